This is an optimization exercise on Yosys and OpenROAD, whose aim is small area, a short achievable clock period and few clock cycles, not a production implementation. The RTL was checked by simulation tests, not by an equivalence proof against the original design. Runs are listed by start time; runs that overlapped did not see each other's results, and the first one shown may already differ from the original design. Not every run is shown, and edits may drop behaviour that the tests do not exercise.

--- flow/design.v ---
module qr_alnum (
    input  wire [5:0] idx,
    output reg  [7:0] chr
);
  always @(*) begin
    if (idx < 6'd10)      chr = 8'h30 + {2'd0, idx};
    else if (idx < 6'd36) chr = 8'h37 + {2'd0, idx};
    else begin
      case (idx)
        6'd36:   chr = 8'h20;
        6'd37:   chr = 8'h24;
        6'd38:   chr = 8'h25;
        6'd39:   chr = 8'h2A;
        6'd40:   chr = 8'h2B;
        6'd41:   chr = 8'h2D;
        6'd42:   chr = 8'h2E;
        6'd43:   chr = 8'h2F;
        default: chr = 8'h3A;
      endcase
    end
  end
endmodule
module qr_segdec (
    input  wire        clk,
    input  wire        rst,
    input  wire        start,
    input  wire [5:0]  version,
    input  wire [11:0] ndata,
    output wire        busy,
    input  wire        in_valid,
    input  wire [7:0]  in_data,
    output wire        in_ready,
    output reg         out_valid,
    output reg  [7:0]  out_char,
    output reg         seg_valid,
    output reg  [1:0]  seg_cls,
    output reg  [3:0]  seg_ind,
    output reg  [15:0] seg_len,
    output reg         seg_trunc,
    output reg         seg_bad,
    output reg  [12:0] seg_n,
    output reg  [14:0] seg_pos
);
  localparam S_IDLE = 3'd0;
  localparam S_RUN  = 3'd1;
  localparam S_EMIT = 3'd2;
  localparam S_DONE = 3'd3;
  localparam S_FIN  = 3'd4;
  localparam P_MODE = 2'd0;
  localparam P_LEN  = 2'd1;
  localparam P_DATA = 2'd2;
  reg [2:0]  state;
  reg [1:0]  phase;
  assign busy = (state != S_IDLE);
  reg [5:0]  ver;
  reg [14:0] nbits;       
  reg [15:0] rem;         
  reg [23:0] bbuf;        
  reg [4:0]  cnt;
  assign in_ready = (state == S_RUN || state == S_EMIT) && (cnt <= 5'd16);
  wire take = in_valid && in_ready;
  reg [4:0] gw;           
  reg [1:0] gk;           
  always @(*) begin
    gk = 2'd1;
    case (phase)
      P_MODE: gw = 5'd4;
      P_LEN: begin
        if (seg_cls == 2'd0)      gw = (ver <= 6'd9) ? 5'd10 : (ver <= 6'd26) ? 5'd12 : 5'd14;
        else if (seg_cls == 2'd1) gw = (ver <= 6'd9) ? 5'd9  : (ver <= 6'd26) ? 5'd11 : 5'd13;
        else                      gw = (ver <= 6'd9) ? 5'd8  : 5'd16;
      end
      default: begin
        if (seg_cls == 2'd0) begin
          if (rem >= 16'd3)      begin gw = 5'd10; gk = 2'd3; end
          else if (rem == 16'd2) begin gw = 5'd7;  gk = 2'd2; end
          else                   begin gw = 5'd4;  gk = 2'd1; end
        end else if (seg_cls == 2'd1) begin
          if (rem >= 16'd2)      begin gw = 5'd11; gk = 2'd2; end
          else                   begin gw = 5'd6;  gk = 2'd1; end
        end else begin
          gw = 5'd8;
        end
      end
    endcase
  end
  wire [23:0] shifted = bbuf >> (cnt - gw);
  wire [15:0] fmask   = (16'd1 << gw) - 16'd1;
  wire [15:0] x       = shifted[15:0] & fmask;
  wire        fits    = ({1'b0, seg_pos} + {11'd0, gw}) <= {1'b0, nbits};
  wire        have    = (cnt >= gw);
  wire [10:0] x11  = x[10:0];
  wire [10:0] a_q  = x11 / 11'd45;
  wire [10:0] a_r  = x11 % 11'd45;
  wire [5:0]  a_hi = a_q[5:0];
  wire [5:0]  a_lo = a_r[5:0];
  wire [7:0]  c_hi, c_lo;
  qr_alnum u_alnum_hi (.idx(a_hi), .chr(c_hi));
  qr_alnum u_alnum_lo (.idx(a_lo), .chr(c_lo));
  wire [9:0]  x10  = x[9:0];
  wire [9:0]  n_q2 = x10 / 10'd100;
  wire [9:0]  n_q1 = (x10 / 10'd10) % 10'd10;
  wire [9:0]  n_q0 = x10 % 10'd10;
  wire [3:0]  d2   = n_q2[3:0];
  wire [3:0]  d1   = n_q1[3:0];
  wire [3:0]  d0   = n_q0[3:0];
  reg        bad;
  reg [7:0]  q0, q1, q2;   
  always @(*) begin
    bad = 1'b0;
    q0 = 8'd0; q1 = 8'd0; q2 = 8'd0;
    if (seg_cls == 2'd2) begin
      q0 = x[7:0];
    end else if (seg_cls == 2'd1) begin
      if (gk == 2'd2) begin
        bad = (x >= 16'd2025);
        q0 = c_hi; q1 = c_lo;
      end else begin
        bad = (x >= 16'd45);
        q0 = c_lo;
      end
    end else begin
      if (gk == 2'd3) begin
        bad = (x >= 16'd1000);
        q0 = 8'h30 + {4'd0, d2}; q1 = 8'h30 + {4'd0, d1}; q2 = 8'h30 + {4'd0, d0};
      end else if (gk == 2'd2) begin
        bad = (x >= 16'd100);
        q0 = 8'h30 + {4'd0, d1}; q1 = 8'h30 + {4'd0, d0};
      end else begin
        bad = (x >= 16'd10);
        q0 = 8'h30 + {4'd0, d0};
      end
    end
  end
  reg [7:0] q [0:2];
  reg [1:0] qn;           
  reg [1:0] qi;           
  wire       extract = (state == S_RUN) && fits && have &&
                       !(phase == P_DATA && rem == 16'd0);
  wire [4:0] cnt_after = extract ? cnt - gw : cnt;
  always @(posedge clk) begin
    if (rst) begin
      state     <= S_IDLE;
      out_valid <= 1'b0;
      seg_valid <= 1'b0;
    end else begin
      out_valid <= 1'b0;
      seg_valid <= 1'b0;
      if (take) begin
        bbuf <= {bbuf[15:0], in_data};
        cnt  <= cnt_after + 5'd8;
      end else begin
        cnt  <= cnt_after;
      end
      case (state)
        S_IDLE: begin
          if (start) begin
            ver       <= version;
            nbits     <= {ndata, 3'b000};
            cnt       <= 5'd0;
            phase     <= P_MODE;
            seg_cls   <= 2'd3;
            seg_ind   <= 4'd0;
            seg_len   <= 16'd0;
            seg_trunc <= 1'b0;
            seg_bad   <= 1'b0;
            seg_n     <= 13'd0;
            seg_pos   <= 15'd0;
            rem       <= 16'd0;
            state     <= S_RUN;
          end
        end
        S_RUN: begin
          if (phase == P_DATA && rem == 16'd0) begin
            state <= S_DONE;
          end else if (!fits) begin
            seg_trunc <= 1'b1;
            state     <= S_DONE;
          end else if (have) begin
            seg_pos <= seg_pos + {10'd0, gw};
            case (phase)
              P_MODE: begin
                seg_ind <= x[3:0];
                case (x[3:0])
                  4'b0001: begin seg_cls <= 2'd0; phase <= P_LEN; end
                  4'b0010: begin seg_cls <= 2'd1; phase <= P_LEN; end
                  4'b0100: begin seg_cls <= 2'd2; phase <= P_LEN; end
                  default: begin seg_cls <= 2'd3; state <= S_DONE; end
                endcase
              end
              P_LEN: begin
                seg_len <= x;
                rem     <= x;
                phase   <= P_DATA;
              end
              default: begin
                if (bad) begin
                  seg_bad <= 1'b1;
                  state   <= S_DONE;
                end else begin
                  q[0]  <= q0;
                  q[1]  <= q1;
                  q[2]  <= q2;
                  qn    <= gk;
                  qi    <= 2'd0;
                  rem   <= rem - {14'd0, gk};
                  seg_n <= seg_n + {11'd0, gk};
                  state <= S_EMIT;
                end
              end
            endcase
          end
        end
        S_EMIT: begin
          out_valid <= 1'b1;
          out_char  <= q[qi];
          qi        <= qi + 2'd1;
          if (qi + 2'd1 == qn)
            state <= S_RUN;
        end
        S_DONE: begin
          seg_valid <= 1'b1;
          state     <= S_FIN;
        end
        S_FIN:    state <= S_IDLE;
        default:  state <= S_IDLE;
      endcase
    end
  end
endmodule
--- flow/run.sh ---
#!/bin/bash
# synth_recipe.tcl (not shown) runs the flow's synth.tcl, then flattens the netlist and writes it again
# the make line also repeats each setting of config.mk as NAME=value (left out here)
make -C /OpenROAD-flow-scripts/flow DESIGN_CONFIG=/design/flow/config.mk WORK_HOME=/design/flow/orfs CLKGATE_MAP_FILE= SYNTH_SCRIPT=/design/flow/synth_recipe.tcl finish
--- flow/config.mk ---
export PLATFORM = sky130hd
export DESIGN_NAME = qr_segdec
export DESIGN_NICKNAME = qr_segdec
export VERILOG_FILES = /design/flow/design.v
export SDC_FILE = /design/flow/constraint.sdc
export NUM_CORES = 4
export LEC_CHECK = 0
export CAP_MARGIN = 20
export CORE_MARGIN = 2
export CORE_UTILIZATION = 40
export PLACE_DENSITY = 0.6
export SLEW_MARGIN = 20
--- flow/constraint.sdc ---
create_clock -name core_clock -period 11.0 [get_ports {clk}]
set_input_delay 2.2000 -clock core_clock [delete_from_list [all_inputs] [get_ports {clk}]]
set_output_delay 2.2000 -clock core_clock [all_outputs]
set_load 0.01 [all_outputs]
==> results of run 1 <==
==> worst paths after layout <==
kind / from / endpoint / cells past startpoint
worst max-delay path: rem[13]$_SDFFCE_PN0P_ / q[0][2]$_DFFE_PP_ / 33
worst min-delay path: bbuf[0]$_DFFE_PP_ / bbuf[8]$_DFFE_PP_ / 0
worst max register to register: rem[13]$_SDFFCE_PN0P_ / q[0][2]$_DFFE_PP_ / 33
worst min register to register: bbuf[0]$_DFFE_PP_ / bbuf[8]$_DFFE_PP_ / 0
==> flip-flops by register name, indices dropped and copies added, names as in the netlist, 3 cells and up <==
name / flops
seg_len: 16
out_char: 8
cnt: 5
seg_ind: 4
ver: 6
seg_n: 13
rem: 16
seg_pos: 15
bbuf: 24
nbits: 12
q: 20
state: 3
==> worst max-delay path: cells and delay by family (launching register included) <==
family | cells | cell delay (ns)
DFF | 1 | 0.47
AOI/OAI and AO/OA | 13 | 3.28
muxes | 2 | 0.67
buffers and inverters | 3 | 0.67
xor gates and xnor gates | 2 | 0.44
adders and majority gates | 3 | 0.94
and+or+nand+nor | 10 | 3.67
==> layout make-up <==
| class | count | area share, % |
|---|---|---|
| Multi-Input combinational cell | 1252 | 54.1 |
| Sequential cell | 154 | 28.4 |
| Timing Repair Buffer | 150 | 8.50 |
| Tap cell | 448 | 3.48 |
| Clock buffer | 17 | 2.64 |
| Inverter | 71 | 1.67 |
| Clock inverter | 15 | 1.20 |
==> layer usage <==
layer | up-vias | wire length, um | share of wire (%) | global-route usage (%)
met3 | 43 | 3210 | 7.6 | 3.45
met4 | 0 | 573 | 1.4 | 5.20
li1 | 6026 | - | - | -
met2 | 582 | 18900 | 45 | 36.5
met5 | - | 0 | 0 | 0
met1 | 6185 | 19600 | 46 | 34.8
==> metrics by stage <==
stage | util [%] | area (um^2)
floorplan | - | 13700
global route | 48.0 | 16100
global placement | 45.6 | 15300
finish | 48.0 | 16100
detailed placement | 45.6 | 15300
CTS | 47.5 | 16000
==> cell usage in the layout, fill, tap and decap left out, types with 40 or more instances in the layout <==
cell | Yosys | layout
nand2_1 | 158 | 158
xnor2_1 | 57 | 53
nor2_1 | 166 | 163
o21ai_0 | 78 | 75
buf_4 | 0 | 56
edfxtp_1 | 149 | 149
clkdlybuf4s50_1 | 0 | 93
ha_1 | 55 | 55
inv_1 | 63 | 63
a21oi_1 | 87 | 86
mux2i_1 | 40 | 40
nor3_1 | 47 | 45
==> what timing repair did <==
action,in CTS,in global routing
resized for setup,0,30
hold buffers,0,0
endpoints found under the setup margin,0,14
setup buffers,0,2
==> cells by family after synthesis <==
kind of cell    after synthesis  synth area share, %
flops                       154                 33.3
compound gates              456                 23.7
xor+xnor                     85                 6.00
simple gates                576                 20.6
buf+inv                     146                 4.29
mux                          68                 6.00
fa+ha+maj                    65                 6.04
other cells                   1               0.0273
==> out/summary.md, run 1 <==
* count of input and output buffers: 93
* Final Hold Viols: 0
* placed wire-length estimate after detailed placement: 32200 um
* top cell type's share of synthesized area: 32.6%
* maximum operating frequency: 0.0956 GHz
* number of standard-cell rows in the floorplan: 67
* multi-input gate area in the final layout: 0.00873 mm^2
* fin. max-slew vios: 0
* result of the run: timing/DRC/antenna clean
* worst slew margin relative to its limit: 29.2%
* area of the die: 0.0358 mm^2
* worst setup timing slack at the placement stage: 0.239 ns
* unique cell type count in the Yosys netlist: 120
* commonest cells in the synthesized netlist: nor2_1 (166), nand2_1 (158), edfxtp_1 (149)
* critical path start-end classification: register to register
* pin count of the biggest net entering global routing: 39
* drt drc: 0
* Arr. time, crit path: 10.63 ns
* initial cell density of the core: 40.8%
* synthesis-to-finish area growth: 17.5%
* Yosys top cell by area: edfxtp_1
* clock tree skew after final layout: 0.0152 ns
* drt wl/cell: 20.1 um
* transition time at the pin with the least slew margin: 1.05 ns
* Antenna diodes: 0
* internal reg-to-reg setup slack: 0.54 ns
* Post-Synthesis Cells: 1551
* maximum buffer depth of the clock tree: 2
* cell types occupying the most area after synthesis: edfxtp_1 (33%), ha_1 (5.0%), nor2_1 (4.5%)
* count leader, synth: nor2_1
* post-layout min period: 10.46 ns
* Max H-tree Level: 4
* Setup crit start kind: register
* final antenna-violating net count: 0
* remaining global-route overflow: 0
* setup repair after global routing missed its margin: no
* Sink Count: 154
* die extent in x: 189 um
* register bit total from synthesis: 154
* number of setup violations in the final report: 0
* prevailing post-synth register cell: edfxtp_1
* overall routed net length: 42300 um
* count of warnings emitted by yosys: 3
* delay of the slowest cell on the worst path: 0.97 ns
* count of vias placed by the detailed router: 12800
* clock tree from TritonCTS: built
* worst hold slack after final layout: 0.446 ns
* area of the core: 0.0336 mm^2
* clock-pin slew on the worst setup and hold paths: 0.07 ns
* netlist area before placement: 0.0137 mm^2
* CP Max Fanout: 32
* overall global routing resource usage: 23.6%
* CP Capture Type: register
* average footprint of a synthesized cell: 8.84 um^2
* fraction of final layout cells sized beyond drive strength 1: 12.5%
* number of top-level pins: 94
* total clock buffers created by CTS: 17
* CTS Root Cell: clkbuf_16
* combined flip-flop and latch cell area: 0.00457 mm^2
* nets: 1735
* Post-synth EDFFs: 149
* number of global-route vias before repair: 11800
* number of antenna violations at the first check in global routing: 0
* Initial DRC Count: 1405
* die extent in y: 189 um
* 1st-pass router iterations: 8
* final critical-path setup slack: 0.544 ns
* Worst Path Required: 11.18 ns
* placer congestion estimate: 0.921
* wire length of the first global-routing pass: 66900 um
* via density per instance: 6.09
* type of the most critical hold path: register to register
* Filler cells: 3201
* number of cells after detailed placement: 2073
* setup total negative slack: 0 ns
* fin crit share: 95.1%
* async set-or-reset flop fraction in the synthesized netlist: 0%
* Max-Cap Viols: 0
* slowest cell on the critical path: nor4_1
* post-route insts no fill: 2107
* sequential area share after synthesis: 33.3%
* insertion delay of the later-clocked pin in the worst-skew pair: 0.45 ns
Testbench counts, summed over its fixed seeds: cycles 121,601.
Power of run 1 is left out: the tool's default activity adds up to more than one toggle a clock period on the data nets, which glitch-free logic cannot reach.
==> inputs of run 2 (changes only) <==
==> flow/design.v (replaced) <==
module qr_alnum (
    input  wire [5:0] idx,
    output reg  [7:0] chr
);
  always @(*) begin
    if (idx < 6'd10)      chr = 8'h30 + {2'd0, idx};
    else if (idx < 6'd36) chr = 8'h37 + {2'd0, idx};
    else begin
      case (idx)
        6'd36:   chr = 8'h20;
        6'd37:   chr = 8'h24;
        6'd38:   chr = 8'h25;
        6'd39:   chr = 8'h2A;
        6'd40:   chr = 8'h2B;
        6'd41:   chr = 8'h2D;
        6'd42:   chr = 8'h2E;
        6'd43:   chr = 8'h2F;
        default: chr = 8'h3A;
      endcase
    end
  end
endmodule
module qr_segdec (
    input  wire        clk,
    input  wire        rst,
    input  wire        start,
    input  wire [5:0]  version,
    input  wire [11:0] ndata,
    output wire        busy,
    input  wire        in_valid,
    input  wire [7:0]  in_data,
    output wire        in_ready,
    output reg         out_valid,
    output reg  [7:0]  out_char,
    output reg         seg_valid,
    output reg  [1:0]  seg_cls,
    output reg  [3:0]  seg_ind,
    output reg  [15:0] seg_len,
    output reg         seg_trunc,
    output reg         seg_bad,
    output reg  [12:0] seg_n,
    output reg  [14:0] seg_pos
);
  localparam BW = 24;                  
  localparam P_MODE = 2'd0;
  localparam P_LEN  = 2'd1;
  localparam P_DATA = 2'd2;
  function [16:0] addc(input [15:0] a, input [15:0] b, input ci);
    integer i;
    reg c;
    reg [15:0] s;
    begin
      c = ci;
      for (i = 0; i < 16; i = i + 1) begin
        s[i] = a[i] ^ b[i] ^ c;
        c    = (a[i] & b[i]) | (c & (a[i] ^ b[i]));
      end
      addc = {c, s};
    end
  endfunction
  function ge(input [15:0] a, input [15:0] b);    
    reg [16:0] t;
    begin
      t  = addc(a, ~b, 1'b1);
      ge = t[16];
    end
  endfunction
  function [15:0] add(input [15:0] a, input [15:0] b);
    reg [16:0] t;
    begin
      t   = addc(a, b, 1'b0);
      add = t[15:0];
    end
  endfunction
  function [15:0] sub(input [15:0] a, input [15:0] b);
    reg [16:0] t;
    begin
      t   = addc(a, ~b, 1'b1);
      sub = t[15:0];
    end
  endfunction
  function [3:0] add3(input [3:0] v);
    begin
      add3[3] = v[3] | (v[2] & (v[1] | v[0]));
      add3[2] = (v[3] & v[0]) | (v[2] & ~v[1] & ~v[0]);
      add3[1] = (v[3] & ~v[0]) | (~v[2] & v[1]) | (v[1] & v[0]);
      add3[0] = (v[3] & ~v[0]) | (~v[3] & ~v[2] & v[0]) | (v[2] & v[1] & ~v[0]);
    end
  endfunction
  function [11:0] bcd10(input [9:0] v);
    integer i;
    reg [21:0] s;
    begin
      s = {12'd0, v};
      for (i = 0; i < 10; i = i + 1) begin
        s[13:10] = add3(s[13:10]);
        s[17:14] = add3(s[17:14]);
        s[21:18] = add3(s[21:18]);
        s = s << 1;
      end
      bcd10 = s[21:10];
    end
  endfunction
  function [12:0] d45a(input [10:0] v);
    reg [5:0] q1, r1;
    reg [15:0] s;
    begin
      case (v[10:6])
      5'd0: begin q1 = 6'd0; r1 = 6'd0; end
      5'd1: begin q1 = 6'd1; r1 = 6'd19; end
      5'd2: begin q1 = 6'd2; r1 = 6'd38; end
      5'd3: begin q1 = 6'd4; r1 = 6'd12; end
      5'd4: begin q1 = 6'd5; r1 = 6'd31; end
      5'd5: begin q1 = 6'd7; r1 = 6'd5; end
      5'd6: begin q1 = 6'd8; r1 = 6'd24; end
      5'd7: begin q1 = 6'd9; r1 = 6'd43; end
      5'd8: begin q1 = 6'd11; r1 = 6'd17; end
      5'd9: begin q1 = 6'd12; r1 = 6'd36; end
      5'd10: begin q1 = 6'd14; r1 = 6'd10; end
      5'd11: begin q1 = 6'd15; r1 = 6'd29; end
      5'd12: begin q1 = 6'd17; r1 = 6'd3; end
      5'd13: begin q1 = 6'd18; r1 = 6'd22; end
      5'd14: begin q1 = 6'd19; r1 = 6'd41; end
      5'd15: begin q1 = 6'd21; r1 = 6'd15; end
      5'd16: begin q1 = 6'd22; r1 = 6'd34; end
      5'd17: begin q1 = 6'd24; r1 = 6'd8; end
      5'd18: begin q1 = 6'd25; r1 = 6'd27; end
      5'd19: begin q1 = 6'd27; r1 = 6'd1; end
      5'd20: begin q1 = 6'd28; r1 = 6'd20; end
      5'd21: begin q1 = 6'd29; r1 = 6'd39; end
      5'd22: begin q1 = 6'd31; r1 = 6'd13; end
      5'd23: begin q1 = 6'd32; r1 = 6'd32; end
      5'd24: begin q1 = 6'd34; r1 = 6'd6; end
      5'd25: begin q1 = 6'd35; r1 = 6'd25; end
      5'd26: begin q1 = 6'd36; r1 = 6'd44; end
      5'd27: begin q1 = 6'd38; r1 = 6'd18; end
      5'd28: begin q1 = 6'd39; r1 = 6'd37; end
      5'd29: begin q1 = 6'd41; r1 = 6'd11; end
      5'd30: begin q1 = 6'd42; r1 = 6'd30; end
      5'd31: begin q1 = 6'd44; r1 = 6'd4; end
        default: begin q1 = 6'd0; r1 = 6'd0; end
      endcase
      s    = add({10'd0, r1}, {10'd0, v[5:0]});
      d45a = {q1, s[6:0]};
    end
  endfunction
  function [11:0] d45b(input [12:0] v);
    reg g1, g2;
    reg [15:0] r, q;
    begin
      g2   = ge({9'd0, v[6:0]}, 16'd90);
      g1   = ge({9'd0, v[6:0]}, 16'd45);
      r    = sub({9'd0, v[6:0]}, g2 ? 16'd90 : g1 ? 16'd45 : 16'd0);
      q    = add({10'd0, v[12:7]}, {14'd0, g2, g1 & ~g2});
      d45b = {q[5:0], r[5:0]};
    end
  endfunction
  reg          busy_r;
  reg          fin;         
  reg  [1:0]   phase;
  reg  [1:0]   vcl;         
  reg  [BW-1:0] bbuf;       
  reg  [4:0]   cnt;
  reg  [11:0]  rcw;         
  reg          rdy;
  reg  [12:0]  rem;         
  reg          xv;
  reg          xs;          
  reg  [1:0]   xk;          
  reg  [12:0]  xx;          
  reg  [1:0]   dn;          
  reg  [11:0]  dd;          
  assign busy     = busy_r;
  assign in_ready = rdy;
  wire take = in_valid && rdy;
  wire rem0  = (rem == 13'd0);
  wire rem1  = (rem == 13'd1);
  wire rem2  = (rem == 13'd2);
  wire rem3p = !rem0 && !rem1 && !rem2;
  reg [4:0] gw;
  reg [1:0] gk;
  always @(*) begin
    gk = 2'd1;
    case (phase)
      P_MODE: gw = 5'd4;
      P_LEN:  gw = rem[4] ? {1'b0, rem[3:0]} : 5'd8;
      default: begin
        if (seg_cls == 2'd0) begin
          if (rem3p)     begin gw = 5'd10; gk = 2'd3; end
          else if (rem2) begin gw = 5'd7;  gk = 2'd2; end
          else           begin gw = 5'd4;  gk = 2'd1; end
        end else if (seg_cls == 2'd1) begin
          if (rem1)      begin gw = 5'd6;  gk = 2'd1; end
          else           begin gw = 5'd11; gk = 2'd2; end
        end else begin
          gw = 5'd8;
        end
      end
    endcase
  end
  wire [16:0] shd     = addc({11'd0, cnt}, ~{11'd0, gw}, 1'b1);
  wire        have    = shd[16];
  wire [4:0]  sh      = shd[4:0];
  wire [BW-1:0] shifted = bbuf >> sh;
  reg  [10:0] x;
  integer j;
  always @(*) begin
    for (j = 0; j < 11; j = j + 1)
      x[j] = shifted[j] && (gw > j);
  end
  reg [3:0] lw8;
  always @(*) begin
    case (x[3:0])
      4'b0001: lw8 = (vcl == 2'd0) ? 4'd2 : (vcl == 2'd1) ? 4'd4 : 4'd6;
      4'b0010: lw8 = (vcl == 2'd0) ? 4'd1 : (vcl == 2'd1) ? 4'd3 : 4'd5;
      default: lw8 = (vcl == 2'd0) ? 4'd0 : 4'd8;
    endcase
  end
  wire [15:0] tail = add({11'd0, cnt}, {12'd0, rcw[0], 3'd0});
  wire        fits = (rcw[11:1] != 11'd0) || ge(tail, {11'd0, gw});
  reg xbad;
  always @(*) begin
    if (seg_cls == 2'd0)
      xbad = (xk == 2'd3) ? ge({6'd0, xx[9:0]}, 16'd1000) :
             (xk == 2'd2) ? ge({9'd0, xx[6:0]}, 16'd100) : ge({12'd0, xx[3:0]}, 16'd10);
    else if (seg_cls == 2'd1)
      xbad = (xk == 2'd2) ? ge({5'd0, xx[10:0]}, 16'd2025) : ge({10'd0, xx[5:0]}, 16'd45);
    else
      xbad = 1'b0;
  end
  wire        alnum = (seg_cls == 2'd1);
  wire [11:0] xdd   = (seg_cls == 2'd0) ? bcd10(xx[9:0]) :
                      alnum ? d45b(xx) : {4'd0, xx[7:0]};
  wire d_free  = !dn[1];                     
  wire x_bad   = xv && !xs && xbad;
  wire x_step  = xv && !xs && !xbad && alnum;
  wire retire  = xv && d_free && (alnum ? xs : !xbad);
  wire x_ready = !xv || retire;
  reg [5:0] idx;
  always @(*) begin
    if (alnum)
      idx = dn[1] ? dd[11:6] : dd[5:0];
    else
      idx = {2'd0, dn[1] ? (dn[0] ? dd[11:8] : dd[7:4]) : dd[3:0]};
  end
  wire [7:0] c_tab;
  qr_alnum u_alnum (.idx(idx), .chr(c_tab));
  wire [7:0] head = (seg_cls == 2'd2) ? dd[7:0] : c_tab;
  wire run     = busy_r && !fin;
  wire e_mode  = run && (phase == P_MODE) && have;
  wire e_len   = run && (phase == P_LEN) && have;
  wire e_data  = run && (phase == P_DATA) && x_ready;
  wire e_end   = e_data && rem0;
  wire e_tr    = e_data && !rem0 && !fits;
  wire e_grp   = e_data && !rem0 && fits && have;
  wire e_cons  = e_mode || e_len || e_grp;
  wire [4:0]  cnt_after = e_cons ? sh : cnt;
  wire [15:0] cnt_plus  = add({11'd0, cnt_after}, 16'd8);
  wire [4:0]  cnt_next  = take ? cnt_plus[4:0] : cnt_after;
  wire [15:0] len_next  = {seg_len[7:0], x[7:0]};
  wire [15:0] rcw_dec   = sub({4'd0, rcw}, 16'd1);
  wire [15:0] pos_add   = add({1'b0, seg_pos}, {11'd0, gw});
  wire [15:0] rem_sub   = sub({3'd0, rem}, {14'd0, gk});
  wire [15:0] n_inc     = add({3'd0, seg_n}, 16'd1);
  always @(posedge clk) begin
    if (take) bbuf <= {bbuf[BW-9:0], in_data};
    cnt <= cnt_next;
    if (take) rcw <= rcw_dec[11:0];
    if (rst) begin
      busy_r    <= 1'b0;
      rdy       <= 1'b0;
      out_valid <= 1'b0;
      seg_valid <= 1'b0;
    end else if (!busy_r) begin
      out_valid <= 1'b0;
      seg_valid <= 1'b0;
      if (start) begin
        busy_r    <= 1'b1;
        rdy       <= 1'b1;
        fin       <= 1'b0;
        phase     <= P_MODE;
        vcl       <= !ge({10'd0, version}, 16'd10) ? 2'd0 :
                     !ge({10'd0, version}, 16'd27) ? 2'd1 : 2'd2;
        cnt       <= 5'd0;
        rcw       <= ndata;
        xv        <= 1'b0;
        dn        <= 2'd0;
        seg_len   <= 16'd0;
        seg_trunc <= 1'b0;
        seg_bad   <= 1'b0;
        seg_n     <= 13'd0;
        seg_pos   <= 15'd0;
      end
    end else begin
      rdy <= !fin && !ge({11'd0, cnt_next}, BW - 7);
      if (e_cons) seg_pos <= pos_add[14:0];
      if (e_mode) begin
        seg_ind <= x[3:0];
        rem     <= {8'd0, 1'b1, lw8};
        phase   <= P_LEN;
        case (x[3:0])
          4'b0001: seg_cls <= 2'd0;
          4'b0010: seg_cls <= 2'd1;
          4'b0100: seg_cls <= 2'd2;
          default: begin seg_cls <= 2'd3; fin <= 1'b1; end
        endcase
      end
      if (e_len) begin
        if (!rem[4]) begin
          seg_len <= len_next;
          rem     <= (len_next[15:13] != 3'd0) ? 13'h1fff : len_next[12:0];
          phase   <= P_DATA;
        end else begin
          seg_len <= {8'd0, x[7:0]};
          rem     <= 13'd0;
        end
      end
      if (e_end) fin <= 1'b1;
      if (e_tr) begin fin <= 1'b1; seg_trunc <= 1'b1; end
      if (retire) xv <= 1'b0;
      if (x_step) begin
        xs <= 1'b1;
        xx <= d45a(xx[10:0]);
      end
      if (x_bad) begin
        xv      <= 1'b0;
        seg_bad <= 1'b1;
        fin     <= 1'b1;
      end
      if (e_grp) begin
        xv  <= 1'b1;
        xs  <= 1'b0;
        xk  <= gk;
        xx  <= {2'd0, x};
        rem <= rem_sub[12:0];
      end
      out_valid <= (dn != 2'd0);
      if (dn != 2'd0) begin
        out_char <= head;
        dn       <= dn - 2'd1;
        seg_n    <= n_inc[12:0];
      end
      if (retire) begin
        dn <= xk;
        dd <= xdd;
      end
      seg_valid <= fin && !xv && (dn == 2'd0) && !seg_valid;
      if (seg_valid) begin
        busy_r <= 1'b0;
        rdy    <= 1'b0;
      end
    end
  end
endmodule
==> out/summary.md, run 2 <==
* count of vias placed by the detailed router: 9251, -28%
* most common library cell in the layout ignoring fill and taps: edfxtp_1
* setup total negative slack: 0 ns, unchanged
* Worst Path Required: 11.36 ns, +0.18 ns
* Sink Count: 165, +7.1%
* remaining global-route overflow: 0, unchanged
* CP Max Fanout: 23, -28%
* post-CTS setup buffers: 0, unchanged
* worst slew margin relative to its limit: 32.1%, +2.9 points
* cell types occupying the most area after synthesis: edfxtp_1 (34%), ha_1 (7.4%), dfxtp_1 (5.4%)
* CP cell instances: nor2b_1, nand4_1, o211ai_1, or2_1, ha_1, fa_1, inv_1, fa_1, fa_1, mux4_2, mux2_2, a2bb2o_1, a2bb2oi_1, a211o_1, inv_1, ha_1, inv_1, nor2_1, a211o_1, a32oi_1
* CP Capture Type: register
* drt drc: 0, unchanged
* Crit. path cell count: 20, -39%
* number of top-level pins: 94, unchanged
* overall global routing resource usage: 18.4%, -5.2 points
* Antenna diodes: 0, unchanged
* fin crit share: 60.6%, -34 points
* Worst Hold Launch: bbuf[0]$_DFFE_PP_
* overall routed net length: 28400 um, -33%
* register bit total from synthesis: 165, +7.1%
* clock tree skew after final layout: 0.0182 ns, +0.00305 ns
* combined buffer and inverter count along the critical path: 3, unchanged
* die extent in y: 176 um, -6.8%
* drt wl/cell: 17.2 um, -14%
* wire length of the first global-routing pass: 45800 um, -32%
* CTS Root Cell: clkbuf_16
* reg2reg path depth: 20, -39%
* Largest delay share family, worst path: compound AO/OA/AOI/OAI gates
* fin. max-slew vios: 0, unchanged
* Initial DRC Count: 833, -41%
* flip-flop count of the largest register after layout: 24, unchanged
* placer congestion estimate: 0.856, -7.1%
* sequential area share after synthesis: 39.0%, +5.6 points
* Arr. time, crit path: 7.03 ns, -3.60 ns
* count of input and output buffers: 93, unchanged
* total clock buffers created by CTS: 17, unchanged
* pin count of the biggest net entering global routing: 39, unchanged
* die extent in x: 176 um, -6.8%
* Post-Synthesis Cells: 1210, -22%
* type of the most critical hold path: register to register
* area of the core: 0.0295 mm^2, -12%
* internal reg-to-reg setup slack: 4.33 ns, +3.79 ns
* count leader, synth: edfxtp_1
* number of antenna violations at the first check in global routing: 0, unchanged
* unique cell type count in the Yosys netlist: 102, -15%
* number of setup violations in the final report: 0, unchanged
* transition time at the pin with the least slew margin: 1.01 ns, -0.0375 ns
* slowest cell on the critical path: edfxtp_1
* Top Registers: bbuf x24, seg_len x16, seg_pos x15
* commonest non-fill, non-tap cells in the layout: edfxtp_1 (133), nand2_1 (100), nor2_1 (96)
* number of standard-cell rows in the floorplan: 63, -6.0%
* post-layout min period: 6.67 ns, -3.79 ns
* Yosys top cell by area: edfxtp_1
* Critical path origin: seg_cls[1]$_DFFE_PP_
* 1st-pass router iterations: 5, -3
* setup repair after global routing missed its margin: no
* synthesis-to-finish area growth: 13.9%
* Setup crit start kind: register
* via density per instance: 5.60, -8.0%
* async set-or-reset flop fraction in the synthesized netlist: 0%, unchanged
* Max-Cap Viols: 0, unchanged
* CTS Hold Bufs: 0, unchanged
* delay of the slowest cell on the worst path: 0.73 ns, -0.24 ns
* prevailing post-synth register cell: edfxtp_1
* average footprint of a synthesized cell: 9.83 um^2, +11%
* insertion delay of the later-clocked pin in the worst-skew pair: 0.44 ns, about the same
* Post-synth EDFFs: 133, -11%
* clock tree from TritonCTS: built
* commonest cells in the synthesized netlist: edfxtp_1 (133), nand2_1 (100), nor2_1 (97)
* area of the die: 0.0311 mm^2, -13%
* number of cells upsized or downsized after cts: 0, unchanged
* Reg2Reg Launch Point: seg_cls[1]$_DFFE_PP_
* Largest Register: bbuf
* top cell type's share of synthesized area: 33.6%, +0.97 points
* maximum buffer depth of the clock tree: 2, unchanged
* initial cell density of the core: 40.3%, -0.48 points
* instance count along the most critical hold path: 0, unchanged
* number of global-route vias before repair: 8613, -27%
* Min-Delay Endpoint: bbuf[8]$_DFFE_PP_
* clock-pin slew on the worst setup and hold paths: 0.07 ns, about the same
* final antenna-violating net count: 0, unchanged
* Max H-tree Level: 4, unchanged
* nets: 1365, -21%
* Final Hold Viols: 0, unchanged
* count of warnings emitted by yosys: 2, -1
* critical path start-end classification: register to register
* maximum operating frequency: 0.150 GHz, +57%
* netlist area before placement: 0.0119 mm^2, -13%
* placed wire-length estimate after detailed placement: 20700 um, -36%
* fraction of final layout cells sized beyond drive strength 1: 9.67%, -2.8 points
* result of the run: timing/DRC/antenna clean
## run 2: changes by cell type after synthesis, moves of 16 or more
| cell | delta |
|---|---|
| xnor2_1 | -40 |
| nor2_1 | -69 |
| edfxtp_1 | -16 |
| a31oi_1 | -19 |
| a21oi_1 | -32 |
| inv_1 | +17 |
| o22ai_1 | -19 |
| nor3_1 | -30 |
| nand2_1 | -58 |
| nand4_1 | -19 |
| dfxtp_1 | +27 |
## run 2: worst max path at each step
stage | endpoint | slack, ns
finish | register | 4.33
global route | register | 3.89
CTS | register | 4.34
detailed placement | register | 4.40
global placement | register | 4.56
floorplan | register | 5.46
## run 2: cells by family after synthesis
kind of cell | after synthesis | share of synthesized area (%)
AND/OR/NAND/NOR | 366 | 15.3
AO/OA/AOI/OAI | 308 | 18.2
buffers and inverters | 176 | 6.44
flip-flops | 165 | 39.0
adder cells (fa/ha/maj) | 91 | 10.6
multiplexers | 78 | 8.50
XOR/XNOR | 26 | 1.98
## run 2: layout make-up
cell class              count  area [um^2]
flip-flops and latches    165         4630
inverters                  89          337
well taps                 390          488
multi-input cells         869         6500
clock inverters            15          136
repair buffers            106         1030
clock buffers              17          425
fillers                  2820        15900
## run 2: routing by layer
layer  GRT usage [%]  wire [um]  vias to the layer above
li1                -          -                     4528
met1            26.3      13500                     4428
met2            29.2      13000                      269
met3            3.47       1550                       26
met4            3.51        305                        0
met5               0          0                        -
## run 2: metrics by stage
stage / instance area [um^2] / instances / util [%] / worst slack (ns) / hold slack [ns]
3_5_place_dp: 13000 / 1619 / 44.0 / 4.40 / 0.442
4_1_cts: 13500 / 1651 / 45.9 / 4.34 / 0.460
3_3_place_gp: 13000 / 1619 / 44.0 / 4.56 / 0.431
6_report: 13500 / 1651 / 45.9 / 4.33 / 0.454
5_1_grt: 13500 / 1651 / 45.9 / 3.89 / 0.471
2_1_floorplan: 11900 / 1210 / - / 5.46 / 0.426
Testbench counts for the RTL of run 2, summed over its fixed seeds: cycles 81,257.
Power of run 2 is not shown: the default activity estimate is doubtful for this run.
==> inputs of run 3 (changes only) <==
--- a/flow/config.mk
+++ b/flow/config.mk
@@ -6,4 +6,5 @@
 export NUM_CORES = 4
 export LEC_CHECK = 0
+export ABC_AREA = 1
 export CAP_MARGIN = 20
 export CORE_MARGIN = 2
==> out/summary.md, run 3 <==
* overall global routing resource usage: 19.4%, +1.0 points
* fraction of final layout cells sized beyond drive strength 1: 8.80%, -0.87 points
* clock tree from TritonCTS: built
* post-CTS setup buffers: 0, unchanged
* setup repair after global routing missed its margin: no
* Post-Synthesis Cells: 1439, +19%
* Max H-tree Level: 4, unchanged
* cell types occupying the most area after synthesis: edfxtp_1 (35%), nand2_1 (14%), ha_1 (7.7%)
* CP Max Fanout: 15, -35%
* fin crit share: 48.9%, -12 points
* synthesis-to-finish area growth: 16.0%
* Initial DRC Count: 792, -4.9%
* 1st-pass router iterations: 5, unchanged
* number of antenna violations at the first check in global routing: 0, unchanged
* netlist area before placement: 0.0113 mm^2, -4.6%
* Yosys top cell by area: edfxtp_1
* flip-flop count of the largest register after layout: 24, unchanged
* Setup crit start kind: register
* Antenna diodes: 0, unchanged
* Reg2Reg Launch Point: rem[3]$_DFFE_PP_
* drt drc: 0, unchanged
* CTS Hold Bufs: 0, unchanged
* setup total negative slack: 0 ns, unchanged
* overall routed net length: 27900 um, -1.7%
* reg2reg path depth: 24, +20%
* register bit total from synthesis: 165, unchanged
* count leader, synth: nand2_1
* placed wire-length estimate after detailed placement: 21200 um, +2.3%
* top cell type's share of synthesized area: 35.2%, +1.6 points
* number of cells upsized or downsized after cts: 0, unchanged
* remaining global-route overflow: 0, unchanged
* Top Registers: bbuf x24, seg_len x16, seg_pos x15
* pin count of the biggest net entering global routing: 39, unchanged
* count of input and output buffers: 93, unchanged
* drt wl/cell: 14.7 um, -15%
* final antenna-violating net count: 0, unchanged
* prevailing post-synth register cell: edfxtp_1
* average footprint of a synthesized cell: 7.88 um^2, -20%
* Max-Cap Viols: 0, unchanged
* async set-or-reset flop fraction in the synthesized netlist: 0%, unchanged
* number of top-level pins: 94, unchanged
* number of standard-cell rows in the floorplan: 61, -3.2%
* Arr. time, crit path: 5.52 ns, -1.51 ns
* Placed Instance Area: 0.0125 mm^2, -3.5%
* via density per instance: 5.04, -10%
* Largest Register: bbuf
* capturing instance or port of the critical path: fin$_DFFE_PP_
* Filler cells: 2738, -2.9%
* initial cell density of the core: 40.7%, +0.40 points
* critical path start-end classification: register to register
* total clock buffers created by CTS: 17, unchanged
* placer congestion estimate: 0.878, +2.6%
* Final Hold Viols: 0, unchanged
* CTS Root Cell: clkbuf_16
* die extent in y: 172 um, -2.3%
* internal reg-to-reg setup slack: 5.62 ns, +1.29 ns
* clock-pin slew on the worst setup and hold paths: 0.08 ns, about the same
* count of warnings emitted by yosys: 2, unchanged
* unique cell type count in the Yosys netlist: 52, -49%
* Worst Path Required: 11.14 ns, -0.22 ns
* Critical path origin: rem[3]$_DFFE_PP_
* number of global-route vias before repair: 9087, +5.5%
* Post-synth EDFFs: 133, unchanged
* CP Capture Type: register
* post-route cell area: 0.0132 mm^2, -2.9%
* maximum operating frequency: 0.186 GHz, +24%
* commonest non-fill, non-tap cells in the layout: nand2_1 (421), inv_1 (169), edfxtp_1 (133)
* area of the die: 0.0297 mm^2, -4.5%
* transition time at the pin with the least slew margin: 1.02 ns, +0.00248 ns
* clock tree skew after final layout: 0.0185 ns, +0.000291 ns
* maximum buffer depth of the clock tree: 2, unchanged
* nets: 1626, +19%
* area of the core: 0.0279 mm^2, -5.5%
* type of the most critical hold path: register to register
* Sink Count: 165, unchanged
* count of vias placed by the detailed router: 9577, +3.5%
* die extent in x: 172 um, -2.3%
* worst slew margin relative to its limit: 31.7%, -0.44 points
* wire length of the first global-routing pass: 45500 um, -0.63%
* FF-to-FF End: fin$_DFFE_PP_
* commonest cells in the synthesized netlist: nand2_1 (421), inv_1 (169), edfxtp_1 (133)
* insertion delay of the later-clocked pin in the worst-skew pair: 0.44 ns, about the same
* number of setup violations in the final report: 0, unchanged
* most common library cell in the layout ignoring fill and taps: nand2_1
* fin. max-slew vios: 0, unchanged
* post-layout min period: 5.38 ns, -1.29 ns
* result of the run: timing/DRC/antenna clean
* sequential area share after synthesis: 40.8%, +1.9 points
run 3: changes by cell type in the layout (fill, tap and decap cells not counted), moves of 15 or more:
cell | previous run | this run
nand3_1 | 30 | 117
inv_2 | 6 | 25
nand2_2 | 1 | 27
mux4_2 | 16 | 0
o211ai_1 | 14 | 29
inv_1 | 80 | 169
mux2_2 | 24 | 0
and2_1 | 36 | 0
mux2i_1 | 38 | 1
nand2_1 | 100 | 421
run 3: worst max-delay path, stage by stage (launching register included):
cell	delay, ns
edfxtp_1	0.41
nor2_1	0.21
inv_1	0.09
nor3_2	0.18
nand3_1	0.13
nand3_1	0.16
nand2_1	0.19
ha_1	0.25
fa_1	0.35
inv_1	0.07
fa_1	0.21
fa_1	0.67
inv_1	0.40
o21ai_0	0.15
o21ai_0	0.18
nand2_1	0.07
o21ai_0	0.10
nand2_1	0.08
o21ai_0	0.12
nand2_1	0.24
nand2_1	0.18
nor2_2	0.08
nor2_1	0.24
nand3_1	0.15
a21oi_1	0.16
run 3: how the worst min path moves through the flow:
stage | start | to | slack [ns] | depth (start not counted)
finish | bbuf[15]$_DFFE_PP_ | bbuf[23]$_DFFE_PP_ | 0.46 | 0
global route | bbuf[0]$_DFFE_PP_ | bbuf[8]$_DFFE_PP_ | 0.48 | 0
CTS | bbuf[15]$_DFFE_PP_ | bbuf[23]$_DFFE_PP_ | 0.46 | 0
detailed placement | bbuf[15]$_DFFE_PP_ | bbuf[23]$_DFFE_PP_ | 0.44 | 0
global placement | bbuf[15]$_DFFE_PP_ | bbuf[23]$_DFFE_PP_ | 0.43 | 0
floorplan | bbuf[7]$_DFFE_PP_ | bbuf[15]$_DFFE_PP_ | 0.43 | 0
run 3: area by class of cell:
cell class                      instances  area (um^2)  share of cell area, %
Inverter                              198          751                   5.71
Clock inverter                         15          201                   1.53
Tap cell                              378          473                   3.59
Clock buffer                           17          425                   3.23
Timing Repair Buffer                  101          991                   7.53
Sequential cell                       165         4630                   35.2
Multi-Input combinational cell       1026         5680                   43.2
run 3: routing by layer:
metal	vias up	GRT usage, %	share of wire (%)
li1	4894	-	-
met1	4390	26.6	47
met2	268	32.0	47
met3	25	3.48	5.2
met4	0	4.42	1.1
met5	-	0	0
run 3: cell families after synthesis:
| family | Yosys count | synth area share [%] |
|---|---|---|
| DFF | 165 | 40.8 |
| and+or+nand+nor | 720 | 27.8 |
| AOI/OAI and AO/OA | 208 | 10.7 |
| buffers and inverters | 248 | 9.12 |
| muxes | 1 | 0.0882 |
| xor gates and xnor gates | 10 | 0.772 |
| adders and majority gates | 87 | 10.7 |
run 3: metrics by stage:
step,setup WS [ns],util (%),std cells,hold slack (ns)
CTS,5.71,47.2,1900,0.457
global route,5.24,47.2,1900,0.480
floorplan,6.58,-,1439,0.426
detailed placement,5.75,45.0,1868,0.435
finish,5.62,47.2,1900,0.457
global placement,5.77,45.0,1868,0.434
Power of run 3 is not shown: the default activity estimate is doubtful for this run.
==> inputs of run 4 (changes only) <==
--- a/flow/design.v
+++ b/flow/design.v
@@ -4,19 +4,18 @@
 );
   always @(*) begin
-    if (idx < 6'd10)      chr = 8'h30 + {2'd0, idx};
-    else if (idx < 6'd36) chr = 8'h37 + {2'd0, idx};
-    else begin
-      case (idx)
-        6'd36:   chr = 8'h20;
-        6'd37:   chr = 8'h24;
-        6'd38:   chr = 8'h25;
-        6'd39:   chr = 8'h2A;
-        6'd40:   chr = 8'h2B;
-        6'd41:   chr = 8'h2D;
-        6'd42:   chr = 8'h2E;
-        6'd43:   chr = 8'h2F;
-        default: chr = 8'h3A;
-      endcase
-    end
+    case (idx)
+      6'd0:  chr = 8'h30; 6'd1:  chr = 8'h31; 6'd2:  chr = 8'h32; 6'd3:  chr = 8'h33;
+      6'd4:  chr = 8'h34; 6'd5:  chr = 8'h35; 6'd6:  chr = 8'h36; 6'd7:  chr = 8'h37;
+      6'd8:  chr = 8'h38; 6'd9:  chr = 8'h39; 6'd10: chr = 8'h41; 6'd11: chr = 8'h42;
+      6'd12: chr = 8'h43; 6'd13: chr = 8'h44; 6'd14: chr = 8'h45; 6'd15: chr = 8'h46;
+      6'd16: chr = 8'h47; 6'd17: chr = 8'h48; 6'd18: chr = 8'h49; 6'd19: chr = 8'h4A;
+      6'd20: chr = 8'h4B; 6'd21: chr = 8'h4C; 6'd22: chr = 8'h4D; 6'd23: chr = 8'h4E;
+      6'd24: chr = 8'h4F; 6'd25: chr = 8'h50; 6'd26: chr = 8'h51; 6'd27: chr = 8'h52;
+      6'd28: chr = 8'h53; 6'd29: chr = 8'h54; 6'd30: chr = 8'h55; 6'd31: chr = 8'h56;
+      6'd32: chr = 8'h57; 6'd33: chr = 8'h58; 6'd34: chr = 8'h59; 6'd35: chr = 8'h5A;
+      6'd36: chr = 8'h20; 6'd37: chr = 8'h24; 6'd38: chr = 8'h25; 6'd39: chr = 8'h2A;
+      6'd40: chr = 8'h2B; 6'd41: chr = 8'h2D; 6'd42: chr = 8'h2E; 6'd43: chr = 8'h2F;
+      default: chr = 8'h3A;
+    endcase
   end
 endmodule
@@ -42,5 +41,5 @@
     output reg  [14:0] seg_pos
 );
-  localparam BW = 24;                  
+  localparam BW = 22;                  
   localparam P_MODE = 2'd0;
   localparam P_LEN  = 2'd1;
@@ -174,7 +173,5 @@
   assign in_ready = rdy;
   wire take = in_valid && rdy;
-  wire rem0  = (rem == 13'd0);
-  wire rem1  = (rem == 13'd1);
-  wire rem2  = (rem == 13'd2);
+  reg  rem0, rem1, rem2;     
   wire rem3p = !rem0 && !rem1 && !rem2;
   reg [4:0] gw;
@@ -207,5 +204,5 @@
   always @(*) begin
     for (j = 0; j < 11; j = j + 1)
-      x[j] = shifted[j] && (gw > j);
+      x[j] = shifted[j] && ge({11'd0, gw}, j + 1);
   end
   reg [3:0] lw8;
@@ -237,14 +234,9 @@
   wire retire  = xv && d_free && (alnum ? xs : !xbad);
   wire x_ready = !xv || retire;
-  reg [5:0] idx;
-  always @(*) begin
-    if (alnum)
-      idx = dn[1] ? dd[11:6] : dd[5:0];
-    else
-      idx = {2'd0, dn[1] ? (dn[0] ? dd[11:8] : dd[7:4]) : dd[3:0]};
-  end
+  wire [5:0] idx   = dn[1] ? dd[11:6] : dd[5:0];
+  wire [3:0] digit = dn[1] ? (dn[0] ? dd[11:8] : dd[7:4]) : dd[3:0];
   wire [7:0] c_tab;
   qr_alnum u_alnum (.idx(idx), .chr(c_tab));
-  wire [7:0] head = (seg_cls == 2'd2) ? dd[7:0] : c_tab;
+  wire [7:0] head = (seg_cls == 2'd2) ? dd[7:0] : alnum ? c_tab : {4'h3, digit};
   wire run     = busy_r && !fin;
   wire e_mode  = run && (phase == P_MODE) && have;
@@ -310,4 +302,7 @@
           seg_len <= len_next;
           rem     <= (len_next[15:13] != 3'd0) ? 13'h1fff : len_next[12:0];
+          rem0    <= (len_next == 16'd0);
+          rem1    <= (len_next == 16'd1);
+          rem2    <= (len_next == 16'd2);
           phase   <= P_DATA;
         end else begin
@@ -333,10 +328,13 @@
         xk  <= gk;
         xx  <= {2'd0, x};
-        rem <= rem_sub[12:0];
+        rem  <= rem_sub[12:0];
+        rem0 <= (rem == {11'd0, gk});
+        rem1 <= (rem == add({14'd0, gk}, 16'd1));
+        rem2 <= (rem == add({14'd0, gk}, 16'd2));
       end
       out_valid <= (dn != 2'd0);
       if (dn != 2'd0) begin
         out_char <= head;
-        dn       <= dn - 2'd1;
+        dn       <= {dn[1] & dn[0], !dn[0]};
         seg_n    <= n_inc[12:0];
       end
@@ -345,5 +343,5 @@
         dd <= xdd;
       end
-      seg_valid <= fin && !xv && (dn == 2'd0) && !seg_valid;
+      seg_valid <= fin && !xv && !dn[1] && !seg_valid;
       if (seg_valid) begin
         busy_r <= 1'b0;
==> out/summary.md, run 4 <==
* overall global routing resource usage: 20.8%, +1.4 points
* Max-Cap Viols: 0, unchanged
* sequential area share after synthesis: 41.5%, +0.69 points
* Yosys top cell by area: edfxtp_1
* critical path start-end classification: register to register
* remaining global-route overflow: 0, unchanged
* unique cell type count in the Yosys netlist: 54, +3.8%
* number of setup violations in the final report: 0, unchanged
* clock tree from TritonCTS: built
* commonest cells in the synthesized netlist: nand2_1 (420), inv_1 (195), edfxtp_1 (134)
* combined flip-flop and latch cell area: 0.00466 mm^2, +0.65%
* fin. max-slew vios: 0, unchanged
* Max H-tree Level: 4, unchanged
* post-CTS setup buffers: 0, unchanged
* Initial DRC Count: 733, -7.4%
* number of antenna violations at the first check in global routing: 0, unchanged
* count of warnings emitted by yosys: 2, unchanged
* CTS Hold Bufs: 0, unchanged
* transition time at the pin with the least slew margin: 0.965 ns, -0.0521 ns
* clock-pin slew on the worst setup and hold paths: 0.07 ns, about the same
* placer congestion estimate: 0.958, +9.1%
* top cell type's share of synthesized area: 35.8%, +0.63 points
* fin crit share: 50.2%, +1.2 points
* result of the run: timing/DRC/antenna clean
* fraction of final layout cells sized beyond drive strength 1: 5.96%, -2.8 points
* maximum buffer depth of the clock tree: 2, unchanged
* setup total negative slack: 0 ns, unchanged
* Post-Synthesis Cells: 1440, +0.069%
* total clock buffers created by CTS: 17, unchanged
* clock tree skew after final layout: 0.0215 ns, +0.00297 ns
* post-layout min period: 5.52 ns, +0.136 ns
* Antenna diodes: 0, unchanged
* type of the most critical hold path: register to register
* area of the die: 0.0294 mm^2, -1.0%
* 1st-pass router iterations: 5, unchanged
* Top Registers: bbuf x22, seg_len x16, seg_pos x15
* pin count of the biggest net entering global routing: 44, +13%
* Arr. time, crit path: 5.86 ns, +0.34 ns
* flip-flop count of the largest register after layout: 22, -8.3%
* CP Max Fanout: 43, +28
* setup repair after global routing missed its margin: no
* netlist area before placement: 0.0112 mm^2, -1.0%
* number of global-route vias before repair: 9309, +2.4%
* Sink Count: 166, +0.61%
* placed wire-length estimate after detailed placement: 22000 um, +3.8%
* die extent in x: 172 um, -0.50%
* Filler cells: 2761, +0.84%
* Worst Path Required: 11.34 ns, +0.20 ns
* nets: 1629, +0.18%
* average footprint of a synthesized cell: 7.80 um^2, -1.1%
* synthesis-to-finish area growth: 16.0%, about the same
* Post-synth EDFFs: 134, +0.75%
* Setup crit start kind: register
* initial cell density of the core: 40.5%, -0.19 points
* drt drc: 0, unchanged
* maximum operating frequency: 0.181 GHz, -2.5%
* async set-or-reset flop fraction in the synthesized netlist: 0%, unchanged
* number of top-level pins: 94, unchanged
* number of standard-cell rows in the floorplan: 61, unchanged
* area of the core: 0.0277 mm^2, -0.55%
* final antenna-violating net count: 0, unchanged
* worst slew margin relative to its limit: 35.4%, +3.8 points
* CP Capture Type: register
* register bit total from synthesis: 166, +0.61%
* count of input and output buffers: 93, unchanged
* cell types occupying the most area after synthesis: edfxtp_1 (36%), nand2_1 (14%), ha_1 (7.7%)
* CTS Root Cell: clkbuf_16
* via density per instance: 5.04, about the same
* overall routed net length: 29000 um, +3.8%
* wire length of the first global-routing pass: 47800 um, +5.2%
* Final Hold Viols: 0, unchanged
* count of vias placed by the detailed router: 9592, +0.16%
* Largest Register: bbuf
* multi-input gate area in the final layout: 0.00551 mm^2, -3.0%
* drt wl/cell: 15.2 um, +3.6%
* prevailing post-synth register cell: edfxtp_1
* count leader, synth: nand2_1
* insertion delay of the later-clocked pin in the worst-skew pair: 0.45 ns, about the same
* die extent in y: 172 um, -0.50%
* most common library cell in the layout ignoring fill and taps: nand2_1
* number of cells upsized or downsized after cts: 0, unchanged
* commonest non-fill, non-tap cells in the layout: nand2_1 (420), inv_1 (195), edfxtp_1 (134)
-- run 4: cell types whose count changed in the layout (fill, tap and decap cells not counted), moves of 6 or more --
cell / before / now
inv_1: 169 / 195
nor2_1: 92 / 111
o21ai_0: 88 / 106
nand2_2: 27 / 11
nand3_1: 117 / 104
inv_2: 25 / 13
o21ai_1: 16 / 7
clkinv_8: 8 / 1
nor2_2: 11 / 4
a21oi_1: 41 / 47
-- run 4: cell families (layout without fill, tap and decap cells) --
family	Yosys count	count (layout)	share of synthesized area, %
flip-flops	166	166	41.5
AND/OR/NAND/NOR	699	699	26.1
adder cells (fa/ha/maj)	86	86	10.7
buffers and inverters	259	345	9.46
multiplexers	3	3	0.267
AO/OA/AOI/OAI	217	217	11.1
XOR/XNOR	10	10	0.780
-- run 4: final cells by class --
| cell class | count | area share, % |
|---|---|---|
| flip-flops and latches | 166 | 35.8 |
| multi-input cells | 1015 | 42.3 |
| clock buffers | 18 | 3.29 |
| inverters | 213 | 6.17 |
| repair buffers | 100 | 7.55 |
| clock inverters | 14 | 1.27 |
| well taps | 378 | 3.63 |
-- run 4: routing by layer --
metal / vias to the layer above / wire, um / global-route usage [%]
li1: 4885 / - / -
met1: 4437 / 13500 / 27.1
met2: 223 / 13500 / 34.5
met3: 47 / 1410 / 4.30
met4: 0 / 612 / 6.74
met5: - / 0 / 0
-- run 4: final timing paths --
kind                                      endpoint  depth (start not counted)                 start  slack, ns
worst max-delay path                      register                         26  seg_cls[1]$_DFFE_PP_       5.48
worst min-delay path            bbuf[19]$_DFFE_PP_                          0    bbuf[11]$_DFFE_PP_       0.45
worst max register to register            register                         26  seg_cls[1]$_DFFE_PP_       5.48
worst min register to register  bbuf[19]$_DFFE_PP_                          0    bbuf[11]$_DFFE_PP_       0.45
-- run 4: metrics by stage --
stage	utilization [%]	cell area (um^2)	cells	hold slack, ns	worst slack [ns]
2_1_floorplan	-	11200	1440	0.426	6.62
3_3_place_gp	44.9	12400	1872	0.433	5.72
3_5_place_dp	44.9	12400	1872	0.435	5.55
4_1_cts	47.0	13000	1904	0.453	5.52
5_1_grt	47.0	13000	1904	0.465	4.90
6_report	47.0	13000	1904	0.453	5.48
-- run 4: worst max-delay path, stage by stage (launching register included) --
cell      delay, ns
edfxtp_1       0.56
nor2_2         0.49
nand3b_1       0.12
nand2_1        0.18
nand2_1        0.19
fa_1           0.45
fa_1           0.37
inv_1          0.10
fa_1           0.16
inv_1          0.05
ha_1           0.21
nor2_1         0.19
nand3_4        0.42
inv_4          0.29
nand2_4        0.09
nand2_4        0.29
inv_1          0.13
nand2_1        0.08
nand2_1        0.17
ha_1           0.36
inv_1          0.05
nand2_1        0.14
nand2_1        0.07
inv_1          0.06
nand2_1        0.05
nand3_1        0.07
nand2_1        0.05
Testbench counts for the RTL of run 4, summed over its fixed seeds: cycles 80,985.
Power of run 4 is not shown: the default activity estimate is doubtful for this run.
==> inputs of run 5 (changes only) <==
--- a/flow/design.v
+++ b/flow/design.v
@@ -161,4 +161,6 @@
   reg  [BW-1:0] bbuf;       
   reg  [4:0]   cnt;
+  reg  [5:0]   sh;          
+  reg          shv;         
   reg  [11:0]  rcw;         
   reg          rdy;
@@ -196,8 +198,6 @@
     endcase
   end
-  wire [16:0] shd     = addc({11'd0, cnt}, ~{11'd0, gw}, 1'b1);
-  wire        have    = shd[16];
-  wire [4:0]  sh      = shd[4:0];
-  wire [BW-1:0] shifted = bbuf >> sh;
+  wire        have    = !sh[5];
+  wire [BW-1:0] shifted = bbuf >> sh[4:0];
   reg  [10:0] x;
   integer j;
@@ -206,7 +206,8 @@
       x[j] = shifted[j] && ge({11'd0, gw}, j + 1);
   end
+  wire [3:0] mode = bbuf[7:4];
   reg [3:0] lw8;
   always @(*) begin
-    case (x[3:0])
+    case (mode)
       4'b0001: lw8 = (vcl == 2'd0) ? 4'd2 : (vcl == 2'd1) ? 4'd4 : 4'd6;
       4'b0010: lw8 = (vcl == 2'd0) ? 4'd1 : (vcl == 2'd1) ? 4'd3 : 4'd5;
@@ -214,6 +215,5 @@
     endcase
   end
-  wire [15:0] tail = add({11'd0, cnt}, {12'd0, rcw[0], 3'd0});
-  wire        fits = (rcw[11:1] != 11'd0) || ge(tail, {11'd0, gw});
+  wire        fits = (rcw[11:1] != 11'd0) || (rcw[0] ? (!sh[5] || sh[4:3] == 2'b11) : !sh[5]);
   reg xbad;
   always @(*) begin
@@ -244,18 +244,40 @@
   wire e_data  = run && (phase == P_DATA) && x_ready;
   wire e_end   = e_data && rem0;
-  wire e_tr    = e_data && !rem0 && !fits;
-  wire e_grp   = e_data && !rem0 && fits && have;
+  wire e_tr    = e_data && shv && !rem0 && !fits;
+  wire e_grp   = e_data && shv && !rem0 && fits && have;
   wire e_cons  = e_mode || e_len || e_grp;
-  wire [4:0]  cnt_after = e_cons ? sh : cnt;
-  wire [15:0] cnt_plus  = add({11'd0, cnt_after}, 16'd8);
-  wire [4:0]  cnt_next  = take ? cnt_plus[4:0] : cnt_after;
+  wire [15:0] gk1 = add({14'd0, gk}, 16'd1);
+  wire [15:0] gk2 = add({14'd0, gk}, 16'd2);
+  wire g_rem0 = (rem == {11'd0, gk});
+  wire g_rem1 = (rem == gk1[12:0]);
+  wire g_rem2 = (rem == gk2[12:0]);
+  reg [4:0] gw_post;
+  always @(*) begin
+    if (phase == P_MODE)
+      gw_post = {1'b0, lw8};
+    else if (phase == P_LEN && rem[4])
+      gw_post = 5'd8;
+    else if (seg_cls == 2'd0)
+      gw_post = (phase == P_DATA && g_rem2) ? 5'd7 : (phase == P_DATA && g_rem1) ? 5'd4 : 5'd10;
+    else if (seg_cls == 2'd1)
+      gw_post = (phase == P_DATA && g_rem1) ? 5'd6 : 5'd11;
+    else
+      gw_post = 5'd8;
+  end
+  wire [4:0]  cnt_after = e_cons ? sh[4:0] : cnt;
+  wire [4:0]  cnt_next  = take ? cnt_after + 5'd8 : cnt_after;
+  wire [5:0]  sh_base   = !shv   ? {1'b0, cnt} - {1'b0, gw} :
+                          e_cons ? sh - {1'b0, gw_post} : sh;
+  wire [5:0]  sh_next   = take ? sh_base + 6'd8 : sh_base;
   wire [15:0] len_next  = {seg_len[7:0], x[7:0]};
-  wire [15:0] rcw_dec   = sub({4'd0, rcw}, 16'd1);
-  wire [15:0] pos_add   = add({1'b0, seg_pos}, {11'd0, gw});
-  wire [15:0] rem_sub   = sub({3'd0, rem}, {14'd0, gk});
-  wire [15:0] n_inc     = add({3'd0, seg_n}, 16'd1);
+  wire        len_small = (len_next[15:2] == 14'd0) && (len_next[1:0] != 2'd0);
+  wire [11:0] rcw_dec   = rcw - 12'd1;
+  wire [14:0] pos_add   = seg_pos + {10'd0, gw};
+  wire [12:0] rem_sub   = rem - {11'd0, gk};
+  wire [12:0] n_inc     = seg_n + 13'd1;
   always @(posedge clk) begin
     if (take) bbuf <= {bbuf[BW-9:0], in_data};
     cnt <= cnt_next;
+    sh  <= sh_next;
     if (take) rcw <= rcw_dec[11:0];
     if (rst) begin
@@ -265,9 +287,15 @@
       seg_valid <= 1'b0;
     end else if (!busy_r) begin
+      busy_r    <= start;
+      rdy       <= start;
       out_valid <= 1'b0;
       seg_valid <= 1'b0;
-      if (start) begin
-        busy_r    <= 1'b1;
-        rdy       <= 1'b1;
+    end else begin
+      rdy       <= !fin && !ge({11'd0, cnt_next}, BW - 7) && !seg_valid;
+      out_valid <= (dn != 2'd0);
+      seg_valid <= fin && !xv && !dn[1] && !seg_valid;
+      if (seg_valid) busy_r <= 1'b0;
+    end
+    if (!busy_r) begin
         fin       <= 1'b0;
         phase     <= P_MODE;
@@ -275,4 +303,6 @@
                      !ge({10'd0, version}, 16'd27) ? 2'd1 : 2'd2;
         cnt       <= 5'd0;
+        sh        <= 6'b111100;
+        shv       <= 1'b1;
         rcw       <= ndata;
         xv        <= 1'b0;
@@ -283,13 +313,12 @@
         seg_n     <= 13'd0;
         seg_pos   <= 15'd0;
-      end
     end else begin
-      rdy <= !fin && !ge({11'd0, cnt_next}, BW - 7);
       if (e_cons) seg_pos <= pos_add[14:0];
+      shv <= 1'b1;
       if (e_mode) begin
-        seg_ind <= x[3:0];
+        seg_ind <= mode;
         rem     <= {8'd0, 1'b1, lw8};
         phase   <= P_LEN;
-        case (x[3:0])
+        case (mode)
           4'b0001: seg_cls <= 2'd0;
           4'b0010: seg_cls <= 2'd1;
@@ -306,4 +335,5 @@
           rem2    <= (len_next == 16'd2);
           phase   <= P_DATA;
+          shv     <= !len_small;
         end else begin
           seg_len <= {8'd0, x[7:0]};
@@ -329,9 +359,8 @@
         xx  <= {2'd0, x};
         rem  <= rem_sub[12:0];
-        rem0 <= (rem == {11'd0, gk});
-        rem1 <= (rem == add({14'd0, gk}, 16'd1));
-        rem2 <= (rem == add({14'd0, gk}, 16'd2));
+        rem0 <= g_rem0;
+        rem1 <= g_rem1;
+        rem2 <= g_rem2;
       end
-      out_valid <= (dn != 2'd0);
       if (dn != 2'd0) begin
         out_char <= head;
@@ -343,9 +372,4 @@
         dd <= xdd;
       end
-      seg_valid <= fin && !xv && !dn[1] && !seg_valid;
-      if (seg_valid) begin
-        busy_r <= 1'b0;
-        rdy    <= 1'b0;
-      end
     end
   end
==> out/summary.md, run 5 <==
* result of the run: timing/DRC/antenna clean
* number of global-route vias before repair: 10000, +7.9%
* Layout Utilization: 46.5%, -0.56 points
* synthesis-to-finish area growth: 15.1%
* Initial DRC Count: 1060, +45%
* CP Capture Type: register
* nets: 1743, +7.0%
* type of the most critical hold path: register to register
* count of warnings emitted by yosys: 2, unchanged
* die extent in x: 174 um, +1.1%
* Yosys top cell by area: edfxtp_1
* count leader, synth: nand2_1
* total clock buffers created by CTS: 17, unchanged
* worst slew margin relative to its limit: 34.8%, -0.64 points
* die extent in y: 174 um, +1.1%
* pin count of the biggest net entering global routing: 56, +27%
* placed wire-length estimate after detailed placement: 23900 um, +8.6%
* unique cell type count in the Yosys netlist: 59, +9.3%
* Max H-tree Level: 4, unchanged
* fraction of final layout cells sized beyond drive strength 1: 6.46%, +0.50 points
* Antenna diodes: 0, unchanged
* initial cell density of the core: 40.4%, -0.17 points
* final antenna-violating net count: 0, unchanged
* maximum buffer depth of the clock tree: 2, unchanged
* via density per instance: 5.22, +3.6%
* setup repair after global routing missed its margin: no
* clock tree skew after final layout: 0.0181 ns, -0.00343 ns
* most common library cell in the layout ignoring fill and taps: nand2_1
* number of top-level pins: 94, unchanged
* count of vias placed by the detailed router: 10700, +12%
* Largest Register: bbuf
* number of setup violations in the final report: 0, unchanged
* commonest cells in the synthesized netlist: nand2_1 (441), inv_1 (157), nor2_1 (137)
* async set-or-reset flop fraction in the synthesized netlist: 0%, unchanged
* area of the core: 0.0285 mm^2, +2.8%
* drt drc: 0, unchanged
* remaining global-route overflow: 0, unchanged
* register bit total from synthesis: 173, +4.2%
* flip-flop count of the largest register after layout: 22, unchanged
* prevailing post-synth register cell: edfxtp_1
* Top Registers: bbuf x22, seg_len x16, seg_pos x15
* wire length of the first global-routing pass: 52200 um, +9.0%
* multi-input gate area in the final layout: 0.00607 mm^2, +10%
* number of antenna violations at the first check in global routing: 0, unchanged
* Final Hold Viols: 0, unchanged
* number of standard-cell rows in the floorplan: 62, +1.6%
* internal reg-to-reg setup slack: 6.51 ns, +1.03 ns
* sequential area share after synthesis: 38.3%, -3.2 points
* fin. max-slew vios: 0, unchanged
* CP Max Fanout: 16, -63%
* Sink Count: 173, +4.2%
* overall global routing resource usage: 21.6%, +0.77 points
* transition time at the pin with the least slew margin: 0.972 ns, +0.00715 ns
* Arr. time, crit path: 4.79 ns, -1.07 ns
* area of the die: 0.0301 mm^2, +2.3%
* post-CTS setup buffers: 0, unchanged
* average footprint of a synthesized cell: 7.20 um^2, -7.7%
* commonest non-fill, non-tap cells in the layout: nand2_1 (441), inv_1 (156), nor2_1 (137)
* instance count along the most critical hold path: 0, unchanged
* count of input and output buffers: 93, unchanged
* top cell type's share of synthesized area: 24.6%, -11 points
* CTS Root Cell: clkbuf_16
* number of cells upsized or downsized after cts: 0, unchanged
* fin crit share: 40.8%, -9.4 points
* Post-synth EDFFs: 94, -30%
* netlist area before placement: 0.0115 mm^2, +2.3%
* CTS Hold Bufs: 0, unchanged
* reg2reg path depth: 26, unchanged
* cell types occupying the most area after synthesis: edfxtp_1 (25%), nand2_1 (14%), dfxtp_1 (14%)
* 1st-pass router iterations: 5, unchanged
* critical path start-end classification: register to register
* maximum operating frequency: 0.223 GHz, +23%
* drt wl/cell: 15.6 um, +2.3%
* Setup crit start kind: register
* clock-pin slew on the worst setup and hold paths: 0.07 ns, about the same
* insertion delay of the later-clocked pin in the worst-skew pair: 0.44 ns, about the same
* setup total negative slack: 0 ns, unchanged
* Worst Path Required: 11.31 ns, -0.03 ns
* placer congestion estimate: 0.914, -4.5%
* Post-Synthesis Cells: 1597, +11%
* overall routed net length: 32000 um, +10%
* Max-Cap Viols: 0, unchanged
* combined flip-flop and latch cell area: 0.00440 mm^2, -5.6%
* Filler cells: 2873, +4.1%
* post-layout min period: 4.49 ns, -1.03 ns
* clock tree from TritonCTS: built
-- run 5: changes by cell type after synthesis, moves of 10 or more --
cell	previous run	this run
xor2_1	5	15
a21oi_1	47	99
o211ai_1	24	8
nand3_1	104	123
nand2_1	420	441
clkbuf_1	19	29
ha_1	69	40
nor2_1	111	137
o21ai_0	107	123
inv_1	195	157
dfxtp_1	32	79
o21ai_1	6	27
edfxtp_1	134	94
inv_2	13	30
-- run 5: final cells by class --
type | count | area share (%)
tap | 384 | 3.63
multi-input combinational | 1176 | 45.9
sequential | 173 | 33.3
clock buffer | 21 | 3.64
inverter | 193 | 5.50
clock inverter | 11 | 0.700
timing repair buffer | 98 | 7.32
-- run 5: cells by family after synthesis --
group / Yosys count / synth area share (%)
xor+xnor: 24 / 1.83
simple gates: 783 / 28.9
buf+inv: 248 / 8.83
mux: 2 / 0.174
fa+ha+maj: 54 / 6.79
flops: 173 / 38.3
compound gates: 313 / 15.1
-- run 5: critical path, cell delays in order, from the launching register on --
cell	delay, ns
edfxtp_1	0.51
nor2_2	0.59
nand3_1	0.16
nand3_1	0.14
a21oi_1	0.12
inv_1	0.12
ha_1	0.24
nor2_1	0.11
nand2_1	0.06
nor2_1	0.09
o21ai_0	0.13
nor2_1	0.12
nand2_1	0.09
o21ai_0	0.12
a21oi_1	0.09
a21oi_1	0.16
ha_1	0.21
fa_1	0.19
nor2_1	0.06
o21ai_0	0.16
nand3_1	0.12
a21oi_1	0.15
o21ai_0	0.10
o21ai_1	0.13
ha_1	0.26
nand2_1	0.07
nand3_1	0.09
-- run 5: layer usage --
layer  GRT usage, %  routed length, um
met1           28.8              14800
met2           35.1              14700
met3           4.52               1980
met4           6.50                543
met5              0                  0
-- run 5: stage by stage --
step	hold slack [ns]	instances	setup WS [ns]	area (um^2)
after floorplan	0.427	1597	7.31	11500
final	0.449	2056	6.51	13200
after global placement	0.434	2023	6.72	12600
after detailed placement	0.435	2023	6.60	12600
after global routing	0.463	2056	6.05	13200
after CTS	0.451	2055	6.58	13200
-- run 5: path summary, 6_finish.rpt --
path	startpoint	endpoint
worst min-delay path	bbuf[0]$_DFFE_PP_	bbuf[8]$_DFFE_PP_
worst max register to register	seg_cls[1]$_DFFE_PP_	sh[4]$_SDFF_PN1_
worst min register to register	bbuf[0]$_DFFE_PP_	bbuf[8]$_DFFE_PP_
worst max-delay path	seg_cls[1]$_DFFE_PP_	sh[4]$_SDFF_PN1_
Testbench counts for the RTL of run 5, summed over its fixed seeds: cycles 80,989.
Power of run 5 is not shown: the default activity estimate is doubtful for this run.
==> inputs of run 6 (changes only) <==
--- a/flow/design.v
+++ b/flow/design.v
@@ -101,56 +101,15 @@
     end
   endfunction
-  function [12:0] d45a(input [10:0] v);
-    reg [5:0] q1, r1;
-    reg [15:0] s;
+  function [11:0] div360(input [11:0] v);
+    integer k;
+    reg [11:0] t;
+    reg [2:0]  q;
     begin
-      case (v[10:6])
-      5'd0: begin q1 = 6'd0; r1 = 6'd0; end
-      5'd1: begin q1 = 6'd1; r1 = 6'd19; end
-      5'd2: begin q1 = 6'd2; r1 = 6'd38; end
-      5'd3: begin q1 = 6'd4; r1 = 6'd12; end
-      5'd4: begin q1 = 6'd5; r1 = 6'd31; end
-      5'd5: begin q1 = 6'd7; r1 = 6'd5; end
-      5'd6: begin q1 = 6'd8; r1 = 6'd24; end
-      5'd7: begin q1 = 6'd9; r1 = 6'd43; end
-      5'd8: begin q1 = 6'd11; r1 = 6'd17; end
-      5'd9: begin q1 = 6'd12; r1 = 6'd36; end
-      5'd10: begin q1 = 6'd14; r1 = 6'd10; end
-      5'd11: begin q1 = 6'd15; r1 = 6'd29; end
-      5'd12: begin q1 = 6'd17; r1 = 6'd3; end
-      5'd13: begin q1 = 6'd18; r1 = 6'd22; end
-      5'd14: begin q1 = 6'd19; r1 = 6'd41; end
-      5'd15: begin q1 = 6'd21; r1 = 6'd15; end
-      5'd16: begin q1 = 6'd22; r1 = 6'd34; end
-      5'd17: begin q1 = 6'd24; r1 = 6'd8; end
-      5'd18: begin q1 = 6'd25; r1 = 6'd27; end
-      5'd19: begin q1 = 6'd27; r1 = 6'd1; end
-      5'd20: begin q1 = 6'd28; r1 = 6'd20; end
-      5'd21: begin q1 = 6'd29; r1 = 6'd39; end
-      5'd22: begin q1 = 6'd31; r1 = 6'd13; end
-      5'd23: begin q1 = 6'd32; r1 = 6'd32; end
-      5'd24: begin q1 = 6'd34; r1 = 6'd6; end
-      5'd25: begin q1 = 6'd35; r1 = 6'd25; end
-      5'd26: begin q1 = 6'd36; r1 = 6'd44; end
-      5'd27: begin q1 = 6'd38; r1 = 6'd18; end
-      5'd28: begin q1 = 6'd39; r1 = 6'd37; end
-      5'd29: begin q1 = 6'd41; r1 = 6'd11; end
-      5'd30: begin q1 = 6'd42; r1 = 6'd30; end
-      5'd31: begin q1 = 6'd44; r1 = 6'd4; end
-        default: begin q1 = 6'd0; r1 = 6'd0; end
-      endcase
-      s    = add({10'd0, r1}, {10'd0, v[5:0]});
-      d45a = {q1, s[6:0]};
-    end
-  endfunction
-  function [11:0] d45b(input [12:0] v);
-    reg g1, g2;
-    reg [15:0] r, q;
-    begin
-      g2   = ge({9'd0, v[6:0]}, 16'd90);
-      g1   = ge({9'd0, v[6:0]}, 16'd45);
-      r    = sub({9'd0, v[6:0]}, g2 ? 16'd90 : g1 ? 16'd45 : 16'd0);
-      q    = add({10'd0, v[12:7]}, {14'd0, g2, g1 & ~g2});
-      d45b = {q[5:0], r[5:0]};
+      t = v;
+      for (k = 2; k >= 0; k = k - 1) begin
+        q[k] = (t >= (12'd360 << k));
+        if (q[k]) t = t - (12'd360 << k);
+      end
+      div360 = {q, t[8:0]};
     end
   endfunction
@@ -169,5 +128,5 @@
   reg          xs;          
   reg  [1:0]   xk;          
-  reg  [12:0]  xx;          
+  reg  [11:0]  xx;          
   reg  [1:0]   dn;          
   reg  [11:0]  dd;          
@@ -204,5 +163,5 @@
   always @(*) begin
     for (j = 0; j < 11; j = j + 1)
-      x[j] = shifted[j] && ge({11'd0, gw}, j + 1);
+      x[j] = shifted[j] && (gw > j);
   end
   wire [3:0] mode = bbuf[7:4];
@@ -219,14 +178,15 @@
   always @(*) begin
     if (seg_cls == 2'd0)
-      xbad = (xk == 2'd3) ? ge({6'd0, xx[9:0]}, 16'd1000) :
-             (xk == 2'd2) ? ge({9'd0, xx[6:0]}, 16'd100) : ge({12'd0, xx[3:0]}, 16'd10);
+      xbad = (xk == 2'd3) ? (xx[9:0] >= 10'd1000) :
+             (xk == 2'd2) ? (xx[6:0] >= 7'd100) : (xx[3:0] >= 4'd10);
     else if (seg_cls == 2'd1)
-      xbad = (xk == 2'd2) ? ge({5'd0, xx[10:0]}, 16'd2025) : ge({10'd0, xx[5:0]}, 16'd45);
+      xbad = (xk == 2'd2) ? (xx[10:0] >= 11'd2025) : (xx[5:0] >= 6'd45);
     else
       xbad = 1'b0;
   end
   wire        alnum = (seg_cls == 2'd1);
+  wire [11:0] dv    = div360(xs ? {xx[8:0], 3'd0} : {1'b0, xx[10:0]});
   wire [11:0] xdd   = (seg_cls == 2'd0) ? bcd10(xx[9:0]) :
-                      alnum ? d45b(xx) : {4'd0, xx[7:0]};
+                      alnum ? {xx[11:9], dv[11:9], dv[8:3]} : {4'd0, xx[7:0]};
   wire d_free  = !dn[1];                     
   wire x_bad   = xv && !xs && xbad;
@@ -247,10 +207,12 @@
   wire e_grp   = e_data && shv && !rem0 && fits && have;
   wire e_cons  = e_mode || e_len || e_grp;
-  wire [15:0] gk1 = add({14'd0, gk}, 16'd1);
-  wire [15:0] gk2 = add({14'd0, gk}, 16'd2);
-  wire g_rem0 = (rem == {11'd0, gk});
-  wire g_rem1 = (rem == gk1[12:0]);
-  wire g_rem2 = (rem == gk2[12:0]);
-  reg [4:0] gw_post;
+  wire req1 = (rem == 13'd1), req2 = (rem == 13'd2), req3 = (rem == 13'd3);
+  wire req4 = (rem == 13'd4), req5 = (rem == 13'd5);
+  wire g_rem0 = gk[1] ? (gk[0] ? req3 : req2) : req1;
+  wire g_rem1 = gk[1] ? (gk[0] ? req4 : req3) : req2;
+  wire g_rem2 = gk[1] ? (gk[0] ? req5 : req4) : req3;
+  wire       post_r1 = (phase == P_DATA) && g_rem1;
+  wire       post_r2 = (phase == P_DATA) && g_rem2;
+  reg  [4:0] gw_post;
   always @(*) begin
     if (phase == P_MODE)
@@ -259,14 +221,15 @@
       gw_post = 5'd8;
     else if (seg_cls == 2'd0)
-      gw_post = (phase == P_DATA && g_rem2) ? 5'd7 : (phase == P_DATA && g_rem1) ? 5'd4 : 5'd10;
+      gw_post = post_r2 ? 5'd7 : post_r1 ? 5'd4 : 5'd10;
     else if (seg_cls == 2'd1)
-      gw_post = (phase == P_DATA && g_rem1) ? 5'd6 : 5'd11;
+      gw_post = post_r1 ? 5'd6 : 5'd11;
     else
       gw_post = 5'd8;
   end
+  wire [5:0] sh_cons = sh - {1'b0, gw_post};
   wire [4:0]  cnt_after = e_cons ? sh[4:0] : cnt;
   wire [4:0]  cnt_next  = take ? cnt_after + 5'd8 : cnt_after;
   wire [5:0]  sh_base   = !shv   ? {1'b0, cnt} - {1'b0, gw} :
-                          e_cons ? sh - {1'b0, gw_post} : sh;
+                          e_cons ? sh_cons : sh;
   wire [5:0]  sh_next   = take ? sh_base + 6'd8 : sh_base;
   wire [15:0] len_next  = {seg_len[7:0], x[7:0]};
@@ -292,5 +255,5 @@
       seg_valid <= 1'b0;
     end else begin
-      rdy       <= !fin && !ge({11'd0, cnt_next}, BW - 7) && !seg_valid;
+      rdy       <= !fin && (take ? (cnt_after <= BW - 16) : (cnt_after <= BW - 8)) && !seg_valid;
       out_valid <= (dn != 2'd0);
       seg_valid <= fin && !xv && !dn[1] && !seg_valid;
@@ -300,6 +263,5 @@
         fin       <= 1'b0;
         phase     <= P_MODE;
-        vcl       <= !ge({10'd0, version}, 16'd10) ? 2'd0 :
-                     !ge({10'd0, version}, 16'd27) ? 2'd1 : 2'd2;
+        vcl       <= (version <= 6'd9) ? 2'd0 : (version <= 6'd26) ? 2'd1 : 2'd2;
         cnt       <= 5'd0;
         sh        <= 6'b111100;
@@ -346,5 +308,5 @@
       if (x_step) begin
         xs <= 1'b1;
-        xx <= d45a(xx[10:0]);
+        xx <= dv;
       end
       if (x_bad) begin
@@ -357,5 +319,5 @@
         xs  <= 1'b0;
         xk  <= gk;
-        xx  <= {2'd0, x};
+        xx  <= {1'd0, x};
         rem  <= rem_sub[12:0];
         rem0 <= g_rem0;
==> out/summary.md, run 6 <==
* result of the run: timing/DRC/antenna clean
* Sink Count: 161, -6.9%
* area of the core: 0.0271 mm^2, -4.8%
* Post-Synthesis Cells: 1569, -1.8%
* insertion delay of the later-clocked pin in the worst-skew pair: 0.44 ns, about the same
* CTS Root Cell: clkbuf_16
* top routing layer in use: met4
* overall routed net length: 30300 um, -5.6%
* async set-or-reset flop fraction in the synthesized netlist: 0%, unchanged
* netlist area before placement: 0.0111 mm^2, -3.6%
* fraction of final layout cells sized beyond drive strength 1: 6.20%, -0.26 points
* count of input and output buffers: 93, unchanged
* number of top-level pins: 94, unchanged
* transition time at the pin with the least slew margin: 1.01 ns, +0.0397 ns
* 1st-pass router iterations: 6, +1
* sequential area share after synthesis: 37.5%, -0.84 points
* Filler cells: 2667, -7.2%
* clock tree from TritonCTS: built
* Antenna diodes: 0, unchanged
* critical path start-end classification: register to register
* number of standard-cell rows in the floorplan: 60, -3.2%
* top cell type's share of synthesized area: 25.2%, +0.64 points
* number of global-route vias before repair: 9824, -2.2%
* via density per instance: 5.18, -0.68%
* Initial DRC Count: 982, -7.4%
* most common library cell in the layout ignoring fill and taps: nand2_1
* Post-Route M1 WL: 13800 um, -6.7%
* total clock buffers created by CTS: 17, unchanged
* setup repair after global routing missed its margin: no
* pin count of the biggest net entering global routing: 59, +5.4%
* drt wl/cell: 15.0 um, -3.7%
* unique cell type count in the Yosys netlist: 65, +10%
* average footprint of a synthesized cell: 7.06 um^2, -1.8%
* number of setup violations in the final report: 0, unchanged
* Arr. time, crit path: 5.21 ns, +0.42 ns
* post-CTS setup buffers: 0, unchanged
* placed wire-length estimate after detailed placement: 22900 um, -4.3%
* count of warnings emitted by yosys: 2, unchanged
* maximum buffer depth of the clock tree: 2, unchanged
* Worst Hold Launch: seg_trunc$_SDFFE_PN0P_
* commonest cells in the synthesized netlist: nand2_1 (426), inv_1 (178), nor2_1 (151)
* Yosys top cell by area: edfxtp_1
* die extent in x: 170 um, -1.8%
* Largest Register: bbuf
* cell types occupying the most area after synthesis: edfxtp_1 (25%), nand2_1 (14%), dfxtp_1 (12%)
* count of vias placed by the detailed router: 10500, -2.6%
* post-layout min period: 4.90 ns, +0.411 ns
* synthesis-to-finish area growth: 16.1%
* Final Hold Viols: 0, unchanged
* Critical path origin: seg_cls[1]$_DFFE_PP_
* met3 layer wire length in the routed design: 1470 um, -26%
* Post-synth EDFFs: 93, -1.1%
* maximum operating frequency: 0.204 GHz, -8.4%
* remaining global-route overflow: 0, unchanged
* multi-input gate area in the final layout: 0.00593 mm^2, -2.3%
* clock-pin slew on the worst setup and hold paths: 0.07 ns, about the same
* Worst Path Required: 11.31 ns, about the same
* wire length of the first global-routing pass: 49400 um, -5.4%
* clock tree skew after final layout: 0.0210 ns, +0.00294 ns
* prevailing post-synth register cell: edfxtp_1
* length of routed met2 wiring: 14200 um, -3.8%
* CP Capture Type: register
* initial cell density of the core: 40.9%, +0.53 points
* CP Max Fanout: 13, -3
* combined flip-flop and latch cell area: 0.00415 mm^2, -5.7%
* die extent in y: 170 um, -1.8%
* area of the die: 0.0291 mm^2, -3.5%
* register bit total from synthesis: 161, -6.9%
* Top Registers: bbuf x22, seg_len x16, seg_pos x15
* worst slew margin relative to its limit: 32.5%, -2.3 points
* number of antenna violations at the first check in global routing: 0, unchanged
* placer congestion estimate: 0.941, +2.9%
* fin. max-slew vios: 0, unchanged
* count leader, synth: nand2_1
* CTS Hold Bufs: 0, unchanged
* fin crit share: 44.5%, +3.7 points
* Max H-tree Level: 4, unchanged
* number of cells upsized or downsized after cts: 0, unchanged
* commonest non-fill, non-tap cells in the layout: nand2_1 (426), inv_1 (177), nor2_1 (151)
* drt drc: 0, unchanged
* overall global routing resource usage: 21.2%, -0.35 points
* final antenna-violating net count: 0, unchanged
* setup total negative slack: 0 ns, unchanged
* type of the most critical hold path: register to register
* Max-Cap Viols: 0, unchanged
* Setup crit start kind: register
* nets: 1696, -2.7%
* Reg2Reg Launch Point: seg_cls[1]$_DFFE_PP_
* flip-flop count of the largest register after layout: 22, unchanged
[run 6: changes by cell type after synthesis, sizes merged, moves of 5 or more]
cell / delta
a21oi: -15
a22oi: +9
a31oi: +5
dfxtp: -11
fa: -10
ha: -10
nand2: -9
nand3: -21
nand4: +13
nor2: +16
nor3: +10
nor4: -7
o21ai: -15
[run 6: routing by layer]
metal / global-route usage [%] / up-vias
li1: - / 5335
met1: 27.7 / 4743
met2: 35.4 / 320
met3: 3.37 / 54
met4: 7.77 / 0
met5: 0 / -
[run 6: logic make-up (layout without fill, tap and decap cells)]
kind of cell | after synthesis | count (layout) | share of synthesized area, %
flops | 161 | 161 | 37.5
xor+xnor | 29 | 29 | 2.29
simple gates | 790 | 790 | 31.3
mux | 1 | 1 | 0.0903
fa+ha+maj | 34 | 34 | 4.11
compound gates | 305 | 305 | 15.7
buf+inv | 249 | 325 | 9.01
[run 6: cell type report]
class | count | area share [%]
flip-flops and latches | 161 | 32.3
well taps | 372 | 3.62
multi-input cells | 1159 | 46.1
clock buffers | 18 | 3.34
clock inverters | 14 | 1.36
repair buffers | 101 | 7.70
inverters | 192 | 5.60
[run 6: metrics by stage]
stage / util [%] / setup WS, ns / hold slack [ns] / instances / cell area (um^2)
after floorplan: - / 7.24 / 0.427 / 1569 / 11100
after global placement: 45.2 / 6.40 / 0.439 / 1985 / 12300
after detailed placement: 45.2 / 6.20 / 0.449 / 1985 / 12300
after CTS: 47.5 / 6.18 / 0.458 / 2017 / 12900
after global routing: 47.5 / 5.63 / 0.490 / 2017 / 12900
final: 47.5 / 6.10 / 0.453 / 2017 / 12900
[run 6: path summary, 6_finish.rpt]
path / endpoint / slack [ns] / depth (start not counted)
worst max register to register: sh[4]$_SDFF_PN1_ / 6.10 / 25
worst min-delay path: seg_trunc$_SDFFE_PN0P_ / 0.45 / 2
worst min register to register: seg_trunc$_SDFFE_PN0P_ / 0.45 / 2
worst max-delay path: sh[4]$_SDFF_PN1_ / 6.10 / 25
[run 6: worst max-delay path, stage by stage, from the launching register on]
cell	delay, ns
edfxtp_1	0.56
nor2_1	0.66
inv_1	0.24
nor2_1	0.23
nand2_1	0.07
nand2_1	0.09
nor2_1	0.12
inv_1	0.13
a41oi_1	0.05
o21ai_0	0.09
o21ai_0	0.13
nor2_1	0.16
inv_1	0.07
o31ai_1	0.30
o21ai_0	0.16
ha_1	0.33
a21oi_1	0.15
o21ai_0	0.12
or2_2	0.28
a31oi_1	0.16
o21ai_0	0.11
nand2_1	0.11
inv_1	0.05
ha_1	0.26
nor2_1	0.10
a31oi_1	0.04
Testbench counts for the RTL of run 6, summed over its fixed seeds: cycles 80,989.
Power of run 6 is not shown: the default activity estimate is doubtful for this run.
==> inputs of run 7 (changes only) <==
--- a/flow/design.v
+++ b/flow/design.v
@@ -214,18 +214,24 @@
   wire       post_r1 = (phase == P_DATA) && g_rem1;
   wire       post_r2 = (phase == P_DATA) && g_rem2;
-  reg  [4:0] gw_post;
+  reg  [4:0] g0, g1;
   always @(*) begin
+    g1 = (seg_cls == 2'd0) ? 5'd4 : 5'd6;
     if (phase == P_MODE)
-      gw_post = {1'b0, lw8};
+      g0 = {1'b0, lw8};
     else if (phase == P_LEN && rem[4])
-      gw_post = 5'd8;
+      g0 = 5'd8;
     else if (seg_cls == 2'd0)
-      gw_post = post_r2 ? 5'd7 : post_r1 ? 5'd4 : 5'd10;
+      g0 = 5'd10;
     else if (seg_cls == 2'd1)
-      gw_post = post_r1 ? 5'd6 : 5'd11;
+      g0 = 5'd11;
     else
-      gw_post = 5'd8;
+      g0 = 5'd8;
   end
-  wire [5:0] sh_cons = sh - {1'b0, gw_post};
+  wire [5:0] sh_g0 = sh - {1'b0, g0};
+  wire [5:0] sh_g1 = sh - {1'b0, g1};
+  wire [5:0] sh_g2 = sh - 6'd7;
+  wire       sel1  = post_r1 && seg_cls[1] == 1'b0;
+  wire       sel2  = post_r2 && seg_cls == 2'd0;
+  wire [5:0] sh_cons = sel2 ? sh_g2 : sel1 ? sh_g1 : sh_g0;
   wire [4:0]  cnt_after = e_cons ? sh[4:0] : cnt;
   wire [4:0]  cnt_next  = take ? cnt_after + 5'd8 : cnt_after;
==> flow/flow/run.sh (new file) <==
#!/bin/bash
# Standard layout, with timing repair aimed at a 7.5 ns setup margin (the
# clock period and constraints are the design's; only the repair target of
# the resizer's repair_timing steps changes).
set -euo pipefail
bash standard.sh SETUP_SLACK_MARGIN=7.5 finish > standard_make.log 2>&1
==> flow/standard.sh (new file) <==
#!/bin/bash
# synth_recipe.tcl (not shown) runs the flow's synth.tcl, then flattens the netlist and writes it again
# the make line also repeats each setting of config.mk as NAME=value (left out here)
make -C /OpenROAD-flow-scripts/flow DESIGN_CONFIG=/design/flow/config.mk WORK_HOME=/design/flow/orfs CLKGATE_MAP_FILE= SYNTH_SCRIPT=/design/flow/synth_recipe.tcl "${@:-finish}"
removed: flow/run.sh
==> out/summary.md, run 7 <==
* result of the run: timing/DRC/antenna clean
* CP Max Fanout: 4, -9
* fin. max-slew vios: 0, unchanged
* worst slew margin relative to its limit: 33.0%, +0.51 points
* overall global routing resource usage: 22.0%, +0.82 points
* Sink Count: 161, unchanged
* number of setup violations in the final report: 0, unchanged
* area of the core: 0.0270 mm^2, -0.28%
* transition time at the pin with the least slew margin: 1.00 ns, -0.0103 ns
* fin crit share: 32.4%, -12 points
* placed wire-length estimate after detailed placement: 23000 um, +0.60%
* delay of the slowest cell on the worst path: 0.45 ns, -0.21 ns
* nets: 1756, +3.5%
* via density per instance: 5.44, +5.0%
* number of global-route vias before repair: 9970, +1.5%
* overall routed net length: 32800 um, +8.5%
* clock-pin slew on the worst setup and hold paths: 0.07 ns, about the same
* register bit total from synthesis: 161, unchanged
* CTS Root Cell: clkbuf_16
* initial cell density of the core: 40.8%, -0.085 points
* fraction of final layout cells sized beyond drive strength 1: 15.2%, +9.0 points
* critical path start-end classification: register to output port
* total clock buffers created by CTS: 17, unchanged
* Post-Synthesis Cells: 1553, -1.0%
* Largest Register: bbuf
* Final Hold Viols: 0, unchanged
* netlist area before placement: 0.0110 mm^2, -0.49%
* multi-input gate area in the final layout: 0.00636 mm^2, +7.2%
* pin count of the biggest net entering global routing: 58, -1.7%
* flip-flop count of the largest register after layout: 22, unchanged
* unique cell type count in the Yosys netlist: 64, -1.5%
* maximum operating frequency: 0.281 GHz, +37%
* Setup crit start kind: register
* CP Capture Type: output port
* synthesis-to-finish area growth: 24.7%
* type of the most critical hold path: register to register
* number of antenna violations at the first check in global routing: 0, unchanged
* Yosys top cell by area: edfxtp_1
* Arr. time, crit path: 1.36 ns, -3.85 ns
* worst setup timing slack at the placement stage: 6.72 ns, +0.519 ns
* die extent in y: 170 um, -0.24%
* final antenna-violating net count: 0, unchanged
* count of input and output buffers: 93, unchanged
* average footprint of a synthesized cell: 7.10 um^2, +0.54%
* 1st-pass router iterations: 6, unchanged
* CTS Hold Bufs: 0, unchanged
* Max H-tree Level: 4, unchanged
* clock tree from TritonCTS: built
* maximum buffer depth of the clock tree: 2, unchanged
* count of warnings emitted by yosys: 2, unchanged
* final critical-path setup slack: 7.44 ns, +1.34 ns
* Initial DRC Count: 1241, +26%
* most common library cell in the layout ignoring fill and taps: nand2_1
* drt wl/cell: 16.0 um, +6.9%
* area of the die: 0.0289 mm^2, -0.47%
* setup repair after global routing missed its margin: yes
* combined flip-flop and latch cell area: 0.00417 mm^2, +0.30%
* post-layout min period: 3.56 ns, -1.34 ns
* commonest non-fill, non-tap cells in the layout: nand2_1 (381), inv_1 (169), o21ai_0 (132)
* Worst Path Required: 8.80 ns, -2.51 ns
* commonest cells in the synthesized netlist: nand2_1 (410), inv_1 (181), o21ai_0 (138)
* cell types occupying the most area after synthesis: edfxtp_1 (25%), nand2_1 (14%), dfxtp_1 (12%)
* Post-synth EDFFs: 93, unchanged
* async set-or-reset flop fraction in the synthesized netlist: 0%, unchanged
* top cell type's share of synthesized area: 25.3%, +0.12 points
* insertion delay of the later-clocked pin in the worst-skew pair: 0.44 ns, about the same
* count leader, synth: nand2_1
* number of standard-cell rows in the floorplan: 60, unchanged
* Filler cells: 2690, +0.86%
* count of vias placed by the detailed router: 11100, +6.5%
* die extent in x: 170 um, -0.24%
* Max-Cap Viols: 0, unchanged
* number of top-level pins: 94, unchanged
* Antenna diodes: 0, unchanged
* placer congestion estimate: 0.930, -1.1%
* wire length of the first global-routing pass: 51000 um, +3.4%
* sequential area share after synthesis: 37.7%, +0.18 points
* instance count along the most critical hold path: 1, -1
* slowest cell on the critical path: edfxtp_1
* clock tree skew after final layout: 0.0220 ns, +0.000961 ns
* drt drc: 0, unchanged
* reg2reg path depth: 23, -8.0%
* CP cell instances: buf_4, dlygate4sd2_1
* prevailing post-synth register cell: edfxtp_1
* setup total negative slack: 0 ns, unchanged
* remaining global-route overflow: 0, unchanged
* Top Registers: bbuf x22, seg_len x16, seg_pos x15
==> run 7: what timing repair did <==
item                                    in CTS  in global routing
gates cloned                                 3                  1
hold endpoints to repair                     0                  0
resized for setup                          101                108
pin swaps                                    6                 49
endpoints found under the setup margin     120                 63
setup buffers                               19                 48
==> run 7: layout make-up <==
type                    count  share of cell area [%]
clock buffers              19                    3.15
well taps                 341                    3.10
repair inverters            1                  0.0364
repair buffers            169                    11.0
flip-flops and latches    161                    30.3
multi-input cells        1151                    46.2
clock inverters            13                   0.855
inverters                 191                    5.39
==> run 7: metal layers <==
metal | vias to the layer above | share of wire, % | GRT usage (%)
li1 | 5503 | - | -
met1 | 5191 | 45 | 29.9
met2 | 378 | 47 | 36.7
met3 | 56 | 5.4 | 2.79
met4 | 0 | 2.3 | 6.65
met5 | - | 0 | 0
==> run 7: cells by family after synthesis <==
kind of cell             synth area share (%)
flip-flops                               37.7
adder cells (fa/ha/maj)                  4.13
AND/OR/NAND/NOR                          30.3
multiplexers                           0.0907
XOR/XNOR                                 1.99
buffers and inverters                    8.98
AO/OA/AOI/OAI                            16.9
==> run 7: worst paths after layout <==
check                                            start                     end  slack (ns)
worst max-delay path              seg_cls[0]$_DFFE_PP_              seg_cls[0]        7.44
worst min-delay path            seg_n[12]$_SDFFE_PN0N_  seg_n[12]$_SDFFE_PN0N_        0.45
worst max register to register        rem[5]$_DFFE_PP_        sh[5]$_SDFF_PN1_        7.52
worst min register to register  seg_n[12]$_SDFFE_PN0N_  seg_n[12]$_SDFFE_PN0N_        0.45
==> run 7: critical path: cells and delay by family (launching register included) <==
family                 cells  cell delay, ns
flip-flops                 1            0.45
buffers and inverters      2            0.48
==> run 7: metrics by stage <==
stage          hold slack [ns]  instances  area [um^2]  utilization [%]
2_1_floorplan            0.427       1553        11000                -
3_3_place_gp             0.439       1943        12200             45.1
3_5_place_dp             0.439       1943        12200             45.1
4_1_cts                  0.444       1997        13000             48.1
6_report                 0.445       2046        13800             50.9
5_1_grt                  0.481       2046        13800             50.9
Testbench counts for the RTL of run 7, summed over its fixed seeds: cycles 80,989.
Power of run 7 is not shown: the default activity estimate is doubtful for this run.
==> inputs of run 8 (changes only) <==
--- a/flow/config.mk
+++ b/flow/config.mk
@@ -9,5 +9,5 @@
 export CAP_MARGIN = 20
 export CORE_MARGIN = 2
-export CORE_UTILIZATION = 40
-export PLACE_DENSITY = 0.6
+export CORE_UTILIZATION = 60
+export PLACE_DENSITY = 0.75
 export SLEW_MARGIN = 20
==> out/summary.md, run 8 <==
* via density per instance: 5.92, +8.8%
* number of antenna violations at the first check in global routing: 0, unchanged
* synthesis-to-finish area growth: 21.1%
* clock-pin slew on the worst setup and hold paths: 0.07 ns, about the same
* initial cell density of the core: 61.2%, +20 points
* drt wl/cell: 16.5 um, +2.9%
* worst setup timing slack at the placement stage: 6.74 ns, +0.0177 ns
* placer congestion estimate: 0.965, +3.8%
* worst slew margin relative to its limit: 30.5%, -2.5 points
* transition time at the pin with the least slew margin: 1.04 ns, +0.0368 ns
* critical path start-end classification: register to output port
* cell types occupying the most area after synthesis: edfxtp_1 (25%), nand2_1 (14%), dfxtp_1 (12%)
* wire length of the first global-routing pass: 49600 um, -2.9%
* Post-Synthesis Cells: 1553, unchanged
* post-layout min period: 3.50 ns, -0.0617 ns
* final critical-path setup slack: 7.50 ns, +0.0617 ns
* setup total negative slack: 0 ns, unchanged
* Setup crit start kind: register
* number of setup violations in the final report: 0, unchanged
* remaining global-route overflow: 0, unchanged
* fin crit share: 31.8%, -0.56 points
* commonest non-fill, non-tap cells in the layout: nand2_1 (396), inv_1 (171), o21ai_0 (135)
* async set-or-reset flop fraction in the synthesized netlist: 0%, unchanged
* top cell type's share of synthesized area: 25.3%, unchanged
* average footprint of a synthesized cell: 7.10 um^2, unchanged
* overall routed net length: 31600 um, -3.8%
* register bit total from synthesis: 161, unchanged
* Final Hold Viols: 0, unchanged
* insertion delay of the later-clocked pin in the worst-skew pair: 0.44 ns, about the same
* CTS Root Cell: clkbuf_16
* area of the core: 0.0180 mm^2, -33%
* CP Capture Type: output port
* Post-synth EDFFs: 93, unchanged
* flip-flop count of the largest register after layout: 22, unchanged
* 1st-pass router iterations: 6, unchanged
* drt drc: 0, unchanged
* Antenna diodes: 0, unchanged
* Largest Register: bbuf
* count of warnings emitted by yosys: 2, unchanged
* number of top-level pins: 94, unchanged
* Initial DRC Count: 876, -29%
* area of the die: 0.0195 mm^2, -33%
* clock tree skew after final layout: 0.0104 ns, -0.0116 ns
* prevailing post-synth register cell: edfxtp_1
* Yosys top cell by area: edfxtp_1
* netlist area before placement: 0.0110 mm^2, unchanged
* Top Registers: bbuf x22, seg_len x16, seg_pos x15
* nets: 1734, -1.3%
* die extent in y: 140 um, -18%
* pin count of the biggest net entering global routing: 58, unchanged
* maximum buffer depth of the clock tree: 2, unchanged
* Placed Instance Area: 0.0121 mm^2, -1.1%
* CP cell instances: buf_4, dlygate4sd2_1
* placed wire-length estimate after detailed placement: 21800 um, -5.3%
* CTS Hold Bufs: 0, unchanged
* commonest cells in the synthesized netlist: nand2_1 (410), inv_1 (181), o21ai_0 (138)
* Sink Count: 161, unchanged
* Worst Path Required: 8.80 ns, about the same
* Max-Cap Viols: 0, unchanged
* clock tree from TritonCTS: built
* count of vias placed by the detailed router: 11300, +1.7%
* final antenna-violating net count: 0, unchanged
* count of input and output buffers: 93, unchanged
* most common library cell in the layout ignoring fill and taps: nand2_1
* sequential area share after synthesis: 37.7%, unchanged
* number of standard-cell rows in the floorplan: 49, -18%
* fin. max-slew vios: 0, unchanged
* type of the most critical hold path: register to register
* result of the run: timing/DRC/antenna clean
* die extent in x: 140 um, -18%
* slowest cell on the critical path: edfxtp_1
* overall global routing resource usage: 31.2%, +9.2 points
* count leader, synth: nand2_1
* post-route cell area: 0.0134 mm^2, -2.9%
* setup repair after global routing missed its margin: yes
* Max H-tree Level: 4, unchanged
* delay of the slowest cell on the worst path: 0.42 ns, -0.03 ns
* maximum operating frequency: 0.286 GHz, +1.8%
* CP Max Fanout: 3, -1
* Arr. time, crit path: 1.30 ns, -0.06 ns
* fraction of final layout cells sized beyond drive strength 1: 13.0%, -2.2 points
* number of global-route vias before repair: 10100, +1.4%
* total clock buffers created by CTS: 17, unchanged
* unique cell type count in the Yosys netlist: 64, unchanged
==> run 8: final timing paths <==
path | cells past startpoint | start | end | slack [ns]
max reg2reg | 24 | rem[5]$_DFFE_PP_ | sh[5]$_SDFF_PN1_ | 7.51
min reg2reg | 1 | seg_n[12]$_SDFFE_PN0N_ | seg_n[12]$_SDFFE_PN0N_ | 0.44
max | 2 | seg_cls[1]$_DFFE_PP_ | seg_cls[1] | 7.50
min | 1 | seg_n[12]$_SDFFE_PN0N_ | seg_n[12]$_SDFFE_PN0N_ | 0.44
==> run 8: repair_timing <==
| item | in CTS | in global routing |
|---|---|---|
| pin swaps | 5 | 41 |
| gates resized for setup | 93 | 83 |
| setup endpoints to repair | 111 | 38 |
| cloned | 2 | 1 |
| setup buffers | 13 | 32 |
==> run 8: cell type report <==
| cell class | instances | area (um^2) |
|---|---|---|
| Clock buffer | 19 | 475 |
| Clock inverter | 13 | 108 |
| Fill cell | 1496 | 4670 |
| Inverter | 191 | 739 |
| Multi-Input combinational cell | 1150 | 6230 |
| Sequential cell | 161 | 4170 |
| Tap cell | 229 | 287 |
| Timing Repair Buffer | 148 | 1350 |
| Timing Repair inverter | 1 | 5.00 |
==> run 8: metal layers <==
layer	share of wire [%]	global-route usage [%]	vias to the layer above
met5	0	0	-
met4	3.3	12.8	0
met3	6.9	4.61	93
met2	48	51.8	500
met1	42	41.2	5265
li1	-	-	5455
==> run 8: logic make-up after synthesis <==
group	synth area share, %
compound gates	16.9
simple gates	30.3
xor+xnor	1.99
buf+inv	8.98
flops	37.7
mux	0.0907
fa+ha+maj	4.13
==> run 8: worst max-delay path, delay by kind of cell, from the launching register on <==
kind	cells	cell delay (ns)
buffers and inverters	2	0.46
flip-flops	1	0.42
==> run 8: per-stage QoR <==
step / std cells / hold slack (ns) / utilization [%]
3_3_place_gp: 1832 / 0.439 / 66.9
3_5_place_dp: 1832 / 0.435 / 66.9
4_1_cts: 1879 / 0.447 / 71.0
6_report: 1912 / 0.443 / 74.1
5_1_grt: 1912 / 0.467 / 74.1
2_1_floorplan: 1553 / 0.427 / -
Power of run 8 is not shown: the default activity estimate is doubtful for this run.
==> inputs of run 9 (changes only) <==
==> flow/flow/run.sh (replaced) <==
#!/bin/bash
# Standard layout, with two changes to how it is made (the clock period and
# the constraints are the design's):
#  - the resizer's repair_timing steps aim at a 7.5 ns setup margin;
#  - every port still gets its buffer, but a plain buf_1 instead of the
#    delay cell that buffer_ports picks by default.
set -euo pipefail
bash standard.sh SETUP_SLACK_MARGIN=7.5 \
  "BUFFER_PORTS_ARGS=-buffer_cell sky130_fd_sc_hd__buf_1" finish > standard_make.log 2>&1
==> out/summary.md, run 9 <==
* Antenna diodes: 0, unchanged
* commonest cells in the synthesized netlist: nand2_1 (410), inv_1 (181), o21ai_0 (138)
* fin. max-slew vios: 0, unchanged
* overall global routing resource usage: 29.5%, -1.8 points
* setup repair after global routing missed its margin: yes
* Reg2Reg Launch Point: seg_cls[1]$_DFFE_PP_
* commonest non-fill, non-tap cells in the layout: nand2_1 (395), inv_1 (173), o21ai_0 (133)
* Max H-tree Level: 4, unchanged
* Critical path origin: seg_cls[0]$_DFFE_PP_
* nets: 1729, -0.29%
* count of vias placed by the detailed router: 11000, -2.5%
* average footprint of a synthesized cell: 7.10 um^2, unchanged
* worst hold slack after final layout: 0.459 ns, +0.0153 ns
* die extent in x: 140 um, unchanged
* Sink Count: 161, unchanged
* number of setup violations in the final report: 0, unchanged
* Post-synth EDFFs: 93, unchanged
* Initial DRC Count: 887, +1.3%
* number of global-route vias before repair: 9772, -3.3%
* CP cell instances: buf_4, buf_1
* clock tree skew after final layout: 0.0157 ns, +0.00528 ns
* total clock buffers created by CTS: 17, unchanged
* count leader, synth: nand2_1
* CTS Root Cell: clkbuf_16
* area of the die: 0.0195 mm^2, unchanged
* length of routed met2 wiring: 14400 um, -5.3%
* maximum operating frequency: 0.283 GHz, -1.1%
* prevailing post-synth register cell: edfxtp_1
* Post-Route M1 WL: 12300 um, -6.2%
* placer congestion estimate: 0.995, +3.1%
* clock tree from TritonCTS: built
* CTS Hold Bufs: 0, unchanged
* slowest cell on the critical path: edfxtp_1
* post-layout min period: 3.54 ns, +0.0378 ns
* wire length of the first global-routing pass: 47000 um, -5.1%
* register bit total from synthesis: 161, unchanged
* transition time at the pin with the least slew margin: 1.04 ns, +0.00325 ns
* Worst Path Required: 8.80 ns, about the same
* number of antenna violations at the first check in global routing: 0, unchanged
* Top Registers: bbuf x22, seg_len x16, seg_pos x15
* result of the run: timing/DRC/antenna clean
* Post-Synthesis Cells: 1553, unchanged
* insertion delay of the later-clocked pin in the worst-skew pair: 0.44 ns, about the same
* type of the most critical hold path: register to register
* count of warnings emitted by yosys: 2, unchanged
* Final Hold Viols: 0, unchanged
* drt drc: 0, unchanged
* die extent in y: 140 um, unchanged
* worst slew margin relative to its limit: 30.3%, -0.22 points
* critical path start-end classification: register to output port
* Setup crit start kind: register
* placed wire-length estimate after detailed placement: 21300 um, -2.1%
* async set-or-reset flop fraction in the synthesized netlist: 0%, unchanged
* Max-Cap Viols: 0, unchanged
* overall routed net length: 30000 um, -4.9%
* top routing layer in use: met4
* Arr. time, crit path: 1.34 ns, +0.04 ns
* number of standard-cell rows in the floorplan: 49, unchanged
* number of top-level pins: 94, unchanged
* netlist area before placement: 0.0110 mm^2, unchanged
* cell types occupying the most area after synthesis: edfxtp_1 (25%), nand2_1 (14%), dfxtp_1 (12%)
* 1st-pass router iterations: 5, -1
* met3 layer wire length in the routed design: 2390 um, +9.3%
* Largest Register: bbuf
* top cell type's share of synthesized area: 25.3%, unchanged
* synthesis-to-finish area growth: 15.3%
* drt wl/cell: 15.7 um, -4.6%
* delay of the slowest cell on the worst path: 0.51 ns, +0.09 ns
* sequential area share after synthesis: 37.7%, unchanged
* initial cell density of the core: 61.2%, unchanged
* Yosys top cell by area: edfxtp_1
* fin crit share: 32.2%, +0.34 points
* maximum buffer depth of the clock tree: 2, unchanged
* final antenna-violating net count: 0, unchanged
* most common library cell in the layout ignoring fill and taps: nand2_1
* flip-flop count of the largest register after layout: 22, unchanged
* clock-pin slew on the worst setup and hold paths: 0.07 ns, about the same
* CP Capture Type: output port
* area of the core: 0.0180 mm^2, unchanged
* setup total negative slack: 0 ns, unchanged
* remaining global-route overflow: 0, unchanged
* CP Max Fanout: 6, +3
* unique cell type count in the Yosys netlist: 64, unchanged
* fraction of final layout cells sized beyond drive strength 1: 12.2%, -0.86 points
* count of input and output buffers: 93, unchanged
* via density per instance: 5.78, -2.2%
* Worst Hold Launch: seg_n[12]$_SDFFE_PN0N_
* pin count of the biggest net entering global routing: 59, +1.7%
## run 9: cell count changes in the layout (fill, tap and decap cells not counted), moves of 4 or more
cell	before	now
buf_1	0	93
dlygate4sd2_1	60	0
clkdlybuf4s50_1	29	0
dfxtp_1	60	67
dfxtp_2	7	1
inv_4	5	1
nand2_2	30	34
## run 9: per-layer routing
metal	track usage [%]	up-vias
met5	0	-
met4	10.1	0
met3	5.26	86
met2	49.6	497
met1	38.6	4998
li1	-	5450
## run 9: kinds of logic (layout without fill, tap and decap cells)
| logic type | after synthesis | in the layout | share of synthesized area (%) |
|---|---|---|---|
| xor gates and xnor gates | 25 | 25 | 1.99 |
| DFF | 161 | 161 | 37.7 |
| AOI/OAI and AO/OA | 325 | 325 | 16.9 |
| adders and majority gates | 34 | 34 | 4.13 |
| buffers and inverters | 243 | 367 | 8.98 |
| and+or+nand+nor | 764 | 765 | 30.3 |
| muxes | 1 | 1 | 0.0907 |
## run 9: area by class of cell
class                   count  area, um^2
multi-input cells        1150        6210
fillers                  1533        5310
flip-flops and latches    161        4160
repair buffers            143         748
inverters                 191         728
clock buffers              18         439
well taps                 229         287
clock inverters            14         145
repair inverters            1        5.00
## run 9: path summary, 6_finish.rpt
kind,to,slack (ns),cells past startpoint
hold reg to reg,seg_n[12]$_SDFFE_PN0N_,0.46,1
setup reg to reg,sh[5]$_SDFF_PN1_,7.51,22
hold / removal,seg_n[12]$_SDFFE_PN0N_,0.46,1
setup / recovery,seg_cls[0],7.46,2
## run 9: metrics by stage
step                      cells  util (%)  cell area, um^2  setup WS, ns
final                      1907      70.5            12700          7.46
after global routing       1907      70.5            12700          7.26
after CTS                  1878      67.8            12200          7.48
after detailed placement   1832      63.6            11500          6.83
after global placement     1832      63.6            11500          7.03
after floorplan            1553         -            11000          7.53
## run 9: worst max-delay path, delay by kind of cell, from the launching register on
kind	cells	cell delay (ns)
flops	1	0.51
buf+inv	2	0.40
## run 9: what timing repair did
action | 4_1_cts | 5_1_grt
setup buffers | 14 | 27
pin swaps | 5 | 26
gates cloned | 0 | 2
resized for setup | 16 | 77
setup endpoints to repair | 34 | 46
Power of run 9 is not shown: the default activity estimate is doubtful for this run.
==> inputs of run 10 (changes only) <==
--- a/flow/design.v
+++ b/flow/design.v
@@ -135,4 +135,5 @@
   wire take = in_valid && rdy;
   reg  rem0, rem1, rem2;     
+  reg  rem3, rem4, rem5;     
   wire rem3p = !rem0 && !rem1 && !rem2;
   reg [4:0] gw;
@@ -207,11 +208,18 @@
   wire e_grp   = e_data && shv && !rem0 && fits && have;
   wire e_cons  = e_mode || e_len || e_grp;
-  wire req1 = (rem == 13'd1), req2 = (rem == 13'd2), req3 = (rem == 13'd3);
-  wire req4 = (rem == 13'd4), req5 = (rem == 13'd5);
-  wire g_rem0 = gk[1] ? (gk[0] ? req3 : req2) : req1;
-  wire g_rem1 = gk[1] ? (gk[0] ? req4 : req3) : req2;
-  wire g_rem2 = gk[1] ? (gk[0] ? req5 : req4) : req3;
-  wire       post_r1 = (phase == P_DATA) && g_rem1;
-  wire       post_r2 = (phase == P_DATA) && g_rem2;
+  wire remz = (rem[12:4] == 9'd0);
+  wire req6 = remz && (rem[3:0] == 4'd6);
+  wire req7 = remz && (rem[3:0] == 4'd7);
+  wire req8 = remz && (rem[3:0] == 4'd8);
+  wire numc = (seg_cls == 2'd0);
+  wire alnc = (seg_cls == 2'd1);
+  wire g_rem0 = numc ? (rem1 || rem2 || rem3) : alnc ? (rem1 || rem2) : rem1;
+  wire g_rem1 = numc ? rem4 : alnc ? rem3 : rem2;
+  wire g_rem2 = numc ? rem5 : alnc ? rem4 : rem3;
+  wire g_rem3 = numc ? req6 : alnc ? rem5 : rem4;
+  wire g_rem4 = numc ? req7 : alnc ? req6 : rem5;
+  wire g_rem5 = numc ? req8 : alnc ? req7 : req6;
+  wire       post_r1 = (phase == P_DATA) && (numc ? rem4 : rem3);
+  wire       post_r2 = (phase == P_DATA) && rem5;
   reg  [4:0] g0, g1;
   always @(*) begin
@@ -302,4 +310,7 @@
           rem1    <= (len_next == 16'd1);
           rem2    <= (len_next == 16'd2);
+          rem3    <= (len_next == 16'd3);
+          rem4    <= (len_next == 16'd4);
+          rem5    <= (len_next == 16'd5);
           phase   <= P_DATA;
           shv     <= !len_small;
@@ -330,4 +341,7 @@
         rem1 <= g_rem1;
         rem2 <= g_rem2;
+        rem3 <= g_rem3;
+        rem4 <= g_rem4;
+        rem5 <= g_rem5;
       end
       if (dn != 2'd0) begin
==> out/summary.md, run 10 <==
* Worst Hold Launch: seg_trunc$_SDFFE_PN0P_
* Arr. time, crit path: 1.24 ns, -0.10 ns
* Post-synth EDFFs: 96, +3.2%
* average footprint of a synthesized cell: 7.03 um^2, -0.99%
* commonest non-fill, non-tap cells in the layout: nand2_1 (421), inv_1 (183), o21ai_0 (147)
* transition time at the pin with the least slew margin: 0.957 ns, -0.0843 ns
* met3 layer wire length in the routed design: 2050 um, -14%
* setup repair after global routing missed its margin: yes
* critical path start-end classification: register to output port
* area of the die: 0.0198 mm^2, +1.6%
* setup total negative slack: 0 ns, unchanged
* count of vias placed by the detailed router: 11100, +0.84%
* CTS Hold Bufs: 0, unchanged
* worst slew margin relative to its limit: 36.0%, +5.6 points
* overall global routing resource usage: 29.7%, +0.21 points
* cell types occupying the most area after synthesis: edfxtp_1 (26%), nand2_1 (15%), dfxtp_1 (12%)
* Min-Delay Endpoint: seg_trunc$_SDFFE_PN0P_
* sequential area share after synthesis: 37.9%, +0.20 points
* final antenna-violating net count: 0, unchanged
* drt wl/cell: 15.5 um, -1.3%
* commonest cells in the synthesized netlist: nand2_1 (434), inv_1 (189), o21ai_0 (150)
* 1st-pass router iterations: 5, unchanged
* number of global-route vias before repair: 9924, +1.6%
* register bit total from synthesis: 164, +1.9%
* die extent in y: 141 um, +0.78%
* fraction of final layout cells sized beyond drive strength 1: 10.7%, -1.4 points
* Reg2Reg Launch Point: seg_cls[0]$_DFFE_PP_
* remaining global-route overflow: 0, unchanged
* netlist area before placement: 0.0112 mm^2, +1.6%
* type of the most critical hold path: register to register
* flip-flop count of the largest register after layout: 22, unchanged
* die extent in x: 141 um, +0.78%
* Setup crit start kind: register
* synthesis-to-finish area growth: 13.7%
* FF-to-FF End: rem3$_DFFE_PP_
* Max H-tree Level: 4, unchanged
* via density per instance: 5.74, -0.77%
* top cell type's share of synthesized area: 25.7%, +0.40 points
* number of top-level pins: 94, unchanged
* Largest Register: bbuf
* CTS Root Cell: clkbuf_16
* Sink Count: 164, +1.9%
* overall routed net length: 30100 um, +0.30%
* result of the run: timing/DRC/antenna clean
* Post-Synthesis Cells: 1594, +2.6%
* reg2reg path depth: 13, -41%
* CP Max Fanout: 44, +38
* clock tree skew after final layout: 0.0159 ns, +0.000244 ns
* pin count of the biggest net entering global routing: 50, -15%
* wire length of the first global-routing pass: 47900 um, +1.9%
* placed wire-length estimate after detailed placement: 21300 um, -0.21%
* Worst Path Required: 8.80 ns, about the same
* number of antenna violations at the first check in global routing: 0, unchanged
* Post-Route M1 WL: 13100 um, +6.4%
* Antenna diodes: 0, unchanged
* CP Capture Type: output port
* Top Registers: bbuf x22, seg_len x16, seg_pos x15
* fin. max-slew vios: 0, unchanged
* count leader, synth: nand2_1
* post-layout min period: 3.44 ns, -0.0941 ns
* count of input and output buffers: 93, unchanged
* most common library cell in the layout ignoring fill and taps: nand2_1
* insertion delay of the later-clocked pin in the worst-skew pair: 0.45 ns, about the same
* nets: 1760, +1.8%
* instance count along the most critical hold path: 2, +1
* number of standard-cell rows in the floorplan: 49, unchanged
* maximum buffer depth of the clock tree: 2, unchanged
* async set-or-reset flop fraction in the synthesized netlist: 0%, unchanged
* clock-pin slew on the worst setup and hold paths: 0.07 ns, about the same
* internal reg-to-reg setup slack: 7.60 ns, +0.09 ns
* fin crit share: 31.3%, -0.86 points
* area of the core: 0.0181 mm^2, +0.68%
* Initial DRC Count: 1032, +16%
* Yosys top cell by area: edfxtp_1
* total clock buffers created by CTS: 17, unchanged
* placer congestion estimate: 0.920, -7.5%
* prevailing post-synth register cell: edfxtp_1
* count of warnings emitted by yosys: 2, unchanged
* Max-Cap Viols: 0, unchanged
* maximum operating frequency: 0.290 GHz, +2.7%
* clock tree from TritonCTS: built
* number of setup violations in the final report: 0, unchanged
* Final Hold Viols: 0, unchanged
* unique cell type count in the Yosys netlist: 62, -3.1%
* length of routed met2 wiring: 14100 um, -1.7%
* initial cell density of the core: 61.8%, +0.57 points
* top routing layer in use: met4
* drt drc: 0, unchanged
[run 10: cell families after synthesis]
| kind of cell | share of synthesized area, % |
|---|---|
| AOI/OAI and AO/OA | 16.8 |
| and+or+nand+nor | 30.3 |
| adders and majority gates | 4.06 |
| xor gates and xnor gates | 1.64 |
| buffers and inverters | 9.31 |
| DFF | 37.9 |
[run 10: repair_timing]
item                                    in CTS  in global routing
cloned                                       0                  4
setup buffers                                5                 30
endpoints found under the setup margin      29                 46
pin swaps                                    0                 20
gates resized for setup                     11                 52
[run 10: through the flow]
stage	util [%]	setup WS [ns]	instances	cell area, um^2	hold WS, ns
finish	70.3	7.56	1938	12700	0.465
global route	70.3	7.43	1938	12700	0.484
CTS	67.9	7.50	1904	12300	0.463
detailed placement	64.2	6.97	1867	11600	0.451
global placement	64.2	7.13	1867	11600	0.439
floorplan	-	7.60	1594	11200	0.427
[run 10: layout make-up]
| cell class | count | area [um^2] |
|---|---|---|
| Multi-Input combinational cell | 1167 | 6080 |
| Fill cell | 1537 | 5400 |
| Sequential cell | 164 | 4250 |
| Inverter | 205 | 779 |
| Timing Repair Buffer | 139 | 742 |
| Clock buffer | 18 | 450 |
| Tap cell | 229 | 287 |
| Clock inverter | 14 | 154 |
| Timing Repair inverter | 2 | 12.5 |
[run 10: how the worst max path moves through the flow]
stage / startpoint / endpoint / cells after the start
3_5_place_dp: seg_cls[1]$_DFFE_PP_ / rdy$_SDFF_PP0_ / 17
2_1_floorplan: in_valid / sh[4]$_SDFF_PN1_ / 6
4_1_cts: busy_r$_SDFF_PP0_ / busy / 2
5_1_grt: bbuf[7]$_DFFE_PP_ / sh[4]$_SDFF_PN1_ / 17
6_report: busy_r$_SDFF_PP0_ / busy / 2
3_3_place_gp: seg_cls[1]$_DFFE_PP_ / rdy$_SDFF_PP0_ / 17
[run 10: critical path: stages (launching register included)]
cell,delay [ns]
dfxtp_1,0.38
buf_12,0.24
buf_1,0.17
[run 10: layer usage]
layer | GRT usage (%) | vias up
li1 | - | 5534
met1 | 40.0 | 5099
met2 | 49.6 | 426
met3 | 3.91 | 65
met4 | 10.3 | 0
met5 | 0 | -
Testbench counts for the RTL of run 10, summed over its fixed seeds: cycles 80,989.
Power of run 10 is not shown: the default activity estimate is doubtful for this run.
==> inputs of run 11 (changes only) <==
--- a/flow/design.v
+++ b/flow/design.v
@@ -26,5 +26,5 @@
     input  wire [5:0]  version,
     input  wire [11:0] ndata,
-    output wire        busy,
+    output reg         busy,
     input  wire        in_valid,
     input  wire [7:0]  in_data,
@@ -120,4 +120,5 @@
   reg  [BW-1:0] bbuf;       
   reg  [4:0]   cnt;
+  reg          cn, ca, cb;  
   reg  [5:0]   sh;          
   reg          shv;         
@@ -129,7 +130,7 @@
   reg  [1:0]   xk;          
   reg  [11:0]  xx;          
+  reg  [2:0]   xq;          
   reg  [1:0]   dn;          
   reg  [11:0]  dd;          
-  assign busy     = busy_r;
   assign in_ready = rdy;
   wire take = in_valid && rdy;
@@ -145,9 +146,9 @@
       P_LEN:  gw = rem[4] ? {1'b0, rem[3:0]} : 5'd8;
       default: begin
-        if (seg_cls == 2'd0) begin
+        if (cn) begin
           if (rem3p)     begin gw = 5'd10; gk = 2'd3; end
           else if (rem2) begin gw = 5'd7;  gk = 2'd2; end
           else           begin gw = 5'd4;  gk = 2'd1; end
-        end else if (seg_cls == 2'd1) begin
+        end else if (ca) begin
           if (rem1)      begin gw = 5'd6;  gk = 2'd1; end
           else           begin gw = 5'd11; gk = 2'd2; end
@@ -178,16 +179,16 @@
   reg xbad;
   always @(*) begin
-    if (seg_cls == 2'd0)
+    if (cn)
       xbad = (xk == 2'd3) ? (xx[9:0] >= 10'd1000) :
              (xk == 2'd2) ? (xx[6:0] >= 7'd100) : (xx[3:0] >= 4'd10);
-    else if (seg_cls == 2'd1)
+    else if (ca)
       xbad = (xk == 2'd2) ? (xx[10:0] >= 11'd2025) : (xx[5:0] >= 6'd45);
     else
       xbad = 1'b0;
   end
-  wire        alnum = (seg_cls == 2'd1);
-  wire [11:0] dv    = div360(xs ? {xx[8:0], 3'd0} : {1'b0, xx[10:0]});
-  wire [11:0] xdd   = (seg_cls == 2'd0) ? bcd10(xx[9:0]) :
-                      alnum ? {xx[11:9], dv[11:9], dv[8:3]} : {4'd0, xx[7:0]};
+  wire        alnum = ca;
+  wire [11:0] dv    = div360(xx);
+  wire [11:0] xdd   = cn ? bcd10(xx[9:0]) :
+                      alnum ? {xq, dv[11:9], dv[8:3]} : {4'd0, xx[7:0]};
   wire d_free  = !dn[1];                     
   wire x_bad   = xv && !xs && xbad;
@@ -199,5 +200,5 @@
   wire [7:0] c_tab;
   qr_alnum u_alnum (.idx(idx), .chr(c_tab));
-  wire [7:0] head = (seg_cls == 2'd2) ? dd[7:0] : alnum ? c_tab : {4'h3, digit};
+  wire [7:0] head = cb ? dd[7:0] : alnum ? c_tab : {4'h3, digit};
   wire run     = busy_r && !fin;
   wire e_mode  = run && (phase == P_MODE) && have;
@@ -212,6 +213,6 @@
   wire req7 = remz && (rem[3:0] == 4'd7);
   wire req8 = remz && (rem[3:0] == 4'd8);
-  wire numc = (seg_cls == 2'd0);
-  wire alnc = (seg_cls == 2'd1);
+  wire numc = cn;
+  wire alnc = ca;
   wire g_rem0 = numc ? (rem1 || rem2 || rem3) : alnc ? (rem1 || rem2) : rem1;
   wire g_rem1 = numc ? rem4 : alnc ? rem3 : rem2;
@@ -224,12 +225,12 @@
   reg  [4:0] g0, g1;
   always @(*) begin
-    g1 = (seg_cls == 2'd0) ? 5'd4 : 5'd6;
+    g1 = cn ? 5'd4 : 5'd6;
     if (phase == P_MODE)
       g0 = {1'b0, lw8};
     else if (phase == P_LEN && rem[4])
       g0 = 5'd8;
-    else if (seg_cls == 2'd0)
+    else if (cn)
       g0 = 5'd10;
-    else if (seg_cls == 2'd1)
+    else if (ca)
       g0 = 5'd11;
     else
@@ -239,6 +240,6 @@
   wire [5:0] sh_g1 = sh - {1'b0, g1};
   wire [5:0] sh_g2 = sh - 6'd7;
-  wire       sel1  = post_r1 && seg_cls[1] == 1'b0;
-  wire       sel2  = post_r2 && seg_cls == 2'd0;
+  wire       sel1  = post_r1 && !cb;
+  wire       sel2  = post_r2 && cn;
   wire [5:0] sh_cons = sel2 ? sh_g2 : sel1 ? sh_g1 : sh_g0;
   wire [4:0]  cnt_after = e_cons ? sh[4:0] : cnt;
@@ -258,4 +259,10 @@
     sh  <= sh_next;
     if (take) rcw <= rcw_dec[11:0];
+    if (rst)
+      busy <= 1'b0;
+    else if (!busy)
+      busy <= start;
+    else if (seg_valid)
+      busy <= 1'b0;
     if (rst) begin
       busy_r    <= 1'b0;
@@ -280,4 +287,7 @@
         cnt       <= 5'd0;
         sh        <= 6'b111100;
+        cn        <= 1'b0;
+        ca        <= 1'b0;
+        cb        <= 1'b0;
         shv       <= 1'b1;
         rcw       <= ndata;
@@ -297,7 +307,7 @@
         phase   <= P_LEN;
         case (mode)
-          4'b0001: seg_cls <= 2'd0;
-          4'b0010: seg_cls <= 2'd1;
-          4'b0100: seg_cls <= 2'd2;
+          4'b0001: begin seg_cls <= 2'd0; cn <= 1'b1; end
+          4'b0010: begin seg_cls <= 2'd1; ca <= 1'b1; end
+          4'b0100: begin seg_cls <= 2'd2; cb <= 1'b1; end
           default: begin seg_cls <= 2'd3; fin <= 1'b1; end
         endcase
@@ -325,5 +335,6 @@
       if (x_step) begin
         xs <= 1'b1;
-        xx <= dv;
+        xq <= dv[11:9];
+        xx <= {dv[8:0], 3'd0};
       end
       if (x_bad) begin
==> out/summary.md, run 11 <==
* count leader, synth: nand2_1
* Layout Utilization: 68.4%, -1.8 points
* type of the most critical hold path: register to register
* top cell type's share of synthesized area: 26.2%, +0.44 points
* synthesis-to-finish area growth: 12.3%
* met1 capacity usage during global routing: 40.2%, +0.18 points
* area of the die: 0.0201 mm^2, +1.3%
* count of warnings emitted by yosys: 2, unchanged
* FF-to-FF End: sh[5]$_SDFF_PN1_
* CP cell instances: inv_1, a21oi_1, nor3_1, inv_1, o21ai_0, o21ai_0, ha_1, fa_1, inv_1, nand2_1, nand2_1, a21oi_1, nand3_1, nand2_1, o21bai_1, ha_1, nand2_1, a21oi_1, o21ai_0
* CP most frequent cell: nand2_1
* count of input and output buffers: 93, unchanged
* count of vias placed by the detailed router: 11200, +0.32%
* unique cell type count in the Yosys netlist: 57, -8.1%
* Yosys top cell by area: edfxtp_1
* most common library cell in the layout ignoring fill and taps: nand2_1
* Initial DRC Count: 1021, -1.1%
* CP Capture Type: register
* reg2reg path depth: 19, +6
* nets: 1770, +0.57%
* Setup crit start kind: register
* pin count of the biggest net entering global routing: 58, +16%
* Placed Instance Area: 0.0118 mm^2, +1.3%
* clock tree skew after final layout: 0.0141 ns, -0.00176 ns
* setup total negative slack: 0 ns, unchanged
* sequential area share after synthesis: 38.8%, +0.98 points
* overall routed net length: 30200 um, +0.31%
* Top Usage Layer GRT: met2
* post-route cell area: 0.0128 mm^2, about the same
* total clock buffers created by CTS: 17, unchanged
* number of setup violations in the final report: 0, unchanged
* worst slew margin relative to its limit: 47.3%, +11 points
* insertion delay of the later-clocked pin in the worst-skew pair: 0.43 ns, -0.02 ns
* critical path start-end classification: register to register
* Max-Cap Viols: 0, unchanged
* Antenna diodes: 0, unchanged
* number of standard-cell rows in the floorplan: 50, +2.0%
* average footprint of a synthesized cell: 7.09 um^2, +0.81%
* setup repair after global routing missed its margin: yes
* met2 layer usage reported by global route: 49.0%, -0.62 points
* number of antenna violations at the first check in global routing: 0, unchanged
* netlist area before placement: 0.0114 mm^2, +1.4%
* placer congestion estimate: 0.939, +2.1%
* instance count along the most critical hold path: 1, -1
* slowest cell on the critical path: dfxtp_4
* worst hold slack after final layout: 0.454 ns, -0.0112 ns
* number of top-level pins: 94, unchanged
* remaining global-route overflow: 0, unchanged
* Worst Path Required: 11.31 ns, +2.51 ns
* result of the run: timing/DRC/antenna clean
* Reg2Reg Launch Point: cn$_SDFFE_PN0P_
* fin crit share: 30.7%, -0.63 points
* Final Hold Viols: 0, unchanged
* cell types occupying the most area after synthesis: edfxtp_1 (26%), nand2_1 (15%), dfxtp_1 (13%)
* via density per instance: 5.72, -0.34%
* transition time at the pin with the least slew margin: 0.787 ns, -0.170 ns
* Arr. time, crit path: 3.69 ns, +2.45 ns
* CTS Root Cell: clkbuf_16
* Largest Register: bbuf
* commonest cells in the synthesized netlist: nand2_1 (444), inv_1 (177), nor2_1 (152)
* prevailing post-synth register cell: edfxtp_1
* commonest non-fill, non-tap cells in the layout: nand2_1 (442), inv_1 (173), nor2_1 (147)
* drt wl/cell: 15.5 um, -0.36%
* Top Registers: bbuf x22, seg_len x16, seg_pos x15
* maximum buffer depth of the clock tree: 2, unchanged
* clock-pin slew on the worst setup and hold paths: 0.07 ns, about the same
* post-layout min period: 3.37 ns, -0.0689 ns
* Sink Count: 171, +4.3%
* maximum operating frequency: 0.296 GHz, +2.0%
* initial cell density of the core: 61.0%, -0.81 points
* die extent in x: 142 um, +0.67%
* CP Max Fanout: 21, -52%
* Min-Delay Endpoint: busy$_SDFF_PP0_
* register bit total from synthesis: 171, +4.3%
* Post-Synthesis Cells: 1603, +0.56%
* wire length of the first global-routing pass: 47900 um, -0.10%
* 1st-pass router iterations: 6, +1
* number of global-route vias before repair: 9912, -0.12%
* fraction of met3 tracks used by global routing: 4.56%, +0.65 points
* Max H-tree Level: 4, unchanged
* internal reg-to-reg setup slack: 7.63 ns, +0.03 ns
* die extent in y: 142 um, +0.67%
* overall global routing resource usage: 29.6%, -0.10 points
* placed wire-length estimate after detailed placement: 22100 um, +3.6%
* Worst Hold Launch: busy$_SDFF_PP0_
* Post-synth EDFFs: 99, +3.1%
* fin. max-slew vios: 0, unchanged
* fraction of final layout cells sized beyond drive strength 1: 7.86%, -2.8 points
* async set-or-reset flop fraction in the synthesized netlist: 0%, unchanged
* area of the core: 0.0186 mm^2, +2.7%
* clock tree from TritonCTS: built
* drt drc: 0, unchanged
* final antenna-violating net count: 0, unchanged
* flip-flop count of the largest register after layout: 22, unchanged
* delay of the slowest cell on the worst path: 0.43 ns, +0.05 ns
run 11: changes by cell type in the layout (fill, tap and decap cells not counted), moves of 6 or more:
cell / before / now
inv_2: 15 / 9
inv_1: 183 / 173
nand2_1: 421 / 442
o21ai_0: 147 / 131
nor3_1: 23 / 31
nor2_1: 131 / 147
nand2_2: 29 / 10
nand3_2: 10 / 2
a21oi_1: 90 / 105
o211ai_1: 19 / 12
run 11: cell families (layout without fill, tap and decap cells):
kind of cell	count (synthesis)	in the layout	share of synthesized area [%]
simple gates	797	797	30.0
compound gates	323	323	15.8
buf+inv	245	359	8.70
flops	171	171	38.8
fa+ha+maj	36	36	4.23
xor+xnor	28	28	2.16
mux	3	3	0.264
run 11: area by class of cell:
| cell class | count | area (um^2) |
|---|---|---|
| Sequential cell | 171 | 4420 |
| Clock buffer | 21 | 460 |
| Timing Repair Buffer | 138 | 691 |
| Tap cell | 234 | 293 |
| Fill cell | 1625 | 5890 |
| Timing Repair inverter | 1 | 5.00 |
| Inverter | 188 | 717 |
| Multi-Input combinational cell | 1187 | 6040 |
| Clock inverter | 11 | 131 |
run 11: worst max-delay path by stage:
stage                                 start                to  depth (start not counted)
final                       cn$_SDFFE_PN0P_  sh[5]$_SDFF_PN1_                         19
after CTS                 bbuf[7]$_DFFE_PP_  sh[4]$_SDFF_PN1_                         17
after detailed placement    ca$_SDFFE_PN0P_  sh[4]$_SDFF_PN1_                         18
after floorplan                    in_valid  sh[4]$_SDFF_PN1_                          6
after global placement             in_valid  sh[4]$_SDFF_PN1_                          7
after global routing      bbuf[7]$_DFFE_PP_  sh[4]$_SDFF_PN1_                         19
run 11: stage by stage:
step / std cells / worst slack, ns
2_1_floorplan: 1603 / 7.58
3_3_place_gp: 1883 / 7.18
5_1_grt: 1951 / 7.39
3_5_place_dp: 1883 / 7.09
6_report: 1951 / 7.63
4_1_cts: 1923 / 7.42
run 11: critical path: cells and delay by family (launching register included):
family          cells  cell delay [ns]
compound gates      7             0.93
fa+ha+maj           3             0.79
buf+inv             3             0.46
flops               1             0.43
simple gates        6             0.64
run 11: layer usage:
metal,routed length (um),up-vias
met4,747,0
met3,1920,67
li1,-,5562
met5,0,-
met1,13300,5108
met2,14200,423
run 11: what timing repair did:
item | 4_1_cts | 5_1_grt
cloned | 0 | 1
setup buffers | 8 | 27
setup endpoints to repair | 23 | 43
pin swaps | 1 | 8
hold buffers | 0 | 0
gates resized for setup | 6 | 26
Testbench counts for the RTL of run 11, summed over its fixed seeds: cycles 80,989.
Power of run 11 is not shown: the default activity estimate is doubtful for this run.
==> inputs of run 12 (changes only) <==
==> flow/flow/run.sh (replaced) <==
#!/bin/bash
# Standard layout, with two changes to how it is made (the clock period and
# the constraints are the design's):
#  - the resizer's repair_timing steps aim at a 7.75 ns setup margin;
#  - every port still gets its buffer, but a plain buf_1 instead of the
#    delay cell that buffer_ports picks by default.
set -euo pipefail
bash standard.sh SETUP_SLACK_MARGIN=7.75 \
  "BUFFER_PORTS_ARGS=-buffer_cell sky130_fd_sc_hd__buf_1" finish > standard_make.log 2>&1
==> out/summary.md, run 12 <==
* Arr. time, crit path: 1.01 ns, -2.68 ns
* Antenna diodes: 0, unchanged
* CP Max Fanout: 5, -76%
* CP Capture Type: output port
* count of vias placed by the detailed router: 11200, +0.77%
* sequential area share after synthesis: 38.8%, unchanged
* final critical-path setup slack: 7.79 ns, +0.169 ns
* final antenna-violating net count: 0, unchanged
* transition time at the pin with the least slew margin: 1.05 ns, +0.262 ns
* maximum buffer depth of the clock tree: 2, unchanged
* setup repair after global routing missed its margin: yes
* type of the most critical hold path: register to register
* length of routed met2 wiring: 14400 um, +1.1%
* number of top-level pins: 94, unchanged
* met3 layer wire length in the routed design: 2110 um, +10%
* placed wire-length estimate after detailed placement: 22000 um, -0.30%
* most common library cell in the layout ignoring fill and taps: nand2_1
* average footprint of a synthesized cell: 7.09 um^2, unchanged
* Setup crit start kind: register
* drt wl/cell: 15.8 um, +2.1%
* Post-Synthesis Cells: 1603, unchanged
* Sink Count: 171, unchanged
* unique cell type count in the Yosys netlist: 57, unchanged
* insertion delay of the later-clocked pin in the worst-skew pair: 0.43 ns, about the same
* clock tree skew after final layout: 0.0153 ns, +0.00117 ns
* worst setup timing slack at the placement stage: 7.13 ns, +0.0462 ns
* placer congestion estimate: 0.963, +2.6%
* CP cell instances: buf_1
* Max-Cap Viols: 0, unchanged
* CTS Hold Bufs: 0, unchanged
* Initial DRC Count: 989, -3.1%
* number of standard-cell rows in the floorplan: 50, unchanged
* Adder-Cell Fraction of Synth Area: 4.23%, unchanged
* clock-pin slew on the worst setup and hold paths: 0.07 ns, about the same
* Worst Hold Launch: bbuf[0]$_DFFE_PP_
* top routing layer in use: met4
* number of setup violations in the final report: 0, unchanged
* number of global-route vias before repair: 9942, +0.30%
* remaining global-route overflow: 0, unchanged
* die extent in x: 142 um, unchanged
* area of the core: 0.0186 mm^2, unchanged
* number of antenna violations at the first check in global routing: 0, unchanged
* Max H-tree Level: 4, unchanged
* overall routed net length: 31100 um, +3.0%
* initial cell density of the core: 61.0%, unchanged
* nets: 1786, +0.90%
* commonest non-fill, non-tap cells in the layout: nand2_1 (432), inv_1 (166), nor2_1 (143)
* delay of the slowest cell on the worst path: 0.40 ns, -0.03 ns
* cell types occupying the most area after synthesis: edfxtp_1 (26%), nand2_1 (15%), dfxtp_1 (13%)
* Largest delay share family, worst path: flip-flops
* commonest cells in the synthesized netlist: nand2_1 (444), inv_1 (177), nor2_1 (152)
* clock tree from TritonCTS: built
* netlist area before placement: 0.0114 mm^2, unchanged
* flip-flop count of the largest register after layout: 22, unchanged
* fin crit share: 29.1%, -1.5 points
* fin. max-slew vios: 0, unchanged
* multiplexer area fraction after synthesis: 0.264%, unchanged
* count of input and output buffers: 93, unchanged
* top cell type's share of synthesized area: 26.2%, unchanged
* slowest cell on the critical path: dfxtp_1
* count of warnings emitted by yosys: 2, unchanged
* pin count of the biggest net entering global routing: 57, -1.7%
* critical path start-end classification: register to output port
* count leader, synth: nand2_1
* Post-synth EDFFs: 99, unchanged
* overall global routing resource usage: 30.4%, +0.83 points
* drt drc: 0, unchanged
* CTS Root Cell: clkbuf_16
* post-layout min period: 3.21 ns, -0.169 ns
* Worst Path Required: 8.80 ns, -2.51 ns
* result of the run: timing/DRC/antenna clean
* synthesis-to-finish area growth: 14.3%
* worst slew margin relative to its limit: 29.8%, -18 points
* Placed Instance Area: 0.0118 mm^2, +0.17%
* share of the synthesized area in compound gates (AO/OA/AOI/OAI): 15.8%, unchanged
* post-synthesis simple-gate area fraction: 30.0%, unchanged
* async set-or-reset flop fraction in the synthesized netlist: 0%, unchanged
* xor/xnor cell area share of the yosys netlist: 2.16%, unchanged
* post-route cell area: 0.0130 mm^2, +1.8%
* setup total negative slack: 0 ns, unchanged
* main combinational cell family by area after synthesis: simple AND/OR/NAND/NOR gates
* Largest Register: bbuf
* Yosys top cell by area: edfxtp_1
* Top Registers: bbuf x22, seg_len x16, seg_pos x15
* via density per instance: 5.72, about the same
* 1st-pass router iterations: 8, +2
* maximum operating frequency: 0.312 GHz, +5.3%
* Reg2Reg Launch Point: xx[9]$_DFFE_PP_
* Final Hold Viols: 0, unchanged
* Post-Route M1 WL: 13600 um, +2.1%
* combined buffer and inverter count along the critical path: 1, -2
* area of the die: 0.0201 mm^2, unchanged
* wire length of the first global-routing pass: 49000 um, +2.3%
* die extent in y: 142 um, unchanged
* Critical path origin: seg_n[8]$_SDFFE_PN0N_
* prevailing post-synth register cell: edfxtp_1
* register bit total from synthesis: 171, unchanged
* total clock buffers created by CTS: 17, unchanged
* fraction of final layout cells sized beyond drive strength 1: 10.8%, +3.0 points
[run 12: cell counts after synthesis]
Identical to the previous run, type by type.
[run 12: layout make-up]
| class | instances | area, um^2 |
|---|---|---|
| Clock buffer | 23 | 478 |
| Clock inverter | 9 | 76.3 |
| Fill cell | 1579 | 5650 |
| Inverter | 188 | 731 |
| Multi-Input combinational cell | 1187 | 6150 |
| Sequential cell | 171 | 4440 |
| Tap cell | 234 | 293 |
| Timing Repair Buffer | 153 | 815 |
| Timing Repair inverter | 2 | 12.5 |
[run 12: cells by family (layout without fill, tap and decap cells)]
family                     count (synthesis)  count (layout)
adders and majority gates                 36              36
muxes                                      3               3
buffers and inverters                    245             375
AOI/OAI and AO/OA                        323             323
xor gates and xnor gates                  28              28
and+or+nand+nor                          797             797
DFF                                      171             171
[run 12: worst paths after layout]
| check | to | slack, ns | cells past startpoint |
|---|---|---|---|
| worst min-delay path | bbuf[8]$_DFFE_PP_ | 0.45 | 0 |
| worst max register to register | xx[6]$_DFFE_PP_ | 7.80 | 25 |
| worst max-delay path | seg_n[8] | 7.79 | 1 |
| worst min register to register | bbuf[8]$_DFFE_PP_ | 0.45 | 0 |
[run 12: through the flow]
stage / hold WS [ns] / util, % / std cells
final: 0.450 / 69.7 / 1967
after global routing: 0.470 / 69.7 / 1967
after CTS: 0.453 / 67.7 / 1940
after detailed placement: 0.434 / 63.4 / 1884
after global placement: 0.439 / 63.4 / 1884
after floorplan: 0.427 / - / 1603
[run 12: what timing repair did]
item,CTS,global route
cloned,0,2
setup buffers,24,25
pin swaps,10,17
gates resized for setup,20,63
setup endpoints to repair,43,35
[run 12: metal layers]
layer | vias to the layer above | track usage [%]
li1 | 5597 | -
met1 | 5106 | 41.2
met2 | 462 | 49.3
met3 | 81 | 4.52
met4 | 0 | 12.3
met5 | - | 0
Power of run 12 is not shown: the default activity estimate is doubtful for this run.
==> inputs of run 13 (changes only) <==
==> flow/flow/run.sh (replaced) <==
#!/bin/bash
# Standard layout, with two changes to how it is made (the clock period and
# the constraints are the design's):
#  - the resizer's repair_timing steps aim at a 7.5 ns setup margin;
#  - every port still gets its buffer, but a plain buf_1 instead of the
#    delay cell that buffer_ports picks by default.
set -euo pipefail
bash standard.sh SETUP_SLACK_MARGIN=7.5 \
  "BUFFER_PORTS_ARGS=-buffer_cell sky130_fd_sc_hd__buf_1" finish > standard_make.log 2>&1
--- a/flow/config.mk
+++ b/flow/config.mk
@@ -9,5 +9,5 @@
 export CAP_MARGIN = 20
 export CORE_MARGIN = 2
-export CORE_UTILIZATION = 60
-export PLACE_DENSITY = 0.75
+export CORE_UTILIZATION = 67
+export PLACE_DENSITY = 0.8
 export SLEW_MARGIN = 20
==> out/summary.md, run 13 <==
* Largest Register: bbuf
* clock-pin slew on the worst setup and hold paths: 0.07 ns, about the same
* Setup crit start kind: register
* async set-or-reset flop fraction in the synthesized netlist: 0%, unchanged
* drt wl/cell: 15.8 um, -0.33%
* fin. max-slew vios: 0, unchanged
* Filler cells: 1309, -17%
* number of standard-cell rows in the floorplan: 47, -6.0%
* final antenna-violating net count: 0, unchanged
* worst slew margin relative to its limit: 40.1%, +10 points
* Post-Synthesis Cells: 1603, unchanged
* CP most frequent cell: nand2_2
* Arr. time, crit path: 3.55 ns, +2.54 ns
* post-layout min period: 3.36 ns, +0.154 ns
* number of top-level pins: 94, unchanged
* combined flip-flop and latch cell area: 0.00442 mm^2, -0.34%
* setup total negative slack: 0 ns, unchanged
* FF-to-FF End: dd[1]$_DFFE_PP_
* type of the most critical hold path: register to register
* die extent in y: 134 um, -5.2%
* CTS Root Cell: clkbuf_16
* Top Usage Layer GRT: met2
* top cell type's share of synthesized area: 26.2%, unchanged
* Initial DRC Count: 1073, +8.5%
* via density per instance: 5.88, +2.8%
* CP Max Fanout: 7, +2
* delay of the slowest cell on the worst path: 0.51 ns, +0.11 ns
* die extent in x: 134 um, -5.2%
* Max-Cap Viols: 0, unchanged
* Worst Hold Launch: seg_bad$_SDFFE_PN0P_
* fraction of final layout cells sized beyond drive strength 1: 7.89%, -3.0 points
* Min-Delay Endpoint: seg_bad$_SDFFE_PN0P_
* Worst Path Required: 11.19 ns, +2.39 ns
* average footprint of a synthesized cell: 7.09 um^2, unchanged
* commonest cells in the synthesized netlist: nand2_1 (444), inv_1 (177), nor2_1 (152)
* placer congestion estimate: 0.949, -1.5%
* initial cell density of the core: 68.5%, +7.6 points
* most common library cell in the layout ignoring fill and taps: nand2_1
* instance count along the most critical hold path: 2, +2
* placed wire-length estimate after detailed placement: 21700 um, -1.2%
* count of warnings emitted by yosys: 2, unchanged
* count of vias placed by the detailed router: 11400, +0.98%
* slowest cell on the critical path: edfxtp_1
* maximum operating frequency: 0.298 GHz, -4.6%
* drt drc: 0, unchanged
* count leader, synth: nand2_1
* CP Capture Type: register
* overall global routing resource usage: 33.7%, +3.2 points
* Max H-tree Level: 4, unchanged
* reg2reg path depth: 24, -4.0%
* Antenna diodes: 0, unchanged
* fin crit share: 30.6%, +1.4 points
* fraction of met3 tracks used by global routing: 4.84%, +0.32 points
* insertion delay of the later-clocked pin in the worst-skew pair: 0.45 ns, +0.02 ns
* multi-input gate area in the final layout: 0.00605 mm^2, -1.7%
* number of antenna violations at the first check in global routing: 0, unchanged
* netlist area before placement: 0.0114 mm^2, unchanged
* critical path start-end classification: register to register
* unique cell type count in the Yosys netlist: 57, unchanged
* 1st-pass router iterations: 8, unchanged
* wire length of the first global-routing pass: 48900 um, -0.11%
* number of global-route vias before repair: 10400, +4.4%
* maximum buffer depth of the clock tree: 2, unchanged
* total clock buffers created by CTS: 17, unchanged
* number of setup violations in the final report: 0, unchanged
* nets: 1765, -1.2%
* Yosys top cell by area: edfxtp_1
* met2 layer usage reported by global route: 57.2%, +7.9 points
* result of the run: timing/DRC/antenna clean
* CTS Hold Bufs: 0, unchanged
* area of the core: 0.0166 mm^2, -11%
* prevailing post-synth register cell: edfxtp_1
* commonest non-fill, non-tap cells in the layout: nand2_1 (442), inv_1 (171), nor2_1 (149)
* pin count of the biggest net entering global routing: 57, unchanged
* CP cell instances: inv_4, nand2_2, nor2_2, nand2_2, nand2_4, nand2_1, and2_4, ha_1, nand3b_1, nor2_2, nand2_2, nand3_4, nand2_1, nand2_2, ha_1, nand3_1, nand3_1, nand2_1, nand2_2, nand2_4, nand2_4, nand2_1, nand3_1, nand3_1
* post-route insts no fill: 1932, -1.8%
* clock tree from TritonCTS: built
* Post-synth EDFFs: 99, unchanged
* area of the die: 0.0180 mm^2, -10%
* number of cells after detailed placement: 1868, -0.85%
* internal reg-to-reg setup slack: 7.64 ns, -0.16 ns
* met1 capacity usage during global routing: 44.0%, +2.8 points
* register bit total from synthesis: 171, unchanged
* cell types occupying the most area after synthesis: edfxtp_1 (26%), nand2_1 (15%), dfxtp_1 (13%)
* Reg2Reg Launch Point: xx[9]$_DFFE_PP_
* count of input and output buffers: 93, unchanged
* Top Registers: bbuf x22, seg_len x16, seg_pos x15
* synthesis-to-finish area growth: 12.1%
* setup repair after global routing missed its margin: no
* transition time at the pin with the least slew margin: 0.890 ns, -0.159 ns
* Sink Count: 171, unchanged
* flip-flop count of the largest register after layout: 22, unchanged
* sequential area share after synthesis: 38.8%, unchanged
* overall routed net length: 30500 um, -2.1%
* remaining global-route overflow: 0, unchanged
* Final Hold Viols: 0, unchanged
* clock tree skew after final layout: 0.0134 ns, -0.00190 ns
[run 13: cell counts after synthesis]
No cell type changed its count.
[run 13: layout make-up]
class | count | area share, %
well taps | 220 | 2.16
repair inverters | 1 | 0.0393
multi-input cells | 1187 | 47.5
inverters | 188 | 5.66
flip-flops and latches | 171 | 34.7
clock inverters | 15 | 1.47
repair buffers | 133 | 5.13
clock buffers | 17 | 3.34
[run 13: repair_timing]
| item | CTS | global route |
|---|---|---|
| resized for setup | 9 | 22 |
| endpoints found under the setup margin | 21 | 27 |
| gates cloned | 0 | 1 |
| pin swaps | 2 | 13 |
| setup buffers | 6 | 24 |
[run 13: cell families after synthesis]
| family | after synthesis | share of synthesized area, % |
|---|---|---|
| adder cells (fa/ha/maj) | 36 | 4.23 |
| XOR/XNOR | 28 | 2.16 |
| flip-flops | 171 | 38.8 |
| buffers and inverters | 245 | 8.70 |
| AND/OR/NAND/NOR | 797 | 30.0 |
| multiplexers | 3 | 0.264 |
| AO/OA/AOI/OAI | 323 | 15.8 |
[run 13: stage by stage]
| step | utilization [%] | setup slack [ns] | hold WS (ns) | area (um^2) |
|---|---|---|---|---|
| after floorplan | - | 7.58 | 0.427 | 11400 |
| after global placement | 71.0 | 7.21 | 0.438 | 11800 |
| after detailed placement | 71.1 | 7.11 | 0.446 | 11800 |
| after CTS | 75.2 | 7.52 | 0.457 | 12500 |
| after global routing | 76.8 | 7.43 | 0.475 | 12700 |
| final | 76.8 | 7.64 | 0.456 | 12700 |
[run 13: worst max-delay path, delay by kind of cell (launching register included)]
| kind | cells | cell delay [ns] |
|---|---|---|
| flip-flops | 1 | 0.51 |
| buffers and inverters | 1 | 0.12 |
| AND/OR/NAND/NOR | 21 | 2.13 |
| adder cells (fa/ha/maj) | 2 | 0.32 |
[run 13: how the worst max path moves through the flow]
| stage | start | to | depth (start not counted) |
|---|---|---|---|
| after floorplan | in_valid | sh[4]$_SDFF_PN1_ | 6 |
| after global placement | bbuf[7]$_DFFE_PP_ | sh[4]$_SDFF_PN1_ | 17 |
| after detailed placement | bbuf[7]$_DFFE_PP_ | sh[4]$_SDFF_PN1_ | 17 |
| after CTS | xx[9]$_DFFE_PP_ | dd[1]$_DFFE_PP_ | 24 |
| after global routing | xx[9]$_DFFE_PP_ | dd[1]$_DFFE_PP_ | 24 |
| final | xx[9]$_DFFE_PP_ | dd[1]$_DFFE_PP_ | 24 |
[run 13: per-layer routing]
metal	routed length [um]	share of wire, %	vias up
met3	2370	7.8	84
met2	14500	48	542
met4	1050	3.4	0
li1	-	-	5556
met5	0	0	-
met1	12500	41	5174
Power of run 13 is not shown: the default activity estimate is doubtful for this run.
==> inputs of run 14 (changes only) <==
==> flow/flow/run.sh (replaced) <==
#!/bin/bash
# Standard layout, with two changes to how it is made (the clock period and
# the constraints are the design's):
#  - the resizer's repair_timing steps aim at a 8.0 ns setup margin;
#  - every port still gets its buffer, but a plain buf_1 instead of the
#    delay cell that buffer_ports picks by default.
set -euo pipefail
bash standard.sh SETUP_SLACK_MARGIN=8.0 \
  "BUFFER_PORTS_ARGS=-buffer_cell sky130_fd_sc_hd__buf_1" finish > standard_make.log 2>&1
--- a/flow/config.mk
+++ b/flow/config.mk
@@ -9,5 +9,5 @@
 export CAP_MARGIN = 20
 export CORE_MARGIN = 2
-export CORE_UTILIZATION = 67
-export PLACE_DENSITY = 0.8
+export CORE_UTILIZATION = 60
+export PLACE_DENSITY = 0.75
 export SLEW_MARGIN = 20
==> out/summary.md, run 14 <==
* clock tree from TritonCTS: built
* transition time at the pin with the least slew margin: 0.809 ns, -0.0807 ns
* wire length of the first global-routing pass: 54500 um, +11%
* Critical path origin: xx[9]$_DFFE_PP_
* number of antenna violations at the first check in global routing: 0, unchanged
* clock-pin slew on the worst setup and hold paths: 0.07 ns, about the same
* Sink Count: 171, unchanged
* area of the die: 0.0201 mm^2, +11%
* number of cells after detailed placement: 1884, +0.86%
* CP cell instances: inv_4, nand2_4, nor2_4, nand2_4, nand2_4, nand2_4, and2_4, ha_4, nand3b_1, nor2_2, nand2_2, nand4_1, nand2_2, ha_2, nand3_2, nand3_2, nand2_1, nand2_2, nand2_4, nand2_8, nand2_4, nand2_2, nand2_1, nand2_1
* Layout Utilization: 77.4%, +0.58 points
* CTS Root Cell: clkbuf_16
* fin crit share: 29.3%, -1.3 points
* Final Hold Viols: 0, unchanged
* Largest Register: bbuf
* setup repair after global routing missed its margin: yes
* count of vias placed by the detailed router: 12100, +7.0%
* Worst Path Required: 11.17 ns, -0.02 ns
* post-layout min period: 3.22 ns, -0.139 ns
* drt wl/cell: 17.5 um, +11%
* commonest cells in the synthesized netlist: nand2_1 (444), inv_1 (177), nor2_1 (152)
* CP Max Fanout: 7, unchanged
* final antenna-violating net count: 0, unchanged
* synthesis-to-finish area growth: 26.9%
* maximum operating frequency: 0.310 GHz, +4.3%
* async set-or-reset flop fraction in the synthesized netlist: 0%, unchanged
* Worst Hold Launch: busy$_SDFF_PP0_
* Initial DRC Count: 1170, +9.0%
* prevailing post-synth register cell: edfxtp_1
* sequential area share after synthesis: 38.8%, unchanged
* 1st-pass router iterations: 9, +1
* final critical-path setup slack: 7.78 ns, +0.139 ns
* drt drc: 0, unchanged
* via density per instance: 5.95, +1.3%
* clock tree skew after final layout: 0.0172 ns, +0.00378 ns
* number of standard-cell rows in the floorplan: 50, +6.4%
* delay of the slowest cell on the worst path: 0.47 ns, -0.04 ns
* Max H-tree Level: 4, unchanged
* most common library cell in the layout ignoring fill and taps: nand2_1
* Top Registers: bbuf x22, seg_len x16, seg_pos x15
* commonest non-fill, non-tap cells in the layout: nand2_1 (405), inv_1 (160), nor2_1 (137)
* die extent in x: 142 um, +5.5%
* nets: 1860, +5.4%
* Yosys top cell by area: edfxtp_1
* critical path start-end classification: register to register
* die extent in y: 142 um, +5.5%
* total clock buffers created by CTS: 17, unchanged
* number of top-level pins: 94, unchanged
* Min-Delay Endpoint: busy$_SDFF_PP0_
* count of input and output buffers: 93, unchanged
* initial cell density of the core: 61.0%, -7.6 points
* fin. max-slew vios: 0, unchanged
* placer congestion estimate: 1.01, +6.3%
* fraction of final layout cells sized beyond drive strength 1: 24.1%, +16 points
* worst setup timing slack at the placement stage: 7.08 ns, -0.0214 ns
* CP most frequent cell: nand2_4
* Post-synth EDFFs: 99, unchanged
* setup total negative slack: 0 ns, unchanged
* FF-to-FF End: xx[9]$_DFFE_PP_
* placed wire-length estimate after detailed placement: 22700 um, +4.4%
* reg2reg path depth: 24, unchanged
* CP Capture Type: register
* instance count along the most critical hold path: 1, -1
* average footprint of a synthesized cell: 7.09 um^2, unchanged
* CTS Hold Bufs: 0, unchanged
* maximum buffer depth of the clock tree: 2, unchanged
* remaining global-route overflow: 0, unchanged
* result of the run: timing/DRC/antenna clean
* overall routed net length: 35600 um, +17%
* overall global routing resource usage: 33.8%, +0.15 points
* register bit total from synthesis: 171, unchanged
* internal reg-to-reg setup slack: 7.78 ns, +0.14 ns
* Setup crit start kind: register
* post-route insts no fill: 2041, +5.6%
* type of the most critical hold path: register to register
* unique cell type count in the Yosys netlist: 57, unchanged
* insertion delay of the later-clocked pin in the worst-skew pair: 0.44 ns, about the same
* flip-flop count of the largest register after layout: 22, unchanged
* Filler cells: 1375, +5.0%
* netlist area before placement: 0.0114 mm^2, unchanged
* count of warnings emitted by yosys: 2, unchanged
* top cell type's share of synthesized area: 26.2%, unchanged
* Antenna diodes: 0, unchanged
* Post-Synthesis Cells: 1603, unchanged
* Max-Cap Viols: 0, unchanged
* number of setup violations in the final report: 0, unchanged
* pin count of the biggest net entering global routing: 57, unchanged
* Reg2Reg Launch Point: xx[9]$_DFFE_PP_
* Arr. time, crit path: 3.39 ns, -0.16 ns
* slowest cell on the critical path: edfxtp_1
* worst slew margin relative to its limit: 45.5%, +5.4 points
* number of global-route vias before repair: 11000, +6.1%
* cell types occupying the most area after synthesis: edfxtp_1 (26%), nand2_1 (15%), dfxtp_1 (13%)
* count leader, synth: nand2_1
* area of the core: 0.0186 mm^2, +12%
-- run 14: changes by cell type in the layout (fill, tap and decap cells not counted), sizes merged --
cell / change
bufbuf: +1
buf: +79
inv: -5
clkbuf: +19
bufinv: -1
clkinvlp: +2
-- run 14: worst max-delay path by stage --
stage	endpoint	slack [ns]	cells past startpoint
global route	xx[9]$_DFFE_PP_	7.63	21
CTS	seg_cls[1]	7.84	1
global placement	sh[4]$_SDFF_PN1_	7.18	18
finish	xx[9]$_DFFE_PP_	7.78	24
floorplan	sh[4]$_SDFF_PN1_	7.81	6
detailed placement	sh[4]$_SDFF_PN1_	7.08	18
-- run 14: through the flow --
| step | instance area (um^2) | hold WS, ns |
|---|---|---|
| after CTS | 13900 | 0.446 |
| after floorplan | 11500 | 0.427 |
| final | 14400 | 0.461 |
| after global placement | 11900 | 0.437 |
| after detailed placement | 11900 | 0.442 |
| after global routing | 14400 | 0.462 |
-- run 14: kinds of logic after synthesis --
group,share of synthesized area [%]
buffers and inverters,8.70
muxes,0.264
adders and majority gates,4.23
DFF,38.8
AOI/OAI and AO/OA,15.8
and+or+nand+nor,30.0
xor gates and xnor gates,2.16
-- run 14: what timing repair did --
action / CTS / global route
resized for setup: 231 / 105
gates cloned: 3 / 1
endpoints found under the setup margin: 139 / 121
pin swaps: 29 / 40
setup buffers: 88 / 33
-- run 14: critical path, delay by kind of cell, from the launching register on --
kind | cells | cell delay, ns
and+or+nand+nor | 21 | 2.03
DFF | 1 | 0.47
adders and majority gates | 2 | 0.34
buffers and inverters | 1 | 0.11
-- run 14: area by class of cell --
type / count / area (um^2) / area share (%)
Multi-Input combinational cell: 1187 / 6460 / 44.8
Inverter: 188 / 729 / 5.06
Sequential cell: 171 / 4520 / 31.3
Tap cell: 234 / 293 / 2.03
Clock inverter: 10 / 81.3 / 0.564
Timing Repair inverter: 2 / 10.0 / 0.0694
Timing Repair Buffer: 227 / 1860 / 12.9
Clock buffer: 22 / 467 / 3.24
-- run 14: routing by layer --
metal	track usage (%)	wire length, um	up-vias
met5	0	0	-
met4	13.3	1480	0
met3	5.47	2890	149
met2	56.1	17000	658
met1	44.5	14300	5594
li1	-	-	5748
Power of run 14 is not shown: the default activity estimate is doubtful for this run.
==> inputs of run 15 (changes only) <==
==> flow/flow/run.sh (replaced) <==
#!/bin/bash
# Standard layout, with two changes to how it is made (the clock period and
# the constraints are the design's):
#  - the resizer's repair_timing steps aim at a 7.75 ns setup margin;
#  - every port still gets its buffer, but a plain buf_1 instead of the
#    delay cell that buffer_ports picks by default.
set -euo pipefail
bash standard.sh SETUP_SLACK_MARGIN=7.75 \
  "BUFFER_PORTS_ARGS=-buffer_cell sky130_fd_sc_hd__buf_1" finish > standard_make.log 2>&1
--- a/flow/config.mk
+++ b/flow/config.mk
@@ -9,5 +9,5 @@
 export CAP_MARGIN = 20
 export CORE_MARGIN = 2
-export CORE_UTILIZATION = 60
-export PLACE_DENSITY = 0.75
+export CORE_UTILIZATION = 67
+export PLACE_DENSITY = 0.8
 export SLEW_MARGIN = 20
==> out/summary.md, run 15 <==
* pin count of the biggest net entering global routing: 57, unchanged
* commonest non-fill, non-tap cells in the layout: nand2_1 (408), inv_1 (161), nor2_1 (140)
* met2 layer usage reported by global route: 56.5%, +0.39 points
* insertion delay of the later-clocked pin in the worst-skew pair: 0.44 ns, about the same
* transition time at the pin with the least slew margin: 0.806 ns, -0.00299 ns
* fin. max-slew vios: 0, unchanged
* Top Usage Layer GRT: met2
* netlist area before placement: 0.0114 mm^2, unchanged
* CP Capture Type: register
* placed wire-length estimate after detailed placement: 21900 um, -3.6%
* CTS Root Cell: clkbuf_16
* die extent in y: 134 um, -5.2%
* prevailing post-synth register cell: edfxtp_1
* setup total negative slack: 0 ns, unchanged
* count leader, synth: nand2_1
* overall global routing resource usage: 34.1%, +0.31 points
* nets: 1788, -3.9%
* count of input and output buffers: 93, unchanged
* combined buffer and inverter count along the critical path: 3, +2
* clock tree from TritonCTS: built
* Final Hold Viols: 0, unchanged
* drt wl/cell: 17.2 um, -1.5%
* initial cell density of the core: 68.5%, +7.6 points
* Initial DRC Count: 1391, +19%
* Arr. time, crit path: 3.56 ns, +0.17 ns
* Sink Count: 171, unchanged
* worst slew margin relative to its limit: 46.0%, +0.50 points
* Filler cells: 1167, -15%
* setup repair after global routing missed its margin: yes
* Antenna diodes: 0, unchanged
* area of the die: 0.0180 mm^2, -10%
* remaining global-route overflow: 0, unchanged
* async set-or-reset flop fraction in the synthesized netlist: 0%, unchanged
* unique cell type count in the Yosys netlist: 57, unchanged
* register bit total from synthesis: 171, unchanged
* Placed Instance Area: 0.0118 mm^2, -0.82%
* Top Registers: bbuf x22, seg_len x16, seg_pos x15
* met1 capacity usage during global routing: 43.8%, -0.72 points
* Max-Cap Viols: 0, unchanged
* Max H-tree Level: 4, unchanged
* internal reg-to-reg setup slack: 7.61 ns, -0.17 ns
* worst hold slack after final layout: 0.457 ns, -0.00371 ns
* top cell type's share of synthesized area: 26.2%, unchanged
* Post-synth EDFFs: 99, unchanged
* maximum operating frequency: 0.295 GHz, -4.9%
* result of the run: timing/DRC/antenna clean
* most common library cell in the layout ignoring fill and taps: nand2_1
* number of global-route vias before repair: 10700, -3.2%
* fraction of met3 tracks used by global routing: 6.46%, +1.0 points
* drt drc: 0, unchanged
* total clock buffers created by CTS: 17, unchanged
* synthesis-to-finish area growth: 16.7%
* CP Max Fanout: 7, unchanged
* cell types occupying the most area after synthesis: edfxtp_1 (26%), nand2_1 (15%), dfxtp_1 (13%)
* Largest delay share family, worst path: simple AND/OR/NAND/NOR gates
* placer congestion estimate: 0.978, -3.1%
* Critical path origin: xx[9]$_DFFE_PP_
* count of vias placed by the detailed router: 11900, -1.9%
* number of top-level pins: 94, unchanged
* area of the core: 0.0166 mm^2, -11%
* sequential area share after synthesis: 38.8%, unchanged
* via density per instance: 6.10, +2.5%
* instance count along the most critical hold path: 1, unchanged
* slowest cell on the critical path: edfxtp_1
* final antenna-violating net count: 0, unchanged
* Reg2Reg Launch Point: xx[9]$_DFFE_PP_
* post-route cell area: 0.0133 mm^2, -8.0%
* Post-Synthesis Cells: 1603, unchanged
* fraction of final layout cells sized beyond drive strength 1: 13.7%, -10 points
* clock tree skew after final layout: 0.0155 ns, -0.00165 ns
* overall routed net length: 33600 um, -5.6%
* Largest Register: bbuf
* 1st-pass router iterations: 7, -2
* critical path start-end classification: register to register
* average footprint of a synthesized cell: 7.09 um^2, unchanged
* Setup crit start kind: register
* count of warnings emitted by yosys: 2, unchanged
* capturing instance or port of the critical path: xx[6]$_DFFE_PP_
* number of antenna violations at the first check in global routing: 0, unchanged
* maximum buffer depth of the clock tree: 2, unchanged
* post-route insts no fill: 1955, -4.2%
* Crit. path cell count: 26, +8.3%
* number of cells after detailed placement: 1869, -0.80%
* Worst Path Required: 11.18 ns, about the same
* wire length of the first global-routing pass: 49700 um, -8.7%
* post-layout min period: 3.39 ns, +0.167 ns
* FF-to-FF End: xx[6]$_DFFE_PP_
* reg2reg path depth: 26, +8.3%
* fin crit share: 30.8%, +1.5 points
* CTS Hold Bufs: 0, unchanged
* commonest cells in the synthesized netlist: nand2_1 (444), inv_1 (177), nor2_1 (152)
* number of standard-cell rows in the floorplan: 47, -6.0%
* type of the most critical hold path: register to register
* clock-pin slew on the worst setup and hold paths: 0.07 ns, about the same
* Yosys top cell by area: edfxtp_1
* flip-flop count of the largest register after layout: 22, unchanged
* number of setup violations in the final report: 0, unchanged
* delay of the slowest cell on the worst path: 0.53 ns, +0.06 ns
* die extent in x: 134 um, -5.2%
==> run 15: routing by layer <==
layer  part of all wire, %  routed length [um]  vias up
met5                     0                   0        -
met4                   4.6                1540        0
met3                   9.7                3270      164
met2                    47               15700      752
met1                    39               13100     5413
li1                      -                   -     5594
==> run 15: cells by family (layout without fill, tap and decap cells) <==
group | Yosys count | after routing | synth area share [%]
AND/OR/NAND/NOR | 797 | 797 | 30.0
AO/OA/AOI/OAI | 323 | 323 | 15.8
buffers and inverters | 245 | 377 | 8.70
flip-flops | 171 | 171 | 38.8
adder cells (fa/ha/maj) | 36 | 36 | 4.23
XOR/XNOR | 28 | 28 | 2.16
multiplexers | 3 | 3 | 0.264
==> run 15: worst min path at each step <==
stage	start	to	slack [ns]
2_1_floorplan	bbuf[0]$_DFFE_PP_	bbuf[8]$_DFFE_PP_	0.43
3_3_place_gp	busy$_SDFF_PP0_	busy$_SDFF_PP0_	0.44
3_5_place_dp	busy$_SDFF_PP0_	busy$_SDFF_PP0_	0.44
4_1_cts	busy$_SDFF_PP0_	busy$_SDFF_PP0_	0.45
5_1_grt	seg_len[15]$_SDFFE_PN0P_	seg_len[15]$_SDFFE_PN0P_	0.48
6_report	busy$_SDFF_PP0_	busy$_SDFF_PP0_	0.46
==> run 15: final cells by class <==
class	count	area (um^2)	area share (%)
repair buffers	156	887	6.69
well taps	220	275	2.07
repair inverters	1	5.00	0.0377
clock inverters	14	143	1.08
inverters	188	724	5.46
multi-input cells	1187	6360	47.9
clock buffers	18	429	3.23
flip-flops and latches	171	4440	33.5
==> run 15: per-stage QoR <==
step           utilization [%]  worst slack (ns)
2_1_floorplan                -              7.75
3_3_place_gp              71.1              7.11
3_5_place_dp              71.2              7.05
4_1_cts                   76.0              7.70
5_1_grt                   80.0              7.48
6_report                  80.0              7.61
==> run 15: repair_timing <==
action / in CTS / in global routing
setup buffers: 22 / 28
hold endpoints to repair: 0 / 0
endpoints found under the setup margin: 57 / 42
pin swaps: 6 / 35
gates cloned: 0 / 3
gates resized for setup: 20 / 122
Power of run 15 is not shown: the default activity estimate is doubtful for this run.
==> inputs of run 16 (changes only) <==
==> flow/run.sh (new file) <==
#!/bin/bash
# synth_recipe.tcl (not shown) runs the flow's synth.tcl, then flattens the netlist and writes it again
# the make line also repeats each setting of config.mk as NAME=value (left out here)
make -C /OpenROAD-flow-scripts/flow DESIGN_CONFIG=/design/flow/config.mk WORK_HOME=/design/flow/orfs CLKGATE_MAP_FILE= SYNTH_SCRIPT=/design/flow/synth_recipe.tcl finish
removed: flow/flow/run.sh
removed: flow/standard.sh
==> out/summary.md, run 16 <==
* result of the run: timing/DRC/antenna clean
* fraction of final layout cells sized beyond drive strength 1: 4.83%, -8.8 points
* wire length of the first global-routing pass: 48100 um, -3.3%
* count of vias placed by the detailed router: 11100, -6.6%
* Post-synth EDFFs: 99, unchanged
* flip-flop count of the largest register after layout: 22, unchanged
* Arr. time, crit path: 4.38 ns, +0.82 ns
* drt wl/cell: 15.7 um, -8.7%
* CP most frequent cell: inv_1
* clock tree from TritonCTS: built
* Worst Hold Launch: seg_bad$_SDFFE_PN0P_
* post-layout min period: 4.05 ns, +0.662 ns
* Adder-Cell Fraction of Synth Area: 4.23%, unchanged
* CP Capture Type: register
* xor/xnor cell area share of the yosys netlist: 2.16%, unchanged
* CTS Root Cell: clkbuf_16
* Largest Register: bbuf
* Initial DRC Count: 1095, -21%
* multiplexer area fraction after synthesis: 0.264%, unchanged
* critical path start-end classification: register to register
* count of warnings emitted by yosys: 2, unchanged
* count leader, synth: nand2_1
* Filler cells: 1262, +8.1%
* internal reg-to-reg setup slack: 6.95 ns, -0.66 ns
* number of global-route vias before repair: 10200, -4.2%
* prevailing post-synth register cell: edfxtp_1
* number of setup violations in the final report: 0, unchanged
* delay of the slowest cell on the worst path: 0.56 ns, +0.03 ns
* commonest cells in the synthesized netlist: nand2_1 (444), inv_1 (177), nor2_1 (152)
* number of standard-cell rows in the floorplan: 47, unchanged
* Post-Synthesis Cells: 1603, unchanged
* fin. max-slew vios: 0, unchanged
* most common library cell in the layout ignoring fill and taps: nand2_1
* setup total negative slack: 0 ns, unchanged
* combined buffer and inverter count along the critical path: 7, +4
* reg2reg path depth: 18, -31%
* pin count of the biggest net entering global routing: 57, unchanged
* post-synthesis simple-gate area fraction: 30.0%, unchanged
* via density per instance: 5.87, -3.8%
* area of the die: 0.0180 mm^2, unchanged
* die extent in x: 134 um, unchanged
* Max-Cap Viols: 0, unchanged
* Yosys top cell by area: edfxtp_1
* sequential area share after synthesis: 38.8%, unchanged
* maximum buffer depth of the clock tree: 2, unchanged
* 1st-pass router iterations: 9, +2
* Worst Path Required: 11.33 ns, +0.15 ns
* synthesis-to-finish area growth: 13.6%
* final antenna-violating net count: 0, unchanged
* main combinational cell family by area after synthesis: simple AND/OR/NAND/NOR gates
* setup repair after global routing missed its margin: no
* Antenna diodes: 0, unchanged
* netlist area before placement: 0.0114 mm^2, unchanged
* Max H-tree Level: 4, unchanged
* number of antenna violations at the first check in global routing: 0, unchanged
* overall global routing resource usage: 33.0%, -1.1 points
* CP Max Fanout: 17, +10
* Min-Delay Endpoint: seg_bad$_SDFFE_PN0P_
* cell types occupying the most area after synthesis: edfxtp_1 (26%), nand2_1 (15%), dfxtp_1 (13%)
* Setup crit start kind: register
* drt drc: 0, unchanged
* Reg2Reg Launch Point: ca$_SDFFE_PN0P_
* average footprint of a synthesized cell: 7.09 um^2, unchanged
* placer congestion estimate: 0.974, -0.39%
* Final Hold Viols: 0, unchanged
* commonest non-fill, non-tap cells in the layout: nand2_1 (444), inv_1 (176), nor2_1 (150)
* insertion delay of the later-clocked pin in the worst-skew pair: 0.44 ns, about the same
* clock-pin slew on the worst setup and hold paths: 0.07 ns, about the same
* count of input and output buffers: 93, unchanged
* worst hold slack after final layout: 0.456 ns, -0.00159 ns
* worst slew margin relative to its limit: 35.6%, -10 points
* type of the most critical hold path: register to register
* slowest cell on the critical path: dfxtp_1
* fin crit share: 36.8%, +6.0 points
* FF-to-FF End: sh[4]$_SDFF_PN1_
* transition time at the pin with the least slew margin: 0.960 ns, +0.154 ns
* number of cells upsized or downsized after cts: 0, -100%
* register bit total from synthesis: 171, unchanged
* area of the core: 0.0166 mm^2, unchanged
* CTS Hold Bufs: 0, unchanged
* initial cell density of the core: 68.5%, unchanged
* Sink Count: 171, unchanged
* unique cell type count in the Yosys netlist: 57, unchanged
* remaining global-route overflow: 0, unchanged
* Largest delay share family, worst path: simple AND/OR/NAND/NOR gates
* instance count along the most critical hold path: 2, +1
* placed wire-length estimate after detailed placement: 21600 um, -1.1%
* nets: 1731, -3.2%
* total clock buffers created by CTS: 17, unchanged
* top cell type's share of synthesized area: 26.2%, unchanged
* maximum operating frequency: 0.247 GHz, -16%
* share of the synthesized area in compound gates (AO/OA/AOI/OAI): 15.8%, unchanged
* overall routed net length: 29800 um, -11%
* async set-or-reset flop fraction in the synthesized netlist: 0%, unchanged
* post-CTS setup buffers: 0, -100%
* Top Registers: bbuf x22, seg_len x16, seg_pos x15
* number of top-level pins: 94, unchanged
* CP cell instances: inv_2, nor2_4, inv_1, o211ai_1, inv_1, nor2_1, inv_1, ha_1, nand3_1, and2_1, or2_2, a21oi_1, inv_1, nand2_1, inv_1, ha_1, o22ai_1, inv_1
* Layout Utilization: 77.9%, -2.1 points
* die extent in y: 134 um, unchanged
* clock tree skew after final layout: 0.0130 ns, -0.00252 ns
[run 16: cell counts after synthesis]
Identical to the previous run, type by type.
[run 16: tightest hold or removal path: cells and delay by family, from the launching register on]
family                 cells  cell delay [ns]
buffers and inverters      1             0.05
AOI/OAI and AO/OA          1             0.05
DFF                        1             0.31
[run 16: cells by family after synthesis]
kind of cell | after synthesis
AO/OA/AOI/OAI | 323
XOR/XNOR | 28
adder cells (fa/ha/maj) | 36
buffers and inverters | 245
flip-flops | 171
multiplexers | 3
AND/OR/NAND/NOR | 797
[run 16: per-stage QoR]
stage               cell area, um^2  worst slack, ns  instances
floorplan                     11400             7.45       1603
global placement              12300             6.66       1866
detailed placement            12300             6.53       1866
CTS                           12900             7.01       1898
global route                  12900             6.80       1898
finish                        12900             6.95       1898
[run 16: area by class of cell]
class / instances / area (um^2) / area share [%]
sequential: 171 / 4410 / 34.2
tap: 220 / 275 / 2.13
multi-input combinational: 1187 / 5970 / 46.2
inverter: 188 / 708 / 5.48
clock inverter: 15 / 135 / 1.05
clock buffer: 17 / 425 / 3.29
timing repair buffer: 100 / 983 / 7.62
[run 16: worst max path at each step]
stage,from,cells after the start,slack [ns],to
2_1_floorplan,in_valid,4,7.45,rcw[0]$_DFFE_PP_
3_3_place_gp,in_valid,5,6.66,rcw[6]$_DFFE_PP_
3_5_place_dp,in_valid,5,6.53,rcw[3]$_DFFE_PP_
4_1_cts,in_valid,5,7.01,rcw[0]$_DFFE_PP_
5_1_grt,cn$_SDFFE_PN0P_,16,6.80,sh[5]$_SDFF_PN1_
6_report,ca$_SDFFE_PN0P_,18,6.95,sh[4]$_SDFF_PN1_
[run 16: per-layer routing]
metal  routed length [um]  global-route usage [%]
met1                12300                    42.9
met3                 2370                    5.29
met2                14300                    56.4
met5                    0                       0
met4                  775                    10.8
Power of run 16 is not shown: the default activity estimate is doubtful for this run.
==> inputs of run 17 (changes only) <==
==> flow/flow/run.sh (new file) <==
#!/bin/bash
# Standard layout, with two changes to how it is made (the clock period and
# the constraints are the design's):
#  - the resizer's repair_timing steps aim at a 7.7 ns setup margin;
#  - every port still gets its buffer, but a plain buf_1 instead of the
#    delay cell that buffer_ports picks by default.
set -euo pipefail
bash standard.sh SETUP_SLACK_MARGIN=7.7 \
  "BUFFER_PORTS_ARGS=-buffer_cell sky130_fd_sc_hd__buf_1" finish > standard_make.log 2>&1
==> flow/standard.sh (new file) <==
#!/bin/bash
# synth_recipe.tcl (not shown) runs the flow's synth.tcl, then flattens the netlist and writes it again
# the make line also repeats each setting of config.mk as NAME=value (left out here)
make -C /OpenROAD-flow-scripts/flow DESIGN_CONFIG=/design/flow/config.mk WORK_HOME=/design/flow/orfs CLKGATE_MAP_FILE= SYNTH_SCRIPT=/design/flow/synth_recipe.tcl "${@:-finish}"
--- a/flow/config.mk
+++ b/flow/config.mk
@@ -9,5 +9,5 @@
 export CAP_MARGIN = 20
 export CORE_MARGIN = 2
-export CORE_UTILIZATION = 67
-export PLACE_DENSITY = 0.8
+export CORE_UTILIZATION = 60
+export PLACE_DENSITY = 0.75
 export SLEW_MARGIN = 20
removed: flow/run.sh
==> out/summary.md, run 17 <==
* result of the run: timing/DRC/antenna clean
* clock-pin slew on the worst setup and hold paths: 0.07 ns, about the same
* reg2reg path depth: 25, +7
* async set-or-reset flop fraction in the synthesized netlist: 0%, unchanged
* top cell type's share of synthesized area: 26.2%, unchanged
* capturing instance or port of the critical path: seg_len[1]
* nets: 1791, +3.5%
* placed wire-length estimate after detailed placement: 22000 um, +1.7%
* remaining global-route overflow: 0, unchanged
* CTS Root Cell: clkbuf_16
* Yosys top cell by area: edfxtp_1
* placer congestion estimate: 0.963, -1.1%
* Top Registers: bbuf x22, seg_len x16, seg_pos x15
* average footprint of a synthesized cell: 7.09 um^2, unchanged
* number of top-level pins: 94, unchanged
* register bit total from synthesis: 171, unchanged
* combined flip-flop and latch cell area: 0.00443 mm^2, +0.26%
* main combinational cell family by area after synthesis: simple AND/OR/NAND/NOR gates
* overall global routing resource usage: 30.4%, -2.6 points
* count leader, synth: nand2_1
* clock tree from TritonCTS: built
* maximum buffer depth of the clock tree: 2, unchanged
* share of the synthesized area in compound gates (AO/OA/AOI/OAI): 15.8%, unchanged
* Sink Count: 171, unchanged
* Worst Hold Launch: seg_valid$_SDFF_PP0_
* slowest cell on the critical path: dfxtp_1
* Placed Instance Area: 0.0118 mm^2, -4.2%
* insertion delay of the later-clocked pin in the worst-skew pair: 0.43 ns, about the same
* cell types occupying the most area after synthesis: edfxtp_1 (26%), nand2_1 (15%), dfxtp_1 (13%)
* Crit. path cell count: 1, -17
* post-route cell area: 0.0130 mm^2, +0.73%
* critical path start-end classification: register to output port
* netlist area before placement: 0.0114 mm^2, unchanged
* multiplexer area fraction after synthesis: 0.264%, unchanged
* Initial DRC Count: 969, -12%
* Adder-Cell Fraction of Synth Area: 4.23%, unchanged
* sequential area share after synthesis: 38.8%, unchanged
* number of antenna violations at the first check in global routing: 0, unchanged
* most common library cell in the layout ignoring fill and taps: nand2_1
* fin crit share: 29.4%, -7.4 points
* commonest non-fill, non-tap cells in the layout: nand2_1 (429), inv_1 (166), nor2_1 (144)
* unique cell type count in the Yosys netlist: 57, unchanged
* flip-flop count of the largest register after layout: 22, unchanged
* synthesis-to-finish area growth: 14.4%
* transition time at the pin with the least slew margin: 1.04 ns, +0.0822 ns
* Largest Register: bbuf
* setup total negative slack: 0 ns, unchanged
* multi-input gate area in the final layout: 0.00614 mm^2, +2.8%
* die extent in x: 142 um, +5.5%
* number of setup violations in the final report: 0, unchanged
* commonest cells in the synthesized netlist: nand2_1 (444), inv_1 (177), nor2_1 (152)
* final antenna-violating net count: 0, unchanged
* fraction of final layout cells sized beyond drive strength 1: 10.7%, +5.9 points
* combined buffer and inverter count along the critical path: 1, -6
* fin. max-slew vios: 0, unchanged
* pin count of the biggest net entering global routing: 57, unchanged
* CP Max Fanout: 5, -12
* overall routed net length: 31100 um, +4.5%
* Setup crit start kind: register
* area of the core: 0.0186 mm^2, +12%
* Critical path origin: seg_len[1]$_SDFFE_PN0P_
* count of vias placed by the detailed router: 11400, +1.9%
* CP Capture Type: output port
* type of the most critical hold path: register to register
* setup repair after global routing missed its margin: yes
* Antenna diodes: 0, unchanged
* area of the die: 0.0201 mm^2, +11%
* die extent in y: 142 um, +5.5%
* prevailing post-synth register cell: edfxtp_1
* Filler cells: 1577, +25%
* Post-synth EDFFs: 99, unchanged
* Largest delay share family, worst path: flip-flops
* initial cell density of the core: 61.0%, -7.6 points
* Reg2Reg Launch Point: xx[9]$_DFFE_PP_
* xor/xnor cell area share of the yosys netlist: 2.16%, unchanged
* maximum operating frequency: 0.309 GHz, +25%
* worst slew margin relative to its limit: 30.2%, -5.3 points
* FF-to-FF End: dd[4]$_DFFE_PP_
* Max-Cap Viols: 0, unchanged
* delay of the slowest cell on the worst path: 0.43 ns, -0.13 ns
* internal reg-to-reg setup slack: 7.77 ns, +0.82 ns
* post-layout min period: 3.23 ns, -0.818 ns
* worst hold slack after final layout: 0.449 ns, -0.00654 ns
* post-synthesis simple-gate area fraction: 30.0%, unchanged
* wire length of the first global-routing pass: 49000 um, +1.8%
* drt drc: 0, unchanged
* 1st-pass router iterations: 7, -2
* Max H-tree Level: 4, unchanged
* Final Hold Viols: 0, unchanged
* CP cell instances: buf_1
* Layout Utilization: 69.8%, -8.1 points
* drt wl/cell: 15.8 um, +0.56%
* via density per instance: 5.76, -1.9%
* clock tree skew after final layout: 0.0127 ns, -0.000297 ns
* count of warnings emitted by yosys: 2, unchanged
* number of standard-cell rows in the floorplan: 50, +6.4%
* total clock buffers created by CTS: 17, unchanged
* Post-Synthesis Cells: 1603, unchanged
* Arr. time, crit path: 1.03 ns, -3.35 ns
* Worst Path Required: 8.80 ns, -2.53 ns
* number of global-route vias before repair: 9960, -2.4%
* count of input and output buffers: 93, unchanged
-- run 17: per-stage QoR --
stage,setup WS (ns),instances
detailed placement,7.13,1884
floorplan,7.75,1603
global route,7.58,1972
finish,7.77,1972
CTS,7.69,1938
global placement,7.20,1884
-- run 17: cell type report --
| type | instances | share of cell area, % |
|---|---|---|
| clock buffer | 23 | 3.67 |
| clock inverter | 9 | 0.587 |
| inverter | 188 | 5.63 |
| multi-input combinational | 1187 | 47.2 |
| sequential | 171 | 34.0 |
| tap | 234 | 2.25 |
| timing repair buffer | 159 | 6.58 |
| timing repair inverter | 1 | 0.0385 |
-- run 17: cell families (layout without fill, tap and decap cells) --
kind of cell	after synthesis	count (layout)
simple gates	797	797
compound gates	323	323
buf+inv	245	380
flops	171	171
fa+ha+maj	36	36
xor+xnor	28	28
mux	3	3
-- run 17: per-layer routing --
| metal | track usage (%) | up-vias | wire length [um] |
|---|---|---|---|
| li1 | - | 5600 | - |
| met3 | 4.69 | 96 | 2120 |
| met1 | 41.1 | 5177 | 13500 |
| met4 | 12.6 | 0 | 1200 |
| met2 | 49.1 | 481 | 14300 |
| met5 | 0 | - | 0 |
-- run 17: worst min path at each step --
stage | end | slack [ns] | depth (start not counted)
2_1_floorplan | bbuf[8]$_DFFE_PP_ | 0.43 | 0
3_3_place_gp | seg_trunc$_SDFFE_PN0P_ | 0.44 | 2
3_5_place_dp | bbuf[8]$_DFFE_PP_ | 0.43 | 0
4_1_cts | busy$_SDFF_PP0_ | 0.45 | 1
5_1_grt | busy$_SDFF_PP0_ | 0.47 | 1
6_report | busy$_SDFF_PP0_ | 0.45 | 1
-- run 17: what timing repair did --
item                       4_1_cts  5_1_grt
setup buffers                   22       33
hold buffers                     0        0
setup endpoints to repair       36       31
hold endpoints to repair         0        0
pin swaps                        6       25
cloned                           0        1
resized for setup               17       54
Power of run 17 is not shown: the default activity estimate is doubtful for this run.
==> inputs of run 18 (changes only) <==
==> flow/flow/run.sh (replaced) <==
#!/bin/bash
# Standard layout, with three changes to how it is made (the clock period and
# the constraints are the design's):
#  - the resizer's repair_timing steps aim at a 7.75 ns setup margin;
#  - every port still gets its buffer, but a plain buf_1 instead of the
#    delay cell that buffer_ports picks by default;
#  - clock tree synthesis adds no dummy loads (its other arguments are
#    the standard flow's).
set -euo pipefail
bash standard.sh SETUP_SLACK_MARGIN=7.75 \
  "BUFFER_PORTS_ARGS=-buffer_cell sky130_fd_sc_hd__buf_1" \
  "CTS_ARGS=-sink_clustering_enable -repair_clock_nets -dont_use_dummy_load" \
  finish > standard_make.log 2>&1
==> out/summary.md, run 18 <==
* prevailing post-synth register cell: edfxtp_1
* clock-pin slew on the worst setup and hold paths: 0.07 ns, about the same
* fin. max-slew vios: 0, unchanged
* type of the most critical hold path: register to register
* 1st-pass router iterations: 7, unchanged
* Yosys top cell by area: edfxtp_1
* overall global routing resource usage: 30.3%, -0.16 points
* die extent in x: 142 um, unchanged
* result of the run: timing/DRC/antenna clean
* flip-flop count of the largest register after layout: 22, unchanged
* delay of the slowest cell on the worst path: 0.38 ns, -0.05 ns
* sequential area share after synthesis: 38.8%, unchanged
* worst slew margin relative to its limit: 29.7%, -0.54 points
* CP Max Fanout: 4, -1
* Largest Register: bbuf
* clock tree from TritonCTS: built
* pin count of the biggest net entering global routing: 57, unchanged
* combined buffer and inverter count along the critical path: 1, unchanged
* commonest cells in the synthesized netlist: nand2_1 (444), inv_1 (177), nor2_1 (152)
* clock tree skew after final layout: 0.0221 ns, +0.00941 ns
* number of setup violations in the final report: 0, unchanged
* via density per instance: 5.76, about the same
* cell types occupying the most area after synthesis: edfxtp_1 (26%), nand2_1 (15%), dfxtp_1 (13%)
* setup repair after global routing missed its margin: yes
* placed wire-length estimate after detailed placement: 22000 um, unchanged
* placer congestion estimate: 0.963, unchanged
* Final Hold Viols: 0, unchanged
* number of cells after detailed placement: 1884, unchanged
* average footprint of a synthesized cell: 7.09 um^2, unchanged
* Arr. time, crit path: 1.00 ns, -0.03 ns
* Antenna diodes: 0, unchanged
* unique cell type count in the Yosys netlist: 57, unchanged
* Top Registers: bbuf x22, seg_len x16, seg_pos x15
* final antenna-violating net count: 0, unchanged
* synthesis-to-finish area growth: 13.4%
* Worst Hold Launch: seg_valid$_SDFF_PP0_
* Filler cells: 1575, -0.13%
* fin crit share: 29.1%, -0.29 points
* maximum buffer depth of the clock tree: 2, unchanged
* count of input and output buffers: 93, unchanged
* drt wl/cell: 15.8 um, +0.11%
* async set-or-reset flop fraction in the synthesized netlist: 0%, unchanged
* insertion delay of the later-clocked pin in the worst-skew pair: 0.43 ns, about the same
* number of global-route vias before repair: 9869, -0.91%
* nets: 1786, -0.28%
* Post-Synthesis Cells: 1603, unchanged
* slowest cell on the critical path: dfxtp_1
* commonest non-fill, non-tap cells in the layout: nand2_1 (429), inv_1 (165), nor2_1 (144)
* die extent in y: 142 um, unchanged
* area of the die: 0.0201 mm^2, unchanged
* Placed Instance Area: 0.0118 mm^2, unchanged
* count of warnings emitted by yosys: 2, unchanged
* Post-synth EDFFs: 99, unchanged
* overall routed net length: 30900 um, -0.91%
* count leader, synth: nand2_1
* Max-Cap Viols: 0, unchanged
* number of antenna violations at the first check in global routing: 0, unchanged
* netlist area before placement: 0.0114 mm^2, unchanged
* maximum operating frequency: 0.312 GHz, +0.99%
* critical path start-end classification: register to output port
* count of vias placed by the detailed router: 11200, -1.1%
* top cell type's share of synthesized area: 26.2%, unchanged
* CTS Root Cell: clkbuf_16
* Setup crit start kind: register
* area of the core: 0.0186 mm^2, unchanged
* Max H-tree Level: 4, unchanged
* setup total negative slack: 0 ns, unchanged
* post-route cell area: 0.0129 mm^2, -0.95%
* fraction of final layout cells sized beyond drive strength 1: 10.5%, -0.17 points
* CP Capture Type: output port
* CP cell instances: buf_1
* drt drc: 0, unchanged
* final critical-path setup slack: 7.80 ns, +0.0316 ns
* Initial DRC Count: 1010, +4.2%
* Sink Count: 171, unchanged
* number of standard-cell rows in the floorplan: 50, unchanged
* register bit total from synthesis: 171, unchanged
* Critical path origin: seg_n[1]$_SDFFE_PN0N_
* total clock buffers created by CTS: 17, unchanged
* post-route insts no fill: 1952, -1.0%
* most common library cell in the layout ignoring fill and taps: nand2_1
* initial cell density of the core: 61.0%, unchanged
* transition time at the pin with the least slew margin: 1.05 ns, +0.00803 ns
* remaining global-route overflow: 0, unchanged
* number of top-level pins: 94, unchanged
* post-layout min period: 3.20 ns, -0.0316 ns
* wire length of the first global-routing pass: 48700 um, -0.68%
* Reg2Reg Launch Point: bbuf[7]$_DFFE_PP_
* Worst Path Required: 8.80 ns, about the same
* worst setup timing slack at the placement stage: 7.13 ns, unchanged
* Largest delay share family, worst path: flip-flops
## run 18: cell counts after synthesis
Identical to the previous run, type by type.
## run 18: layer usage
layer	vias up	GRT usage [%]	part of all wire, %
met5	-	0	0
met3	89	4.59	6.8
met2	470	48.9	46
met1	5095	41.4	44
li1	5580	-	-
met4	0	11.4	3.4
## run 18: path summary, 6_finish.rpt
kind | end | slack [ns] | cells past startpoint
worst max register to register | sh[4]$_SDFF_PN1_ | 7.82 | 17
worst max-delay path | seg_n[1] | 7.80 | 1
worst min register to register | busy$_SDFF_PP0_ | 0.45 | 1
worst min-delay path | busy$_SDFF_PP0_ | 0.45 | 1
## run 18: cell families (layout without fill, tap and decap cells)
kind of cell	after synthesis	count (layout)	synth area share, %
buffers and inverters	245	360	8.70
XOR/XNOR	28	28	2.16
AND/OR/NAND/NOR	797	797	30.0
multiplexers	3	3	0.264
adder cells (fa/ha/maj)	36	36	4.23
flip-flops	171	171	38.8
AO/OA/AOI/OAI	323	323	15.8
## run 18: layout make-up
cell class / count / area [um^2] / share of cell area (%)
clock buffer: 17 / 425 / 3.30
inverter: 188 / 731 / 5.67
multi-input combinational: 1187 / 6160 / 47.8
sequential: 171 / 4440 / 34.5
tap: 234 / 293 / 2.27
timing repair buffer: 153 / 823 / 6.39
timing repair inverter: 2 / 12.5 / 0.0971
## run 18: what timing repair did
item / 4_1_cts / 5_1_grt
setup endpoints to repair: 41 / 34
gates cloned: 0 / 2
hold buffers: 0 / 0
hold endpoints to repair: 0 / 0
setup buffers: 25 / 24
pin swaps: 8 / 24
gates resized for setup: 20 / 66
## run 18: worst register-to-register path: stages, from the launching register on
cell and delay, ns:
edfxtp_1 0.46, nor2_2 0.13, inv_2 0.07, nor3_4 0.21, inv_1 0.11, o21ai_1 0.19, a21boi_1 0.11, ha_1 0.37
a21oi_2 0.18, o21ai_2 0.07, or2_2 0.28, a31oi_1 0.17, o21ai_1 0.09, nand2_1 0.10, inv_1 0.05, ha_1 0.26
o22ai_1 0.15, inv_1 0.05
## run 18: stage by stage
step	hold slack (ns)	util [%]
6_report	0.449	69.1
3_3_place_gp	0.439	63.4
4_1_cts	0.453	67.0
5_1_grt	0.470	69.1
2_1_floorplan	0.427	-
3_5_place_dp	0.434	63.4
Power of run 18 is not shown: the default activity estimate is doubtful for this run.
==> inputs of run 19 (changes only) <==
==> flow/flow/run.sh (replaced) <==
#!/bin/bash
# Standard layout, with two changes to how it is made (the clock period and
# the constraints are the design's):
#  - the resizer's repair_timing steps aim at a 7.75 ns setup margin;
#  - every port still gets its buffer, but a plain buf_1 instead of the
#    delay cell that buffer_ports picks by default.
set -euo pipefail
bash standard.sh SETUP_SLACK_MARGIN=7.75 \
  "BUFFER_PORTS_ARGS=-buffer_cell sky130_fd_sc_hd__buf_1" finish > standard_make.log 2>&1
--- a/flow/config.mk
+++ b/flow/config.mk
@@ -9,5 +9,5 @@
 export CAP_MARGIN = 20
 export CORE_MARGIN = 2
-export CORE_UTILIZATION = 60
-export PLACE_DENSITY = 0.75
+export CORE_UTILIZATION = 55
+export PLACE_DENSITY = 0.7
 export SLEW_MARGIN = 20
==> out/summary.md, run 19 <==
* result of the run: timing/DRC/antenna clean
* 1st-pass router iterations: 5, -2
* initial cell density of the core: 56.2%, -4.8 points
* CP Capture Type: output port
* number of standard-cell rows in the floorplan: 52, +4.0%
* Max-Cap Viols: 0, unchanged
* fin. max-slew vios: 0, unchanged
* worst slew margin relative to its limit: 47.3%, +18 points
* number of cells after detailed placement: 1921, +2.0%
* top cell type's share of synthesized area: 26.2%, unchanged
* placed wire-length estimate after detailed placement: 22100 um, +0.49%
* average footprint of a synthesized cell: 7.09 um^2, unchanged
* instance count along the most critical hold path: 0, -1
* wire length of the first global-routing pass: 49300 um, +1.3%
* Antenna diodes: 0, unchanged
* Post-synth EDFFs: 99, unchanged
* Top Registers: bbuf x22, seg_len x16, seg_pos x15
* count of warnings emitted by yosys: 2, unchanged
* pin count of the biggest net entering global routing: 57, unchanged
* number of setup violations in the final report: 0, unchanged
* register bit total from synthesis: 171, unchanged
* async set-or-reset flop fraction in the synthesized netlist: 0%, unchanged
* Placed Instance Area: 0.0119 mm^2, +0.44%
* delay of the slowest cell on the worst path: 0.40 ns, +0.02 ns
* total clock buffers created by CTS: 17, unchanged
* number of top-level pins: 94, unchanged
* fraction of final layout cells sized beyond drive strength 1: 12.8%, +2.3 points
* maximum operating frequency: 0.312 GHz, -0.13%
* count of input and output buffers: 93, unchanged
* remaining global-route overflow: 0, unchanged
* Reg2Reg Launch Point: xx[11]$_SDFFCE_PN0P_
* setup total negative slack: 0 ns, unchanged
* final antenna-violating net count: 0, unchanged
* sequential area share after synthesis: 38.8%, unchanged
* flip-flop count of the largest register after layout: 22, unchanged
* post-route insts no fill: 2011, +3.0%
* overall routed net length: 31400 um, +1.8%
* number of global-route vias before repair: 10000, +1.5%
* drt drc: 0, unchanged
* drt wl/cell: 15.6 um, -1.2%
* Layout Utilization: 65.6%, -3.5 points
* clock tree from TritonCTS: built
* most common library cell in the layout ignoring fill and taps: nand2_1
* area of the die: 0.0218 mm^2, +8.8%
* Max H-tree Level: 4, unchanged
* cell types occupying the most area after synthesis: edfxtp_1 (26%), nand2_1 (15%), dfxtp_1 (13%)
* combined buffer and inverter count along the critical path: 1, unchanged
* area of the core: 0.0202 mm^2, +8.5%
* prevailing post-synth register cell: edfxtp_1
* Largest Register: bbuf
* CP cell instances: buf_1
* Final Hold Viols: 0, unchanged
* Initial DRC Count: 962, -4.8%
* Setup crit start kind: register
* slowest cell on the critical path: dfxtp_1
* multi-input gate area in the final layout: 0.00627 mm^2, +1.8%
* Largest delay share family, worst path: flip-flops
* Worst Hold Launch: bbuf[0]$_DFFE_PP_
* synthesis-to-finish area growth: 16.8%
* Post-Synthesis Cells: 1603, unchanged
* Filler cells: 1800, +14%
* insertion delay of the later-clocked pin in the worst-skew pair: 0.43 ns, about the same
* Arr. time, crit path: 1.00 ns, about the same
* commonest non-fill, non-tap cells in the layout: nand2_1 (423), inv_1 (163), nor2_1 (141)
* clock tree skew after final layout: 0.0123 ns, -0.00984 ns
* FF-to-FF End: dd[0]$_DFFE_PP_
* number of antenna violations at the first check in global routing: 0, unchanged
* maximum buffer depth of the clock tree: 2, unchanged
* placer congestion estimate: 0.928, -3.6%
* overall global routing resource usage: 27.9%, -2.4 points
* CP Max Fanout: 4, unchanged
* Yosys top cell by area: edfxtp_1
* netlist area before placement: 0.0114 mm^2, unchanged
* internal reg-to-reg setup slack: 7.80 ns, -0.02 ns
* fin crit share: 29.1%, +0.038 points
* Sink Count: 171, unchanged
* CTS Root Cell: clkbuf_16
* Min-Delay Endpoint: bbuf[8]$_DFFE_PP_
* count of vias placed by the detailed router: 11300, +0.24%
* clock-pin slew on the worst setup and hold paths: 0.08 ns, about the same
* via density per instance: 5.60, -2.7%
* nets: 1794, +0.45%
* commonest cells in the synthesized netlist: nand2_1 (444), inv_1 (177), nor2_1 (152)
* critical path start-end classification: register to output port
* combined flip-flop and latch cell area: 0.00444 mm^2, about the same
* reg2reg path depth: 24, +7
* setup repair after global routing missed its margin: no
* post-layout min period: 3.20 ns, +0.00419 ns
* transition time at the pin with the least slew margin: 0.789 ns, -0.261 ns
* Worst Path Required: 8.80 ns, about the same
* die extent in x: 148 um, +4.3%
* CTS Hold Bufs: 0, unchanged
* unique cell type count in the Yosys netlist: 57, unchanged
* count leader, synth: nand2_1
* type of the most critical hold path: register to register
* die extent in y: 148 um, +4.3%
* post-route cell area: 0.0133 mm^2, +3.1%
-- run 19: cell types whose count changed in the layout (fill, tap and decap cells not counted), moves of 3 or more --
cell	before	now
dfxtp_1	59	56
buf_6	3	6
inv_6	0	6
nor2_1	144	141
inv_8	0	4
nor2_4	8	11
buf_4	55	60
nand2_1	429	423
o21ai_1	14	11
nand2_2	21	24
dfxtp_2	10	14
-- run 19: kinds of logic after synthesis --
logic type               synth area share, %
AO/OA/AOI/OAI                           15.8
buffers and inverters                   8.70
AND/OR/NAND/NOR                         30.0
flip-flops                              38.8
adder cells (fa/ha/maj)                 4.23
multiplexers                           0.264
XOR/XNOR                                2.16
-- run 19: worst max path at each step --
| stage | slack [ns] | to | from | cells after the start |
|---|---|---|---|---|
| 3_5_place_dp | 7.06 | sh[4]$_SDFF_PN1_ | ca$_SDFFE_PN0P_ | 18 |
| 4_1_cts | 7.70 | sh[4]$_SDFF_PN1_ | ca$_SDFFE_PN0P_ | 18 |
| 3_3_place_gp | 7.18 | sh[4]$_SDFF_PN1_ | bbuf[7]$_DFFE_PP_ | 17 |
| 2_1_floorplan | 7.75 | sh[4]$_SDFF_PN1_ | in_valid | 6 |
| 6_report | 7.80 | seg_len[4] | seg_len[4]$_SDFFE_PN0P_ | 1 |
| 5_1_grt | 7.64 | dd[0]$_DFFE_PP_ | xx[11]$_SDFFCE_PN0P_ | 24 |
-- run 19: layout make-up --
cell class                 count  share of cell area, %
clock buffer                  18                   3.23
clock inverter                14                   1.11
inverter                     188                   5.55
multi-input combinational   1187                   47.2
sequential                   171                   33.4
tap                          270                   2.54
timing repair buffer         161                   6.81
timing repair inverter         2                 0.0754
-- run 19: metrics by stage --
step                      worst slack (ns)  hold WS (ns)
after floorplan                       7.75         0.427
after global placement                7.18         0.440
after detailed placement              7.06         0.440
after CTS                             7.70         0.458
after global routing                  7.64         0.488
final                                 7.80         0.454
-- run 19: repair_timing --
item	CTS	global route
setup buffers	21	35
resized for setup	23	100
pin swaps	6	27
cloned	0	2
endpoints found under the setup margin	46	42
-- run 19: per-layer routing --
| layer | global-route usage, % | up-vias | share of wire (%) | wire length (um) |
|---|---|---|---|---|
| li1 | - | 5609 | - | - |
| met1 | 37.2 | 5128 | 43 | 13700 |
| met2 | 45.7 | 441 | 47 | 14600 |
| met3 | 4.35 | 83 | 6.6 | 2080 |
| met4 | 11.0 | 0 | 3.4 | 1050 |
| met5 | 0 | - | 0 | 0 |
Power of run 19 is not shown: the default activity estimate is doubtful for this run.
==> inputs of run 20 (changes only) <==
==> flow/flow/run.sh (replaced) <==
#!/bin/bash
# Standard layout, with three changes to how it is made (the clock period and
# the constraints are the design's):
#  - the resizer's repair_timing steps aim at a 7.85 ns setup margin;
#  - every port still gets its buffer, but a plain buf_1 instead of the
#    delay cell that buffer_ports picks by default;
#  - clock tree synthesis adds no dummy loads (its other arguments are
#    the standard flow's).
set -euo pipefail
bash standard.sh SETUP_SLACK_MARGIN=7.85 \
  "BUFFER_PORTS_ARGS=-buffer_cell sky130_fd_sc_hd__buf_1" \
  "CTS_ARGS=-sink_clustering_enable -repair_clock_nets -dont_use_dummy_load" \
  finish > standard_make.log 2>&1
--- a/flow/config.mk
+++ b/flow/config.mk
@@ -9,5 +9,5 @@
 export CAP_MARGIN = 20
 export CORE_MARGIN = 2
-export CORE_UTILIZATION = 55
-export PLACE_DENSITY = 0.7
+export CORE_UTILIZATION = 60
+export PLACE_DENSITY = 0.75
 export SLEW_MARGIN = 20
==> out/summary.md, run 20 <==
* initial cell density of the core: 61.0%, +4.8 points
* Setup crit start kind: register
* combined flip-flop and latch cell area: 0.00449 mm^2, +1.2%
* area of the die: 0.0201 mm^2, -8.1%
* clock-pin slew on the worst setup and hold paths: 0.06 ns, -0.02 ns
* placer congestion estimate: 0.964, +3.9%
* Initial DRC Count: 1043, +8.4%
* maximum operating frequency: 0.316 GHz, +1.2%
* FF-to-FF End: xx[8]$_DFFE_PP_
* Largest Register: bbuf
* number of setup violations in the final report: 0, unchanged
* area of the core: 0.0186 mm^2, -7.9%
* Filler cells: 1520, -16%
* multi-input gate area in the final layout: 0.00638 mm^2, +1.7%
* Antenna diodes: 0, unchanged
* die extent in x: 142 um, -4.1%
* Post-Synthesis Cells: 1603, unchanged
* Worst Path Required: 11.15 ns, +2.35 ns
* via density per instance: 5.76, +2.9%
* wire length of the first global-routing pass: 49300 um, about the same
* CP Max Fanout: 5, +1
* instance count along the most critical hold path: 1, +1
* Final Hold Viols: 0, unchanged
* average footprint of a synthesized cell: 7.09 um^2, unchanged
* synthesis-to-finish area growth: 18.6%
* Yosys top cell by area: edfxtp_1
* Post-synth EDFFs: 99, unchanged
* number of standard-cell rows in the floorplan: 50, -3.8%
* fraction of final layout cells sized beyond drive strength 1: 19.0%, +6.2 points
* register bit total from synthesis: 171, unchanged
* cell types occupying the most area after synthesis: edfxtp_1 (26%), nand2_1 (15%), dfxtp_1 (13%)
* Reg2Reg Launch Point: xx[9]$_DFFE_PP_
* total clock buffers created by CTS: 17, unchanged
* commonest non-fill, non-tap cells in the layout: nand2_1 (415), inv_1 (161), nor2_1 (136)
* Max H-tree Level: 4, unchanged
* unique cell type count in the Yosys netlist: 57, unchanged
* setup repair after global routing missed its margin: yes
* Top Registers: bbuf x22, seg_len x16, seg_pos x15
* post-layout min period: 3.17 ns, -0.0389 ns
* most common library cell in the layout ignoring fill and taps: nand2_1
* internal reg-to-reg setup slack: 7.83 ns, +0.04 ns
* Arr. time, crit path: 3.31 ns, +2.31 ns
* count leader, synth: nand2_1
* clock tree skew after final layout: 0.0304 ns, +0.0181 ns
* count of vias placed by the detailed router: 11400, +1.4%
* drt wl/cell: 16.1 um, +3.3%
* final antenna-violating net count: 0, unchanged
* fin. max-slew vios: 0, unchanged
* 1st-pass router iterations: 6, +1
* top cell type's share of synthesized area: 26.2%, unchanged
* nets: 1815, +1.2%
* number of antenna violations at the first check in global routing: 0, unchanged
* drt drc: 0, unchanged
* overall routed net length: 32000 um, +1.7%
* commonest cells in the synthesized netlist: nand2_1 (444), inv_1 (177), nor2_1 (152)
* die extent in y: 142 um, -4.1%
* number of global-route vias before repair: 10100, +0.93%
* remaining global-route overflow: 0, unchanged
* clock tree from TritonCTS: built
* async set-or-reset flop fraction in the synthesized netlist: 0%, unchanged
* Max-Cap Viols: 0, unchanged
* setup total negative slack: 0 ns, unchanged
* overall global routing resource usage: 30.7%, +2.8 points
* worst slew margin relative to its limit: 48.7%, +1.3 points
* maximum buffer depth of the clock tree: 2, unchanged
* fin crit share: 28.8%, -0.35 points
* prevailing post-synth register cell: edfxtp_1
* CP Capture Type: register
* insertion delay of the later-clocked pin in the worst-skew pair: 0.43 ns, about the same
* flip-flop count of the largest register after layout: 22, unchanged
* Worst Hold Launch: busy$_SDFF_PP0_
* Sink Count: 171, unchanged
* type of the most critical hold path: register to register
* transition time at the pin with the least slew margin: 0.770 ns, -0.0188 ns
* Min-Delay Endpoint: busy$_SDFF_PP0_
* reg2reg path depth: 21, -13%
* netlist area before placement: 0.0114 mm^2, unchanged
* result of the run: timing/DRC/antenna clean
* pin count of the biggest net entering global routing: 57, unchanged
* placed wire-length estimate after detailed placement: 22000 um, -0.67%
* count of input and output buffers: 93, unchanged
* critical path start-end classification: register to register
* sequential area share after synthesis: 38.8%, unchanged
* CTS Root Cell: clkbuf_16
* number of top-level pins: 94, unchanged
* count of warnings emitted by yosys: 2, unchanged
[run 20: cell counts after synthesis]
Identical to the previous run, type by type.
[run 20: final cells by class]
cell class	instances	share of cell area [%]
Clock buffer	17	3.16
Multi-Input combinational cell	1187	47.3
Inverter	188	5.40
Timing Repair inverter	2	0.0743
Timing Repair Buffer	182	8.56
Sequential cell	171	33.3
Tap cell	234	2.17
[run 20: worst max-delay path by stage]
| stage | startpoint | end | cells after the start |
|---|---|---|---|
| after floorplan | in_valid | sh[4]$_SDFF_PN1_ | 6 |
| after global placement | ca$_SDFFE_PN0P_ | sh[4]$_SDFF_PN1_ | 18 |
| after detailed placement | ca$_SDFFE_PN0P_ | sh[4]$_SDFF_PN1_ | 18 |
| after CTS | cn$_SDFFE_PN0P_ | sh[4]$_SDFF_PN1_ | 17 |
| after global routing | xx[9]$_DFFE_PP_ | xx[10]$_DFFE_PP_ | 24 |
| final | xx[9]$_DFFE_PP_ | xx[8]$_DFFE_PP_ | 21 |
[run 20: stage by stage]
| stage | utilization, % | setup slack, ns | hold WS (ns) | cell area [um^2] | instances |
|---|---|---|---|---|---|
| after detailed placement | 63.5 | 7.09 | 0.444 | 11800 | 1885 |
| after floorplan | - | 7.81 | 0.427 | 11400 | 1603 |
| final | 72.3 | 7.83 | 0.434 | 13500 | 1981 |
| after global routing | 72.3 | 7.70 | 0.440 | 13500 | 1981 |
| after global placement | 63.5 | 7.17 | 0.437 | 11800 | 1885 |
| after CTS | 68.4 | 7.76 | 0.453 | 12800 | 1938 |
[run 20: worst max-delay path, cell delays in order (launching register included)]
cell and delay (ns):
edfxtp_1 0.50, inv_4 0.11, nand2_4 0.06, nor2_4 0.13
nand2_4 0.09, nand2_4 0.08, nand2_2 0.06, and2_4 0.15
ha_4 0.15, nand3b_1 0.19, nor2_2 0.15, nand2_2 0.10
nand3_4 0.08, buf_4 0.14, nand2_1 0.06, xor2_1 0.28
nor2_4 0.12, buf_4 0.16, nand3_1 0.09, nand2_2 0.07
nand2_2 0.07, nand2_2 0.05
[run 20: routing by layer]
| layer | up-vias | global-route usage [%] | wire [um] |
|---|---|---|---|
| met5 | - | 0 | 0 |
| met4 | 0 | 12.5 | 1140 |
| met3 | 98 | 5.30 | 2050 |
| met2 | 456 | 50.0 | 15000 |
| met1 | 5232 | 40.8 | 13700 |
| li1 | 5633 | - | - |
[run 20: repair_timing]
item	CTS	global route
resized for setup	107	128
endpoints found under the setup margin	88	69
hold buffers	0	0
gates cloned	1	2
setup buffers	35	41
pin swaps	15	38
[run 20: cell families after synthesis]
kind of cell,Yosys count,synth area share (%)
AOI/OAI and AO/OA,323,15.8
adders and majority gates,36,4.23
xor gates and xnor gates,28,2.16
and+or+nand+nor,797,30.0
buffers and inverters,245,8.70
muxes,3,0.264
DFF,171,38.8
Power of run 20 is not shown: the default activity estimate is doubtful for this run.
==> inputs of run 21 (changes only) <==
==> flow/flow/run.sh (replaced) <==
#!/bin/bash
# Standard layout, with three changes to how it is made (the clock period and
# the constraints are the design's):
#  - the resizer's repair_timing steps aim at a 7.75 ns setup margin;
#  - every port still gets its buffer, but a plain buf_1 instead of the
#    delay cell that buffer_ports picks by default;
#  - clock tree synthesis adds no dummy loads (its other arguments are
#    the standard flow's).
set -euo pipefail
bash standard.sh SETUP_SLACK_MARGIN=7.75 \
  "BUFFER_PORTS_ARGS=-buffer_cell sky130_fd_sc_hd__buf_1" \
  "CTS_ARGS=-sink_clustering_enable -repair_clock_nets -dont_use_dummy_load" \
  finish > standard_make.log 2>&1
--- a/flow/config.mk
+++ b/flow/config.mk
@@ -9,5 +9,5 @@
 export CAP_MARGIN = 20
 export CORE_MARGIN = 2
-export CORE_UTILIZATION = 60
-export PLACE_DENSITY = 0.75
+export CORE_UTILIZATION = 64
+export PLACE_DENSITY = 0.78
 export SLEW_MARGIN = 20
==> out/summary.md, run 21 <==
* area of the die: 0.0188 mm^2, -6.1%
* async set-or-reset flop fraction in the synthesized netlist: 0%, unchanged
* Setup crit start kind: register
* multi-input gate area in the final layout: 0.00636 mm^2, -0.18%
* 1st-pass router iterations: 6, unchanged
* combined flip-flop and latch cell area: 0.00444 mm^2, -1.3%
* worst slew margin relative to its limit: 41.5%, -7.2 points
* unique cell type count in the Yosys netlist: 57, unchanged
* post-layout min period: 3.35 ns, +0.184 ns
* result of the run: timing/DRC/antenna clean
* insertion delay of the later-clocked pin in the worst-skew pair: 0.44 ns, about the same
* die extent in x: 137 um, -3.1%
* number of setup violations in the final report: 0, unchanged
* Worst Path Required: 11.16 ns, about the same
* drt wl/cell: 16.9 um, +4.5%
* Sink Count: 171, unchanged
* maximum buffer depth of the clock tree: 2, unchanged
* netlist area before placement: 0.0114 mm^2, unchanged
* count leader, synth: nand2_1
* number of global-route vias before repair: 10400, +3.2%
* pin count of the biggest net entering global routing: 58, +1.8%
* most common library cell in the layout ignoring fill and taps: nand2_1
* fin crit share: 30.5%, +1.7 points
* area of the core: 0.0174 mm^2, -6.9%
* Largest Register: bbuf
* type of the most critical hold path: register to register
* clock-pin slew on the worst setup and hold paths: 0.06 ns, about the same
* die extent in y: 137 um, -3.1%
* critical path start-end classification: register to register
* cell types occupying the most area after synthesis: edfxtp_1 (26%), nand2_1 (15%), dfxtp_1 (13%)
* drt drc: 0, unchanged
* number of standard-cell rows in the floorplan: 48, -4.0%
* overall routed net length: 32800 um, +2.5%
* commonest cells in the synthesized netlist: nand2_1 (444), inv_1 (177), nor2_1 (152)
* count of warnings emitted by yosys: 2, unchanged
* share of the synthesized area in compound gates (AO/OA/AOI/OAI): 15.8%, unchanged
* post-synthesis simple-gate area fraction: 30.0%, unchanged
* multiplexer area fraction after synthesis: 0.264%, unchanged
* fraction of final layout cells sized beyond drive strength 1: 12.7%, -6.3 points
* count of input and output buffers: 93, unchanged
* setup total negative slack: 0 ns, unchanged
* count of vias placed by the detailed router: 11700, +2.1%
* top routing layer in use: met5
* met3 layer wire length in the routed design: 2600 um, +27%
* transition time at the pin with the least slew margin: 0.870 ns, +0.0997 ns
* clock tree from TritonCTS: built
* Top Registers: bbuf x22, seg_len x16, seg_pos x15
* placer congestion estimate: 0.966, +0.18%
* clock tree skew after final layout: 0.0227 ns, -0.00770 ns
* CP Capture Type: register
* Final Hold Viols: 0, unchanged
* via density per instance: 6.00, +4.0%
* register bit total from synthesis: 171, unchanged
* setup repair after global routing missed its margin: yes
* final antenna-violating net count: 0, unchanged
* number of antenna violations at the first check in global routing: 1, +1
* reg2reg path depth: 25, +19%
* sequential area share after synthesis: 38.8%, unchanged
* commonest non-fill, non-tap cells in the layout: nand2_1 (411), inv_1 (164), nor2_1 (142)
* Post-synth EDFFs: 99, unchanged
* CP Max Fanout: 7, +2
* number of top-level pins: 94, unchanged
* Post-Route M1 WL: 13100 um, -4.4%
* xor/xnor cell area share of the yosys netlist: 2.16%, unchanged
* nets: 1787, -1.5%
* overall global routing resource usage: 33.5%, +2.8 points
* average footprint of a synthesized cell: 7.09 um^2, unchanged
* Antenna diodes: 0, unchanged
* fin. max-slew vios: 0, unchanged
* Filler cells: 1331, -12%
* maximum operating frequency: 0.299 GHz, -5.5%
* wire length of the first global-routing pass: 49700 um, +0.88%
* Adder-Cell Fraction of Synth Area: 4.23%, unchanged
* initial cell density of the core: 65.5%, +4.5 points
* prevailing post-synth register cell: edfxtp_1
* Max H-tree Level: 4, unchanged
* Yosys top cell by area: edfxtp_1
* remaining global-route overflow: 0, unchanged
* Post-Synthesis Cells: 1603, unchanged
* total clock buffers created by CTS: 17, unchanged
* synthesis-to-finish area growth: 15.6%
* top cell type's share of synthesized area: 26.2%, unchanged
* CTS Root Cell: clkbuf_16
* Max-Cap Viols: 0, unchanged
* flip-flop count of the largest register after layout: 22, unchanged
* placed wire-length estimate after detailed placement: 22300 um, +1.3%
* Arr. time, crit path: 3.51 ns, +0.20 ns
* length of routed met2 wiring: 15600 um, +3.4%
* instance count along the most critical hold path: 1, unchanged
* Initial DRC Count: 1160, +11%
* main combinational cell family by area after synthesis: simple AND/OR/NAND/NOR gates
==> run 21: logic make-up (layout without fill, tap and decap cells) <==
| logic type | after synthesis | in the layout |
|---|---|---|
| buf+inv | 245 | 361 |
| simple gates | 797 | 797 |
| xor+xnor | 28 | 28 |
| compound gates | 323 | 323 |
| fa+ha+maj | 36 | 36 |
| mux | 3 | 3 |
| flops | 171 | 171 |
==> run 21: metrics by stage <==
stage / area [um^2] / worst slack, ns / hold WS (ns) / utilization [%] / std cells
finish: 13100 / 7.65 / 0.455 / 75.7 / 1944
global route: 13100 / 7.60 / 0.477 / 75.7 / 1944
CTS: 12500 / 7.70 / 0.457 / 71.8 / 1913
detailed placement: 11800 / 7.17 / 0.450 / 68.0 / 1873
global placement: 11800 / 7.20 / 0.437 / 68.0 / 1873
floorplan: 11400 / 7.75 / 0.427 / - / 1603
==> run 21: metal layers <==
metal  vias up  GRT usage [%]
li1       5595              -
met1      5311           42.5
met2       598           56.2
met3       152           5.78
met4         2           14.7
met5         -              0
==> run 21: worst max-delay path, stage by stage, from the launching register on <==
cell and delay [ns]:
edfxtp_1 0.44, buf_6 0.16, inv_6 0.06, nand2_4 0.06, nor2_4 0.11, nand2_4 0.08
nand2_4 0.07, nand2_2 0.05, and2_4 0.15, ha_4 0.15, nand3b_1 0.21, nor2_2 0.18
nand2_2 0.12, nand4_1 0.11, nand2_2 0.09, ha_4 0.16, nand3_2 0.07, nand3_2 0.08
nand2_2 0.09, nand2_2 0.07, nand2_4 0.14, nand2_8 0.11, nand2_4 0.09, nand2_2 0.07
nand2_2 0.07, nand2_2 0.08
==> run 21: what timing repair did <==
action,CTS,global route
pin swaps,9,30
hold buffers,0,0
endpoints found under the hold margin,0,0
setup endpoints to repair,42,39
cloned,0,4
setup buffers,23,27
gates resized for setup,23,120
==> run 21: path summary, 6_finish.rpt <==
kind	to	from	slack, ns
worst max-delay path	dd[3]$_DFFE_PP_	xx[9]$_DFFE_PP_	7.65
worst min-delay path	busy$_SDFF_PP0_	busy$_SDFF_PP0_	0.45
worst max register to register	dd[3]$_DFFE_PP_	xx[9]$_DFFE_PP_	7.65
worst min register to register	busy$_SDFF_PP0_	busy$_SDFF_PP0_	0.45
==> run 21: final cells by class <==
class	count	area share (%)
Multi-Input combinational cell	1187	48.4
Inverter	188	5.58
Timing Repair inverter	2	0.0952
Tap cell	225	2.14
Clock buffer	17	3.24
Sequential cell	171	33.8
Timing Repair Buffer	154	6.73
Power of run 21 is not shown: the default activity estimate is doubtful for this run.

-- port drivers added, routing unchanged --
How much do the figures lean on ideal ports? The routed layouts below were timed once more, with nothing changed but the port constraints.
Step 1 (the two cells are an assumption about what drives the block):
set clk [get_ports {clk}]
set_driving_cell -lib_cell sky130_fd_sc_hd__clkbuf_16 $clk
set_driving_cell -lib_cell sky130_fd_sc_hd__buf_2 [delete_from_list [all_inputs] $clk]
Step 2 adds t to the input delays and takes it off the output delays; t is the mean of the earliest and latest rising clock arrival at the registers after step 1. Input paths then give back, and output paths get back, about the clock's delay inside the block.
a / b / c = ideal / step 1 / step 2; a / b = the first two.
run	t (ns)	slack for setup (ns)	clock arrival spread, ns	slew at the worst register clock pin (ns)	worst slew at a driven data input, ns
run 1	0.486	0.544 / 0.544 / 0.544	0.015 / 0.015	0.08 / 0.08	0.04
run 2	0.478	4.330 / 4.330 / 4.330	0.018 / 0.018	0.07 / 0.07	0.04
run 3	0.481	5.619 / 5.619 / 5.619	0.019 / 0.018	0.09 / 0.09	0.03
run 4	0.485	5.483 / 5.483 / 5.483	0.021 / 0.021	0.08 / 0.08	0.03
run 5	0.480	6.514 / 6.514 / 6.514	0.019 / 0.019	0.08 / 0.08	0.06
run 6	0.476	6.103 / 6.103 / 6.103	0.021 / 0.021	0.08 / 0.08	0.05
run 7	0.478	7.438 / 7.390 / 7.191	0.022 / 0.022	0.07 / 0.07	0.04
run 8	0.481	7.500 / 7.452 / 7.157	0.010 / 0.010	0.07 / 0.07	0.05
run 9	0.477	7.462 / 7.416 / 7.216	0.015 / 0.016	0.07 / 0.07	0.04
run 10	0.486	7.556 / 7.510 / 7.260	0.017 / 0.016	0.08 / 0.08	0.04
run 11	0.469	7.625 / 7.625 / 7.202	0.015 / 0.014	0.07 / 0.07	0.04
run 12	0.471	7.794 / 7.747 / 7.547	0.017 / 0.016	0.07 / 0.07	0.03
run 13	0.490	7.639 / 7.639 / 7.261	0.015 / 0.015	0.08 / 0.08	0.03
run 14	0.477	7.779 / 7.767 / 7.694	0.017 / 0.017	0.07 / 0.07	0.04
run 15	0.479	7.612 / 7.612 / 7.432	0.016 / 0.017	0.08 / 0.08	0.03
run 16	0.482	6.950 / 6.950 / 6.563	0.013 / 0.013	0.07 / 0.07	0.04
run 17	0.469	7.768 / 7.721 / 7.380	0.014 / 0.014	0.07 / 0.07	0.03
run 18	0.465	7.799 / 7.752 / 7.525	0.024 / 0.023	0.07 / 0.07	0.03
run 19	0.476	7.795 / 7.747 / 7.509	0.014 / 0.015	0.08 / 0.08	0.03
run 20	0.469	7.834 / 7.813 / 7.556	0.030 / 0.031	0.07 / 0.07	0.03
run 21	0.478	7.650 / 7.650 / 7.574	0.023 / 0.023	0.07 / 0.07	0.03
After both steps every run listed still meets setup and hold. For run 11, which loses most, drivers alone change the setup slack by 0.000 ns; drivers and shift together by -0.423 ns.
